This design comes from an exercise in tuning for small area, a short achievable clock period and few clock cycles on the open sky130 flow, not from production work.
Only simulation tests tie the RTL to the original design; equivalence was not proved.
The runs stand in the order in which they began. Some may have run side by side, so a run need not build on the results above it, and the first need not be the original design.
Not every run is shown, and edits may drop behaviour that the tests do not exercise.
Power figures rest on the tool's default switching activity, not on a simulated workload.

<file path="config.mk">
export PLATFORM = sky130hd
export DESIGN_NAME = dscore_codec
export DESIGN_NICKNAME = dscore_codec
export VERILOG_FILES = /design/flow/design.v
export SDC_FILE = /design/flow/constraint.sdc
export NUM_CORES = 4
export LEC_CHECK = 0
export CAP_MARGIN = 20
export CORE_MARGIN = 2
export CORE_UTILIZATION = 40
export PLACE_DENSITY = 0.6
export SLEW_MARGIN = 20
</file>
<file path="constraint.sdc">
create_clock -name core_clock -period 10.0 [get_ports {clk}]
set_input_delay 2.0000 -clock core_clock [delete_from_list [all_inputs] [get_ports {clk}]]
set_output_delay 2.0000 -clock core_clock [all_outputs]
set_load 0.01 [all_outputs]
</file>
<file path="design.v">
module dscore_codec (
    input  wire        clk,
    input  wire        rst,           
    input  wire        cmd_valid,
    output wire        cmd_ready,
    input  wire [7:0]  cmd_op,
    input  wire [31:0] cmd_arg,
    input  wire [63:0] cmd_data,      
    input  wire [7:0]  cmd_len,
    output reg         resp_valid,
    output reg  [7:0]  resp_code,
    output reg         resp_flag,
    output reg  [31:0] resp_val,
    output reg  [7:0]  resp_off
);
    localparam CAP = 128;
    localparam [7:0] R_OK    = 8'h00, R_NOSPACE = 8'h10, R_UNSUP = 8'h11,
                     R_TYPE  = 8'h12, R_EXH     = 8'h13, R_RPE   = 8'hFE,
                     R_REFUSED = 8'hFF;
    localparam [3:0] S_IDLE = 4'd0, S_EXEC = 4'd1, S_PWR = 4'd2, S_PT = 4'd3,
                     S_PF   = 4'd4, S_PE   = 4'd5, S_KCMP = 4'd6;
    localparam [2:0] ST_OP = 3'd0, FS_SCAN = 3'd1, FS_HDR = 3'd2, FS_KEY = 3'd3,
                     FS_VAL = 3'd4, FS_IDX = 3'd5;
    localparam [3:0] K_NIL = 4'h0, K_BOOL = 4'h1, K_U8 = 4'h2, K_U16 = 4'h3,
                     K_U32 = 4'h4, K_I8 = 4'h5, K_I16 = 4'h6, K_I32 = 4'h7,
                     K_F32 = 4'h8, K_RAW = 4'h9, K_ARR = 4'hA, K_MAP = 4'hB,
                     K_SKIP = 4'hD;
    reg [7:0]  mem [0:CAP-1];
    reg [7:0]  used, cur;
    reg [3:0]  state;
    reg [2:0]  stage;
    reg [7:0]  op;
    reg [31:0] arg;
    reg [63:0] data;
    reg [7:0]  len;
    reg [71:0] item;       
    reg [3:0]  ilen, k;
    reg [3:0]  kind;
    reg [7:0]  pos;        
    reg [7:0]  tag;
    reg [3:0]  h;
    reg [31:0] f;
    reg [15:0] cnt;
    reg [7:0]  koff;       
    assign cmd_ready = (state == S_IDLE);
    function [15:0] crc_step(input [15:0] s, input [7:0] x);
        integer i;
        reg [15:0] c;
        begin
            c = s ^ {x, 8'h00};
            for (i = 0; i < 8; i = i + 1)
                c = c[15] ? ((c << 1) ^ 16'h1021) : (c << 1);
            crc_step = c;
        end
    endfunction
    function [3:0] itemhdr(input [7:0] t);
        case (t)
            8'hCC, 8'hD0:                      itemhdr = 4'd2;
            8'hCD, 8'hD1, 8'hDA, 8'hDC, 8'hDE: itemhdr = 4'd3;
            8'hCA, 8'hCE, 8'hD2, 8'hDB,
            8'hDD, 8'hDF:                      itemhdr = 4'd5;
            8'hCB, 8'hCF, 8'hD3:               itemhdr = 4'd9;
            default:                           itemhdr = 4'd1;
        endcase
    endfunction
    function is_posfix(input [7:0] t); is_posfix = (t[7] == 1'b0);      endfunction
    function is_negfix(input [7:0] t); is_negfix = (t[7:5] == 3'b111);  endfunction
    function is_fixmap(input [7:0] t); is_fixmap = (t[7:4] == 4'b1000); endfunction
    function is_fixarr(input [7:0] t); is_fixarr = (t[7:4] == 4'b1001); endfunction
    function is_fixraw(input [7:0] t); is_fixraw = (t[7:5] == 3'b101);  endfunction
    function is_raw(input [7:0] t);
        is_raw = is_fixraw(t) || t == 8'hDA || t == 8'hDB;
    endfunction
    function is_map(input [7:0] t); is_map = is_fixmap(t) || t == 8'hDE; endfunction
    function is_arr(input [7:0] t); is_arr = is_fixarr(t) || t == 8'hDC; endfunction
    function accept(input [3:0] kd, input [7:0] t);
        case (kd)
            K_NIL:  accept = (t == 8'hC0);
            K_BOOL: accept = (t == 8'hC2 || t == 8'hC3);
            K_U8:   accept = is_posfix(t) || t == 8'hCC;
            K_U16:  accept = is_posfix(t) || t == 8'hCC || t == 8'hCD;
            K_U32:  accept = is_posfix(t) || t == 8'hCC || t == 8'hCD || t == 8'hCE;
            K_I8:   accept = is_posfix(t) || is_negfix(t) || t == 8'hD0;
            K_I16:  accept = is_posfix(t) || is_negfix(t) || t == 8'hCC ||
                             t == 8'hD0 || t == 8'hD1;
            K_I32:  accept = is_posfix(t) || is_negfix(t) || t == 8'hCC || t == 8'hCD ||
                             t == 8'hD0 || t == 8'hD1 || t == 8'hD2;
            K_F32:  accept = (t == 8'hCA);
            K_RAW:  accept = is_raw(t);
            K_ARR:  accept = is_arr(t);
            K_MAP:  accept = is_map(t);
            K_SKIP: accept = !(t == 8'hC1 || (t >= 8'hC4 && t <= 8'hC9) ||
                               (t >= 8'hD4 && t <= 8'hD9) || t == 8'hCB ||
                               t == 8'hCF || t == 8'hD3 || t == 8'hDD || t == 8'hDF);
            default: accept = 1'b0;
        endcase
    endfunction
    function [31:0] decode(input [7:0] t, input [31:0] fv);
        if (is_posfix(t))                  decode = {24'd0, t};
        else if (is_negfix(t))             decode = {24'hFFFFFF, t};
        else if (t == 8'hC3)               decode = 32'd1;
        else if (t == 8'hCC)               decode = {24'd0, fv[7:0]};
        else if (t == 8'hCD)               decode = {16'd0, fv[15:0]};
        else if (t == 8'hD0)               decode = {{24{fv[7]}}, fv[7:0]};
        else if (t == 8'hD1)               decode = {{16{fv[15]}}, fv[15:0]};
        else if (is_fixraw(t))             decode = {27'd0, t[4:0]};
        else if (is_fixarr(t) || is_fixmap(t)) decode = {28'd0, t[3:0]};
        else if (t == 8'hDA || t == 8'hDC || t == 8'hDE) decode = {16'd0, fv[15:0]};
        else if (t == 8'hC0 || t == 8'hC2) decode = 32'd0;
        else                               decode = fv;    
    endfunction
    wire [7:0]  avail_rd = used - pos;                
    wire [7:0]  rd_addr  = pos + {4'd0, k};
    wire [7:0]  rd_byte  = mem[rd_addr[6:0]];       
    wire [7:0]  cur_byte = mem[cur[6:0]];
    wire [7:0]  tag_now  = mem[pos[6:0]];
    wire [31:0] dec_val  = decode(tag, f);            
    wire [31:0] raw_l    = dec_val;
    wire [33:0] need     = {30'd0, h} + (is_raw(tag) ? {2'd0, raw_l} : 34'd0);
    wire [7:0]  item_len = need[7:0];
    wire        body_ok  = (need <= {26'd0, avail_rd});
    wire [7:0]  cmp_addr = koff + {4'd0, k};
    wire [7:0]  cmp_byte = mem[cmp_addr[6:0]];
    wire [7:0]  wr_addr  = used + {4'd0, k};
    wire [7:0]  name_byte = data[{k[2:0], 3'b000} +: 8];
    reg [3:0] find_kind;
    always @* begin
        find_kind = K_SKIP;
        if (stage == FS_HDR) find_kind = (op == 8'h40) ? K_MAP : K_ARR;
    end
    reg [71:0] p_item;
    reg [3:0]  p_len;
    reg [7:0]  p_code;      
    always @* begin
        p_item = 72'd0;
        p_len  = 4'd1;
        p_code = R_OK;
        case (op)
            8'h20: p_item[7:0] = 8'hC0;
            8'h21: p_item[7:0] = arg[0] ? 8'hC3 : 8'hC2;
            8'h22: begin
                p_item[7:0] = arg[7:0];
                if (arg[7]) p_code = R_REFUSED;
            end
            8'h23: begin
                p_item[7:0] = arg[7:0];
                if (arg[7:5] != 3'b111) p_code = R_REFUSED;
            end
            8'h24: begin p_item[15:0] = {arg[7:0], 8'hCC}; p_len = 4'd2; end
            8'h25: begin p_item[23:0] = {arg[7:0], arg[15:8], 8'hCD}; p_len = 4'd3; end
            8'h26: begin
                p_item[39:0] = {arg[7:0], arg[15:8], arg[23:16], arg[31:24], 8'hCE};
                p_len = 4'd5;
            end
            8'h27: begin p_item[15:0] = {arg[7:0], 8'hD0}; p_len = 4'd2; end
            8'h28: begin p_item[23:0] = {arg[7:0], arg[15:8], 8'hD1}; p_len = 4'd3; end
            8'h29: begin
                p_item[39:0] = {arg[7:0], arg[15:8], arg[23:16], arg[31:24], 8'hD2};
                p_len = 4'd5;
            end
            8'h2A: begin
                p_item[39:0] = {arg[7:0], arg[15:8], arg[23:16], arg[31:24], 8'hCA};
                p_len = 4'd5;
            end
            8'h2B: p_code = R_UNSUP;
            8'h2C: begin
                p_item = {data, 3'b101, len[4:0]};
                p_len  = len[3:0] + 4'd1;
                if (len > 8'd8) p_code = R_REFUSED;
            end
            8'h2D, 8'h2E: begin
                if (arg[15:4] == 12'd0) begin
                    p_item[7:0] = {(op == 8'h2D) ? 4'h9 : 4'h8, arg[3:0]};
                end else begin
                    p_item[23:0] = {arg[7:0], arg[15:8], (op == 8'h2D) ? 8'hDC : 8'hDE};
                    p_len = 4'd3;
                end
            end
            default: p_code = R_REFUSED;
        endcase
    end
    task respond(input [7:0] code, input flag, input [31:0] val, input [7:0] off);
        begin
            resp_valid <= 1'b1;
            resp_code  <= code;
            resp_flag  <= flag;
            resp_val   <= val;
            resp_off   <= off;
            state      <= S_IDLE;
        end
    endtask
    task parse(input [7:0] p, input [2:0] st);
        begin
            pos   <= p;
            stage <= st;
            state <= S_PT;
        end
    endtask
    always @(posedge clk) begin
        if (rst) begin
            state      <= S_IDLE;
            used       <= 8'd0;
            cur        <= 8'd0;
            resp_valid <= 1'b0;
        end else begin
            resp_valid <= 1'b0;
            case (state)
            S_IDLE: if (cmd_valid) begin
                op    <= cmd_op;
                arg   <= cmd_arg;
                data  <= cmd_data;
                len   <= cmd_len;
                state <= S_EXEC;
            end
            S_EXEC: begin
                casez (op)
                8'h01: respond(R_OK, 1'b0, {16'd0, crc_step(arg[15:0], arg[23:16])}, 8'd0);
                8'h10: begin
                    if (used == CAP) respond(R_OK, 1'b0, 32'd0, 8'd0);
                    else begin
                        mem[used[6:0]] <= arg[7:0];
                        used <= used + 8'd1;
                        respond(R_OK, 1'b1, 32'd0, 8'd0);
                    end
                end
                8'h11: respond(R_OK, cur != used, (cur != used) ? {24'd0, cur_byte} : 32'd0, 8'd0);
                8'h12: begin
                    if (cur == used) respond(R_RPE, 1'b0, 32'd0, 8'd0);
                    else begin
                        cur <= cur + 8'd1;
                        respond(R_OK, 1'b0, {24'd0, cur_byte}, 8'd0);
                    end
                end
                8'h13: respond(R_OK, {8'd0, used - cur} >= arg[15:0], 32'd0, 8'd0);
                8'h14: begin cur <= 8'd0; respond(R_OK, 1'b0, 32'd0, 8'd0); end
                8'h15: begin cur <= 8'd0; used <= 8'd0; respond(R_OK, 1'b0, 32'd0, 8'd0); end
                8'h16: respond(R_OK, {8'd0, CAP[7:0] - used} >= arg[15:0], 32'd0, 8'd0);
                8'h2?: begin
                    if (p_code != R_OK || op > 8'h2E)
                        respond((op > 8'h2E) ? R_REFUSED : p_code, 1'b0, 32'd0, 8'd0);
                    else if ({4'd0, CAP[7:0] - used} < {8'd0, p_len})
                        respond(R_NOSPACE, 1'b0, 32'd0, 8'd0);
                    else begin
                        item  <= p_item;
                        ilen  <= p_len;
                        k     <= 4'd0;
                        state <= S_PWR;
                    end
                end
                8'h3?: begin
                    if (op == 8'h3C)
                        respond(R_OK, cur != used, (cur != used) ? {24'd0, cur_byte} : 32'd0, 8'd0);
                    else if (op[3:0] <= 4'hB || op[3:0] == 4'hD) begin
                        kind <= op[3:0];
                        parse(cur, ST_OP);
                    end else
                        respond(R_REFUSED, 1'b0, 32'd0, 8'd0);
                end
                8'h40: begin
                    if (len > 8'd8) respond(R_OK, 1'b0, 32'd0, 8'd0);
                    else parse(8'd0, FS_SCAN);
                end
                8'h41: parse(8'd0, FS_SCAN);
                default: respond(R_REFUSED, 1'b0, 32'd0, 8'd0);
                endcase
            end
            S_PWR: begin
                mem[wr_addr[6:0]] <= item[7:0];
                item <= item >> 8;
                k    <= k + 4'd1;
                if (k + 4'd1 == ilen) begin
                    used <= used + {4'd0, ilen};
                    respond(R_OK, 1'b0, 32'd0, 8'd0);
                end
            end
            S_PT: begin
                if (pos == used) begin
                    if (stage == ST_OP) respond(R_EXH, 1'b0, 32'd0, 8'd0);
                    else respond(R_OK, 1'b0, 32'd0, 8'd0);               
                end else begin
                    tag <= tag_now;
                    h   <= itemhdr(tag_now);
                    f   <= 32'd0;
                    k   <= 4'd1;
                    if (stage == FS_SCAN && ((op == 8'h40) ? is_map(tag_now) : is_arr(tag_now))) begin
                        stage <= FS_HDR;
                        if (avail_rd < {4'd0, itemhdr(tag_now)})
                            respond(R_OK, 1'b0, 32'd0, 8'd0);
                        else
                            state <= (itemhdr(tag_now) == 4'd1) ? S_PE : S_PF;
                    end else if (!accept((stage == ST_OP) ? kind : find_kind, tag_now)) begin
                        if (stage == ST_OP) respond(R_TYPE, 1'b0, 32'd0, 8'd0);
                        else respond(R_OK, 1'b0, 32'd0, 8'd0);
                    end else if (avail_rd < {4'd0, itemhdr(tag_now)}) begin
                        if (stage == ST_OP) respond(R_EXH, 1'b0, 32'd0, 8'd0);
                        else respond(R_OK, 1'b0, 32'd0, 8'd0);
                    end else
                        state <= (itemhdr(tag_now) == 4'd1) ? S_PE : S_PF;
                end
            end
            S_PF: begin
                f <= {f[23:0], rd_byte};
                k <= k + 4'd1;
                if (k + 4'd1 == h) state <= S_PE;
            end
            S_PE: begin
                if (!body_ok) begin
                    if (stage == ST_OP) respond(R_EXH, 1'b0, 32'd0, 8'd0);
                    else respond(R_OK, 1'b0, 32'd0, 8'd0);
                end else begin
                    case (stage)
                    ST_OP: begin
                        cur <= pos + item_len;
                        respond(R_OK, 1'b0, (kind == K_SKIP) ? 32'd0 : decode(tag, f),
                                (kind == K_RAW) ? pos + {4'd0, h} : 8'd0);
                    end
                    FS_SCAN: parse(pos + item_len, FS_SCAN);
                    FS_HDR: begin
                        cnt <= dec_val[15:0];
                        if (op == 8'h40) begin
                            if (decode(tag, f) == 32'd0) respond(R_OK, 1'b0, 32'd0, 8'd0);
                            else parse(pos + {4'd0, h}, FS_KEY);
                        end else begin
                            if (arg[15:0] == 16'd0 || {16'd0, arg[15:0]} > decode(tag, f))
                                respond(R_OK, 1'b0, 32'd0, 8'd0);
                            else if (arg[15:0] == 16'd1) begin
                                cur <= pos + {4'd0, h};
                                respond(R_OK, 1'b1, 32'd0, 8'd0);
                            end else begin
                                cnt <= arg[15:0] - 16'd1;
                                parse(pos + {4'd0, h}, FS_IDX);
                            end
                        end
                    end
                    FS_KEY: begin
                        pos  <= pos + item_len;
                        koff <= pos + {4'd0, h};
                        k    <= 4'd0;
                        if (is_raw(tag) && raw_l == {24'd0, len}) begin
                            if (len == 8'd0) begin
                                cur <= pos + item_len;
                                respond(R_OK, 1'b1, 32'd0, 8'd0);
                            end else
                                state <= S_KCMP;
                        end else
                            parse(pos + item_len, FS_VAL);
                    end
                    FS_VAL: begin
                        cnt <= cnt - 16'd1;
                        if (cnt == 16'd1) respond(R_OK, 1'b0, 32'd0, 8'd0);
                        else parse(pos + item_len, FS_KEY);
                    end
                    FS_IDX: begin
                        cnt <= cnt - 16'd1;
                        if (cnt == 16'd1) begin
                            cur <= pos + item_len;
                            respond(R_OK, 1'b1, 32'd0, 8'd0);
                        end else
                            parse(pos + item_len, FS_IDX);
                    end
                    default: respond(R_OK, 1'b0, 32'd0, 8'd0);
                    endcase
                end
            end
            S_KCMP: begin
                k <= k + 4'd1;
                if (cmp_byte != name_byte)
                    parse(pos, FS_VAL);
                else if (k + 4'd1 == len[3:0]) begin
                    cur <= pos;
                    respond(R_OK, 1'b1, 32'd0, 8'd0);
                end
            end
            default: state <= S_IDLE;
            endcase
        end
    end
endmodule
</file>
<file path="run.sh">
#!/bin/bash
# synth_recipe.tcl (not shown) runs the flow's synth.tcl, then flattens the netlist and writes it again
# the make line also repeats each setting of config.mk as NAME=value (left out here)
make -C /OpenROAD-flow-scripts/flow DESIGN_CONFIG=/design/flow/config.mk WORK_HOME=/design/flow/orfs CLKGATE_MAP_FILE= SYNTH_SCRIPT=/design/flow/synth_recipe.tcl finish
</file>
==> impl_metrics.py, run 1 <==
metrics = {
    "floorplan": {
        "fp.dieH_um": 469,
        "initial_cell_density_of_the_core": 0.402,
        "coreArea_mm2": 0.215,
        "num_rows": 170,
        "design.portCount": 166,
        "fp.dieW_um": 469,
        "die-area_mm2": 0.220,
    },
    "detailed_routing": {
        "detailedRoute.firstIterationViolations": 9809,
        "antenna_left": 0,
        "avgRoutedWirePerCell_um": 37.5,
        "drc": 0,
        "vias": 60500,
        "drt-vias-per-instance": 7.02,
        "drt_first_pass_iters": 7,
        "postRouteWirelength_um": 323000,
    },
    "place": {
        "finalWeightedCongestion": 1.01,
        "detailedPlacementHpwl_um": 218000,
        "buffer_ports.inserted": 165,
    },
    "synthesis": {
        "synthDominantAreaCellType": "sky130_fd_sc_hd__edfxtp_1",
        "async_reset_ff_frac": 0,
        "synth_ff_type": "sky130_fd_sc_hd__edfxtp_1",
        "synth_cell_type_count": 99,
        "synth_area_per_cell_um2": 15.6,
        "syn-instance-count": 5551,
        "ys_seq_elements": 1377,
        "yosysWarnings": 1,
        "synth.yosys.seq_area_share": 0.475,
        "synth.net_count": 5777,
        "netlist_top_cells_area": "sky130_fd_sc_hd__edfxtp_1 47%, sky130_fd_sc_hd__mux4_2 32%, sky130_fd_sc_hd__mux2i_1 2.1%",
        "mapped_cell_area_mm2": 0.0863,
        "post_synth_edffs": 1343,
        "top_cell_type_s_share_of_synthesized_area": 0.467,
    },
    "worst_setup_path": {
        "setup.worst_path.start_class": "flop",
        "endpoint_kind": "flop",
        "reg2reg_to": "resp_val[25]$_DFFE_PP_",
        "timing.critical_path.fanout_max": 59,
        "type_of_the_worst_setup_path": "reg -> reg",
        "r2r_slack_ns": 2.25,
        "worstRegToRegCells": 17,
        "worst-endpoint-required_ns": 10.44,
        "worst_path_arrival_ns": 8.19,
    },
    "grt": {
        "grt_overflow": 0,
        "grt_start_max_net_pins": 126,
        "first_global_vias": 58400,
        "grt_use_total": 0.291,
        "wire_length_of_the_first_global_routing_pass_um": 454000,
        "grt_antenna_before_repair": 13,
    },
    "power_and_ir_drop": {
        "powerDensity_mw_per_mm2": 133,
        "report.power.total_w": 0.0130,
        "p_leak_nw": 30.7,
        "seqPwrFrac": 0.493,
        "internal_power_summed_over_all_cells_w": 0.0100,
        "switchingPower_w": 0.00294,
        "worst_ir_drop_vdd_mv": 0.187,
        "clkPwrFrac": 0.458,
        "swShare": 0.227,
        "combPwrFrac": 0.049,
    },
    "run": {
        "max_cap_violations": 0,
    },
    "clock_tree": {
        "cts_buffer_depth": 3,
        "clock_latency_ns": 0.87,
        "postCtsHoldBufs": 0,
        "path_clk_slew_ns": 0.06,
        "cts_inserted_buffers": 156,
        "cts.repair.resized": 0,
        "clock-sinks": 1377,
        "ctsHtreeMaxLevel": 4,
        "postCtsSetupRepairBufs": 0,
        "tritoncts": "built",
        "clock_tree.root_cell": "sky130_fd_sc_hd__clkbuf_16",
    },
    "timing": {
        "timing.final.hold_violations": 0,
        "final-setup-viol-count": 0,
        "rsz0062_at_grt": "false",
        "clock_skew_ns": 0.0644,
        "final_min_period_over_clock_period": 0.775,
        "timing.setup.tns_ns": 0,
        "slew_violations": 0,
        "max_transition_margin": 0.117,
        "fmax_ghz": 0.129,
        "final.min_clock_period_ns": 7.75,
        "timing_worst_slew_pin_value_ns": 1.32,
    },
    "layout": {
        "area_growth_pct": 12.8,
        "nets": 5870,
        "drive_gt1_frac": 0.321,
        "layout_commonest_cell": "sky130_fd_sc_hd__edfxtp_1",
        "most-common-layout-cells": "1343 x sky130_fd_sc_hd__edfxtp_1, 1210 x sky130_fd_sc_hd__mux4_2, 310 x sky130_fd_sc_hd__nor2_1, 296 x sky130_fd_sc_hd__nand2_1, 217 x sky130_fd_sc_hd__buf_4",
    },
    "min_path": {
        "hold_start": "item[48]$_DFFE_PP_",
        "worstHoldPathCells": 2,
        "min_delay_worst_endpoint": "item[40]$_DFFE_PP_",
        "worst_hold_path_class": "reg -> reg",
    },
    "status": {
        "outcome": "no timing/DRC/antenna violations",
    },
}
-- cell type report --
| class | instances | area [um2] |
|---|---|---|
| flip-flops and latches | 1377 | 41000 |
| multi-input cells | 3616 | 43600 |
| inverters | 84 | 315 |
| repair buffers | 409 | 3800 |
| well taps | 2838 | 3550 |
| diodes | 7 | 17.5 |
| fillers | 18300 | 117000 |
| clock buffers | 183 | 4010 |
| clock inverters | 97 | 1150 |
-- power by group through the flow --
stage	Sequential, W	Combinational, W	Clock, W
finish	0.00640	0.000636	0.00594
global route	0.00640	0.000663	0.00620
CTS	0.00640	0.000625	0.00600
detailed placement	0.00652	0.000622	0
global placement	0.00652	0.000614	0
floorplan	0.00652	0.000358	0
-- routing by layer --
metal,track usage,part of all wire
met1,0.376,0.36
met4,0.168,0.068
met2,0.427,0.44
met3,0.101,0.13
met5,0.00346,0.00084
-- worst max-delay path by stage --
stage	start	end	slack, ns	depth (start not counted)
2_1_floorplan	rst	mem[0][0]$_DFFE_PP_	1.07	5
3_3_place_gp	flop	resp_val[10]$_DFFE_PP_	2.46	17
3_5_place_dp	flop	resp_val[10]$_DFFE_PP_	2.46	17
4_1_cts	flop	resp_val[8]$_DFFE_PP_	2.44	17
5_1_grt	flop	resp_val[25]$_DFFE_PP_	1.97	17
6_report	flop	resp_val[25]$_DFFE_PP_	2.25	17
-- state kept, by name, summed over array words and instances (netlist names), 16 cells and up, named ones only --
name,count
arg,32
item,72
mem,1024
data,64
f,32
cnt,16
resp_val,32
-- cells in the mapped netlist (34+ instances only) --
| library cell | instances |
|---|---|
| sky130_fd_sc_hd__o22ai_1 | 61 |
| sky130_fd_sc_hd__buf_1 | 109 |
| sky130_fd_sc_hd__a21o_1 | 41 |
| sky130_fd_sc_hd__nor2_1 | 349 |
| sky130_fd_sc_hd__clkbuf_1 | 292 |
| sky130_fd_sc_hd__and3_1 | 53 |
| sky130_fd_sc_hd__mux2i_1 | 181 |
| sky130_fd_sc_hd__o21ai_0 | 149 |
| sky130_fd_sc_hd__nor4_1 | 46 |
| sky130_fd_sc_hd__inv_1 | 83 |
| sky130_fd_sc_hd__a21oi_1 | 116 |
| sky130_fd_sc_hd__a211oi_1 | 144 |
| sky130_fd_sc_hd__xnor2_1 | 93 |
| sky130_fd_sc_hd__ha_1 | 102 |
| sky130_fd_sc_hd__nand3_1 | 91 |
| sky130_fd_sc_hd__nor3_1 | 54 |
| sky130_fd_sc_hd__nor2b_1 | 100 |
| sky130_fd_sc_hd__xor2_1 | 52 |
| sky130_fd_sc_hd__edfxtp_1 | 1343 |
| sky130_fd_sc_hd__mux4_2 | 1210 |
| sky130_fd_sc_hd__nand4_1 | 45 |
| sky130_fd_sc_hd__nand2_1 | 296 |
| sky130_fd_sc_hd__dfxtp_1 | 34 |
| sky130_fd_sc_hd__buf_2 | 60 |
-- logic make-up after synthesis --
logic type,Yosys count,share of synthesized area
mux,1409,0.339
flops,1377,0.475
simple gates,1174,0.0658
compound gates,777,0.0625
buf+inv,558,0.0259
xor+xnor,145,0.0147
fa+ha+maj,111,0.0169
-- critical path, stage by stage, from the launching register on --
cell                        delay (ns)
sky130_fd_sc_hd__dfxtp_4          0.77
sky130_fd_sc_hd__buf_12           0.46
sky130_fd_sc_hd__mux4_2           0.57
sky130_fd_sc_hd__mux4_2           0.54
sky130_fd_sc_hd__mux4_2           0.63
sky130_fd_sc_hd__mux2i_1          0.85
sky130_fd_sc_hd__inv_1            0.31
sky130_fd_sc_hd__o2bb2ai_1        0.21
sky130_fd_sc_hd__a211oi_1         0.23
sky130_fd_sc_hd__o21ai_0          0.17
sky130_fd_sc_hd__ha_1             0.25
sky130_fd_sc_hd__a21o_1           0.15
sky130_fd_sc_hd__a21oi_1          0.16
sky130_fd_sc_hd__nand4_1          0.11
sky130_fd_sc_hd__or3b_1           0.45
sky130_fd_sc_hd__nor2b_1          0.19
sky130_fd_sc_hd__a21oi_1          0.24
sky130_fd_sc_hd__and2_2           0.88
-- through the flow --
stage | std cells | hold slack (ns) | utilization | setup slack, ns | cell area [um2]
finish | 8611 | 0.505 | 0.454 | 2.25 | 97400
CTS | 8602 | 0.506 | 0.454 | 2.44 | 97400
detailed placement | 8322 | 0.491 | 0.430 | 2.46 | 92200
global route | 8606 | 0.526 | 0.454 | 1.97 | 97400
global placement | 8320 | 0.489 | 0.429 | 2.46 | 92200
floorplan | 5551 | 0.424 | - | 1.07 | 86300
Testbench counts, summed over its fixed seeds: cycles 112,926.
==> run 2: changes to the inputs <==
==> design.v (replaced) <==
module dscore_codec (
    input  wire        clk,
    input  wire        rst,           
    input  wire        cmd_valid,
    output wire        cmd_ready,
    input  wire [7:0]  cmd_op,
    input  wire [31:0] cmd_arg,
    input  wire [63:0] cmd_data,      
    input  wire [7:0]  cmd_len,
    output reg         resp_valid,
    output reg  [7:0]  resp_code,
    output reg         resp_flag,
    output reg  [31:0] resp_val,
    output reg  [7:0]  resp_off
);
    localparam NK = 7;                
    localparam [7:0] R_OK    = 8'h00, R_NOSPACE = 8'h10, R_UNSUP = 8'h11,
                     R_TYPE  = 8'h12, R_EXH     = 8'h13, R_RPE   = 8'hFE,
                     R_REFUSED = 8'hFF;
    localparam [2:0] E_SCAN = 3'd0, E_KEY = 3'd1, E_VAL = 3'd2, E_ELEM = 3'd3,
                     E_KCMP = 3'd4, E_FK  = 3'd5, E_PW2 = 3'd6;
    reg [1023:0] mem;                 
    reg [7:0]  used, cur;
    reg        eng;                   
    reg [2:0]  stage;
    reg        e_key;                 
    reg [7:0]  pos;
    reg [15:0] cnt;
    reg [63:0] nm;                    
    reg [3:0]  nlen;
    reg [NK-1:0] cm;                  
    reg        sync;
    reg        mapf, arrf;
    reg [7:0]  map_h, arr_h;          
    reg [15:0] map_n, arr_n;
    reg [3:0]  q;                     
    reg        kovf;                  
    reg [NK-1:0] kv;                  
    reg [6:0]  kp [0:NK-1];
    reg [3:0]  kl [0:NK-1];
    reg [7:0]  kh [0:NK-1];
    assign cmd_ready = !eng;
    wire acc = cmd_valid && !eng;
    function [15:0] crc_step(input [15:0] s, input [7:0] x);
        integer i;
        reg [15:0] c;
        begin
            c = s ^ {x, 8'h00};
            for (i = 0; i < 8; i = i + 1)
                c = c[15] ? ((c << 1) ^ 16'h1021) : (c << 1);
            crc_step = c;
        end
    endfunction
    function [2:0] itemhdr(input [7:0] t);
        case (t)
            8'hCC, 8'hD0:                      itemhdr = 3'd2;
            8'hCD, 8'hD1, 8'hDA, 8'hDC, 8'hDE: itemhdr = 3'd3;
            8'hCA, 8'hCE, 8'hD2, 8'hDB:        itemhdr = 3'd5;
            default:                           itemhdr = 3'd1;
        endcase
    endfunction
    function is_posfix(input [7:0] t); is_posfix = (t[7] == 1'b0);      endfunction
    function is_negfix(input [7:0] t); is_negfix = (t[7:5] == 3'b111);  endfunction
    function is_fixmap(input [7:0] t); is_fixmap = (t[7:4] == 4'b1000); endfunction
    function is_fixarr(input [7:0] t); is_fixarr = (t[7:4] == 4'b1001); endfunction
    function is_fixraw(input [7:0] t); is_fixraw = (t[7:5] == 3'b101);  endfunction
    function is_raw(input [7:0] t);
        is_raw = is_fixraw(t) || t == 8'hDA || t == 8'hDB;
    endfunction
    function is_map(input [7:0] t); is_map = is_fixmap(t) || t == 8'hDE; endfunction
    function is_arr(input [7:0] t); is_arr = is_fixarr(t) || t == 8'hDC; endfunction
    function is_sup(input [7:0] t);
        is_sup = !(t == 8'hC1 || (t >= 8'hC4 && t <= 8'hC9) ||
                   (t >= 8'hD4 && t <= 8'hD9) || t == 8'hCB ||
                   t == 8'hCF || t == 8'hD3 || t == 8'hDD || t == 8'hDF);
    endfunction
    function accept(input [3:0] kd, input [7:0] t);
        case (kd)
            4'h0: accept = (t == 8'hC0);
            4'h1: accept = (t == 8'hC2 || t == 8'hC3);
            4'h2: accept = is_posfix(t) || t == 8'hCC;
            4'h3: accept = is_posfix(t) || t == 8'hCC || t == 8'hCD;
            4'h4: accept = is_posfix(t) || t == 8'hCC || t == 8'hCD || t == 8'hCE;
            4'h5: accept = is_posfix(t) || is_negfix(t) || t == 8'hD0;
            4'h6: accept = is_posfix(t) || is_negfix(t) || t == 8'hCC ||
                           t == 8'hD0 || t == 8'hD1;
            4'h7: accept = is_posfix(t) || is_negfix(t) || t == 8'hCC || t == 8'hCD ||
                           t == 8'hD0 || t == 8'hD1 || t == 8'hD2;
            4'h8: accept = (t == 8'hCA);
            4'h9: accept = is_raw(t);
            4'hA: accept = is_arr(t);
            4'hB: accept = is_map(t);
            4'hD: accept = is_sup(t);
            default: accept = 1'b0;
        endcase
    endfunction
    function [31:0] decode(input [7:0] t, input [31:0] fv);
        if (is_posfix(t))                  decode = {24'd0, t};
        else if (is_negfix(t))             decode = {24'hFFFFFF, t};
        else if (t == 8'hC3)               decode = 32'd1;
        else if (t == 8'hCC)               decode = {24'd0, fv[31:24]};
        else if (t == 8'hCD)               decode = {16'd0, fv[31:16]};
        else if (t == 8'hD0)               decode = {{24{fv[31]}}, fv[31:24]};
        else if (t == 8'hD1)               decode = {{16{fv[31]}}, fv[31:16]};
        else if (is_fixraw(t))             decode = {27'd0, t[4:0]};
        else if (is_fixarr(t) || is_fixmap(t)) decode = {28'd0, t[3:0]};
        else if (t == 8'hDA || t == 8'hDC || t == 8'hDE) decode = {16'd0, fv[31:16]};
        else if (t == 8'hC0 || t == 8'hC2) decode = 32'd0;
        else                               decode = fv;    
    endfunction
    function [7:0] khash(input [63:0] d, input [3:0] l);
        integer i;
        reg [7:0] b, x;
        begin
            x = 8'd0;
            for (i = 0; i < 8; i = i + 1) begin
                b = (i < l) ? d[8*i +: 8] : 8'd0;
                x = x ^ ((b << (i % 8)) | (b >> (8 - (i % 8))));
            end
            khash = x;
        end
    endfunction
    wire [7:0] rp = eng ? pos : cur;
    wire [3:0] rr = rp[6:3];
    wire [2:0] ei = rr[3:1] + {2'd0, rr[0]};
    wire [2:0] oi = rr[3:1];
    wire [63:0] erow = mem[128*ei +: 64];
    wire [63:0] orow = mem[128*oi + 64 +: 64];
    wire [63:0] rowa = rr[0] ? orow : erow;
    wire [63:0] rowb = rr[0] ? erow : orow;
    wire [127:0] two = {rowb, rowa};
    wire [71:0] w = two >> {rp[2:0], 3'b000};
    wire [7:0]  t      = w[7:0];
    wire [2:0]  h      = itemhdr(t);
    wire        israw  = is_raw(t);
    wire [31:0] fv     = w[39:8];
    wire [31:0] fvbe   = {w[15:8], w[23:16], w[31:24], w[39:32]};
    wire [31:0] rl     = is_fixraw(t) ? {27'd0, t[4:0]} :
                         (t == 8'hDA) ? {16'd0, w[15:8], w[23:16]} : fvbe;
    wire [7:0]  avail  = used - rp;
    wire        at_end = (rp == used);
    wire        hfit   = {5'd0, h} <= avail;
    wire [7:0]  aft    = avail - {5'd0, h};
    wire        bfit   = hfit && (!israw || (rl[31:8] == 24'd0 && rl[7:0] <= aft));
    wire [7:0]  ilen   = {5'd0, h} + (israw ? rl[7:0] : 8'd0);
    wire        item_ok = !at_end && is_sup(t) && bfit;
    wire [31:0] dval   = decode(t, fvbe);
    wire [15:0] hcnt   = (h == 3'd1) ? {12'd0, t[3:0]} : {w[15:8], w[23:16]};
    reg [7:0] eqb;
    integer bi;
    always @* for (bi = 0; bi < 8; bi = bi + 1)
        eqb[bi] = (w[8*bi + 8 +: 8] == nm[8*bi +: 8]) || (bi >= nlen);
    wire nmatch = &eqb;
    reg [71:0] p_item;
    reg [3:0]  p_len;
    reg [7:0]  p_code;
    always @* begin
        p_item = 72'd0;
        p_len  = 4'd1;
        p_code = R_OK;
        case (cmd_op)
            8'h20: p_item[7:0] = 8'hC0;
            8'h21: p_item[7:0] = cmd_arg[0] ? 8'hC3 : 8'hC2;
            8'h22: begin
                p_item[7:0] = cmd_arg[7:0];
                if (cmd_arg[7]) p_code = R_REFUSED;
            end
            8'h23: begin
                p_item[7:0] = cmd_arg[7:0];
                if (cmd_arg[7:5] != 3'b111) p_code = R_REFUSED;
            end
            8'h24: begin p_item[15:0] = {cmd_arg[7:0], 8'hCC}; p_len = 4'd2; end
            8'h25: begin p_item[23:0] = {cmd_arg[7:0], cmd_arg[15:8], 8'hCD}; p_len = 4'd3; end
            8'h26: begin
                p_item[39:0] = {cmd_arg[7:0], cmd_arg[15:8], cmd_arg[23:16], cmd_arg[31:24], 8'hCE};
                p_len = 4'd5;
            end
            8'h27: begin p_item[15:0] = {cmd_arg[7:0], 8'hD0}; p_len = 4'd2; end
            8'h28: begin p_item[23:0] = {cmd_arg[7:0], cmd_arg[15:8], 8'hD1}; p_len = 4'd3; end
            8'h29: begin
                p_item[39:0] = {cmd_arg[7:0], cmd_arg[15:8], cmd_arg[23:16], cmd_arg[31:24], 8'hD2};
                p_len = 4'd5;
            end
            8'h2A: begin
                p_item[39:0] = {cmd_arg[7:0], cmd_arg[15:8], cmd_arg[23:16], cmd_arg[31:24], 8'hCA};
                p_len = 4'd5;
            end
            8'h2B: p_code = R_UNSUP;
            8'h2C: begin
                p_item = {cmd_data, 3'b101, cmd_len[4:0]};
                p_len  = cmd_len[3:0] + 4'd1;
                if (cmd_len > 8'd8) p_code = R_REFUSED;
            end
            8'h2D, 8'h2E: begin
                if (cmd_arg[15:4] == 12'd0) begin
                    p_item[7:0] = {(cmd_op == 8'h2D) ? 4'h9 : 4'h8, cmd_arg[3:0]};
                end else begin
                    p_item[23:0] = {cmd_arg[7:0], cmd_arg[15:8], (cmd_op == 8'h2D) ? 8'hDC : 8'hDE};
                    p_len = 4'd3;
                end
            end
            default: p_code = R_REFUSED;
        endcase
    end
    wire [7:0] room   = 8'd128 - used;
    wire       is_pack = (cmd_op[7:4] == 4'h2);
    wire       p_fits = {4'd0, p_len} <= room;
    wire       p_do   = acc && is_pack && p_code == R_OK && p_fits;
    wire       a_do   = acc && cmd_op == 8'h10 && used != 8'd128;
    wire [7:0] nhash  = khash(cmd_data, cmd_len[3:0]);
    reg [NK-1:0] cand;
    integer ci;
    always @* for (ci = 0; ci < NK; ci = ci + 1)
        cand[ci] = kv[ci] && kl[ci] == cmd_len[3:0] && kh[ci] == nhash;
    function [NK-1:0] first1(input [NK-1:0] m);
        first1 = m & (~m + 1'b1);
    endfunction
    function [6:0] kpos(input [NK-1:0] oh);
        integer j;
        begin
            kpos = 7'd0;
            for (j = 0; j < NK; j = j + 1) if (oh[j]) kpos = kpos | kp[j];
        end
    endfunction
    wire [NK-1:0] cand1 = first1(cand);
    wire [NK-1:0] cm_n  = cm & ~first1(cm);
    wire [NK-1:0] cm_n1 = first1(cm_n);
    reg        we;
    reg [63:0] witem;
    reg [3:0]  wn;
    always @* begin
        we = 1'b0; witem = p_item[63:0]; wn = (p_len > 4'd8) ? 4'd8 : p_len;
        if (eng && stage == E_PW2) begin
            we = 1'b1; witem = {56'd0, nm[63:56]}; wn = 4'd1;
        end else if (a_do) begin
            we = 1'b1; witem = {56'd0, cmd_arg[7:0]}; wn = 4'd1;
        end else if (p_do)
            we = 1'b1;
    end
    wire [2:0]   wb   = used[2:0];
    wire [127:0] wdbl = {witem, witem} << {wb, 3'b000};
    wire [63:0]  wrot = wdbl[127:64] | wdbl[63:0];
    reg  [7:0]   bank_en;
    reg  [3:0]   bank_row [0:7];
    integer bk;
    always @* for (bk = 0; bk < 8; bk = bk + 1) begin
        bank_en[bk]  = we && ({1'b0, bk[2:0] - wb} < wn);
        bank_row[bk] = (bk[2:0] >= wb) ? used[6:3] : used[6:3] + 4'd1;
    end
    genvar gi;
    generate for (gi = 0; gi < 128; gi = gi + 1) begin : g_mem
        always @(posedge clk)
            if (bank_en[gi % 8] && bank_row[gi % 8] == gi / 8)
                mem[8*gi +: 8] <= wrot[8*(gi % 8) +: 8];
    end endgenerate
    integer j;
    always @(posedge clk) begin
        if (rst) begin
            used <= 8'd0; cur <= 8'd0;
            eng <= 1'b0;
            resp_valid <= 1'b0;
            sync <= 1'b1; mapf <= 1'b0; arrf <= 1'b0; q <= 4'd0; kovf <= 1'b0;
            kv <= {NK{1'b0}};
        end else begin
            resp_valid <= 1'b0;
            if (eng) begin
                case (stage)
                E_PW2: begin
                    used <= used + 8'd1;
                    resp_valid <= 1'b1; resp_code <= R_OK; eng <= 1'b0;
                end
                E_FK: begin
                    if (t == {3'b101, 1'b0, nlen} && nmatch) begin
                        cur <= pos + 8'd1 + {4'd0, nlen};
                        resp_valid <= 1'b1; resp_code <= R_OK; resp_flag <= 1'b1; eng <= 1'b0;
                    end else if (cm_n == {NK{1'b0}}) begin
                        resp_valid <= 1'b1; resp_code <= R_OK; resp_flag <= 1'b0; eng <= 1'b0;
                    end else begin
                        cm  <= cm_n;
                        pos <= {1'b0, kpos(cm_n1)};
                    end
                end
                E_SCAN: begin
                    if (at_end) begin
                        resp_valid <= 1'b1; resp_code <= R_OK; resp_flag <= 1'b0; eng <= 1'b0;
                    end else if (e_key ? is_map(t) : is_arr(t)) begin
                        if (!hfit) begin
                            resp_valid <= 1'b1; resp_code <= R_OK; resp_flag <= 1'b0; eng <= 1'b0;
                        end else if (e_key) begin
                            if (hcnt == 16'd0) begin
                                resp_valid <= 1'b1; resp_code <= R_OK; resp_flag <= 1'b0; eng <= 1'b0;
                            end else begin
                                cnt <= hcnt; pos <= pos + {5'd0, h}; stage <= E_KEY;
                            end
                        end else begin
                            if (cnt == 16'd0 || cnt > hcnt) begin
                                resp_valid <= 1'b1; resp_code <= R_OK; resp_flag <= 1'b0; eng <= 1'b0;
                            end else if (cnt == 16'd1) begin
                                cur <= pos + {5'd0, h};
                                resp_valid <= 1'b1; resp_code <= R_OK; resp_flag <= 1'b1; eng <= 1'b0;
                            end else begin
                                cnt <= cnt - 16'd1; pos <= pos + {5'd0, h}; stage <= E_ELEM;
                            end
                        end
                    end else if (!item_ok) begin
                        resp_valid <= 1'b1; resp_code <= R_OK; resp_flag <= 1'b0; eng <= 1'b0;
                    end else
                        pos <= pos + ilen;
                end
                E_KEY: begin
                    if (!item_ok) begin
                        resp_valid <= 1'b1; resp_code <= R_OK; resp_flag <= 1'b0; eng <= 1'b0;
                    end else if (israw && rl == {28'd0, nlen}) begin
                        if (is_fixraw(t)) begin
                            if (nmatch) begin
                                cur <= pos + ilen;
                                resp_valid <= 1'b1; resp_code <= R_OK; resp_flag <= 1'b1; eng <= 1'b0;
                            end else begin
                                pos <= pos + ilen; stage <= E_VAL;
                            end
                        end else begin
                            pos <= pos + {5'd0, h} - 8'd1; stage <= E_KCMP;
                        end
                    end else begin
                        pos <= pos + ilen; stage <= E_VAL;
                    end
                end
                E_KCMP: begin
                    if (nmatch) begin
                        cur <= pos + 8'd1 + {4'd0, nlen};
                        resp_valid <= 1'b1; resp_code <= R_OK; resp_flag <= 1'b1; eng <= 1'b0;
                    end else begin
                        pos <= pos + 8'd1 + {4'd0, nlen}; stage <= E_VAL;
                    end
                end
                E_VAL: begin
                    if (!item_ok || cnt == 16'd1) begin
                        resp_valid <= 1'b1; resp_code <= R_OK; resp_flag <= 1'b0; eng <= 1'b0;
                    end else begin
                        cnt <= cnt - 16'd1; pos <= pos + ilen; stage <= E_KEY;
                    end
                end
                E_ELEM: begin
                    if (!item_ok) begin
                        resp_valid <= 1'b1; resp_code <= R_OK; resp_flag <= 1'b0; eng <= 1'b0;
                    end else if (cnt == 16'd1) begin
                        cur <= pos + ilen;
                        resp_valid <= 1'b1; resp_code <= R_OK; resp_flag <= 1'b1; eng <= 1'b0;
                    end else begin
                        cnt <= cnt - 16'd1; pos <= pos + ilen;
                    end
                end
                default: eng <= 1'b0;
                endcase
            end else if (acc) begin
                resp_valid <= 1'b1;
                resp_code  <= R_OK;
                resp_flag  <= 1'b0;
                nm   <= cmd_data;
                nlen <= cmd_len[3:0];
                e_key <= !cmd_op[0];
                casez (cmd_op)
                8'h01: resp_val <= {16'd0, crc_step(cmd_arg[15:0], cmd_arg[23:16])};
                8'h10: begin
                    resp_flag <= used != 8'd128;
                    if (used != 8'd128) begin
                        used <= used + 8'd1;
                        sync <= 1'b0;
                    end
                end
                8'h11, 8'h3C: begin
                    resp_flag <= !at_end;
                    resp_val  <= {24'd0, t};
                end
                8'h12: begin
                    resp_val <= {24'd0, t};
                    if (at_end) resp_code <= R_RPE;
                    else cur <= cur + 8'd1;
                end
                8'h13: resp_flag <= {8'd0, avail} >= cmd_arg[15:0];
                8'h14: cur <= 8'd0;
                8'h15: begin
                    cur <= 8'd0; used <= 8'd0;
                    sync <= 1'b1; mapf <= 1'b0; arrf <= 1'b0; q <= 4'd0; kovf <= 1'b0;
                    kv <= {NK{1'b0}};
                end
                8'h16: resp_flag <= {8'd0, room} >= cmd_arg[15:0];
                8'h2?: begin
                    if (p_code != R_OK || cmd_op > 8'h2E)
                        resp_code <= (cmd_op > 8'h2E) ? R_REFUSED : p_code;
                    else if (!p_fits)
                        resp_code <= R_NOSPACE;
                    else begin
                        if (p_len > 4'd8) begin
                            used  <= used + 8'd8;
                            eng   <= 1'b1; stage <= E_PW2;
                            resp_valid <= 1'b0;
                        end else
                            used <= used + {4'd0, p_len};
                        if (sync) begin
                            if (!mapf && cmd_op == 8'h2E) begin
                                mapf  <= 1'b1;
                                map_h <= used + {4'd0, p_len};
                                map_n <= cmd_arg[15:0];
                            end
                            if (!arrf && cmd_op == 8'h2D) begin
                                arrf  <= 1'b1;
                                arr_h <= used + {4'd0, p_len};
                                arr_n <= cmd_arg[15:0];
                            end
                            if (mapf && !kovf && {12'd0, q} < {map_n, 1'b0}) begin
                                if (q[0] == 1'b0) begin
                                    if (q[3:1] == NK) kovf <= 1'b1;
                                    else begin
                                        for (j = 0; j < NK; j = j + 1)
                                            if (q[3:1] == j) begin
                                                kv[j] <= (cmd_op == 8'h2C);
                                                kp[j] <= used[6:0];
                                                kl[j] <= cmd_len[3:0];
                                                kh[j] <= nhash;
                                            end
                                    end
                                end
                                q <= q + 4'd1;
                            end
                        end
                    end
                end
                8'h3?: begin
                    if (cmd_op[3:0] == 4'hE || cmd_op[3:0] == 4'hF)
                        resp_code <= R_REFUSED;
                    else if (at_end)
                        resp_code <= R_EXH;
                    else if (!accept(cmd_op[3:0], t))
                        resp_code <= R_TYPE;
                    else if (!bfit)
                        resp_code <= R_EXH;
                    else begin
                        resp_val <= dval;
                        resp_off <= cur + {5'd0, h};
                        cur <= cur + ((cmd_op[3:1] == 3'b101) ? {5'd0, h} : ilen);
                    end
                end
                8'h40: begin
                    if (cmd_len > 8'd8) ;
                    else if (!sync || kovf) begin
                        pos <= 8'd0; stage <= E_SCAN; eng <= 1'b1; resp_valid <= 1'b0;
                    end else if (cand != {NK{1'b0}}) begin
                        cm  <= cand;
                        pos <= {1'b0, kpos(cand1)};
                        stage <= E_FK; eng <= 1'b1; resp_valid <= 1'b0;
                    end
                end
                8'h41: begin
                    cnt <= cmd_arg[15:0];
                    if (!sync) begin
                        pos <= 8'd0; stage <= E_SCAN; eng <= 1'b1; resp_valid <= 1'b0;
                    end else if (!arrf || cmd_arg[15:0] == 16'd0 || cmd_arg[15:0] > arr_n)
                        ;
                    else if (cmd_arg[15:0] == 16'd1) begin
                        cur <= arr_h; resp_flag <= 1'b1;
                    end else begin
                        cnt <= cmd_arg[15:0] - 16'd1;
                        pos <= arr_h; stage <= E_ELEM; eng <= 1'b1; resp_valid <= 1'b0;
                    end
                end
                default: resp_code <= R_REFUSED;
                endcase
            end
        end
    end
endmodule
==> run 2 against run 1 <==
Routed wire length increased by 4.4%. Synthesized cell count increased by 16%. Still clean. Combinational power increased by 87%. Largest cell class is now registers.
==> impl_metrics.py, run 2 <==
metrics = {
    "synthesis": {
        "synth_comb_area_leader": "compound AO/OA/AOI/OAI gates",
        "mapped_cell_area_mm2": 0.0748,
        "synth-compound-area-share": 0.141,
        "syn-instance-count": 6414,
        "simple_logic_cell_fraction_of_the_synthesized_area": 0.125,
        "synthDominantAreaCellType": "sky130_fd_sc_hd__edfxtp_1",
        "ys_seq_elements": 1382,
        "synth.net_count": 6680,
        "synth.yosys.seq_area_share": 0.550,
        "yosysWarnings": 5,
        "async_reset_ff_frac": 0,
        "top_cell_type_s_share_of_synthesized_area": 0.541,
        "netlist_top_cells_area": "sky130_fd_sc_hd__edfxtp_1 54%, sky130_fd_sc_hd__mux4_2 4.0%, sky130_fd_sc_hd__mux2i_1 3.8%",
        "synth_ff_type": "sky130_fd_sc_hd__edfxtp_1",
        "yosys-mux-area-fraction": 0.0887,
        "yosys.area_share.xor_xnor": 0.0378,
        "synth_most_common_cell": "sky130_fd_sc_hd__edfxtp_1",
        "synth_area_per_cell_um2": 11.7,
        "synthTopCellsByCount": "1349 x sky130_fd_sc_hd__edfxtp_1, 666 x sky130_fd_sc_hd__nand2_1, 559 x sky130_fd_sc_hd__nor2_1, 330 x sky130_fd_sc_hd__o21ai_0, 308 x sky130_fd_sc_hd__a21oi_1",
        "synth_cell_type_count": 109,
        "synth-adder-area-share": 0.0267,
        "post_synth_edffs": 1349,
    },
    "grt": {
        "grt_use_total": 0.345,
        "grt_start_max_net_pins": 116,
        "grt_overflow": 0,
        "wire_length_of_the_first_global_routing_pass_um": 459000,
        "first_global_vias": 56300,
        "grt_antenna_before_repair": 18,
    },
    "layout": {
        "n_fill_cell": 16700,
        "max_reg_flops": 1024,
        "nets": 7114,
        "layout_commonest_cell": "sky130_fd_sc_hd__edfxtp_1",
        "postLayoutCellArea_mm2": 0.0871,
        "drive_gt1_frac": 0.157,
        "most-common-layout-cells": "1349 x sky130_fd_sc_hd__edfxtp_1, 666 x sky130_fd_sc_hd__nand2_1, 553 x sky130_fd_sc_hd__nor2_1, 512 x sky130_fd_sc_hd__buf_4, 325 x sky130_fd_sc_hd__o21ai_0",
        "area_growth_pct": 16.4,
        "post-route-util": 0.469,
    },
    "worst_setup_path": {
        "worst_path_arrival_ns": 10.17,
        "reg2reg_to": "pos[4]$_DFFE_PP_",
        "worst-endpoint-required_ns": 10.56,
        "critPathMaxStageDelay_ns": 0.58,
        "crit-reg2reg-launch": "eng$_SDFF_PP0_",
        "worst_path_max_delay_cell": "sky130_fd_sc_hd__mux2i_1",
        "worstRegToRegCells": 36,
        "endpoint_kind": "flop",
        "setup.worst_path.start_class": "flop",
        "r2r_slack_ns": 0.39,
        "timing.critical_path.fanout_max": 33,
        "top_cell_by_count_worst_path": "sky130_fd_sc_hd__nand2_1",
        "type_of_the_worst_setup_path": "reg -> reg",
    },
    "timing": {
        "rsz0062_at_grt": "false",
        "final.min_clock_period_ns": 9.61,
        "max_transition_margin": 0.162,
        "slew_violations": 0,
        "clock_skew_ns": 0.0532,
        "final-setup-viol-count": 0,
        "timing.setup.tns_ns": 0,
        "timing_worst_slew_pin_value_ns": 1.26,
        "fmax_ghz": 0.104,
        "final_min_period_over_clock_period": 0.961,
        "timing.final.hold_violations": 0,
    },
    "floorplan": {
        "num_rows": 158,
        "initial_cell_density_of_the_core": 0.403,
        "fp.dieH_um": 436,
        "coreArea_mm2": 0.186,
        "fp.dieW_um": 436,
        "design.portCount": 166,
        "die-area_mm2": 0.191,
    },
    "power_and_ir_drop": {
        "worst_ir_drop_vdd_mv": 0.143,
        "powerDensity_mw_per_mm2": 149,
        "p_leak_nw": 29.4,
    },
    "place": {
        "buffer_ports.inserted": 165,
        "finalWeightedCongestion": 1.09,
        "detailedPlacementHpwl_um": 257000,
        "placedInstanceArea_mm2": 0.0822,
    },
    "clock_tree": {
        "postCtsHoldBufs": 0,
        "ctsHtreeMaxLevel": 4,
        "clock_latency_ns": 0.86,
        "clock_tree.root_cell": "sky130_fd_sc_hd__clkbuf_16",
        "cts_inserted_buffers": 147,
        "cts_buffer_depth": 3,
        "clock-sinks": 1382,
        "tritoncts": "built",
        "path_clk_slew_ns": 0.06,
    },
    "detailed_routing": {
        "drc": 0,
        "drt_first_pass_iters": 8,
        "drt-vias-per-instance": 6.42,
        "antenna_left": 0,
        "detailedRoute.firstIterationViolations": 9152,
        "vias": 60700,
        "postRouteWirelength_um": 337000,
        "avgRoutedWirePerCell_um": 35.6,
    },
    "min_path": {
        "worst_hold_path_class": "reg -> reg",
        "worstHoldPathCells": 2,
        "hold_start": "kv[1]$_SDFFE_PP0P_",
        "min_delay_worst_endpoint": "kv[1]$_SDFFE_PP0P_",
    },
    "run": {
        "max_cap_violations": 0,
    },
    "status": {
        "outcome": "no timing/DRC/antenna violations",
    },
}
run 2: cell count changes in the layout (fill, tap and decap cells not counted), sizes merged, moves of 104 or more:
cell / change
a211oi: -104
a21oi: +190
a32oi: +110
buf: +294
mux2i: +105
mux4: -1077
nand2: +373
nand3: +106
nor2: +211
nor3: +116
o21ai: +179
run 2: kinds of logic after synthesis:
kind of cell / Yosys count
flip-flops: 1382
XOR/XNOR: 313
multiplexers: 485
AND/OR/NAND/NOR: 2021
buffers and inverters: 534
adder cells (fa/ha/maj): 155
AO/OA/AOI/OAI: 1524
run 2: repair_timing:
action,4_1_cts,5_1_grt
resized for setup,0,3
endpoints found under the setup margin,0,44
setup buffers,0,1
run 2: worst max path at each step:
stage | startpoint | end | slack, ns | depth (start not counted)
floorplan | eng$_SDFF_PP0_ | resp_val[0]$_DFFE_PP_ | 0.05 | 40
global placement | eng$_SDFF_PP0_ | pos[2]$_DFFE_PP_ | 0.62 | 37
detailed placement | eng$_SDFF_PP0_ | pos[4]$_DFFE_PP_ | 0.55 | 37
CTS | eng$_SDFF_PP0_ | pos[1]$_DFFE_PP_ | 0.52 | 37
global route | eng$_SDFF_PP0_ | pos[6]$_DFFE_PP_ | 0.06 | 35
finish | eng$_SDFF_PP0_ | pos[4]$_DFFE_PP_ | 0.39 | 36
run 2: per-layer routing:
metal / GRT usage / part of all wire / up-vias
li1: - / - / 25600
met1: 0.472 / 0.41 / 30400
met2: 0.498 / 0.42 / 3823
met3: 0.0819 / 0.10 / 875
met4: 0.204 / 0.071 / 10
met5: 0 / 0.00020 / -
run 2: cell type report:
type | instances | area, um2 | share of cell area
Sequential cell | 1382 | 41200 | 0.473
Multi-Input combinational cell | 4498 | 31600 | 0.363
Timing Repair Buffer | 702 | 5960 | 0.0684
Clock buffer | 175 | 3780 | 0.0434
Tap cell | 2480 | 3100 | 0.0356
Clock inverter | 92 | 972 | 0.0112
Inverter | 117 | 452 | 0.00519
Antenna cell | 8 | 20.0 | 0.000230
run 2: report_power, final:
group / internal, W / leakage [nW] / switching (W)
Combinational: 0.000393 / 14.8 / 0.000800
Clock: 0.00301 / 2.29 / 0.00238
Sequential: 0.00634 / 12.3 / 0.0000165
run 2: stage by stage:
| step | total power, W | worst slack [ns] | hold slack (ns) | cells |
|---|---|---|---|---|
| floorplan | 0.00707 | 0.0463 | 0.451 | 6414 |
| global placement | 0.00763 | 0.616 | 0.479 | 9176 |
| detailed placement | 0.00763 | 0.549 | 0.496 | 9176 |
| CTS | 0.0130 | 0.524 | 0.511 | 9443 |
| global route | 0.0133 | 0.0602 | 0.550 | 9446 |
| finish | 0.0129 | 0.394 | 0.507 | 9454 |
run 2: critical path, delay by kind of cell (launching register included):
| kind | cells | cell delay [ns] |
|---|---|---|
| muxes | 3 | 1.54 |
| adders and majority gates | 3 | 1.02 |
| buffers and inverters | 4 | 0.74 |
| AOI/OAI and AO/OA | 11 | 2.34 |
| xor gates and xnor gates | 1 | 0.16 |
| and+or+nand+nor | 14 | 2.79 |
| DFF | 1 | 0.56 |
Testbench counts for the RTL of run 2, summed over its fixed seeds: cycles 17,949.
==> run 3: changes to the inputs <==
==> design.v (replaced) <==
module dscore_codec (
    input  wire        clk,
    input  wire        rst,           
    input  wire        cmd_valid,
    output wire        cmd_ready,
    input  wire [7:0]  cmd_op,
    input  wire [31:0] cmd_arg,
    input  wire [63:0] cmd_data,      
    input  wire [7:0]  cmd_len,
    output reg         resp_valid,
    output reg  [7:0]  resp_code,
    output reg         resp_flag,
    output reg  [31:0] resp_val,
    output reg  [7:0]  resp_off
);
    localparam NK = 7;                
    localparam [7:0] R_OK    = 8'h00, R_NOSPACE = 8'h10, R_UNSUP = 8'h11,
                     R_TYPE  = 8'h12, R_EXH     = 8'h13, R_RPE   = 8'hFE,
                     R_REFUSED = 8'hFF;
    localparam [2:0] E_SCAN = 3'd0, E_KEY = 3'd1, E_VAL = 3'd2, E_ELEM = 3'd3,
                     E_KCMP = 3'd4, E_FK  = 3'd5, E_PW2 = 3'd6;
    reg [1023:0] mem;                 
    reg [7:0]  used, cur;
    reg [7:0]  rp;                    
    reg [7:0]  re_oh, ro_oh;          
    reg        eng;                   
    reg [2:0]  stage;
    reg        e_key;                 
    reg [7:0]  pos;
    reg [7:0]  cnt;
    reg [63:0] nm;                    
    reg [3:0]  nlen;
    reg [NK-1:0] cm;                  
    reg        sync;
    reg        mapf, arrf;
    reg [7:0]  map_h, arr_h;          
    reg [3:0]  map_n;                 
    reg [7:0]  arr_n;                 
    reg [3:0]  q;                     
    reg        kovf;                  
    reg [NK-1:0] kv;                  
    reg [6:0]  kp [0:NK-1];
    reg [3:0]  kl [0:NK-1];
    reg [7:0]  kh [0:NK-1];
    assign cmd_ready = !eng;
    wire acc = cmd_valid && !eng;
    function [15:0] crc_step(input [15:0] s, input [7:0] x);
        integer i;
        reg [15:0] c;
        begin
            c = s ^ {x, 8'h00};
            for (i = 0; i < 8; i = i + 1)
                c = c[15] ? ((c << 1) ^ 16'h1021) : (c << 1);
            crc_step = c;
        end
    endfunction
    function [2:0] itemhdr(input [7:0] t);
        case (t)
            8'hCC, 8'hD0:                      itemhdr = 3'd2;
            8'hCD, 8'hD1, 8'hDA, 8'hDC, 8'hDE: itemhdr = 3'd3;
            8'hCA, 8'hCE, 8'hD2, 8'hDB:        itemhdr = 3'd5;
            default:                           itemhdr = 3'd1;
        endcase
    endfunction
    function is_posfix(input [7:0] t); is_posfix = (t[7] == 1'b0);      endfunction
    function is_negfix(input [7:0] t); is_negfix = (t[7:5] == 3'b111);  endfunction
    function is_fixmap(input [7:0] t); is_fixmap = (t[7:4] == 4'b1000); endfunction
    function is_fixarr(input [7:0] t); is_fixarr = (t[7:4] == 4'b1001); endfunction
    function is_fixraw(input [7:0] t); is_fixraw = (t[7:5] == 3'b101);  endfunction
    function is_raw(input [7:0] t);
        is_raw = is_fixraw(t) || t == 8'hDA || t == 8'hDB;
    endfunction
    function is_map(input [7:0] t); is_map = is_fixmap(t) || t == 8'hDE; endfunction
    function is_arr(input [7:0] t); is_arr = is_fixarr(t) || t == 8'hDC; endfunction
    function is_sup(input [7:0] t);
        is_sup = !(t == 8'hC1 || (t >= 8'hC4 && t <= 8'hC9) ||
                   (t >= 8'hD4 && t <= 8'hD9) || t == 8'hCB ||
                   t == 8'hCF || t == 8'hD3 || t == 8'hDD || t == 8'hDF);
    endfunction
    function accept(input [3:0] kd, input [7:0] t);
        case (kd)
            4'h0: accept = (t == 8'hC0);
            4'h1: accept = (t == 8'hC2 || t == 8'hC3);
            4'h2: accept = is_posfix(t) || t == 8'hCC;
            4'h3: accept = is_posfix(t) || t == 8'hCC || t == 8'hCD;
            4'h4: accept = is_posfix(t) || t == 8'hCC || t == 8'hCD || t == 8'hCE;
            4'h5: accept = is_posfix(t) || is_negfix(t) || t == 8'hD0;
            4'h6: accept = is_posfix(t) || is_negfix(t) || t == 8'hCC ||
                           t == 8'hD0 || t == 8'hD1;
            4'h7: accept = is_posfix(t) || is_negfix(t) || t == 8'hCC || t == 8'hCD ||
                           t == 8'hD0 || t == 8'hD1 || t == 8'hD2;
            4'h8: accept = (t == 8'hCA);
            4'h9: accept = is_raw(t);
            4'hA: accept = is_arr(t);
            4'hB: accept = is_map(t);
            4'hD: accept = is_sup(t);
            default: accept = 1'b0;
        endcase
    endfunction
    function [31:0] decode(input [7:0] t, input [31:0] fv);
        if (is_posfix(t))                  decode = {24'd0, t};
        else if (is_negfix(t))             decode = {24'hFFFFFF, t};
        else if (t == 8'hC3)               decode = 32'd1;
        else if (t == 8'hCC)               decode = {24'd0, fv[31:24]};
        else if (t == 8'hCD)               decode = {16'd0, fv[31:16]};
        else if (t == 8'hD0)               decode = {{24{fv[31]}}, fv[31:24]};
        else if (t == 8'hD1)               decode = {{16{fv[31]}}, fv[31:16]};
        else if (is_fixraw(t))             decode = {27'd0, t[4:0]};
        else if (is_fixarr(t) || is_fixmap(t)) decode = {28'd0, t[3:0]};
        else if (t == 8'hDA || t == 8'hDC || t == 8'hDE) decode = {16'd0, fv[31:16]};
        else if (t == 8'hC0 || t == 8'hC2) decode = 32'd0;
        else                               decode = fv;    
    endfunction
    function [7:0] khash(input [63:0] d, input [3:0] l);
        integer i;
        reg [7:0] b, x;
        begin
            x = 8'd0;
            for (i = 0; i < 8; i = i + 1) begin
                b = (i < l) ? d[8*i +: 8] : 8'd0;
                x = x ^ ((b << (i % 8)) | (b >> (8 - (i % 8))));
            end
            khash = x;
        end
    endfunction
    function [NK-1:0] first1(input [NK-1:0] m);
        first1 = m & (~m + 1'b1);
    endfunction
    reg [63:0] erow, orow;
    integer ri;
    always @* begin
        erow = 64'd0; orow = 64'd0;
        for (ri = 0; ri < 8; ri = ri + 1) begin
            erow = erow | ({64{re_oh[ri]}} & mem[128*ri +: 64]);
            orow = orow | ({64{ro_oh[ri]}} & mem[128*ri + 64 +: 64]);
        end
    end
    wire [63:0]  rowa = rp[3] ? orow : erow;
    wire [63:0]  rowb = rp[3] ? erow : orow;
    wire [127:0] two  = {rowb, rowa};
    wire [71:0]  w    = two >> {rp[2:0], 3'b000};
    wire [7:0]  t      = w[7:0];
    wire [2:0]  h      = itemhdr(t);
    wire        c_fr   = is_fixraw(t);
    wire        c_r16  = (t == 8'hDA);
    wire        c_r32  = (t == 8'hDB);
    wire        israw  = c_fr || c_r16 || c_r32;
    wire [31:0] fvbe   = {w[15:8], w[23:16], w[31:24], w[39:32]};
    wire [31:0] rl     = c_fr ? {27'd0, t[4:0]} :
                         c_r16 ? {16'd0, w[15:8], w[23:16]} : fvbe;
    wire [7:0]  rp1    = rp + 8'd1;
    wire [7:0]  rp2    = rp + 8'd2;
    wire [7:0]  rp3    = rp + 8'd3;
    wire [7:0]  rp4    = rp + 8'd4;
    wire [7:0]  rp5    = rp + 8'd5;
    wire [7:0]  avail  = used - rp;
    wire [7:0]  av1    = avail - 8'd1;
    wire [7:0]  av3    = avail - 8'd3;
    wire [7:0]  av5    = avail - 8'd5;
    wire        ge1    = avail != 8'd0;
    wire        ge2    = avail >= 8'd2;
    wire        ge3    = avail >= 8'd3;
    wire        ge5    = avail >= 8'd5;
    wire        at_end = !ge1;
    wire        hfit   = (h == 3'd1) ? ge1 : (h == 3'd2) ? ge2 : (h == 3'd3) ? ge3 : ge5;
    wire [7:0]  s_h    = (h == 3'd1) ? rp1 : (h == 3'd2) ? rp2 : (h == 3'd3) ? rp3 : rp5;
    wire [7:0]  s_hm1  = c_r16 ? rp2 : rp4;
    wire        fit_fr  = ge1 && {3'd0, t[4:0]} <= av1;
    wire        fit_r16 = ge3 && w[15:8] == 8'd0 && w[23:16] <= av3;
    wire        fit_r32 = ge5 && w[15:8] == 8'd0 && w[23:16] == 8'd0 &&
                          w[31:24] == 8'd0 && w[39:32] <= av5;
    wire        bfit   = c_fr ? fit_fr : c_r16 ? fit_r16 : c_r32 ? fit_r32 : hfit;
    wire [7:0]  s_fr   = rp1 + {3'd0, t[4:0]};
    wire [7:0]  s_r16  = rp3 + w[23:16];
    wire [7:0]  s_r32  = rp5 + w[39:32];
    wire [7:0]  s_ilen = c_fr ? s_fr : c_r16 ? s_r16 : c_r32 ? s_r32 : s_h;
    wire        item_ok = is_sup(t) && bfit;
    wire [31:0] dval   = decode(t, fvbe);
    wire [15:0] hcnt   = (h == 3'd1) ? {12'd0, t[3:0]} : {w[15:8], w[23:16]};
    wire [7:0]  s_n1   = rp1 + {4'd0, nlen};
    reg [7:0] eqb;
    integer bi;
    always @* for (bi = 0; bi < 8; bi = bi + 1)
        eqb[bi] = (w[8*bi + 8 +: 8] == nm[8*bi +: 8]) || (bi >= nlen);
    wire nmatch = &eqb;
    reg [71:0] p_item;
    reg [3:0]  p_len;
    reg [7:0]  p_code;
    always @* begin
        p_item = 72'd0;
        p_len  = 4'd1;
        p_code = R_OK;
        case (cmd_op)
            8'h20: p_item[7:0] = 8'hC0;
            8'h21: p_item[7:0] = cmd_arg[0] ? 8'hC3 : 8'hC2;
            8'h22: begin
                p_item[7:0] = cmd_arg[7:0];
                if (cmd_arg[7]) p_code = R_REFUSED;
            end
            8'h23: begin
                p_item[7:0] = cmd_arg[7:0];
                if (cmd_arg[7:5] != 3'b111) p_code = R_REFUSED;
            end
            8'h24: begin p_item[15:0] = {cmd_arg[7:0], 8'hCC}; p_len = 4'd2; end
            8'h25: begin p_item[23:0] = {cmd_arg[7:0], cmd_arg[15:8], 8'hCD}; p_len = 4'd3; end
            8'h26: begin
                p_item[39:0] = {cmd_arg[7:0], cmd_arg[15:8], cmd_arg[23:16], cmd_arg[31:24], 8'hCE};
                p_len = 4'd5;
            end
            8'h27: begin p_item[15:0] = {cmd_arg[7:0], 8'hD0}; p_len = 4'd2; end
            8'h28: begin p_item[23:0] = {cmd_arg[7:0], cmd_arg[15:8], 8'hD1}; p_len = 4'd3; end
            8'h29: begin
                p_item[39:0] = {cmd_arg[7:0], cmd_arg[15:8], cmd_arg[23:16], cmd_arg[31:24], 8'hD2};
                p_len = 4'd5;
            end
            8'h2A: begin
                p_item[39:0] = {cmd_arg[7:0], cmd_arg[15:8], cmd_arg[23:16], cmd_arg[31:24], 8'hCA};
                p_len = 4'd5;
            end
            8'h2B: p_code = R_UNSUP;
            8'h2C: begin
                p_item = {cmd_data, 3'b101, cmd_len[4:0]};
                p_len  = cmd_len[3:0] + 4'd1;
                if (cmd_len > 8'd8) p_code = R_REFUSED;
            end
            8'h2D, 8'h2E: begin
                if (cmd_arg[15:4] == 12'd0) begin
                    p_item[7:0] = {(cmd_op == 8'h2D) ? 4'h9 : 4'h8, cmd_arg[3:0]};
                end else begin
                    p_item[23:0] = {cmd_arg[7:0], cmd_arg[15:8], (cmd_op == 8'h2D) ? 8'hDC : 8'hDE};
                    p_len = 4'd3;
                end
            end
            default: p_code = R_REFUSED;
        endcase
    end
    wire [7:0] room   = 8'd128 - used;
    wire       p_fits = {4'd0, p_len} <= room;
    wire       p_do   = acc && cmd_op[7:4] == 4'h2 && p_code == R_OK && p_fits;
    wire       a_do   = acc && cmd_op == 8'h10 && used != 8'd128;
    wire [7:0] nhash  = khash(cmd_data, cmd_len[3:0]);
    reg [NK-1:0] cand;
    integer ci;
    always @* for (ci = 0; ci < NK; ci = ci + 1)
        cand[ci] = kv[ci] && kl[ci] == cmd_len[3:0] && kh[ci] == nhash;
    function [6:0] kpos(input [NK-1:0] oh);
        integer j;
        begin
            kpos = 7'd0;
            for (j = 0; j < NK; j = j + 1) if (oh[j]) kpos = kpos | kp[j];
        end
    endfunction
    wire [NK-1:0] cm_n = cm & ~first1(cm);
    reg        we;
    reg [63:0] witem;
    reg [3:0]  wn;
    always @* begin
        we = 1'b0; witem = p_item[63:0]; wn = (p_len > 4'd8) ? 4'd8 : p_len;
        if (eng) begin
            we = (stage == E_PW2); witem = {56'd0, nm[63:56]}; wn = 4'd1;
        end else if (a_do) begin
            we = 1'b1; witem = {56'd0, cmd_arg[7:0]}; wn = 4'd1;
        end else if (p_do)
            we = 1'b1;
    end
    wire [2:0]   wb   = used[2:0];
    wire [127:0] wdbl = {witem, witem} << {wb, 3'b000};
    wire [63:0]  wrot = wdbl[127:64];
    reg  [7:0]   bank_en;
    reg  [3:0]   bank_row [0:7];
    integer bk;
    always @* for (bk = 0; bk < 8; bk = bk + 1) begin
        bank_en[bk]  = we && ({1'b0, bk[2:0] - wb} < wn);
        bank_row[bk] = (bk[2:0] >= wb) ? used[6:3] : used[6:3] + 4'd1;
    end
    genvar gi;
    generate for (gi = 0; gi < 128; gi = gi + 1) begin : g_mem
        always @(posedge clk)
            if (bank_en[gi % 8] && bank_row[gi % 8] == gi / 8)
                mem[8*gi +: 8] <= wrot[8*(gi % 8) +: 8];
    end endgenerate
    reg        n_eng;
    reg [2:0]  n_stage;
    reg [7:0]  n_used, n_cur, n_pos, n_cnt;
    reg [NK-1:0] n_cm;
    reg        n_rv, n_rf;
    reg [7:0]  n_rc;
    reg        done, found;           
    always @* begin
        n_eng = eng; n_stage = stage; n_used = used; n_cur = cur; n_pos = pos;
        n_cnt = cnt; n_cm = cm;
        n_rv = 1'b0; n_rf = 1'b0; n_rc = R_OK;
        done = 1'b0; found = 1'b0;
        if (eng) begin
            case (stage)
            E_PW2: begin
                n_used = used + 8'd1; done = 1'b1;
            end
            E_FK: begin
                if (t == {3'b101, 1'b0, nlen} && nmatch) begin
                    n_cur = s_n1; done = 1'b1; found = 1'b1;
                end else if (cm_n == {NK{1'b0}})
                    done = 1'b1;
                else begin
                    n_cm = cm_n; n_pos = {1'b0, kpos(first1(cm_n))};
                end
            end
            E_SCAN: begin
                if (at_end) done = 1'b1;
                else if (e_key ? is_map(t) : is_arr(t)) begin
                    if (!hfit) done = 1'b1;
                    else if (e_key) begin
                        if (hcnt == 16'd0) done = 1'b1;
                        else begin
                            n_cnt = (hcnt[15:8] != 8'd0) ? 8'hFF : hcnt[7:0];
                            n_pos = s_h; n_stage = E_KEY;
                        end
                    end else begin
                        if (hcnt[15:8] == 8'd0 && cnt > hcnt[7:0]) done = 1'b1;
                        else if (cnt == 8'd1) begin
                            n_cur = s_h; done = 1'b1; found = 1'b1;
                        end else begin
                            n_pos = s_h; n_stage = E_ELEM;
                        end
                    end
                end else if (!item_ok) done = 1'b1;
                else n_pos = s_ilen;
            end
            E_KEY: begin
                if (!item_ok) done = 1'b1;
                else if (israw && rl == {28'd0, nlen}) begin
                    if (is_fixraw(t)) begin
                        if (nmatch) begin
                            n_cur = s_ilen; done = 1'b1; found = 1'b1;
                        end else begin
                            n_pos = s_ilen; n_stage = E_VAL;
                        end
                    end else begin
                        n_pos = s_hm1; n_stage = E_KCMP;
                    end
                end else begin
                    n_pos = s_ilen; n_stage = E_VAL;
                end
            end
            E_KCMP: begin
                if (nmatch) begin
                    n_cur = s_n1; done = 1'b1; found = 1'b1;
                end else begin
                    n_pos = s_n1; n_stage = E_VAL;
                end
            end
            E_VAL: begin
                if (!item_ok || cnt == 8'd1) done = 1'b1;
                else begin
                    n_cnt = cnt - 8'd1; n_pos = s_ilen; n_stage = E_KEY;
                end
            end
            E_ELEM: begin
                if (!item_ok) done = 1'b1;
                else if (cnt == 8'd2) begin
                    n_cur = s_ilen; done = 1'b1; found = 1'b1;
                end else begin
                    n_cnt = cnt - 8'd1; n_pos = s_ilen;
                end
            end
            default: done = 1'b1;
            endcase
            if (done) begin
                n_eng = 1'b0; n_rv = 1'b1; n_rf = found;
            end
        end else if (acc) begin
            n_rv = 1'b1;
            casez (cmd_op)
            8'h01: ;
            8'h10: begin
                n_rf = used != 8'd128;
                if (used != 8'd128) n_used = used + 8'd1;
            end
            8'h11, 8'h3C: n_rf = !at_end;
            8'h12: begin
                if (at_end) n_rc = R_RPE;
                else n_cur = rp1;
            end
            8'h13: n_rf = {8'd0, avail} >= cmd_arg[15:0];
            8'h14: n_cur = 8'd0;
            8'h15: begin n_cur = 8'd0; n_used = 8'd0; end
            8'h16: n_rf = {8'd0, room} >= cmd_arg[15:0];
            8'h2?: begin
                if (p_code != R_OK || cmd_op > 8'h2E)
                    n_rc = (cmd_op > 8'h2E) ? R_REFUSED : p_code;
                else if (!p_fits)
                    n_rc = R_NOSPACE;
                else if (p_len > 4'd8) begin
                    n_used = used + 8'd8;
                    n_eng = 1'b1; n_stage = E_PW2; n_rv = 1'b0;
                end else
                    n_used = used + {4'd0, p_len};
            end
            8'h3?: begin
                if (cmd_op[3:0] == 4'hE || cmd_op[3:0] == 4'hF)
                    n_rc = R_REFUSED;
                else if (at_end)
                    n_rc = R_EXH;
                else if (!accept(cmd_op[3:0], t))
                    n_rc = R_TYPE;
                else if (!bfit)
                    n_rc = R_EXH;
                else
                    n_cur = (cmd_op[3:1] == 3'b101) ? s_h : s_ilen;
            end
            8'h40: begin
                if (cmd_len > 8'd8) ;
                else if (!sync || kovf) begin
                    n_pos = 8'd0; n_stage = E_SCAN; n_eng = 1'b1; n_rv = 1'b0;
                end else if (cand != {NK{1'b0}}) begin
                    n_cm = cand;
                    n_pos = {1'b0, kpos(first1(cand))};
                    n_stage = E_FK; n_eng = 1'b1; n_rv = 1'b0;
                end
            end
            8'h41: begin
                n_cnt = cmd_arg[7:0];
                if (cmd_arg[15:0] == 16'd0 || cmd_arg[15:0] > 16'd128) ;
                else if (!sync) begin
                    n_pos = 8'd0; n_stage = E_SCAN; n_eng = 1'b1; n_rv = 1'b0;
                end else if (!arrf || cmd_arg[7:0] > arr_n) ;
                else if (cmd_arg[7:0] == 8'd1) begin
                    n_cur = arr_h; n_rf = 1'b1;
                end else begin
                    n_pos = arr_h; n_stage = E_ELEM; n_eng = 1'b1; n_rv = 1'b0;
                end
            end
            default: n_rc = R_REFUSED;
            endcase
        end
    end
    wire [7:0] n_rp = n_eng ? n_pos : n_cur;
    integer j;
    always @(posedge clk) begin
        resp_code <= n_rc;
        resp_flag <= n_rf;
        resp_val  <= (cmd_op == 8'h01) ? {16'd0, crc_step(cmd_arg[15:0], cmd_arg[23:16])} :
                     (cmd_op[5:4] == 2'b11 && cmd_op[3:0] != 4'hC) ? dval : {24'd0, t};
        resp_off  <= s_h;
        rp    <= n_rp;
        for (j = 0; j < 8; j = j + 1) begin
            re_oh[j] <= n_rp[3] ? (n_rp[6:4] == ((j + 7) % 8)) : (n_rp[6:4] == j);
            ro_oh[j] <= n_rp[6:4] == j;
        end
        stage <= n_stage;
        pos   <= n_pos;
        cnt   <= n_cnt;
        cm    <= n_cm;
        if (acc) begin
            nm    <= cmd_data;
            nlen  <= cmd_len[3:0];
            e_key <= !cmd_op[0];
        end
        if (rst) begin
            used <= 8'd0; cur <= 8'd0; rp <= 8'd0;
            re_oh <= 8'd1; ro_oh <= 8'd1;
            eng <= 1'b0;
            resp_valid <= 1'b0;
        end else begin
            used <= n_used; cur <= n_cur;
            eng <= n_eng;
            resp_valid <= n_rv;
        end
        if (rst || (acc && cmd_op == 8'h15)) begin
            sync <= 1'b1; mapf <= 1'b0; arrf <= 1'b0; q <= 4'd0; kovf <= 1'b0;
            kv <= {NK{1'b0}};
        end else if (a_do) begin
            sync <= 1'b0;
        end else if (p_do && sync) begin
            if (!mapf && cmd_op == 8'h2E) begin
                mapf  <= 1'b1;
                map_h <= used + {4'd0, p_len};
                map_n <= (cmd_arg[15:4] != 12'd0) ? 4'hF : cmd_arg[3:0];
            end
            if (!arrf && cmd_op == 8'h2D) begin
                arrf  <= 1'b1;
                arr_h <= used + {4'd0, p_len};
                arr_n <= (cmd_arg[15:8] != 8'd0) ? 8'hFF : cmd_arg[7:0];
            end
            if (mapf && !kovf && {1'b0, q} < {map_n, 1'b0}) begin
                if (q[0] == 1'b0) begin
                    if (q[3:1] == NK) kovf <= 1'b1;
                    else begin
                        for (j = 0; j < NK; j = j + 1)
                            if (q[3:1] == j) begin
                                kv[j] <= (cmd_op == 8'h2C);
                                kp[j] <= used[6:0];
                                kl[j] <= cmd_len[3:0];
                                kh[j] <= nhash;
                            end
                    end
                end
                q <= q + 4'd1;
            end
        end
    end
endmodule
--- a/config.mk
+++ b/config.mk
@@ -6,7 +6,9 @@
 export NUM_CORES = 4
 export LEC_CHECK = 0
+export ABC_AREA = 1
 export CAP_MARGIN = 20
 export CORE_MARGIN = 2
 export CORE_UTILIZATION = 40
 export PLACE_DENSITY = 0.6
+export SETUP_SLACK_MARGIN = 4.5
 export SLEW_MARGIN = 20
==> run 3 against run 2 <==
Still clean on timing, DRC and antenna. Clock skew up 0.019 ns. Combinational power up 18%. Clock-buffer cell count up 8. Worst setup slack better by 3.8 ns. Synthesized cell count up 34%. Global-route usage down 0.71 points. Utilization up 2.8 points. Highest routed layer unchanged. Sequential share of layout area down 3.6 points. Critical path type unchanged. Routed wire length down 0.93%.
==> impl_metrics.py, run 3 <==
metrics = {
    "clock_tree": {
        "cts_buffer_depth": 3,
        "path_clk_slew_ns": 0.06,
        "clock_latency_ns": 0.86,
        "clock-sinks": 1374,
        "tritoncts": "built",
        "cts_inserted_buffers": 148,
        "ctsHtreeMaxLevel": 4,
        "postCtsHoldBufs": 0,
        "clock_tree.root_cell": "sky130_fd_sc_hd__clkbuf_16",
    },
    "worst_setup_path": {
        "worstRegToRegCells": 35,
        "type_of_the_worst_setup_path": "reg -> reg",
        "worst_path_arrival_ns": 6.53,
        "reg2reg_to": "re_oh[4]$_SDFF_PP0_",
        "endpoint_kind": "flop",
        "critPathMaxStageDelay_ns": 0.51,
        "setup.worst_path.start_class": "flop",
        "timing.critical_path.fanout_max": 7,
        "worst_path_max_delay_cell": "sky130_fd_sc_hd__dfxtp_4",
        "worst-endpoint-required_ns": 10.74,
        "r2r_slack_ns": 4.21,
        "crit-reg2reg-launch": "re_oh[4]$_SDFF_PP0_",
    },
    "synthesis": {
        "synth.net_count": 8837,
        "mapped_cell_area_mm2": 0.0745,
        "ys_seq_elements": 1374,
        "synth_ff_type": "sky130_fd_sc_hd__edfxtp_1",
        "synthTopCellsByCount": "3088 x sky130_fd_sc_hd__nand2_1, 1264 x sky130_fd_sc_hd__edfxtp_1, 755 x sky130_fd_sc_hd__nand3_1, 719 x sky130_fd_sc_hd__nor2_1, 501 x sky130_fd_sc_hd__o21ai_0",
        "netlist_top_cells_area": "sky130_fd_sc_hd__edfxtp_1 51%, sky130_fd_sc_hd__nand2_1 16%, sky130_fd_sc_hd__nand3_1 5.1%",
        "yosysWarnings": 5,
        "post_synth_edffs": 1264,
        "synth_area_per_cell_um2": 8.67,
        "synthDominantAreaCellType": "sky130_fd_sc_hd__edfxtp_1",
        "synth.yosys.seq_area_share": 0.539,
        "synth_most_common_cell": "sky130_fd_sc_hd__nand2_1",
        "syn-instance-count": 8584,
        "top_cell_type_s_share_of_synthesized_area": 0.510,
        "async_reset_ff_frac": 0,
        "synth_cell_type_count": 71,
    },
    "layout": {
        "fin_cells": 11600,
        "max_reg_flops": 1024,
        "nets": 9244,
        "drive_gt1_frac": 0.179,
        "layout_commonest_cell": "sky130_fd_sc_hd__nand2_1",
        "most-common-layout-cells": "2958 x sky130_fd_sc_hd__nand2_1, 1264 x sky130_fd_sc_hd__edfxtp_1, 637 x sky130_fd_sc_hd__nand3_1, 439 x sky130_fd_sc_hd__nor2_1, 437 x sky130_fd_sc_hd__inv_1",
        "n_fill_cell": 17300,
        "area_growth_pct": 23.6,
    },
    "grt": {
        "wire_length_of_the_first_global_routing_pass_um": 458000,
        "grt_antenna_before_repair": 19,
        "grt_start_max_net_pins": 79,
        "first_global_vias": 61400,
        "grt_overflow": 0,
        "grt_use_total": 0.338,
    },
    "place": {
        "finalWeightedCongestion": 1.11,
        "buffer_ports.inserted": 165,
        "detailedPlacementHpwl_um": 237000,
        "dp_cells": 11000,
    },
    "power_and_ir_drop": {
        "powerDensity_mw_per_mm2": 145,
        "p_leak_nw": 36.2,
        "worst_ir_drop_vdd_mv": 0.163,
    },
    "detailed_routing": {
        "avgRoutedWirePerCell_um": 28.8,
        "postRouteWirelength_um": 334000,
        "vias": 67300,
        "drt-vias-per-instance": 5.80,
        "drt_first_pass_iters": 9,
        "drc": 0,
        "antenna_left": 0,
        "detailedRoute.firstIterationViolations": 9901,
    },
    "timing": {
        "final.min_clock_period_ns": 5.79,
        "timing.setup.tns_ns": 0,
        "max_transition_margin": 0.160,
        "final-setup-viol-count": 0,
        "fmax_ghz": 0.173,
        "final_min_period_over_clock_period": 0.579,
        "rsz0062_at_grt": "true",
        "timing_worst_slew_pin_value_ns": 1.23,
        "timing.final.hold_violations": 0,
        "clock_skew_ns": 0.0723,
        "slew_violations": 0,
    },
    "run": {
        "max_cap_violations": 0,
    },
    "floorplan": {
        "coreArea_mm2": 0.185,
        "fp.dieH_um": 435,
        "num_rows": 158,
        "die-area_mm2": 0.190,
        "initial_cell_density_of_the_core": 0.402,
        "fp.dieW_um": 435,
        "design.portCount": 166,
    },
    "min_path": {
        "min_delay_worst_endpoint": "kv[4]$_SDFFE_PP0P_",
        "hold_start": "kv[4]$_SDFFE_PP0P_",
        "worst_hold_path_class": "reg -> reg",
        "worstHoldPathCells": 2,
    },
    "status": {
        "outcome": "no timing/DRC/antenna violations",
    },
}
-- run 3: cell count changes in the layout (fill, tap and decap cells not counted), sizes merged, moves of 111 or more --
cell   previous run  this run
mux2i           287        13
inv             117       505
a32oi           115         4
nand2           669      3150
mux4            133         0
nor2            561       753
nor3            174        51
nand3           197       772
o21ai           336       530
-- run 3: what timing repair did --
item / CTS / global route
pin swaps: 150 / 139
cloned: 12 / 9
setup buffers: 214 / 79
gates resized for setup: 981 / 299
endpoints found under the setup margin: 2295 / 1967
-- run 3: cell families (layout without fill, tap and decap cells) --
logic type | after synthesis | in the layout | share of synthesized area
AOI/OAI and AO/OA | 1085 | 1085 | 0.0845
xor gates and xnor gates | 237 | 237 | 0.0279
adders and majority gates | 138 | 138 | 0.0237
buffers and inverters | 885 | 1411 | 0.0527
DFF | 1374 | 1374 | 0.539
muxes | 13 | 13 | 0.00175
other | 0 | 10 | 0
and+or+nand+nor | 4852 | 4856 | 0.270
-- run 3: worst max-delay path, delay by kind of cell, from the launching register on --
kind                   cells  cell delay, ns
and+or+nand+nor           26            3.64
AOI/OAI and AO/OA          3            0.54
DFF                        1            0.51
buffers and inverters      6            0.91
-- run 3: how the worst max path moves through the flow --
stage | start | to | slack, ns
finish | re_oh[4]$_SDFF_PP0_ | re_oh[4]$_SDFF_PP0_ | 4.21
floorplan | cmd_op[7] | kh[2][0]$_DFFE_PP_ | 4.33
global route | rp[0]$_SDFF_PP0_ | re_oh[4]$_SDFF_PP0_ | 4.05
CTS | rp[0]$_SDFF_PP0_ | re_oh[3]$_SDFF_PP0_ | 4.44
detailed placement | cmd_op[3] | mem[132]$_DFFE_PP_ | 1.75
global placement | cmd_op[3] | mem[6]$_DFFE_PP_ | 1.82
-- run 3: final cells by class --
type	count	area [um2]	area share
Clock buffer	183	3890	0.0422
Inverter	529	2160	0.0235
Timing Repair Buffer	607	6430	0.0698
Sequential cell	1374	40200	0.437
Tap cell	2480	3100	0.0337
Multi-Input combinational cell	6329	35100	0.381
Clock inverter	90	1110	0.0121
Antenna cell	10	25.0	0.000272
Timing Repair inverter	2	12.5	0.000136
-- run 3: per-stage QoR --
stage	instance area, um2	setup slack (ns)	hold WS [ns]	utilization	power [W]
final	92000	4.21	0.455	0.497	0.0133
after CTS	90000	4.44	0.455	0.486	0.0133
after floorplan	74700	4.33	0.424	-	0.00701
after global routing	92000	4.05	0.481	0.497	0.0136
after detailed placement	78900	1.75	0.443	0.426	0.00750
after global placement	78800	1.82	0.454	0.426	0.00749
-- run 3: routing by layer --
metal  global-route usage  vias up  routed length, um
li1                     -    29900                  -
met1                0.452    32400             129000
met2                0.491     4072             140000
met3               0.0887      887              40100
met4                0.202       16              24000
met5                    0        -                130
-- run 3: where the power goes --
part           switching, W  internal (W)  leakage (nW)
Clock               0.00242       0.00320          2.41
Sequential        0.0000285       0.00628          12.5
Combinational      0.000952      0.000457          21.2
Total               0.00340       0.00994          36.2
Testbench counts for the RTL of run 3, summed over its fixed seeds: cycles 17,949.
==> run 4: changes to the inputs <==
--- a/design.v
+++ b/design.v
@@ -22,4 +22,5 @@
     reg [1023:0] mem;                 
     reg [7:0]  used, cur;
+    reg [7:0]  room;                  
     reg [7:0]  rp;                    
     reg [7:0]  re_oh, ro_oh;          
@@ -32,4 +33,8 @@
     reg [3:0]  nlen;
     reg [NK-1:0] cm;                  
+    reg        ph;
+    reg        g_ok, g_atend, g_hfit, g_tgt, g_hc0, g_cgt, g_rl, g_fr, g_nm;
+    reg [7:0]  g_hsat, g_silen;
+    reg [2:0]  g_h;
     reg        sync;
     reg        mapf, arrf;
@@ -41,6 +46,5 @@
     reg [NK-1:0] kv;                  
     reg [6:0]  kp [0:NK-1];
-    reg [3:0]  kl [0:NK-1];
-    reg [7:0]  kh [0:NK-1];
+    reg [5:0]  kh [0:NK-1];           
     assign cmd_ready = !eng;
     wire acc = cmd_valid && !eng;
@@ -112,14 +116,14 @@
         else                               decode = fv;    
     endfunction
-    function [7:0] khash(input [63:0] d, input [3:0] l);
+    function [5:0] khash(input [63:0] d, input [3:0] l);
         integer i;
         reg [7:0] b, x;
         begin
-            x = 8'd0;
+            x = {4'd0, l};
             for (i = 0; i < 8; i = i + 1) begin
                 b = (i < l) ? d[8*i +: 8] : 8'd0;
                 x = x ^ ((b << (i % 8)) | (b >> (8 - (i % 8))));
             end
-            khash = x;
+            khash = x[5:0] ^ {x[7:6], 4'd0};
         end
     endfunction
@@ -235,13 +239,12 @@
         endcase
     end
-    wire [7:0] room   = 8'd128 - used;
     wire       p_fits = {4'd0, p_len} <= room;
     wire       p_do   = acc && cmd_op[7:4] == 4'h2 && p_code == R_OK && p_fits;
     wire       a_do   = acc && cmd_op == 8'h10 && used != 8'd128;
-    wire [7:0] nhash  = khash(cmd_data, cmd_len[3:0]);
+    wire [5:0] nhash  = khash(cmd_data, cmd_len[3:0]);
     reg [NK-1:0] cand;
     integer ci;
     always @* for (ci = 0; ci < NK; ci = ci + 1)
-        cand[ci] = kv[ci] && kl[ci] == cmd_len[3:0] && kh[ci] == nhash;
+        cand[ci] = kv[ci] && q > 2 * ci && kh[ci] == nhash;
     function [6:0] kpos(input [NK-1:0] oh);
         integer j;
@@ -252,16 +255,10 @@
     endfunction
     wire [NK-1:0] cm_n = cm & ~first1(cm);
-    reg        we;
-    reg [63:0] witem;
-    reg [3:0]  wn;
-    always @* begin
-        we = 1'b0; witem = p_item[63:0]; wn = (p_len > 4'd8) ? 4'd8 : p_len;
-        if (eng) begin
-            we = (stage == E_PW2); witem = {56'd0, nm[63:56]}; wn = 4'd1;
-        end else if (a_do) begin
-            we = 1'b1; witem = {56'd0, cmd_arg[7:0]}; wn = 4'd1;
-        end else if (p_do)
-            we = 1'b1;
-    end
+    wire [7:0] g_sh   = (g_h == 3'd1) ? rp1 : (g_h == 3'd2) ? rp2 : (g_h == 3'd3) ? rp3 : rp5;
+    wire [7:0] g_shm1 = (g_h == 3'd3) ? rp2 : rp4;
+    wire       gen    = eng && (stage == E_SCAN || stage == E_KEY || stage == E_KCMP || stage == E_VAL);
+    wire       we    = acc || (eng && stage == E_PW2);
+    wire [63:0] witem = eng ? {56'd0, nm[63:56]} :
+                        (cmd_op[5] ? p_item[63:0] : {56'd0, cmd_arg[7:0]});
     wire [2:0]   wb   = used[2:0];
     wire [127:0] wdbl = {witem, witem} << {wb, 3'b000};
@@ -271,5 +268,5 @@
     integer bk;
     always @* for (bk = 0; bk < 8; bk = bk + 1) begin
-        bank_en[bk]  = we && ({1'b0, bk[2:0] - wb} < wn);
+        bank_en[bk]  = we && !used[7] && (bk[2:0] >= wb || used[6:3] != 4'd15);
         bank_row[bk] = (bk[2:0] >= wb) ? used[6:3] : used[6:3] + 4'd1;
     end
@@ -282,5 +279,5 @@
     reg        n_eng;
     reg [2:0]  n_stage;
-    reg [7:0]  n_used, n_cur, n_pos, n_cnt;
+    reg [7:0]  n_used, n_room, n_cur, n_pos, n_cnt;
     reg [NK-1:0] n_cm;
     reg        n_rv, n_rf;
@@ -288,5 +285,5 @@
     reg        done, found;           
     always @* begin
-        n_eng = eng; n_stage = stage; n_used = used; n_cur = cur; n_pos = pos;
+        n_eng = eng; n_stage = stage; n_used = used; n_room = room; n_cur = cur; n_pos = pos;
         n_cnt = cnt; n_cm = cm;
         n_rv = 1'b0; n_rf = 1'b0; n_rc = R_OK;
@@ -295,5 +292,5 @@
             case (stage)
             E_PW2: begin
-                n_used = used + 8'd1; done = 1'b1;
+                n_used = used + 8'd1; n_room = room - 8'd1; done = 1'b1;
             end
             E_FK: begin
@@ -307,51 +304,58 @@
             end
             E_SCAN: begin
-                if (at_end) done = 1'b1;
-                else if (e_key ? is_map(t) : is_arr(t)) begin
-                    if (!hfit) done = 1'b1;
-                    else if (e_key) begin
-                        if (hcnt == 16'd0) done = 1'b1;
-                        else begin
-                            n_cnt = (hcnt[15:8] != 8'd0) ? 8'hFF : hcnt[7:0];
-                            n_pos = s_h; n_stage = E_KEY;
-                        end
-                    end else begin
-                        if (hcnt[15:8] == 8'd0 && cnt > hcnt[7:0]) done = 1'b1;
-                        else if (cnt == 8'd1) begin
-                            n_cur = s_h; done = 1'b1; found = 1'b1;
+                if (ph) begin
+                    if (g_atend) done = 1'b1;
+                    else if (g_tgt) begin
+                        if (!g_hfit) done = 1'b1;
+                        else if (e_key) begin
+                            if (g_hc0) done = 1'b1;
+                            else begin
+                                n_cnt = g_hsat; n_pos = g_sh; n_stage = E_KEY;
+                            end
                         end else begin
-                            n_pos = s_h; n_stage = E_ELEM;
+                            if (g_cgt) done = 1'b1;
+                            else if (cnt == 8'd1) begin
+                                n_cur = g_sh; done = 1'b1; found = 1'b1;
+                            end else begin
+                                n_pos = g_sh; n_stage = E_ELEM;
+                            end
                         end
-                    end
-                end else if (!item_ok) done = 1'b1;
-                else n_pos = s_ilen;
+                    end else if (!g_ok) done = 1'b1;
+                    else n_pos = g_silen;
+                end
             end
             E_KEY: begin
-                if (!item_ok) done = 1'b1;
-                else if (israw && rl == {28'd0, nlen}) begin
-                    if (is_fixraw(t)) begin
-                        if (nmatch) begin
-                            n_cur = s_ilen; done = 1'b1; found = 1'b1;
+                if (ph) begin
+                    if (!g_ok) done = 1'b1;
+                    else if (g_rl) begin
+                        if (g_fr) begin
+                            if (g_nm) begin
+                                n_cur = g_silen; done = 1'b1; found = 1'b1;
+                            end else begin
+                                n_pos = g_silen; n_stage = E_VAL;
+                            end
                         end else begin
-                            n_pos = s_ilen; n_stage = E_VAL;
+                            n_pos = g_shm1; n_stage = E_KCMP;
                         end
                     end else begin
-                        n_pos = s_hm1; n_stage = E_KCMP;
+                        n_pos = g_silen; n_stage = E_VAL;
                     end
-                end else begin
-                    n_pos = s_ilen; n_stage = E_VAL;
                 end
             end
             E_KCMP: begin
-                if (nmatch) begin
-                    n_cur = s_n1; done = 1'b1; found = 1'b1;
-                end else begin
-                    n_pos = s_n1; n_stage = E_VAL;
+                if (ph) begin
+                    if (g_nm) begin
+                        n_cur = s_n1; done = 1'b1; found = 1'b1;
+                    end else begin
+                        n_pos = s_n1; n_stage = E_VAL;
+                    end
                 end
             end
             E_VAL: begin
-                if (!item_ok || cnt == 8'd1) done = 1'b1;
-                else begin
-                    n_cnt = cnt - 8'd1; n_pos = s_ilen; n_stage = E_KEY;
+                if (ph) begin
+                    if (!g_ok || cnt == 8'd1) done = 1'b1;
+                    else begin
+                        n_cnt = cnt - 8'd1; n_pos = g_silen; n_stage = E_KEY;
+                    end
                 end
             end
@@ -375,5 +379,7 @@
             8'h10: begin
                 n_rf = used != 8'd128;
-                if (used != 8'd128) n_used = used + 8'd1;
+                if (used != 8'd128) begin
+                    n_used = used + 8'd1; n_room = room - 8'd1;
+                end
             end
             8'h11, 8'h3C: n_rf = !at_end;
@@ -384,5 +390,5 @@
             8'h13: n_rf = {8'd0, avail} >= cmd_arg[15:0];
             8'h14: n_cur = 8'd0;
-            8'h15: begin n_cur = 8'd0; n_used = 8'd0; end
+            8'h15: begin n_cur = 8'd0; n_used = 8'd0; n_room = 8'd128; end
             8'h16: n_rf = {8'd0, room} >= cmd_arg[15:0];
             8'h2?: begin
@@ -392,8 +398,9 @@
                     n_rc = R_NOSPACE;
                 else if (p_len > 4'd8) begin
-                    n_used = used + 8'd8;
+                    n_used = used + 8'd8; n_room = room - 8'd8;
                     n_eng = 1'b1; n_stage = E_PW2; n_rv = 1'b0;
-                end else
-                    n_used = used + {4'd0, p_len};
+                end else begin
+                    n_used = used + {4'd0, p_len}; n_room = room - {4'd0, p_len};
+                end
             end
             8'h3?: begin
@@ -452,4 +459,16 @@
         cnt   <= n_cnt;
         cm    <= n_cm;
+        g_ok    <= item_ok;
+        g_atend <= at_end;
+        g_hfit  <= hfit;
+        g_tgt   <= e_key ? is_map(t) : is_arr(t);
+        g_hc0   <= hcnt == 16'd0;
+        g_cgt   <= hcnt[15:8] == 8'd0 && cnt > hcnt[7:0];
+        g_hsat  <= (hcnt[15:8] != 8'd0) ? 8'hFF : hcnt[7:0];
+        g_rl    <= israw && rl == {28'd0, nlen};
+        g_fr    <= c_fr;
+        g_nm    <= nmatch;
+        g_silen <= s_ilen;
+        g_h     <= h;
         if (acc) begin
             nm    <= cmd_data;
@@ -458,16 +477,23 @@
         end
         if (rst) begin
-            used <= 8'd0; cur <= 8'd0; rp <= 8'd0;
+            used <= 8'd0; room <= 8'd128; cur <= 8'd0; rp <= 8'd0;
+            ph <= 1'b0;
             re_oh <= 8'd1; ro_oh <= 8'd1;
             eng <= 1'b0;
             resp_valid <= 1'b0;
         end else begin
-            used <= n_used; cur <= n_cur;
+            used <= n_used; room <= n_room; cur <= n_cur;
+            ph <= gen && !ph;
             eng <= n_eng;
             resp_valid <= n_rv;
         end
+        for (j = 0; j < NK; j = j + 1)
+            if (q == 2 * j) begin
+                kv[j] <= (cmd_op == 8'h2C);
+                kp[j] <= used[6:0];
+                kh[j] <= nhash;
+            end
         if (rst || (acc && cmd_op == 8'h15)) begin
             sync <= 1'b1; mapf <= 1'b0; arrf <= 1'b0; q <= 4'd0; kovf <= 1'b0;
-            kv <= {NK{1'b0}};
         end else if (a_do) begin
             sync <= 1'b0;
@@ -484,16 +510,5 @@
             end
             if (mapf && !kovf && {1'b0, q} < {map_n, 1'b0}) begin
-                if (q[0] == 1'b0) begin
-                    if (q[3:1] == NK) kovf <= 1'b1;
-                    else begin
-                        for (j = 0; j < NK; j = j + 1)
-                            if (q[3:1] == j) begin
-                                kv[j] <= (cmd_op == 8'h2C);
-                                kp[j] <= used[6:0];
-                                kl[j] <= cmd_len[3:0];
-                                kh[j] <= nhash;
-                            end
-                    end
-                end
+                if (q == 2 * NK) kovf <= 1'b1;
                 q <= q + 4'd1;
             end
--- a/config.mk
+++ b/config.mk
@@ -11,4 +11,4 @@
 export CORE_UTILIZATION = 40
 export PLACE_DENSITY = 0.6
-export SETUP_SLACK_MARGIN = 4.5
+export SETUP_SLACK_MARGIN = 5
 export SLEW_MARGIN = 20
==> run 4 against run 3 <==
Cell count down 1.5%. Clock-buffer cell count unchanged. Maximum frequency up 2.2%. Die area down 1.3%. Largest power group unchanged. Still clean. Critical path type unchanged.
==> impl_metrics.py, run 4 <==
metrics = {
    "floorplan": {
        "coreArea_mm2": 0.183,
        "fp.dieW_um": 433,
        "initial_cell_density_of_the_core": 0.402,
        "num_rows": 157,
        "fp.dieH_um": 433,
        "design.portCount": 166,
        "die-area_mm2": 0.187,
    },
    "synthesis": {
        "yosysWarnings": 4,
        "synthTopCellsByCount": "2893 x sky130_fd_sc_hd__nand2_1, 1229 x sky130_fd_sc_hd__edfxtp_1, 827 x sky130_fd_sc_hd__nand3_1, 768 x sky130_fd_sc_hd__nor2_1, 483 x sky130_fd_sc_hd__o21ai_0",
        "synth_ff_type": "sky130_fd_sc_hd__edfxtp_1",
        "synth.yosys.seq_area_share": 0.540,
        "synth_cell_type_count": 68,
        "top_cell_type_s_share_of_synthesized_area": 0.502,
        "synth.net_count": 8713,
        "netlist_top_cells_area": "sky130_fd_sc_hd__edfxtp_1 50%, sky130_fd_sc_hd__nand2_1 15%, sky130_fd_sc_hd__nand3_1 5.6%",
        "syn-instance-count": 8466,
        "synthDominantAreaCellType": "sky130_fd_sc_hd__edfxtp_1",
        "async_reset_ff_frac": 0,
        "synth_most_common_cell": "sky130_fd_sc_hd__nand2_1",
        "mapped_cell_area_mm2": 0.0735,
        "post_synth_edffs": 1229,
        "synth_area_per_cell_um2": 8.68,
        "ys_seq_elements": 1369,
    },
    "grt": {
        "grt_overflow": 0,
        "grt_antenna_before_repair": 17,
        "grt_start_max_net_pins": 78,
        "wire_length_of_the_first_global_routing_pass_um": 472000,
        "grt_use_total": 0.361,
        "first_global_vias": 60500,
    },
    "layout": {
        "max_reg_flops": 1024,
        "layout_commonest_cell": "sky130_fd_sc_hd__nand2_1",
        "drive_gt1_frac": 0.149,
        "nets": 9073,
        "area_growth_pct": 20.3,
        "most-common-layout-cells": "2818 x sky130_fd_sc_hd__nand2_1, 1229 x sky130_fd_sc_hd__edfxtp_1, 773 x sky130_fd_sc_hd__nand3_1, 572 x sky130_fd_sc_hd__nor2_1, 426 x sky130_fd_sc_hd__inv_1",
    },
    "detailed_routing": {
        "antenna_left": 0,
        "vias": 66800,
        "detailedRoute.firstIterationViolations": 9705,
        "drt_first_pass_iters": 9,
        "avgRoutedWirePerCell_um": 30.3,
        "drt-vias-per-instance": 5.84,
        "postRouteWirelength_um": 346000,
        "drc": 0,
    },
    "worst_setup_path": {
        "cp.depth": 32,
        "type_of_the_worst_setup_path": "reg -> reg",
        "timing.critical_path.fanout_max": 13,
        "crit-reg2reg-launch": "re_oh[7]$_SDFF_PP0_",
        "critical_path.endpoint": "re_oh[6]$_SDFF_PP0_",
        "worst_path_dominant_cell_family": "simple AND/OR/NAND/NOR gates",
        "cp_num_buf_inv": 5,
        "endpoint_kind": "flop",
        "worst_path_arrival_ns": 6.45,
        "critPathMaxStageDelay_ns": 0.43,
        "worst-endpoint-required_ns": 10.79,
        "r2r_slack_ns": 4.33,
        "setup.worst_path.start_class": "flop",
        "critPathLaunch": "re_oh[7]$_SDFF_PP0_",
        "top_cell_by_count_worst_path": "sky130_fd_sc_hd__nand2_1",
        "reg2reg_to": "re_oh[6]$_SDFF_PP0_",
        "worstRegToRegCells": 32,
        "worst_path_max_delay_cell": "sky130_fd_sc_hd__dfxtp_4",
    },
    "clock_tree": {
        "path_clk_slew_ns": 0.06,
        "clock_tree.root_cell": "sky130_fd_sc_hd__clkbuf_16",
        "clock_latency_ns": 0.87,
        "ctsHtreeMaxLevel": 4,
        "tritoncts": "built",
        "cts_buffer_depth": 3,
        "cts_inserted_buffers": 153,
        "clock-sinks": 1369,
    },
    "power_and_ir_drop": {
        "powerDensity_mw_per_mm2": 163,
        "worst_ir_drop_vdd_mv": 0.193,
        "p_leak_nw": 35.3,
    },
    "timing": {
        "timing_worst_slew_pin_value_ns": 1.21,
        "final-setup-viol-count": 0,
        "hold_ws_ns": 0.521,
        "timing.final.hold_violations": 0,
        "clock_skew_ns": 0.0496,
        "final_min_period_over_clock_period": 0.567,
        "rsz0062_at_grt": "true",
        "max_transition_margin": 0.187,
        "fmax_ghz": 0.177,
        "slew_violations": 0,
        "final.min_clock_period_ns": 5.67,
        "timing.setup.tns_ns": 0,
    },
    "min_path": {
        "worst_hold_path_class": "reg -> reg",
    },
    "run": {
        "max_cap_violations": 0,
    },
    "place": {
        "buffer_ports.inserted": 165,
        "detailedPlacementHpwl_um": 248000,
        "finalWeightedCongestion": 1.06,
    },
    "status": {
        "outcome": "no timing/DRC/antenna violations",
    },
}
[run 4: changes by cell type after synthesis, sizes merged, moves of 23 or more]
cell,before,now
xnor2,106,82
dfxtp,110,140
nand3,770,857
nand2,3148,2939
nor2,753,793
edfxtp,1264,1229
inv,516,493
a21oi,234,292
[run 4: area by class of cell]
cell class / count / area, um2
Tap cell: 2464 / 3080
Inverter: 519 / 2110
Multi-Input combinational cell: 6233 / 32700
Antenna cell: 12 / 30.0
Timing Repair Buffer: 548 / 5470
Clock inverter: 98 / 1130
Clock buffer: 183 / 3980
Fill cell: 17200 / 94500
Sequential cell: 1369 / 39800
Timing Repair inverter: 2 / 15.0
[run 4: worst min path at each step]
stage / cells after the start / to / from / slack, ns
2_1_floorplan: 2 / sync$_SDFFE_PN1P_ / sync$_SDFFE_PN1P_ / 0.46
3_3_place_gp: 2 / arrf$_SDFFE_PN0P_ / arrf$_SDFFE_PN0P_ / 0.50
3_5_place_dp: 2 / sync$_SDFFE_PN1P_ / sync$_SDFFE_PN1P_ / 0.50
4_1_cts: 2 / sync$_SDFFE_PN1P_ / sync$_SDFFE_PN1P_ / 0.51
5_1_grt: 2 / sync$_SDFFE_PN1P_ / sync$_SDFFE_PN1P_ / 0.55
6_report: 2 / sync$_SDFFE_PN1P_ / sync$_SDFFE_PN1P_ / 0.52
[run 4: through the flow]
stage | setup WS [ns] | instances | area [um2] | power [W] | utilization
2_1_floorplan | 4.75 | 8466 | 73700 | 0.00757 | -
3_3_place_gp | 2.13 | 10900 | 77800 | 0.00839 | 0.425
3_5_place_dp | 2.19 | 10900 | 77800 | 0.00839 | 0.426
4_1_cts | 4.60 | 11300 | 86600 | 0.0142 | 0.473
5_1_grt | 4.19 | 11400 | 88300 | 0.0148 | 0.483
6_report | 4.33 | 11400 | 88400 | 0.0144 | 0.483
[run 4: power breakdown]
group	internal, W	leakage, nW	switching, W
Sequential	0.00635	12.3	0.000106
Clock	0.00323	2.45	0.00253
Combinational	0.000675	20.5	0.00152
Total	0.0103	35.3	0.00416
[run 4: cell families (layout without fill, tap and decap cells)]
logic type,after synthesis,count (layout),share of synthesized area
multiplexers,10,10,0.00138
AO/OA/AOI/OAI,1137,1137,0.0898
buffers and inverters,867,1350,0.0520
AND/OR/NAND/NOR,4736,4739,0.267
adder cells (fa/ha/maj),132,132,0.0232
flip-flops,1369,1369,0.540
XOR/XNOR,215,215,0.0256
other,0,12,0
[run 4: what timing repair did]
action                     4_1_cts  5_1_grt
setup endpoints to repair     2089     1327
resized for setup              629      335
cloned                           7        4
setup buffers                  147       78
hold buffers                     0        0
pin swaps                      100       92
[run 4: worst min-delay path: stages (launching register included)]
cell and delay [ns]:
sky130_fd_sc_hd__dfxtp_1 0.34, sky130_fd_sc_hd__o21ai_0 0.08, sky130_fd_sc_hd__nand2_1 0.05
[run 4: per-layer routing]
layer,up-vias,global-route usage,wire (um),part of all wire
met4,12,0.228,26100,0.076
met2,4115,0.523,145000,0.42
met5,-,0,80,0.00023
met3,892,0.0837,36800,0.11
li1,29500,-,-,-
met1,32200,0.485,138000,0.40
Testbench counts for the RTL of run 4, summed over its fixed seeds: cycles 17,999.
==> run 5: changes to the inputs <==
--- a/design.v
+++ b/design.v
@@ -39,5 +39,5 @@
     reg        sync;
     reg        mapf, arrf;
-    reg [7:0]  map_h, arr_h;          
+    reg [7:0]  arr_h;                 
     reg [3:0]  map_n;                 
     reg [7:0]  arr_n;                 
@@ -129,5 +129,43 @@
     endfunction
     function [NK-1:0] first1(input [NK-1:0] m);
-        first1 = m & (~m + 1'b1);
+        integer i;
+        reg seen;
+        begin
+            seen = 1'b0;
+            for (i = 0; i < NK; i = i + 1) begin
+                first1[i] = m[i] && !seen;
+                seen = seen || m[i];
+            end
+        end
+    endfunction
+    function [8:0] add8(input [7:0] x, input [7:0] y, input ci);
+        reg [7:0] g, p;
+        reg [8:0] c;
+        reg tt;
+        integer i, k, m;
+        begin
+            g = x & y; p = x ^ y;
+            c[0] = ci;
+            for (i = 1; i <= 8; i = i + 1) begin
+                tt = ci;
+                for (k = 0; k < i; k = k + 1) tt = tt & p[k];
+                c[i] = tt;
+                for (k = 0; k < i; k = k + 1) begin
+                    tt = g[k];
+                    for (m = k + 1; m < i; m = m + 1) tt = tt & p[m];
+                    c[i] = c[i] | tt;
+                end
+            end
+            add8 = {c[8], p ^ c[7:0]};
+        end
+    endfunction
+    function [7:0] sum8(input [7:0] x, input [7:0] y);
+        sum8 = add8(x, y, 1'b0);
+    endfunction
+    function [7:0] dif8(input [7:0] x, input [7:0] y);
+        dif8 = add8(x, ~y, 1'b1);
+    endfunction
+    function ge8(input [7:0] x, input [7:0] y);        
+        ge8 = add8(x, ~y, 1'b1) >> 8;
     endfunction
     reg [63:0] erow, orow;
@@ -153,13 +191,13 @@
     wire [31:0] rl     = c_fr ? {27'd0, t[4:0]} :
                          c_r16 ? {16'd0, w[15:8], w[23:16]} : fvbe;
-    wire [7:0]  rp1    = rp + 8'd1;
-    wire [7:0]  rp2    = rp + 8'd2;
-    wire [7:0]  rp3    = rp + 8'd3;
-    wire [7:0]  rp4    = rp + 8'd4;
-    wire [7:0]  rp5    = rp + 8'd5;
-    wire [7:0]  avail  = used - rp;
-    wire [7:0]  av1    = avail - 8'd1;
-    wire [7:0]  av3    = avail - 8'd3;
-    wire [7:0]  av5    = avail - 8'd5;
+    wire [7:0]  rp1    = sum8(rp, 8'd1);
+    wire [7:0]  rp2    = sum8(rp, 8'd2);
+    wire [7:0]  rp3    = sum8(rp, 8'd3);
+    wire [7:0]  rp4    = sum8(rp, 8'd4);
+    wire [7:0]  rp5    = sum8(rp, 8'd5);
+    wire [7:0]  avail  = dif8(used, rp);
+    wire [7:0]  av1    = add8(used, ~rp, 1'b0);
+    wire [7:0]  av3    = dif8(used, rp3);
+    wire [7:0]  av5    = dif8(used, rp5);
     wire        ge1    = avail != 8'd0;
     wire        ge2    = avail >= 8'd2;
@@ -170,17 +208,17 @@
     wire [7:0]  s_h    = (h == 3'd1) ? rp1 : (h == 3'd2) ? rp2 : (h == 3'd3) ? rp3 : rp5;
     wire [7:0]  s_hm1  = c_r16 ? rp2 : rp4;
-    wire        fit_fr  = ge1 && {3'd0, t[4:0]} <= av1;
-    wire        fit_r16 = ge3 && w[15:8] == 8'd0 && w[23:16] <= av3;
+    wire        fit_fr  = ge1 && ge8(av1, {3'd0, t[4:0]});
+    wire        fit_r16 = ge3 && w[15:8] == 8'd0 && ge8(av3, w[23:16]);
     wire        fit_r32 = ge5 && w[15:8] == 8'd0 && w[23:16] == 8'd0 &&
-                          w[31:24] == 8'd0 && w[39:32] <= av5;
+                          w[31:24] == 8'd0 && ge8(av5, w[39:32]);
     wire        bfit   = c_fr ? fit_fr : c_r16 ? fit_r16 : c_r32 ? fit_r32 : hfit;
-    wire [7:0]  s_fr   = rp1 + {3'd0, t[4:0]};
-    wire [7:0]  s_r16  = rp3 + w[23:16];
-    wire [7:0]  s_r32  = rp5 + w[39:32];
+    wire [7:0]  s_fr   = sum8(rp1, {3'd0, t[4:0]});
+    wire [7:0]  s_r16  = sum8(rp3, w[23:16]);
+    wire [7:0]  s_r32  = sum8(rp5, w[39:32]);
     wire [7:0]  s_ilen = c_fr ? s_fr : c_r16 ? s_r16 : c_r32 ? s_r32 : s_h;
     wire        item_ok = is_sup(t) && bfit;
     wire [31:0] dval   = decode(t, fvbe);
     wire [15:0] hcnt   = (h == 3'd1) ? {12'd0, t[3:0]} : {w[15:8], w[23:16]};
-    wire [7:0]  s_n1   = rp1 + {4'd0, nlen};
+    wire [7:0]  s_n1   = add8(rp, {4'd0, nlen}, 1'b1);
     reg [7:0] eqb;
     integer bi;
@@ -239,5 +277,5 @@
         endcase
     end
-    wire       p_fits = {4'd0, p_len} <= room;
+    wire       p_fits = ge8(room, {4'd0, p_len});
     wire       p_do   = acc && cmd_op[7:4] == 4'h2 && p_code == R_OK && p_fits;
     wire       a_do   = acc && cmd_op == 8'h10 && used != 8'd128;
@@ -292,5 +330,5 @@
             case (stage)
             E_PW2: begin
-                n_used = used + 8'd1; n_room = room - 8'd1; done = 1'b1;
+                n_used = sum8(used, 8'd1); n_room = dif8(room, 8'd1); done = 1'b1;
             end
             E_FK: begin
@@ -356,5 +394,5 @@
                     if (!g_ok || cnt == 8'd1) done = 1'b1;
                     else begin
-                        n_cnt = cnt - 8'd1; n_pos = g_silen; n_stage = E_KEY;
+                        n_cnt = dif8(cnt, 8'd1); n_pos = g_silen; n_stage = E_KEY;
                     end
                 end
@@ -365,5 +403,5 @@
                     n_cur = s_ilen; done = 1'b1; found = 1'b1;
                 end else begin
-                    n_cnt = cnt - 8'd1; n_pos = s_ilen;
+                    n_cnt = dif8(cnt, 8'd1); n_pos = s_ilen;
                 end
             end
@@ -380,5 +418,5 @@
                 n_rf = used != 8'd128;
                 if (used != 8'd128) begin
-                    n_used = used + 8'd1; n_room = room - 8'd1;
+                    n_used = sum8(used, 8'd1); n_room = dif8(room, 8'd1);
                 end
             end
@@ -388,8 +426,8 @@
                 else n_cur = rp1;
             end
-            8'h13: n_rf = {8'd0, avail} >= cmd_arg[15:0];
+            8'h13: n_rf = cmd_arg[15:8] == 8'd0 && ge8(avail, cmd_arg[7:0]);
             8'h14: n_cur = 8'd0;
             8'h15: begin n_cur = 8'd0; n_used = 8'd0; n_room = 8'd128; end
-            8'h16: n_rf = {8'd0, room} >= cmd_arg[15:0];
+            8'h16: n_rf = cmd_arg[15:8] == 8'd0 && ge8(room, cmd_arg[7:0]);
             8'h2?: begin
                 if (p_code != R_OK || cmd_op > 8'h2E)
@@ -398,8 +436,8 @@
                     n_rc = R_NOSPACE;
                 else if (p_len > 4'd8) begin
-                    n_used = used + 8'd8; n_room = room - 8'd8;
-                    n_eng = 1'b1; n_stage = E_PW2; n_rv = 1'b0;
+                    n_used = sum8(used, 8'd8); n_room = dif8(room, 8'd8);
+                    n_eng = 1'b1; n_stage = E_PW2; n_rv = 1'b0; n_pos = cur;
                 end else begin
-                    n_used = used + {4'd0, p_len}; n_room = room - {4'd0, p_len};
+                    n_used = sum8(used, {4'd0, p_len}); n_room = dif8(room, {4'd0, p_len});
                 end
             end
@@ -428,8 +466,8 @@
             8'h41: begin
                 n_cnt = cmd_arg[7:0];
-                if (cmd_arg[15:0] == 16'd0 || cmd_arg[15:0] > 16'd128) ;
+                if (cmd_arg[15:0] == 16'd0 || cmd_arg[15:8] != 8'd0 || (cmd_arg[7] && cmd_arg[6:0] != 7'd0)) ;
                 else if (!sync) begin
                     n_pos = 8'd0; n_stage = E_SCAN; n_eng = 1'b1; n_rv = 1'b0;
-                end else if (!arrf || cmd_arg[7:0] > arr_n) ;
+                end else if (!arrf || !ge8(arr_n, cmd_arg[7:0])) ;
                 else if (cmd_arg[7:0] == 8'd1) begin
                     n_cur = arr_h; n_rf = 1'b1;
@@ -442,5 +480,57 @@
         end
     end
-    wire [7:0] n_rp = n_eng ? n_pos : n_cur;
+    wire       fk_hit = t == {3'b101, 1'b0, nlen} && nmatch;
+    wire [7:0] fk_alt = (cm_n == {NK{1'b0}}) ? cur : {1'b0, kpos(first1(cm_n))};
+    reg  [7:0] gen_rp, f40_rp, f41_rp, n_rp;
+    always @* begin
+        gen_rp = pos;
+        if (ph) case (stage)
+            E_SCAN:
+                if (g_atend) gen_rp = cur;
+                else if (g_tgt) begin
+                    if (!g_hfit) gen_rp = cur;
+                    else if (e_key) gen_rp = g_hc0 ? cur : g_sh;
+                    else gen_rp = g_cgt ? cur : g_sh;
+                end else gen_rp = g_ok ? g_silen : cur;
+            E_KEY:
+                if (!g_ok) gen_rp = cur;
+                else if (g_rl && !g_fr) gen_rp = g_shm1;
+                else gen_rp = g_silen;
+            E_KCMP: gen_rp = s_n1;
+            E_VAL:  gen_rp = (!g_ok || cnt == 8'd1) ? cur : g_silen;
+            default: gen_rp = pos;
+        endcase
+    end
+    always @* begin
+        if (cmd_len > 8'd8) f40_rp = cur;
+        else if (!sync || kovf) f40_rp = 8'd0;
+        else if (cand != {NK{1'b0}}) f40_rp = {1'b0, kpos(first1(cand))};
+        else f40_rp = cur;
+        if (cmd_arg[15:0] == 16'd0 || cmd_arg[15:8] != 8'd0 || (cmd_arg[7] && cmd_arg[6:0] != 7'd0))
+            f41_rp = cur;
+        else if (!sync) f41_rp = 8'd0;
+        else if (!arrf || !ge8(arr_n, cmd_arg[7:0])) f41_rp = cur;
+        else f41_rp = arr_h;
+    end
+    wire u_go = cmd_op[3:0] != 4'hC && cmd_op[3:0] != 4'hE && cmd_op[3:0] != 4'hF &&
+                accept(cmd_op[3:0], t) && bfit;
+    always @* begin
+        if (eng) begin
+            case (stage)
+                E_FK:   n_rp = fk_hit ? s_n1 : fk_alt;
+                E_ELEM: n_rp = item_ok ? s_ilen : cur;
+                E_PW2:  n_rp = cur;
+                default: n_rp = gen_rp;
+            endcase
+        end else if (!acc) n_rp = cur;
+        else casez (cmd_op)
+            8'h12:        n_rp = at_end ? cur : rp1;
+            8'h14, 8'h15: n_rp = 8'd0;
+            8'h3?:        n_rp = u_go ? ((cmd_op[3:1] == 3'b101) ? s_h : s_ilen) : cur;
+            8'h40:        n_rp = f40_rp;
+            8'h41:        n_rp = f41_rp;
+            default:      n_rp = cur;
+        endcase
+    end
     integer j;
     always @(posedge clk) begin
@@ -464,5 +554,5 @@
         g_tgt   <= e_key ? is_map(t) : is_arr(t);
         g_hc0   <= hcnt == 16'd0;
-        g_cgt   <= hcnt[15:8] == 8'd0 && cnt > hcnt[7:0];
+        g_cgt   <= hcnt[15:8] == 8'd0 && !ge8(hcnt[7:0], cnt);
         g_hsat  <= (hcnt[15:8] != 8'd0) ? 8'hFF : hcnt[7:0];
         g_rl    <= israw && rl == {28'd0, nlen};
@@ -488,4 +578,9 @@
             resp_valid <= n_rv;
         end
+        if (!mapf) map_n <= (cmd_arg[15:4] != 12'd0) ? 4'hF : cmd_arg[3:0];
+        if (!arrf) begin
+            arr_h <= sum8(used, {4'd0, p_len});
+            arr_n <= (cmd_arg[15:8] != 8'd0) ? 8'hFF : cmd_arg[7:0];
+        end
         for (j = 0; j < NK; j = j + 1)
             if (q == 2 * j) begin
@@ -499,14 +594,6 @@
             sync <= 1'b0;
         end else if (p_do && sync) begin
-            if (!mapf && cmd_op == 8'h2E) begin
-                mapf  <= 1'b1;
-                map_h <= used + {4'd0, p_len};
-                map_n <= (cmd_arg[15:4] != 12'd0) ? 4'hF : cmd_arg[3:0];
-            end
-            if (!arrf && cmd_op == 8'h2D) begin
-                arrf  <= 1'b1;
-                arr_h <= used + {4'd0, p_len};
-                arr_n <= (cmd_arg[15:8] != 8'd0) ? 8'hFF : cmd_arg[7:0];
-            end
+            if (!mapf && cmd_op == 8'h2E) mapf <= 1'b1;
+            if (!arrf && cmd_op == 8'h2D) arrf <= 1'b1;
             if (mapf && !kovf && {1'b0, q} < {map_n, 1'b0}) begin
                 if (q == 2 * NK) kovf <= 1'b1;
--- a/config.mk
+++ b/config.mk
@@ -9,6 +9,7 @@
 export CAP_MARGIN = 20
 export CORE_MARGIN = 2
-export CORE_UTILIZATION = 40
-export PLACE_DENSITY = 0.6
+export CORE_UTILIZATION = 65
+export CTS_BUF_LIST = sky130_fd_sc_hd__clkbuf_8
+export PLACE_DENSITY = 0.75
 export SETUP_SLACK_MARGIN = 5
 export SLEW_MARGIN = 20
==> run 5 against run 4 <==
The flow now stops in 5_1_grt. Synthesized cell count increased by 3.6%. Synthesized area increased by 2.3%.
==> impl_metrics.py, run 5 <==
metrics = {
    "synthesis": {
        "post_synth_edffs": 1237,
        "synth_area_per_cell_um2": 8.57,
        "syn-instance-count": 8773,
        "synth.net_count": 9054,
        "yosysWarnings": 4,
        "synth_most_common_cell": "sky130_fd_sc_hd__nand2_1",
        "top_cell_type_s_share_of_synthesized_area": 0.494,
        "netlist_top_cells_area": "sky130_fd_sc_hd__edfxtp_1 49%, sky130_fd_sc_hd__nand2_1 16%, sky130_fd_sc_hd__nand3_1 5.7%",
        "synthTopCellsByCount": "3131 x sky130_fd_sc_hd__nand2_1, 1237 x sky130_fd_sc_hd__edfxtp_1, 859 x sky130_fd_sc_hd__nand3_1, 766 x sky130_fd_sc_hd__nor2_1, 572 x sky130_fd_sc_hd__inv_1",
        "synth_cell_type_count": 78,
        "synth_ff_type": "sky130_fd_sc_hd__edfxtp_1",
        "synth.yosys.seq_area_share": 0.529,
        "async_reset_ff_frac": 0,
        "ys_seq_elements": 1369,
        "mapped_cell_area_mm2": 0.0752,
        "synthDominantAreaCellType": "sky130_fd_sc_hd__edfxtp_1",
    },
    "grt": {
        "grt_start_max_net_pins": 124,
        "grt_overflow": 248,
        "grt_use_total": 0.763,
    },
    "clock_tree": {
        "clock-sinks": 1369,
        "ctsHtreeMaxLevel": 4,
        "cts_inserted_buffers": 207,
        "cts_buffer_depth": 3,
        "clock_tree.root_cell": "sky130_fd_sc_hd__clkbuf_8",
    },
    "place": {
        "finalWeightedCongestion": 1.12,
        "detailedPlacementHpwl_um": 229000,
        "buffer_ports.inserted": 165,
    },
    "status": {
        "failing_step": "5_1_grt",
        "outcome": "stopped before the end",
        "first-error": "[ERROR GRT-0232] Routing congestion too high. Check the congestion heatmap in the GUI.",
    },
    "floorplan": {
        "design.portCount": 166,
        "fp.dieH_um": 344,
        "fp.dieW_um": 344,
        "initial_cell_density_of_the_core": 0.657,
        "num_rows": 124,
    },
}
==> run 5: how the worst max path moves through the flow <==
| stage | start | end | slack [ns] | cells past startpoint |
|---|---|---|---|---|
| after floorplan | cmd_op[5] | pos[0]$_DFFE_PP_ | 4.63 | 26 |
| after global placement | cmd_op[5] | pos[4]$_DFFE_PP_ | 2.38 | 14 |
| after detailed placement | cmd_op[5] | room[6]$_SDFFE_PP0P_ | 2.30 | 28 |
| after CTS | ro_oh[5]$_SDFF_PP0_ | g_cgt$_DFF_P_ | 4.75 | 29 |
==> run 5: per-layer routing <==
metal,overflow,global-route usage
met4,98,0.689
met2,104,0.883
met5,2,0.391
met1,20,0.808
met3,24,0.635
==> run 5: power groups by stage <==
stage / Sequential (W) / Clock [W] / Combinational, W
CTS: 0.00644 / 0.00485 / 0.00266
detailed placement: 0.00658 / 0 / 0.00244
global placement: 0.00657 / 0 / 0.00237
floorplan: 0.00651 / 0 / 0.00149
==> run 5: kinds of logic after synthesis <==
family,Yosys count,synth area share
AO/OA/AOI/OAI,1061,0.0845
XOR/XNOR,145,0.0169
adder cells (fa/ha/maj),166,0.0281
buffers and inverters,971,0.0582
flip-flops,1369,0.529
multiplexers,7,0.000932
AND/OR/NAND/NOR,5054,0.282
==> run 5: repair_timing <==
| action | 4_1_cts |
|---|---|
| gates resized for setup | 411 |
| cloned | 11 |
| endpoints found under the setup margin | 1214 |
| setup buffers | 146 |
| hold buffers | 0 |
| pin swaps | 52 |
==> run 5: stage by stage <==
| step | worst slack, ns | cell area (um2) | instances |
|---|---|---|---|
| CTS | 4.75 | 85000 | 10700 |
| detailed placement | 2.30 | 77800 | 10200 |
| global placement | 2.38 | 77800 | 10200 |
| floorplan | 4.63 | 75400 | 8773 |
Testbench counts for the RTL of run 5, summed over its fixed seeds: cycles 17,999.
==> run 6: changes to the inputs <==
--- a/design.v
+++ b/design.v
@@ -227,9 +227,7 @@
     wire nmatch = &eqb;
     reg [71:0] p_item;
-    reg [3:0]  p_len;
     reg [7:0]  p_code;
     always @* begin
         p_item = 72'd0;
-        p_len  = 4'd1;
         p_code = R_OK;
         case (cmd_op)
@@ -244,24 +242,20 @@
                 if (cmd_arg[7:5] != 3'b111) p_code = R_REFUSED;
             end
-            8'h24: begin p_item[15:0] = {cmd_arg[7:0], 8'hCC}; p_len = 4'd2; end
-            8'h25: begin p_item[23:0] = {cmd_arg[7:0], cmd_arg[15:8], 8'hCD}; p_len = 4'd3; end
+            8'h24: begin p_item[15:0] = {cmd_arg[7:0], 8'hCC}; end
+            8'h25: begin p_item[23:0] = {cmd_arg[7:0], cmd_arg[15:8], 8'hCD}; end
             8'h26: begin
                 p_item[39:0] = {cmd_arg[7:0], cmd_arg[15:8], cmd_arg[23:16], cmd_arg[31:24], 8'hCE};
-                p_len = 4'd5;
             end
-            8'h27: begin p_item[15:0] = {cmd_arg[7:0], 8'hD0}; p_len = 4'd2; end
-            8'h28: begin p_item[23:0] = {cmd_arg[7:0], cmd_arg[15:8], 8'hD1}; p_len = 4'd3; end
+            8'h27: begin p_item[15:0] = {cmd_arg[7:0], 8'hD0}; end
+            8'h28: begin p_item[23:0] = {cmd_arg[7:0], cmd_arg[15:8], 8'hD1}; end
             8'h29: begin
                 p_item[39:0] = {cmd_arg[7:0], cmd_arg[15:8], cmd_arg[23:16], cmd_arg[31:24], 8'hD2};
-                p_len = 4'd5;
             end
             8'h2A: begin
                 p_item[39:0] = {cmd_arg[7:0], cmd_arg[15:8], cmd_arg[23:16], cmd_arg[31:24], 8'hCA};
-                p_len = 4'd5;
             end
             8'h2B: p_code = R_UNSUP;
             8'h2C: begin
                 p_item = {cmd_data, 3'b101, cmd_len[4:0]};
-                p_len  = cmd_len[3:0] + 4'd1;
                 if (cmd_len > 8'd8) p_code = R_REFUSED;
             end
@@ -271,5 +265,4 @@
                 end else begin
                     p_item[23:0] = {cmd_arg[7:0], cmd_arg[15:8], (cmd_op == 8'h2D) ? 8'hDC : 8'hDE};
-                    p_len = 4'd3;
                 end
             end
@@ -277,5 +270,34 @@
         endcase
     end
-    wire       p_fits = ge8(room, {4'd0, p_len});
+    wire [7:0] u_1 = sum8(used, 8'd1), u_2 = sum8(used, 8'd2), u_3 = sum8(used, 8'd3),
+               u_5 = sum8(used, 8'd5), u_8 = sum8(used, 8'd8);
+    wire [7:0] r_1 = dif8(room, 8'd1), r_2 = dif8(room, 8'd2), r_3 = dif8(room, 8'd3),
+               r_5 = dif8(room, 8'd5), r_8 = dif8(room, 8'd8);
+    wire [8:0] rr_l = add8(room, ~{4'd0, cmd_len[3:0]}, 1'b0);    
+    wire [7:0] u_r  = add8(used, {4'd0, cmd_len[3:0]}, 1'b1);     
+    wire       g_1 = room != 8'd0, g_2 = ge8(room, 8'd2), g_3 = ge8(room, 8'd3),
+               g_5 = ge8(room, 8'd5);
+    wire       len8  = cmd_len[3:0] == 4'd8;
+    wire       ma_short = cmd_arg[15:4] == 12'd0;
+    reg  [7:0] pk_used, pk_room;
+    reg        p_fits;
+    always @* begin
+        case (cmd_op[3:0])
+            4'h4, 4'h7:       begin pk_used = u_2; pk_room = r_2; p_fits = g_2; end
+            4'h5, 4'h8:       begin pk_used = u_3; pk_room = r_3; p_fits = g_3; end
+            4'h6, 4'h9, 4'hA: begin pk_used = u_5; pk_room = r_5; p_fits = g_5; end
+            4'hC: begin
+                pk_used = len8 ? u_8 : u_r;
+                pk_room = len8 ? r_8 : rr_l[7:0];
+                p_fits  = rr_l[8];
+            end
+            4'hD, 4'hE: begin
+                pk_used = ma_short ? u_1 : u_3;
+                pk_room = ma_short ? r_1 : r_3;
+                p_fits  = ma_short ? g_1 : g_3;
+            end
+            default:          begin pk_used = u_1; pk_room = r_1; p_fits = g_1; end
+        endcase
+    end
     wire       p_do   = acc && cmd_op[7:4] == 4'h2 && p_code == R_OK && p_fits;
     wire       a_do   = acc && cmd_op == 8'h10 && used != 8'd128;
@@ -435,9 +457,9 @@
                 else if (!p_fits)
                     n_rc = R_NOSPACE;
-                else if (p_len > 4'd8) begin
-                    n_used = sum8(used, 8'd8); n_room = dif8(room, 8'd8);
+                else if (cmd_op[3:0] == 4'hC && len8) begin
+                    n_used = pk_used; n_room = pk_room;
                     n_eng = 1'b1; n_stage = E_PW2; n_rv = 1'b0; n_pos = cur;
                 end else begin
-                    n_used = sum8(used, {4'd0, p_len}); n_room = dif8(room, {4'd0, p_len});
+                    n_used = pk_used; n_room = pk_room;
                 end
             end
@@ -580,5 +602,5 @@
         if (!mapf) map_n <= (cmd_arg[15:4] != 12'd0) ? 4'hF : cmd_arg[3:0];
         if (!arrf) begin
-            arr_h <= sum8(used, {4'd0, p_len});
+            arr_h <= pk_used;
             arr_n <= (cmd_arg[15:8] != 8'd0) ? 8'hFF : cmd_arg[7:0];
         end
--- a/config.mk
+++ b/config.mk
@@ -9,7 +9,7 @@
 export CAP_MARGIN = 20
 export CORE_MARGIN = 2
-export CORE_UTILIZATION = 65
+export CORE_UTILIZATION = 40
 export CTS_BUF_LIST = sky130_fd_sc_hd__clkbuf_8
-export PLACE_DENSITY = 0.75
+export PLACE_DENSITY = 0.6
 export SETUP_SLACK_MARGIN = 5
 export SLEW_MARGIN = 20
==> run 6 against run 5 <==
Now clean on timing, DRC and antenna. Synthesized cell count up 0.81%. Synthesized area increased by 0.58%.
==> impl_metrics.py, run 6 <==
metrics = {
    "timing": {
        "final.min_clock_period_ns": 5.24,
        "timing.final.hold_violations": 0,
        "hold_ws_ns": 0.526,
        "rsz0062_at_grt": "true",
        "fmax_ghz": 0.191,
        "final-setup-viol-count": 0,
        "slew_violations": 0,
        "timing.setup.tns_ns": 0,
        "final_min_period_over_clock_period": 0.524,
        "max_transition_margin": 0.173,
        "clock_skew_ns": 0.105,
        "timing_worst_slew_pin_value_ns": 1.24,
    },
    "layout": {
        "max_reg_flops": 1024,
        "final-seq-area_mm2": 0.0399,
        "drive_gt1_frac": 0.162,
        "layout_commonest_cell": "sky130_fd_sc_hd__nand2_1",
        "most-common-layout-cells": "3011 x sky130_fd_sc_hd__nand2_1, 1237 x sky130_fd_sc_hd__edfxtp_1, 685 x sky130_fd_sc_hd__nand3_1, 616 x sky130_fd_sc_hd__nor2_1, 610 x sky130_fd_sc_hd__inv_1",
        "nets": 9632,
        "n_fill_cell": 17700,
        "postLayoutCellArea_mm2": 0.0923,
        "area_growth_pct": 22.1,
        "multi_input_combinational_cell_area_mm2": 0.0348,
    },
    "power_and_ir_drop": {
        "p_leak_nw": 37.5,
        "worst_ir_drop_vdd_mv": 0.144,
        "powerDensity_mw_per_mm2": 165,
    },
    "place": {
        "finalWeightedCongestion": 1.09,
        "buffer_ports.inserted": 165,
        "placedInstanceArea_mm2": 0.0798,
        "detailedPlacementHpwl_um": 257000,
    },
    "synthesis": {
        "synth_ff_type": "sky130_fd_sc_hd__edfxtp_1",
        "yosys.area_share.xor_xnor": 0.0178,
        "simple_logic_cell_fraction_of_the_synthesized_area": 0.277,
        "synthTopCellsByCount": "3113 x sky130_fd_sc_hd__nand2_1, 1237 x sky130_fd_sc_hd__edfxtp_1, 828 x sky130_fd_sc_hd__nand3_1, 777 x sky130_fd_sc_hd__nor2_1, 571 x sky130_fd_sc_hd__inv_1",
        "async_reset_ff_frac": 0,
        "synth_cell_type_count": 73,
        "synth_most_common_cell": "sky130_fd_sc_hd__nand2_1",
        "synth-adder-area-share": 0.0306,
        "synth.yosys.seq_area_share": 0.526,
        "post_synth_edffs": 1237,
        "synth-compound-area-share": 0.0896,
        "syn-instance-count": 8844,
        "yosys-mux-area-fraction": 0.00119,
        "ys_seq_elements": 1369,
        "synthDominantAreaCellType": "sky130_fd_sc_hd__edfxtp_1",
        "synth.net_count": 9141,
        "mapped_cell_area_mm2": 0.0756,
        "netlist_top_cells_area": "sky130_fd_sc_hd__edfxtp_1 49%, sky130_fd_sc_hd__nand2_1 15%, sky130_fd_sc_hd__nand3_1 5.5%",
        "top_cell_type_s_share_of_synthesized_area": 0.491,
        "synth_comb_area_leader": "simple AND/OR/NAND/NOR gates",
        "yosysWarnings": 4,
        "synth_area_per_cell_um2": 8.55,
    },
    "clock_tree": {
        "cts_buffer_depth": 3,
        "cts_inserted_buffers": 227,
        "ctsHtreeMaxLevel": 4,
        "clock-sinks": 1369,
        "path_clk_slew_ns": 0.06,
        "tritoncts": "built",
        "clock_latency_ns": 1.09,
        "clock_tree.root_cell": "sky130_fd_sc_hd__clkbuf_8",
    },
    "worst_setup_path": {
        "critPathLaunch": "cmd_arg[6]",
        "timing.critical_path.fanout_max": 16,
        "setup.worst_path.start_class": "input port",
        "critical_path.endpoint": "mem[458]$_DFFE_PP_",
        "worst-endpoint-required_ns": 10.80,
        "worstRegToRegCells": 7,
        "crit-reg2reg-launch": "used[3]$_SDFFE_PP0P_",
        "reg2reg_to": "mem[245]$_DFFE_PP_",
        "endpoint_kind": "flop",
        "r2r_slack_ns": 4.82,
        "type_of_the_worst_setup_path": "in -> reg",
        "worst_path_arrival_ns": 6.04,
    },
    "detailed_routing": {
        "antenna_left": 0,
        "avgRoutedWirePerCell_um": 31.8,
        "drt-vias-per-instance": 5.96,
        "detailedRoute.firstIterationViolations": 10700,
        "drc": 0,
        "drt_first_pass_iters": 10,
        "vias": 71800,
        "postRouteWirelength_um": 383000,
    },
    "floorplan": {
        "num_rows": 159,
        "fp.dieH_um": 439,
        "initial_cell_density_of_the_core": 0.403,
        "design.portCount": 166,
        "coreArea_mm2": 0.188,
        "die-area_mm2": 0.193,
        "fp.dieW_um": 439,
    },
    "grt": {
        "grt_overflow": 0,
        "grt_most_used_layer": "met2",
        "grt_use_met1": 0.497,
        "grt_start_max_net_pins": 104,
        "routing_usage_on_met3": 0.104,
        "wire_length_of_the_first_global_routing_pass_um": 503000,
        "first_global_vias": 64200,
        "grt_antenna_before_repair": 33,
        "grt_use_total": 0.375,
        "groute.layer.met2.usage": 0.549,
    },
    "status": {
        "outcome": "no timing/DRC/antenna violations",
    },
    "min_path": {
        "hold_start": "g_hsat[2]$_SDFF_PN1_",
        "worst_hold_path_class": "reg -> reg",
    },
    "run": {
        "max_cap_violations": 0,
    },
}
run 6: cell count changes after synthesis, moves of 12 or more:
cell / before / now
sky130_fd_sc_hd__a21oi_1: 260 / 276
sky130_fd_sc_hd__a221oi_1: 21 / 34
sky130_fd_sc_hd__ha_1: 161 / 177
sky130_fd_sc_hd__nand2_1: 3131 / 3113
sky130_fd_sc_hd__nand3_1: 859 / 828
sky130_fd_sc_hd__nor3_1: 37 / 49
sky130_fd_sc_hd__o211ai_1: 61 / 87
sky130_fd_sc_hd__o21ai_0: 412 / 445
sky130_fd_sc_hd__o22ai_1: 28 / 42
run 6: logic make-up (layout without fill, tap and decap cells):
| family | after synthesis | after routing |
|---|---|---|
| other | 0 | 18 |
| XOR/XNOR | 154 | 154 |
| adder cells (fa/ha/maj) | 182 | 182 |
| AO/OA/AOI/OAI | 1139 | 1139 |
| multiplexers | 9 | 9 |
| AND/OR/NAND/NOR | 5010 | 5012 |
| buffers and inverters | 981 | 1663 |
| flip-flops | 1369 | 1369 |
run 6: area by class of cell:
cell class / instances / area share
Antenna cell: 18 / 0.000488
Clock buffer: 235 / 0.0350
Clock inverter: 187 / 0.0155
Inverter: 623 / 0.0268
Multi-Input combinational cell: 6496 / 0.377
Sequential cell: 1369 / 0.432
Tap cell: 2495 / 0.0338
Timing Repair Buffer: 616 / 0.0793
Timing Repair inverter: 2 / 0.000217
run 6: repair_timing:
item	4_1_cts	5_1_grt
gates cloned	32	19
endpoints found under the hold margin	0	0
gates resized for setup	516	541
hold buffers	0	0
pin swaps	50	83
endpoints found under the setup margin	1183	1462
setup buffers	119	140
run 6: worst max-delay path, stage by stage:
cell and delay (ns):
sky130_fd_sc_hd__clkdlybuf4s50_1 0.69, sky130_fd_sc_hd__nor3_2 0.59, sky130_fd_sc_hd__inv_1 0.19, sky130_fd_sc_hd__nor2_4 0.19, sky130_fd_sc_hd__buf_4 0.14, sky130_fd_sc_hd__buf_4 0.10, sky130_fd_sc_hd__nand2_1 0.16, sky130_fd_sc_hd__nand2_1 0.15
sky130_fd_sc_hd__o2111ai_1 0.21, sky130_fd_sc_hd__a21oi_1 0.53, sky130_fd_sc_hd__o21ai_1 0.23, sky130_fd_sc_hd__o21ai_1 0.42, sky130_fd_sc_hd__o21ai_1 0.15, sky130_fd_sc_hd__buf_4 0.27
run 6: layer usage:
layer	wire, um	part of all wire
met3	51300	0.13
met5	191	0.00050
met2	159000	0.41
met1	144000	0.38
met4	28900	0.075
run 6: per-stage QoR:
step | utilization | setup slack, ns | total power (W) | std cells
6_report | 0.492 | 4.76 | 0.0152 | 12000
5_1_grt | 0.491 | 4.76 | 0.0156 | 12000
4_1_cts | 0.471 | 4.92 | 0.0148 | 11900
3_5_place_dp | 0.425 | 1.73 | 0.00941 | 11300
3_3_place_gp | 0.425 | 2.01 | 0.00941 | 11300
2_1_floorplan | - | 4.45 | 0.00813 | 8844
run 6: worst min path at each step:
stage                   endpoint  depth (start not counted)  slack [ns]
2_1_floorplan  kovf$_SDFFE_PP0P_                          2        0.46
3_3_place_gp    cnt[2]$_DFFE_PP_                          2        0.51
3_5_place_dp    cnt[1]$_DFFE_PP_                          2        0.52
4_1_cts         cnt[1]$_DFFE_PP_                          2        0.53
5_1_grt         cnt[2]$_DFFE_PP_                          2        0.55
6_report        cnt[2]$_DFFE_PP_                          2        0.53
run 6: power by group:
group | internal [W] | switching, W
sequential | 0.00635 | 0.000123
combinational | 0.00109 | 0.00251
clock | 0.00264 | 0.00252
total | 0.0101 | 0.00515
Testbench counts for the RTL of run 6, summed over its fixed seeds: cycles 17,999.
==> run 7: changes to the inputs <==
--- a/config.mk
+++ b/config.mk
@@ -9,7 +9,7 @@
 export CAP_MARGIN = 20
 export CORE_MARGIN = 2
-export CORE_UTILIZATION = 40
+export CORE_UTILIZATION = 50
 export CTS_BUF_LIST = sky130_fd_sc_hd__clkbuf_8
-export PLACE_DENSITY = 0.6
+export PLACE_DENSITY = 0.65
 export SETUP_SLACK_MARGIN = 5
 export SLEW_MARGIN = 20
==> run 7 against run 6 <==
Still clean. Hold slack improved by 0.018 ns. Maximum frequency up 1.3%. Cell count shrank 4.7%. Clock skew fell by 0.019 ns. Worst setup slack improved by 0.066 ns. Via count up 0.38%. Critical path depth grew 21. Total power decreased by 2.3%. Synthesized area did not move. Clock power fell by 4.3%. Register-to-register slack is essentially flat. Largest power group unchanged. Highest routed layer unchanged.
==> impl_metrics.py, run 7 <==
metrics = {
    "timing": {
        "final_min_period_over_clock_period": 0.518,
        "fmax_ghz": 0.193,
        "clock_skew_ns": 0.0865,
        "hold_ws_ns": 0.544,
        "timing_worst_slew_pin_value_ns": 1.37,
        "final.min_clock_period_ns": 5.18,
        "final-setup-viol-count": 0,
        "slew_violations": 0,
        "max_transition_margin": 0.0827,
        "timing.final.hold_violations": 0,
        "timing.setup.tns_ns": 0,
        "rsz0062_at_grt": "true",
    },
    "clock_tree": {
        "cts_buffer_depth": 3,
        "clock_tree.root_cell": "sky130_fd_sc_hd__clkbuf_8",
        "clock_latency_ns": 1.02,
        "ctsHtreeMaxLevel": 4,
        "cts_inserted_buffers": 229,
        "postCtsHoldBufs": 0,
        "path_clk_slew_ns": 0.07,
        "tritoncts": "built",
        "clock-sinks": 1369,
    },
    "synthesis": {
        "synth_most_common_cell": "sky130_fd_sc_hd__nand2_1",
        "synth_ff_type": "sky130_fd_sc_hd__edfxtp_1",
        "synth_cell_type_count": 73,
        "yosysWarnings": 4,
        "synth_area_per_cell_um2": 8.55,
        "synth.net_count": 9141,
        "mapped_cell_area_mm2": 0.0756,
        "async_reset_ff_frac": 0,
        "netlist_top_cells_area": "sky130_fd_sc_hd__edfxtp_1 49%, sky130_fd_sc_hd__nand2_1 15%, sky130_fd_sc_hd__nand3_1 5.5%",
        "post_synth_edffs": 1237,
        "top_cell_type_s_share_of_synthesized_area": 0.491,
        "synth.yosys.seq_area_share": 0.526,
        "syn-instance-count": 8844,
        "synthTopCellsByCount": "3113 x sky130_fd_sc_hd__nand2_1, 1237 x sky130_fd_sc_hd__edfxtp_1, 828 x sky130_fd_sc_hd__nand3_1, 777 x sky130_fd_sc_hd__nor2_1, 571 x sky130_fd_sc_hd__inv_1",
        "ys_seq_elements": 1369,
        "synthDominantAreaCellType": "sky130_fd_sc_hd__edfxtp_1",
    },
    "power_and_ir_drop": {
        "p_leak_nw": 37.1,
        "clkPwrFrac": 0.332,
        "swShare": 0.339,
        "powerDensity_mw_per_mm2": 164,
        "switchingPower_w": 0.00504,
        "internal_power_summed_over_all_cells_w": 0.00984,
        "worst_ir_drop_vdd_mv": 0.164,
        "combPwrFrac": 0.233,
        "seqPwrFrac": 0.435,
    },
    "worst_setup_path": {
        "worst_path_arrival_ns": 6.09,
        "worst-endpoint-required_ns": 10.91,
        "timing.critical_path.fanout_max": 9,
        "worst_path_max_delay_cell": "sky130_fd_sc_hd__dfxtp_4",
        "type_of_the_worst_setup_path": "reg -> reg",
        "r2r_slack_ns": 4.82,
        "setup.worst_path.start_class": "flop",
        "critPathMaxStageDelay_ns": 0.50,
        "top_cell_by_count_worst_path": "sky130_fd_sc_hd__nand2_1",
        "endpoint_kind": "flop",
    },
    "place": {
        "finalWeightedCongestion": 1.04,
        "placedInstanceArea_mm2": 0.0791,
        "buffer_ports.inserted": 165,
        "detailedPlacementHpwl_um": 241000,
    },
    "floorplan": {
        "num_rows": 142,
        "initial_cell_density_of_the_core": 0.504,
        "coreArea_mm2": 0.150,
        "design.portCount": 166,
        "fp.dieW_um": 393,
        "die-area_mm2": 0.154,
        "fp.dieH_um": 393,
    },
    "layout": {
        "max_reg_flops": 1024,
        "most-common-layout-cells": "2999 x sky130_fd_sc_hd__nand2_1, 1237 x sky130_fd_sc_hd__edfxtp_1, 688 x sky130_fd_sc_hd__nand3_1, 599 x sky130_fd_sc_hd__inv_1, 571 x sky130_fd_sc_hd__nor2_1",
        "area_growth_pct": 20.2,
        "drive_gt1_frac": 0.162,
        "postLayoutCellArea_mm2": 0.0909,
        "nets": 9561,
        "post-route-util": 0.606,
        "n_fill_cell": 12900,
        "layout_commonest_cell": "sky130_fd_sc_hd__nand2_1",
    },
    "status": {
        "outcome": "no timing/DRC/antenna violations",
    },
    "grt": {
        "first_global_vias": 63800,
        "grt_use_total": 0.459,
        "grt_overflow": 0,
        "grt_start_max_net_pins": 86,
        "grt_antenna_before_repair": 32,
        "wire_length_of_the_first_global_routing_pass_um": 489000,
    },
    "detailed_routing": {
        "postRouteWirelength_um": 368000,
        "drc": 0,
        "avgRoutedWirePerCell_um": 32.1,
        "vias": 72000,
        "drt-vias-per-instance": 6.28,
        "detailedRoute.firstIterationViolations": 12600,
        "antenna_left": 0,
        "drt_first_pass_iters": 9,
    },
    "run": {
        "max_cap_violations": 0,
    },
    "min_path": {
        "worst_hold_path_class": "reg -> reg",
    },
}
-- run 7: what timing repair did --
action | CTS | global route
gates cloned | 27 | 15
pin swaps | 75 | 118
gates resized for setup | 636 | 515
endpoints found under the setup margin | 2033 | 1902
setup buffers | 124 | 87
-- run 7: worst max-delay path: cells and delay by family, from the launching register on --
family / cells / cell delay, ns
simple gates: 23 / 2.38
compound gates: 7 / 1.13
buf+inv: 4 / 0.71
flops: 1 / 0.50
fa+ha+maj: 1 / 0.32
-- run 7: cell type report --
class / count / area (um2) / area share
flip-flops and latches: 1369 / 39900 / 0.438
multi-input cells: 6499 / 35100 / 0.386
repair buffers: 542 / 6490 / 0.0713
clock buffers: 232 / 3190 / 0.0351
well taps: 2016 / 2520 / 0.0277
inverters: 623 / 2480 / 0.0272
clock inverters: 179 / 1260 / 0.0138
diodes: 15 / 37.5 / 0.000413
-- run 7: worst paths after layout --
check / startpoint / to / depth (start not counted)
setup reg to reg: re_oh[1]$_SDFF_PP0_ / re_oh[1]$_SDFF_PP0_ / 35
setup / recovery: re_oh[1]$_SDFF_PP0_ / re_oh[1]$_SDFF_PP0_ / 35
hold reg to reg: sync$_SDFFE_PP1P_ / sync$_SDFFE_PP1P_ / 2
hold / removal: sync$_SDFFE_PP1P_ / sync$_SDFFE_PP1P_ / 2
-- run 7: cells by family (layout without fill, tap and decap cells) --
kind of cell / after synthesis / count (layout) / share of synthesized area
and+or+nand+nor: 5010 / 5015 / 0.277
muxes: 9 / 9 / 0.00119
adders and majority gates: 182 / 182 / 0.0306
buffers and inverters: 981 / 1576 / 0.0576
other: 0 / 15 / 0
DFF: 1369 / 1369 / 0.526
xor gates and xnor gates: 154 / 154 / 0.0178
AOI/OAI and AO/OA: 1139 / 1139 / 0.0896
-- run 7: power by group through the flow --
stage	Combinational [W]	Sequential (W)	Clock, W
floorplan	0.00160	0.00653	0
global placement	0.00270	0.00658	0
detailed placement	0.00273	0.00658	0
CTS	0.00305	0.00646	0.00491
global route	0.00358	0.00647	0.00515
finish	0.00347	0.00647	0.00494
-- run 7: routing by layer --
metal  track usage  share of wire
met1         0.622           0.37
met2         0.627           0.40
met4         0.262          0.069
met5             0         0.0017
met3         0.171           0.17
-- run 7: stage by stage --
step | worst slack, ns | power, W | instances
after floorplan | 4.45 | 0.00813 | 8844
after global placement | 2.35 | 0.00929 | 10800
after detailed placement | 2.21 | 0.00931 | 10800
after CTS | 4.89 | 0.0144 | 11400
after global routing | 4.70 | 0.0152 | 11500
final | 4.82 | 0.0149 | 11500
==> run 8: changes to the inputs <==
--- a/design.v
+++ b/design.v
@@ -22,5 +22,4 @@
     reg [1023:0] mem;                 
     reg [7:0]  used, cur;
-    reg [7:0]  room;                  
     reg [7:0]  rp;                    
     reg [7:0]  re_oh, ro_oh;          
@@ -198,6 +197,6 @@
     wire [7:0]  avail  = dif8(used, rp);
     wire [7:0]  av1    = add8(used, ~rp, 1'b0);
-    wire [7:0]  av3    = dif8(used, rp3);
-    wire [7:0]  av5    = dif8(used, rp5);
+    wire [8:0]  n16    = add8(w[23:16], 8'd3, 1'b0);           
+    wire [8:0]  n32    = add8(w[39:32], 8'd5, 1'b0);           
     wire        ge1    = avail != 8'd0;
     wire        ge2    = avail >= 8'd2;
@@ -209,7 +208,7 @@
     wire [7:0]  s_hm1  = c_r16 ? rp2 : rp4;
     wire        fit_fr  = ge1 && ge8(av1, {3'd0, t[4:0]});
-    wire        fit_r16 = ge3 && w[15:8] == 8'd0 && ge8(av3, w[23:16]);
+    wire        fit_r16 = w[15:8] == 8'd0 && !n16[8] && ge8(avail, n16[7:0]);
     wire        fit_r32 = ge5 && w[15:8] == 8'd0 && w[23:16] == 8'd0 &&
-                          w[31:24] == 8'd0 && ge8(av5, w[39:32]);
+                          w[31:24] == 8'd0 && !n32[8] && ge8(avail, n32[7:0]);
     wire        bfit   = c_fr ? fit_fr : c_r16 ? fit_r16 : c_r32 ? fit_r32 : hfit;
     wire [7:0]  s_fr   = sum8(rp1, {3'd0, t[4:0]});
@@ -272,6 +271,5 @@
     wire [7:0] u_1 = sum8(used, 8'd1), u_2 = sum8(used, 8'd2), u_3 = sum8(used, 8'd3),
                u_5 = sum8(used, 8'd5), u_8 = sum8(used, 8'd8);
-    wire [7:0] r_1 = dif8(room, 8'd1), r_2 = dif8(room, 8'd2), r_3 = dif8(room, 8'd3),
-               r_5 = dif8(room, 8'd5), r_8 = dif8(room, 8'd8);
+    wire [7:0] room = dif8(8'd128, used);
     wire [8:0] rr_l = add8(room, ~{4'd0, cmd_len[3:0]}, 1'b0);    
     wire [7:0] u_r  = add8(used, {4'd0, cmd_len[3:0]}, 1'b1);     
@@ -280,22 +278,20 @@
     wire       len8  = cmd_len[3:0] == 4'd8;
     wire       ma_short = cmd_arg[15:4] == 12'd0;
-    reg  [7:0] pk_used, pk_room;
+    reg  [7:0] pk_used;
     reg        p_fits;
     always @* begin
         case (cmd_op[3:0])
-            4'h4, 4'h7:       begin pk_used = u_2; pk_room = r_2; p_fits = g_2; end
-            4'h5, 4'h8:       begin pk_used = u_3; pk_room = r_3; p_fits = g_3; end
-            4'h6, 4'h9, 4'hA: begin pk_used = u_5; pk_room = r_5; p_fits = g_5; end
+            4'h4, 4'h7:       begin pk_used = u_2; p_fits = g_2; end
+            4'h5, 4'h8:       begin pk_used = u_3; p_fits = g_3; end
+            4'h6, 4'h9, 4'hA: begin pk_used = u_5; p_fits = g_5; end
             4'hC: begin
                 pk_used = len8 ? u_8 : u_r;
-                pk_room = len8 ? r_8 : rr_l[7:0];
                 p_fits  = rr_l[8];
             end
             4'hD, 4'hE: begin
                 pk_used = ma_short ? u_1 : u_3;
-                pk_room = ma_short ? r_1 : r_3;
                 p_fits  = ma_short ? g_1 : g_3;
             end
-            default:          begin pk_used = u_1; pk_room = r_1; p_fits = g_1; end
+            default:          begin pk_used = u_1; p_fits = g_1; end
         endcase
     end
@@ -318,5 +314,5 @@
     wire [7:0] g_shm1 = (g_h == 3'd3) ? rp2 : rp4;
     wire       gen    = eng && (stage == E_SCAN || stage == E_KEY || stage == E_KCMP || stage == E_VAL);
-    wire       we    = acc || (eng && stage == E_PW2);
+    wire       we    = 1'b1;
     wire [63:0] witem = eng ? {56'd0, nm[63:56]} :
                         (cmd_op[5] ? p_item[63:0] : {56'd0, cmd_arg[7:0]});
@@ -339,5 +335,5 @@
     reg        n_eng;
     reg [2:0]  n_stage;
-    reg [7:0]  n_used, n_room, n_cur, n_pos, n_cnt;
+    reg [7:0]  n_used, n_cur, n_pos, n_cnt;
     reg [NK-1:0] n_cm;
     reg        n_rv, n_rf;
@@ -345,5 +341,5 @@
     reg        done, found;           
     always @* begin
-        n_eng = eng; n_stage = stage; n_used = used; n_room = room; n_cur = cur; n_pos = pos;
+        n_eng = eng; n_stage = stage; n_used = used; n_cur = cur; n_pos = pos;
         n_cnt = cnt; n_cm = cm;
         n_rv = 1'b0; n_rf = 1'b0; n_rc = R_OK;
@@ -352,5 +348,5 @@
             case (stage)
             E_PW2: begin
-                n_used = sum8(used, 8'd1); n_room = dif8(room, 8'd1); done = 1'b1;
+                n_used = sum8(used, 8'd1); done = 1'b1;
             end
             E_FK: begin
@@ -440,5 +436,5 @@
                 n_rf = used != 8'd128;
                 if (used != 8'd128) begin
-                    n_used = sum8(used, 8'd1); n_room = dif8(room, 8'd1);
+                    n_used = sum8(used, 8'd1);
                 end
             end
@@ -450,5 +446,5 @@
             8'h13: n_rf = cmd_arg[15:8] == 8'd0 && ge8(avail, cmd_arg[7:0]);
             8'h14: n_cur = 8'd0;
-            8'h15: begin n_cur = 8'd0; n_used = 8'd0; n_room = 8'd128; end
+            8'h15: begin n_cur = 8'd0; n_used = 8'd0; end
             8'h16: n_rf = cmd_arg[15:8] == 8'd0 && ge8(room, cmd_arg[7:0]);
             8'h2?: begin
@@ -458,8 +454,8 @@
                     n_rc = R_NOSPACE;
                 else if (cmd_op[3:0] == 4'hC && len8) begin
-                    n_used = pk_used; n_room = pk_room;
+                    n_used = pk_used;
                     n_eng = 1'b1; n_stage = E_PW2; n_rv = 1'b0; n_pos = cur;
                 end else begin
-                    n_used = pk_used; n_room = pk_room;
+                    n_used = pk_used;
                 end
             end
@@ -589,5 +585,5 @@
         end
         if (rst) begin
-            used <= 8'd0; room <= 8'd128; cur <= 8'd0; rp <= 8'd0;
+            used <= 8'd0; cur <= 8'd0; rp <= 8'd0;
             ph <= 1'b0;
             re_oh <= 8'd1; ro_oh <= 8'd1;
@@ -595,5 +591,5 @@
             resp_valid <= 1'b0;
         end else begin
-            used <= n_used; room <= n_room; cur <= n_cur;
+            used <= n_used; cur <= n_cur;
             ph <= gen && !ph;
             eng <= n_eng;
==> run 8 against run 7 <==
Routed wire length is 2.7% lower. Still clean. First-iteration DRC count is 1.3% lower. Sequential power hardly changed. Largest power group unchanged.
==> impl_metrics.py, run 8 <==
metrics = {
    "power_and_ir_drop": {
        "report.power.total_w": 0.0146,
        "powerDensity_mw_per_mm2": 165,
        "p_leak_nw": 37.9,
        "worst_ir_drop_vdd_mv": 0.201,
    },
    "synthesis": {
        "synth.net_count": 9125,
        "async_reset_ff_frac": 0,
        "mapped_cell_area_mm2": 0.0750,
        "synth_most_common_cell": "sky130_fd_sc_hd__nand2_1",
        "synth.yosys.seq_area_share": 0.528,
        "synth_area_per_cell_um2": 8.49,
        "synth_cell_type_count": 74,
        "yosysWarnings": 4,
        "syn-instance-count": 8836,
        "ys_seq_elements": 1361,
        "top_cell_type_s_share_of_synthesized_area": 0.495,
        "netlist_top_cells_area": "sky130_fd_sc_hd__edfxtp_1 50%, sky130_fd_sc_hd__nand2_1 16%, sky130_fd_sc_hd__nand3_1 6.2%",
        "post_synth_edffs": 1237,
        "yosys.area_share.xor_xnor": 0.0144,
        "synth_ff_type": "sky130_fd_sc_hd__edfxtp_1",
        "synth-adder-area-share": 0.0294,
        "synthDominantAreaCellType": "sky130_fd_sc_hd__edfxtp_1",
        "synth_comb_area_leader": "simple AND/OR/NAND/NOR gates",
        "simple_logic_cell_fraction_of_the_synthesized_area": 0.290,
        "synth-compound-area-share": 0.0808,
        "synthTopCellsByCount": "3228 x sky130_fd_sc_hd__nand2_1, 1237 x sky130_fd_sc_hd__edfxtp_1, 928 x sky130_fd_sc_hd__nand3_1, 762 x sky130_fd_sc_hd__nor2_1, 533 x sky130_fd_sc_hd__inv_1",
        "yosys-mux-area-fraction": 0.000534,
    },
    "place": {
        "dp_cells": 10800,
        "finalWeightedCongestion": 1.14,
        "buffer_ports.inserted": 165,
        "detailedPlacementHpwl_um": 253000,
    },
    "detailed_routing": {
        "detailedRoute.firstIterationViolations": 12400,
        "antenna_left": 0,
        "drc": 0,
        "vias": 71600,
        "postRouteWirelength_um": 358000,
        "avgRoutedWirePerCell_um": 31.3,
        "drt_first_pass_iters": 9,
        "drt-vias-per-instance": 6.26,
    },
    "layout": {
        "most-common-layout-cells": "3098 x sky130_fd_sc_hd__nand2_1, 1237 x sky130_fd_sc_hd__edfxtp_1, 825 x sky130_fd_sc_hd__nand3_1, 651 x sky130_fd_sc_hd__nor2_1, 566 x sky130_fd_sc_hd__inv_1",
        "nets": 9502,
        "n_fill_cell": 13000,
        "area_growth_pct": 18.2,
        "drive_gt1_frac": 0.146,
        "fin_cells": 11400,
        "post-route-util": 0.594,
        "max_reg_flops": 1024,
        "layout_commonest_cell": "sky130_fd_sc_hd__nand2_1",
    },
    "grt": {
        "wire_length_of_the_first_global_routing_pass_um": 484000,
        "grt_use_total": 0.453,
        "grt_overflow": 0,
        "grt_antenna_before_repair": 36,
        "grt_use_met1": 0.623,
        "routing_usage_on_met3": 0.148,
        "grt_most_used_layer": "met2",
        "first_global_vias": 64400,
        "groute.layer.met2.usage": 0.631,
        "grt_start_max_net_pins": 108,
    },
    "clock_tree": {
        "clock_tree.root_cell": "sky130_fd_sc_hd__clkbuf_8",
        "clock_latency_ns": 1.02,
        "clock-sinks": 1361,
        "cts_inserted_buffers": 218,
        "tritoncts": "built",
        "cts_buffer_depth": 3,
        "ctsHtreeMaxLevel": 4,
        "path_clk_slew_ns": 0.07,
    },
    "floorplan": {
        "initial_cell_density_of_the_core": 0.502,
        "coreArea_mm2": 0.149,
        "die-area_mm2": 0.153,
        "fp.dieW_um": 391,
        "design.portCount": 166,
        "fp.dieH_um": 391,
        "num_rows": 142,
    },
    "status": {
        "outcome": "no timing/DRC/antenna violations",
    },
    "timing": {
        "clock_skew_ns": 0.104,
        "final_min_period_over_clock_period": 0.560,
        "final-setup-viol-count": 0,
        "rsz0062_at_grt": "true",
        "max_transition_margin": 0.186,
        "final.min_clock_period_ns": 5.60,
        "timing.final.hold_violations": 0,
        "slew_violations": 0,
        "fmax_ghz": 0.178,
        "timing_worst_slew_pin_value_ns": 1.21,
        "timing.setup.tns_ns": 0,
    },
    "worst_setup_path": {
        "type_of_the_worst_setup_path": "reg -> reg",
        "worst-endpoint-required_ns": 10.88,
        "timing.critical_path.fanout_max": 8,
        "worst_path_arrival_ns": 6.49,
        "worst_path_max_delay_cell": "sky130_fd_sc_hd__dfxtp_4",
        "setup.worst_path.start_class": "flop",
        "critPathMaxStageDelay_ns": 0.49,
        "endpoint_kind": "flop",
        "top_cell_by_count_worst_path": "sky130_fd_sc_hd__nand2_1",
    },
    "run": {
        "max_cap_violations": 0,
    },
    "min_path": {
        "worst_hold_path_class": "reg -> reg",
    },
}
run 8: cell types whose count changed after synthesis, sizes merged, moves of 13 or more:
cell | before | now
a21oi | 277 | 246
nand3 | 846 | 945
inv | 596 | 571
xnor2 | 75 | 61
nand2 | 3192 | 3301
nor2 | 806 | 789
o211ai | 87 | 74
o21ai | 470 | 394
xor2 | 79 | 62
run 8: metrics by stage:
| stage | worst slack [ns] | instance area [um2] | hold slack, ns |
|---|---|---|---|
| floorplan | 4.76 | 75000 | 0.459 |
| global placement | 2.46 | 78500 | 0.528 |
| CTS | 4.61 | 86500 | 0.538 |
| detailed placement | 2.58 | 78600 | 0.529 |
| global route | 4.27 | 88700 | 0.568 |
| finish | 4.40 | 88700 | 0.540 |
run 8: kinds of logic after synthesis:
kind of cell | count (synthesis)
XOR/XNOR | 123
flip-flops | 1361
adder cells (fa/ha/maj) | 174
AO/OA/AOI/OAI | 1005
multiplexers | 4
AND/OR/NAND/NOR | 5211
buffers and inverters | 958
run 8: cell type report:
cell class              instances  area (um2)  area share
clock inverters               178        1220      0.0138
inverters                     599        2400      0.0271
repair buffers                510        5710      0.0644
well taps                    2016        2520      0.0284
flip-flops and latches       1361       39700       0.448
multi-input cells            6520       34000       0.383
clock buffers                 222        3060      0.0344
diodes                         23        57.6    0.000649
repair inverters                3        25.0    0.000282
run 8: worst paths after layout:
check	startpoint	endpoint	slack, ns	cells after the start
setup / recovery	re_oh[6]$_SDFF_PP0_	re_oh[7]$_SDFF_PP0_	4.40	39
hold / removal	ph$_SDFF_PP0_	ph$_SDFF_PP0_	0.54	1
setup reg to reg	re_oh[6]$_SDFF_PP0_	re_oh[7]$_SDFF_PP0_	4.40	39
hold reg to reg	ph$_SDFF_PP0_	ph$_SDFF_PP0_	0.54	1
run 8: worst max-delay path: cells and delay by family (launching register included):
kind	cells	cell delay [ns]
simple gates	20	1.94
xor+xnor	1	0.17
flops	1	0.49
compound gates	8	1.26
buf+inv	8	1.08
fa+ha+maj	2	0.49
run 8: timing repair:
item | CTS | global route
hold buffers | 0 | 0
setup buffers | 127 | 63
gates resized for setup | 545 | 379
endpoints found under the setup margin | 1269 | 1266
cloned | 15 | 7
pin swaps | 83 | 102
run 8: power breakdown:
part | leakage [nW] | internal [W] | total (W) | switching (W)
sequential | 13.4 | 0.00633 | 0.00644 | 0.000114
clock | 2.40 | 0.00235 | 0.00480 | 0.00245
combinational | 22.0 | 0.000975 | 0.00335 | 0.00238
run 8: metal layers:
layer	vias to the layer above	share of wire
li1	30700	-
met1	34000	0.38
met2	5721	0.40
met3	1200	0.15
met4	18	0.067
met5	-	0.00036
Testbench counts for the RTL of run 8, summed over its fixed seeds: cycles 17,999.

## afterwards: timing with drivers on the ports
The flow's constraints put no driver on any port. The routed layouts listed below were extracted and timed again, unchanged, in two steps.
Step 1: set_driving_cell puts a clkbuf_16 on clk and a buf_2 on each other input, an assumption about the parent block.
Step 2 also shifts input and output timing later by t, the mid clock arrival at the registers, as if the neighbouring blocks saw the same clock.
Three values: ideal ports, drivers, drivers and shift; two values: the first two.
run	t, ns	slack for setup (ns)	worst setup path after step 2	latest minus earliest clock arrival (ns)	worst data-port slew with drivers (ns)
run 1	0.942	2.252 / 2.252 / 2.252	register to register	0.065 / 0.064	0.13
run 2	0.923	0.394 / 0.394 / 0.394	register to register	0.054 / 0.053	0.07
run 3	0.908	4.211 / 4.211 / 3.430	input to register	0.072 / 0.072	0.08
run 4	0.940	4.335 / 4.335 / 3.663	input to register	0.051 / 0.051	0.12
run 6	1.113	4.757 / 4.798 / 3.685	input to register	0.106 / 0.106	0.06
run 7	1.053	4.823 / 4.823 / 3.830	input to register	0.090 / 0.090	0.19
run 8	1.046	4.397 / 4.397 / 3.396	input to register	0.113 / 0.113	0.24
After both steps every run listed still meets setup and hold. The setup slack of run 6, which loses most, moves by +0.041 ns with the drivers and by -1.072 ns with both steps.
